From an optimization exercise on the open Yosys and OpenROAD flow, aimed at small area, a short achievable clock period and few clock cycles; shortcuts taken in it are not production practice. RTL that was checked went through simulation tests only; none was proved equivalent to the original. The runs stand in the order in which they began. Some may have run side by side, so a run need not build on the results above it, and the first need not be the original design. The series may have gaps, and a smaller design here may also do less where the tests do not look. For run 2, only the layout was checked, not whether the RTL still works. Power figures rest on the tool's default switching activity, not on a simulated workload.

==> design.v <==
module ms_fround (
    input  wire               sign,
    input  wire signed [13:0] e,
    input  wire        [55:0] m,
    input  wire               sticky_in,
    output wire        [63:0] result
);
    wire signed [13:0] rsh_s = 14'sd1 - e;
    wire        [13:0] rsh   = (e > 14'sd0) ? 14'd0 : rsh_s;
    wire               big   = (rsh > 14'd57);
    wire        [5:0]  sh    = big ? 6'd0 : rsh[5:0];
    wire [55:0] m_sh      = big ? 56'd0 : (m >> sh);
    wire [55:0] lost_mask = big ? {56{1'b1}} : ~({56{1'b1}} << sh);
    wire        lost      = |(m & lost_mask);
    wire [10:0] e_field = (e > 14'sd0) ? e[10:0] : 11'd0;
    wire [51:0] frac    = m_sh[54:3];
    wire        lsb     = m_sh[3];
    wire        guard   = m_sh[2];
    wire        rest    = m_sh[1] | m_sh[0] | sticky_in | lost;
    wire        rnd_up  = guard & (rest | lsb);
    wire [62:0] mag     = {e_field, frac} + {62'd0, rnd_up};
    wire        ovf     = (e > 14'sd2046);
    assign result = ovf ? {sign, 11'h7FF, 52'd0} : {sign, mag};
endmodule
module ms_fadd (
    input  wire [63:0] a,
    input  wire [63:0] b,
    input  wire        sub,       
    output wire [63:0] result
);
    localparam [63:0] QNAN = 64'h7FF8_0000_0000_0000;
    wire        sa = a[63];
    wire        sb = b[63] ^ sub;
    wire [10:0] ea = a[62:52];
    wire [10:0] eb = b[62:52];
    wire [51:0] fa = a[51:0];
    wire [51:0] fb = b[51:0];
    wire a_nan = (ea == 11'h7FF) && (fa != 52'd0);
    wire b_nan = (eb == 11'h7FF) && (fb != 52'd0);
    wire a_inf = (ea == 11'h7FF) && (fa == 52'd0);
    wire b_inf = (eb == 11'h7FF) && (fb == 52'd0);
    wire [10:0] xa = (ea == 11'd0) ? 11'd1 : ea;
    wire [10:0] xb = (eb == 11'd0) ? 11'd1 : eb;
    wire [52:0] ma = {(ea != 11'd0), fa};
    wire [52:0] mb = {(eb != 11'd0), fb};
    wire        swap = {xb, mb} > {xa, ma};
    wire        sx   = swap ? sb : sa;
    wire        sy   = swap ? sa : sb;
    wire [10:0] ex   = swap ? xb : xa;
    wire [10:0] ey   = swap ? xa : xb;
    wire [52:0] mx   = swap ? mb : ma;
    wire [52:0] my   = swap ? ma : mb;
    wire [10:0] d     = ex - ey;
    wire        far   = (d > 11'd56);
    wire [5:0]  dsh   = far ? 6'd0 : d[5:0];
    wire [55:0] my_full = {my, 3'b000};
    wire [55:0] my_shr  = far ? 56'd0 : (my_full >> dsh);
    wire [55:0] lmask   = far ? {56{1'b1}} : ~({56{1'b1}} << dsh);
    wire        y_stk   = |(my_full & lmask);
    wire [55:0] my_al   = {my_shr[55:1], my_shr[0] | y_stk};
    wire [55:0] mx_al   = {mx, 3'b000};
    wire        eff_sub = sx ^ sy;
    wire [56:0] sum     = eff_sub ? ({1'b0, mx_al} - {1'b0, my_al})
                                  : ({1'b0, mx_al} + {1'b0, my_al});
    reg  [6:0] lz;
    integer i;
    always @* begin
        lz = 7'd56;
        for (i = 0; i < 56; i = i + 1)
            if (sum[i]) lz = 7'd55 - i[6:0];
    end
    wire [55:0] norm_l = sum[55:0] << lz;
    reg  signed [13:0] e_n;
    reg         [55:0] m_n;
    reg                stk_n;
    always @* begin
        if (sum[56]) begin
            m_n   = sum[56:1];
            stk_n = sum[0];
            e_n   = $signed({3'b000, ex}) + 14'sd1;
        end else begin
            m_n   = norm_l;
            stk_n = 1'b0;
            e_n   = $signed({3'b000, ex}) - $signed({7'd0, lz});
        end
    end
    wire [63:0] rounded;
    ms_fround u_round (
        .sign(sx), .e(e_n), .m(m_n), .sticky_in(stk_n), .result(rounded)
    );
    wire zero_res = (sum == 57'd0);
    assign result = (a_nan || b_nan || (a_inf && b_inf && (sa != sb))) ? QNAN :
                    a_inf    ? {sa, 11'h7FF, 52'd0} :
                    b_inf    ? {sb, 11'h7FF, 52'd0} :
                    zero_res ? {sa & sb, 63'd0} :
                    rounded;
endmodule
module ms_mul_seq (
    input  wire         clk,
    input  wire         rst,
    input  wire         start,
    input  wire [63:0]  a,
    input  wire [63:0]  b,
    output reg          done,
    output wire [127:0] prod
);
    reg [127:0] p;        
    reg [63:0]  mcand;
    reg [6:0]   cnt;
    reg         busy;
    wire [64:0] add = {1'b0, p[127:64]} + (p[0] ? {1'b0, mcand} : 65'd0);
    always @(posedge clk) begin
        if (rst) begin
            busy <= 1'b0;
            done <= 1'b0;
            cnt  <= 7'd0;
        end else begin
            done <= 1'b0;
            if (start) begin
                busy <= 1'b1;
                cnt  <= 7'd0;
            end else if (busy) begin
                cnt <= cnt + 7'd1;
                if (cnt == 7'd63) begin
                    busy <= 1'b0;
                    done <= 1'b1;
                end
            end
        end
    end
    always @(posedge clk) begin
        if (start) begin
            p     <= {64'd0, b};
            mcand <= a;
        end else if (busy) begin
            p <= {add, p[63:1]};
        end
    end
    assign prod = p;
endmodule
module ms_idiv_seq (
    input  wire        clk,
    input  wire        rst,
    input  wire        start,
    input  wire [63:0] dividend,
    input  wire [63:0] divisor,
    output reg         done,
    output wire [63:0] quo
);
    reg [63:0] rem;
    reg [63:0] q;         
    reg [63:0] dvs;
    reg [6:0]  cnt;
    reg        busy;
    wire [64:0] trial = {rem, q[63]};
    wire [65:0] diff  = {1'b0, trial} - {2'b00, dvs};
    wire        ge    = ~diff[65];
    always @(posedge clk) begin
        if (rst) begin
            busy <= 1'b0;
            done <= 1'b0;
            cnt  <= 7'd0;
        end else begin
            done <= 1'b0;
            if (start) begin
                busy <= 1'b1;
                cnt  <= 7'd0;
            end else if (busy) begin
                cnt <= cnt + 7'd1;
                if (cnt == 7'd63) begin
                    busy <= 1'b0;
                    done <= 1'b1;
                end
            end
        end
    end
    always @(posedge clk) begin
        if (start) begin
            rem <= 64'd0;
            q   <= dividend;
            dvs <= divisor;
        end else if (busy) begin
            rem <= ge ? diff[63:0] : trial[63:0];
            q   <= {q[62:0], ge};
        end
    end
    assign quo = q;
endmodule
module ms_fdiv_seq (
    input  wire        clk,
    input  wire        rst,
    input  wire        start,
    input  wire [52:0] x,
    input  wire [52:0] y,
    output reg         done,
    output wire [56:0] quo,
    output wire        sticky
);
    reg [53:0] rem;
    reg [56:0] q;
    reg [52:0] dvs;
    reg [5:0]  cnt;
    reg        busy;
    wire [54:0] diff = {1'b0, rem} - {2'b00, dvs};
    wire        ge   = ~diff[54];
    wire [53:0] nrem = ge ? diff[53:0] : rem;
    always @(posedge clk) begin
        if (rst) begin
            busy <= 1'b0;
            done <= 1'b0;
            cnt  <= 6'd0;
        end else begin
            done <= 1'b0;
            if (start) begin
                busy <= 1'b1;
                cnt  <= 6'd0;
            end else if (busy) begin
                cnt <= cnt + 6'd1;
                if (cnt == 6'd56) begin
                    busy <= 1'b0;
                    done <= 1'b1;
                end
            end
        end
    end
    always @(posedge clk) begin
        if (start) begin
            rem <= {1'b0, x};
            q   <= 57'd0;
            dvs <= y;
        end else if (busy) begin
            rem <= {nrem[52:0], 1'b0};
            q   <= {q[55:0], ge};
        end
    end
    assign quo    = q;
    assign sticky = (rem != 54'd0);
endmodule
module ms_alu (
    input  wire        clk,
    input  wire        rst,           
    input  wire        in_valid,
    output wire        in_ready,
    input  wire [7:0]  in_op,
    input  wire [63:0] in_a,
    input  wire [63:0] in_b,
    output reg         out_valid,
    output reg  [63:0] out_result,
    output reg  [3:0]  out_fault
);
    localparam [7:0] OP_ADD  = 8'h01, OP_SUB  = 8'h02, OP_MUL  = 8'h03, OP_DIV  = 8'h04;
    localparam [7:0] OP_ADDF = 8'h05, OP_SUBF = 8'h06, OP_MULF = 8'h07, OP_DIVF = 8'h08;
    localparam [7:0] OP_EQ   = 8'h1C, OP_NEQ  = 8'h1D, OP_LT   = 8'h1E, OP_GT   = 8'h1F;
    localparam [7:0] OP_GEQ  = 8'h20, OP_LEQ  = 8'h21;
    localparam [7:0] OP_EQF  = 8'h22, OP_NEQF = 8'h23, OP_LTF  = 8'h24, OP_GTF  = 8'h25;
    localparam [7:0] OP_GEQF = 8'h26, OP_LEQF = 8'h27;
    localparam [7:0] OP_AND  = 8'h28, OP_OR   = 8'h29, OP_NOT  = 8'h2A;
    localparam [3:0] F_NONE = 4'd0, F_BADOP = 4'd2, F_ARITH = 4'd5, F_NONBOOL = 4'd15;
    localparam [63:0] QNAN = 64'h7FF8_0000_0000_0000;
    localparam [2:0] S_IDLE = 3'd0, S_EXEC = 3'd1, S_MUL = 3'd2, S_IDIV = 3'd3, S_FDIV = 3'd4;
    reg [2:0]  state;
    reg [7:0]  op_q;
    reg [63:0] a_q, b_q;
    assign in_ready = (state == S_IDLE);
    wire        sa = a_q[63];
    wire        sb = b_q[63];
    wire [10:0] ea = a_q[62:52];
    wire [10:0] eb = b_q[62:52];
    wire [51:0] fa = a_q[51:0];
    wire [51:0] fb = b_q[51:0];
    wire a_nan  = (ea == 11'h7FF) && (fa != 52'd0);
    wire b_nan  = (eb == 11'h7FF) && (fb != 52'd0);
    wire a_inf  = (ea == 11'h7FF) && (fa == 52'd0);
    wire b_inf  = (eb == 11'h7FF) && (fb == 52'd0);
    wire a_zero = (a_q[62:0] == 63'd0);
    wire b_zero = (b_q[62:0] == 63'd0);
    wire [52:0] ma = {(ea != 11'd0), fa};
    wire [52:0] mb = {(eb != 11'd0), fb};
    wire [10:0] xa = (ea == 11'd0) ? 11'd1 : ea;
    wire [10:0] xb = (eb == 11'd0) ? 11'd1 : eb;
    wire [63:0] add_res = a_q + b_q;
    wire [63:0] sub_res = a_q - b_q;
    wire i_eq = (a_q == b_q);
    wire i_lt = ($signed(a_q) < $signed(b_q));
    wire i_gt = ($signed(a_q) > $signed(b_q));
    wire unord  = a_nan | b_nan;
    wire both_z = a_zero & b_zero;
    wire f_eq   = !unord && ((a_q == b_q) || both_z);
    reg  f_lt_raw;
    always @* begin
        if (sa != sb)
            f_lt_raw = sa;                        
        else if (!sa)
            f_lt_raw = (a_q[62:0] < b_q[62:0]);
        else
            f_lt_raw = (a_q[62:0] > b_q[62:0]);
    end
    wire f_lt = !unord && !both_z && f_lt_raw;
    wire f_gt = !unord && !f_eq && !f_lt;
    wire a_bool = (a_q[63:1] == 63'd0);
    wire b_bool = (b_q[63:1] == 63'd0);
    wire [63:0] fadd_res;
    ms_fadd u_fadd (.a(a_q), .b(b_q), .sub(op_q == OP_SUBF), .result(fadd_res));
    reg [63:0] simple_res;
    reg [3:0]  simple_fault;
    always @* begin
        simple_res   = 64'd0;
        simple_fault = F_NONE;
        case (op_q)
            OP_ADD:  simple_res = add_res;
            OP_SUB:  simple_res = sub_res;
            OP_ADDF,
            OP_SUBF: simple_res = fadd_res;
            OP_EQ:   simple_res = {63'd0, i_eq};
            OP_NEQ:  simple_res = {63'd0, !i_eq};
            OP_LT:   simple_res = {63'd0, i_lt};
            OP_GT:   simple_res = {63'd0, i_gt};
            OP_GEQ:  simple_res = {63'd0, !i_lt};
            OP_LEQ:  simple_res = {63'd0, !i_gt};
            OP_EQF:  simple_res = {63'd0, f_eq};
            OP_NEQF: simple_res = {63'd0, !f_eq};
            OP_LTF:  simple_res = {63'd0, f_lt};
            OP_GTF:  simple_res = {63'd0, f_gt};
            OP_GEQF: simple_res = {63'd0, f_gt | f_eq};
            OP_LEQF: simple_res = {63'd0, f_lt | f_eq};
            OP_AND: begin
                if (a_bool && b_bool) simple_res = {63'd0, a_q[0] & b_q[0]};
                else                  simple_fault = F_NONBOOL;
            end
            OP_OR: begin
                if (a_bool && b_bool) simple_res = {63'd0, a_q[0] | b_q[0]};
                else                  simple_fault = F_NONBOOL;
            end
            OP_NOT: begin
                if (a_bool) simple_res = {63'd0, !a_q[0]};
                else        simple_fault = F_NONBOOL;
            end
            default: simple_fault = F_BADOP;
        endcase
    end
    wire is_mul  = (op_q == OP_MUL) || (op_q == OP_MULF);
    wire is_idiv = (op_q == OP_DIV);
    wire is_fdiv = (op_q == OP_DIVF);
    wire         mul_start = (state == S_EXEC) && is_mul;
    wire         mul_done;
    wire [127:0] mul_prod;
    wire [63:0]  mul_a = (op_q == OP_MULF) ? {11'd0, ma} : a_q;
    wire [63:0]  mul_b = (op_q == OP_MULF) ? {11'd0, mb} : b_q;
    ms_mul_seq u_mul (
        .clk(clk), .rst(rst), .start(mul_start), .a(mul_a), .b(mul_b),
        .done(mul_done), .prod(mul_prod)
    );
    reg [6:0] mlz;
    integer i;
    always @* begin
        mlz = 7'd106;
        for (i = 0; i < 106; i = i + 1)
            if (mul_prod[i]) mlz = 7'd105 - i[6:0];
    end
    wire [105:0]       mprod_n = mul_prod[105:0] << mlz;
    wire signed [13:0] mul_e   = $signed({3'b000, xa}) + $signed({3'b000, xb})
                               - 14'sd1022 - $signed({7'd0, mlz});
    wire [63:0] fmul_rounded;
    ms_fround u_round_mul (
        .sign(sa ^ sb), .e(mul_e), .m(mprod_n[105:50]), .sticky_in(|mprod_n[49:0]),
        .result(fmul_rounded)
    );
    wire [63:0] fmul_res = (a_nan || b_nan || (a_inf && b_zero) || (b_inf && a_zero)) ? QNAN :
                           (a_inf || b_inf)   ? {sa ^ sb, 11'h7FF, 52'd0} :
                           (a_zero || b_zero) ? {sa ^ sb, 63'd0} :
                           fmul_rounded;
    wire        idiv_start = (state == S_EXEC) && is_idiv;
    wire        idiv_done;
    wire [63:0] idiv_quo;
    wire [63:0] abs_a = sa ? (64'd0 - a_q) : a_q;
    wire [63:0] abs_b = sb ? (64'd0 - b_q) : b_q;
    ms_idiv_seq u_idiv (
        .clk(clk), .rst(rst), .start(idiv_start), .dividend(abs_a), .divisor(abs_b),
        .done(idiv_done), .quo(idiv_quo)
    );
    wire        idiv_trap = (b_q == 64'd0) ||
                            ((a_q == 64'h8000_0000_0000_0000) && (b_q == 64'hFFFF_FFFF_FFFF_FFFF));
    wire [63:0] idiv_res  = (sa ^ sb) ? (64'd0 - idiv_quo) : idiv_quo;
    reg [5:0] lza, lzb;
    integer j;
    always @* begin
        lza = 6'd53;
        lzb = 6'd53;
        for (j = 0; j < 53; j = j + 1) begin
            if (ma[j]) lza = 6'd52 - j[5:0];
            if (mb[j]) lzb = 6'd52 - j[5:0];
        end
    end
    wire [52:0] ma_n = ma << lza;
    wire [52:0] mb_n = mb << lzb;
    wire        fdiv_start = (state == S_EXEC) && is_fdiv;
    wire        fdiv_done;
    wire [56:0] fdiv_q;
    wire        fdiv_stk;
    ms_fdiv_seq u_fdiv (
        .clk(clk), .rst(rst), .start(fdiv_start), .x(ma_n), .y(mb_n),
        .done(fdiv_done), .quo(fdiv_q), .sticky(fdiv_stk)
    );
    wire signed [13:0] div_e0 = $signed({3'b000, xa}) - $signed({8'd0, lza})
                              - $signed({3'b000, xb}) + $signed({8'd0, lzb}) + 14'sd1023;
    wire signed [13:0] div_e  = fdiv_q[56] ? div_e0 : (div_e0 - 14'sd1);
    wire [55:0]        div_m  = fdiv_q[56] ? fdiv_q[56:1] : fdiv_q[55:0];
    wire               div_s  = fdiv_stk | (fdiv_q[56] & fdiv_q[0]);
    wire [63:0] fdiv_rounded;
    ms_fround u_round_div (
        .sign(sa ^ sb), .e(div_e), .m(div_m), .sticky_in(div_s), .result(fdiv_rounded)
    );
    wire [63:0] fdiv_res = (a_nan || b_nan || (a_zero && b_zero) || (a_inf && b_inf)) ? QNAN :
                           (a_inf || b_zero)  ? {sa ^ sb, 11'h7FF, 52'd0} :
                           (a_zero || b_inf)  ? {sa ^ sb, 63'd0} :
                           fdiv_rounded;
    always @(posedge clk) begin
        if (rst) begin
            state     <= S_IDLE;
            out_valid <= 1'b0;
        end else begin
            out_valid <= 1'b0;
            case (state)
                S_IDLE: begin
                    if (in_valid) state <= S_EXEC;
                end
                S_EXEC: begin
                    if (is_mul)       state <= S_MUL;
                    else if (is_idiv) state <= S_IDIV;
                    else if (is_fdiv) state <= S_FDIV;
                    else begin
                        out_valid <= 1'b1;
                        state     <= S_IDLE;
                    end
                end
                S_MUL:  if (mul_done)  begin out_valid <= 1'b1; state <= S_IDLE; end
                S_IDIV: if (idiv_done) begin out_valid <= 1'b1; state <= S_IDLE; end
                S_FDIV: if (fdiv_done) begin out_valid <= 1'b1; state <= S_IDLE; end
                default: state <= S_IDLE;
            endcase
        end
    end
    always @(posedge clk) begin
        if (state == S_IDLE && in_valid) begin
            op_q <= in_op;
            a_q  <= in_a;
            b_q  <= in_b;
        end
    end
    always @(posedge clk) begin
        case (state)
            S_EXEC: if (!is_mul && !is_idiv && !is_fdiv) begin
                out_result <= simple_res;
                out_fault  <= simple_fault;
            end
            S_MUL: if (mul_done) begin
                out_result <= (op_q == OP_MULF) ? fmul_res : mul_prod[63:0];
                out_fault  <= F_NONE;
            end
            S_IDIV: if (idiv_done) begin
                out_result <= idiv_trap ? 64'd0 : idiv_res;
                out_fault  <= idiv_trap ? F_ARITH : F_NONE;
            end
            S_FDIV: if (fdiv_done) begin
                out_result <= fdiv_res;
                out_fault  <= F_NONE;
            end
            default: ;
        endcase
    end
endmodule
==> run.sh <==
#!/bin/bash
# synth_recipe.tcl (not shown) runs the flow's synth.tcl, then flattens the netlist and writes it again
# the make line also repeats each setting of config.mk as NAME=value (left out here)
make -C /OpenROAD-flow-scripts/flow DESIGN_CONFIG=/design/flow/config.mk WORK_HOME=/design/flow/orfs CLKGATE_MAP_FILE= SYNTH_SCRIPT=/design/flow/synth_recipe.tcl finish
==> config.mk <==
export PLATFORM = sky130hd
export DESIGN_NAME = ms_alu
export DESIGN_NICKNAME = ms_alu
export VERILOG_FILES = /design/flow/design.v
export SDC_FILE = /design/flow/constraint.sdc
export NUM_CORES = 8
export LEC_CHECK = 0
export CAP_MARGIN = 20
export CORE_MARGIN = 2
export CORE_UTILIZATION = 40
export PLACE_DENSITY = 0.6
export SLEW_MARGIN = 20
==> constraint.sdc <==
create_clock -name core_clock -period 25.0 [get_ports {clk}]
set_input_delay 5.0000 -clock core_clock [delete_from_list [all_inputs] [get_ports {clk}]]
set_output_delay 5.0000 -clock core_clock [all_outputs]
set_load 0.01 [all_outputs]
==> results of run 1 <==
[cell type report]
class                           count  area [um^2]  share of cell area, %
Multi-Input combinational cell  12700        80900                   66.9
Sequential cell                   781        21300                   17.6
Antenna cell                       63          158                  0.130
Timing Repair Buffer              959         7840                   6.48
Clock buffer                      131         2860                   2.36
Inverter                          747         2820                   2.33
Tap cell                         3570         4470                   3.70
Clock inverter                     55          512                  0.423
[sequential cells by signal (all words and copies together) (netlist names), 3 cells and up]
register / count
u_idiv.rem: 64
op_q: 8
u_mul.cnt: 7
u_fdiv.q: 57
state: 3
u_mul.mcand: 64
u_idiv.dvs: 64
u_fdiv.dvs: 53
u_idiv.cnt: 7
a_q: 64
u_fdiv.rem: 54
out_result: 64
u_fdiv.cnt: 6
u_mul.p: 128
u_idiv.q: 64
b_q: 64
out_fault: 3
[metrics by stage]
| stage | hold WS [ps] | power [mW] | std cells | worst slack (ps) |
|---|---|---|---|---|
| after floorplan | 438 | 5.42 | 15300 | 4940 |
| after global placement | 469 | 8.40 | 18800 | 2610 |
| after detailed placement | 465 | 8.32 | 18800 | 2440 |
| after CTS | 474 | 9.89 | 19000 | 2240 |
| after global routing | 502 | 10.5 | 19000 | -6.60 |
| final | 472 | 10.3 | 19000 | 1560 |
[logic make-up (layout without fill, tap and decap cells)]
logic type	count (synthesis)	count (layout)	share of synthesized area (%)
flip-flops	781	781	19.6
multiplexers	753	753	7.12
buffers and inverters	1798	1892	6.58
other	1	64	0.00345
adder cells (fa/ha/maj)	577	577	6.70
XOR/XNOR	604	604	4.92
AO/OA/AOI/OAI	5192	5192	31.2
AND/OR/NAND/NOR	5587	5587	24.0
[what timing repair did]
action / CTS / global route
resized for setup: 0 / 2
endpoints found under the setup margin: 0 / 1
hold buffers: 0 / 0
hold endpoints to repair: 0 / 0
[final timing paths]
path,end,slack (ps),cells past startpoint
worst max-delay path,out_result[58],1560,86
worst min-delay path,u_mul.p[118],470,2
worst max register to register,out_result[58],1560,86
worst min register to register,u_mul.p[118],470,2
[critical path: cells and delay by family (launching register included)]
family,cells,cell delay (ps)
XOR/XNOR,1,550
AO/OA/AOI/OAI,39,9490
adder cells (fa/ha/maj),7,2790
buffers and inverters,8,1770
flip-flops,1,550
multiplexers,5,1480
AND/OR/NAND/NOR,26,6430
[cells in the mapped netlist (all sizes together) (238+ instances only)]
library cell     n
inv            720
o21ai         1127
nor2          1693
a21oi         1384
xnor2          438
o211ai         371
clkbuf         794
nand3          624
ha             556
mux2i          681
edfxtp         565
nor3           489
a211oi         238
o22ai          246
buf            255
nand2         1513
[layer usage]
layer | GRT usage [%] | routed length (um) | up-vias
met3 | 15.9 | 94200 | 2528
met5 | 0.641 | 553 | -
met4 | 35.4 | 63200 | 43
li1 | - | - | 57100
met1 | 61.2 | 266000 | 63800
met2 | 66.5 | 273000 | 11000
[report_power, final]
part           internal [mW]  total [mW]  switching, mW
Combinational           2.13        7.24           5.10
Clock                  0.880        1.55          0.670
Sequential              1.46        1.56         0.0959
Total                   4.47        10.3           5.87
==> impl_metrics.csv, run 1 <==
group,metric,value,unit
layout,utilization,44.6,%
synthesis,avgSynthCellArea,7.11,um^2
grt,grt_max_degree,102,
detailed_routing,routed_via_density,7.06,
grt,grt_antenna_before_repair,90,
synthesis,yosysSeqAreaShare,19.6,%
synthesis,async_flop_share,0,%
detailed_routing,detail-route-antenna-nets,0,
sta,drv_slew,0,
detailed_routing,drc,0,
floorplan,rows,191,
worst_hold_path,min_path_type,"flip-flop to flip-flop",
synthesis,synth_top_cell_area_share,15.6,%
synthesis,syn_nets,16000,
worst_setup_path,crit_top_cell,"a21oi_1",
worst_setup_path,crit_required,25520,ps
detailed_routing,dr.pass1.iters,11,
clocking,cts_tree,"done",
placed_design,dpl.hpwl,546000,um
synthesis,yosysTopAreaCell,"edfxtp_1",
power,ir_drop,55.5,uV
grt,track_usage,47.9,%
layout,final_common_cell,"nor2_1",
sta,finalCritPeriodShare,93.8,%
grt,overflow,0,
sta,finalSetupViolCount,0,
clocking,clock-sinks,781,
layout,final_cell_mix,"nor2_1 (1,669), nand2_1 (1,500), a21oi_1 (1,364)",
grt,grt_pass1_vias,119000,
layout,layout.nets,16000,
detailed_routing,vias,134000,
floorplan,start_util,40.2,%
synthesis,synthDistinctLibCells,148,
synthesis,synth_seq_cells,781,
clocking,clk_pin_slew,80,ps
layout,nFillCells,28200,
grt,grt_pass1_wl,955000,um
worst_setup_path,crit_type,"flip-flop to flip-flop",
clocking,clk_latency,880,ps
floorplan,ios,209,
worst_setup_path,cp-end-kind,"flip-flop",
placed_design,place.gp.congestion,1.10,
worst_setup_path,slowest_delay,760,ps
floorplan,dieArea,276000,um^2
status,outcome,"finished clean",
layout,drive_gt1_share,8.39,%
placed_design,dpl_cell_area,117000,um^2
floorplan,core_region_area,271000,um^2
detailed_routing,drtIter0Drc,23400,
worst_setup_path,startpoint_type,"flip-flop",
placed_design,port_buffers,208,
worst_setup_path,critPathArrivalTime,23970,ps
worst_setup_path,cp-startpoint,"a_q[55]",
synthesis,netlist_instances,15300,
worst_setup_path,cp_slowest_cell,"ha_1",
worst_setup_path,critPathMaxFanout,37,
sta,period_needed,23440,ps
worst_hold_path,hp-start,"u_mul.p[118]",
job,timing.max_cap.violations,0,
worst_setup_path,r2r-start,"a_q[55]",
sta,max-slew-margin-rel,4.44,%
power,power_density,85.6,nW/um^2
layout,stdcell_area,121000,um^2
synthesis,ys.flop_type,"edfxtp_1",
sta,skew,91.9,ps
detailed_routing,post_drt_wl_per_cell,36.7,um
synthesis,synth_edf_count,565,
power,total_leakage_power,47.8,nW
synthesis,synth_area_leaders,"edfxtp_1 (16%), ha_1 (6.4%), a21oi_1 (6.3%)",
detailed_routing,wirelength,697000,um
clocking,htreeDepth,3,
floorplan,die_w,526,um
clocking,cts_root_buf,"clkbuf_16",
sta,tightest_slew,1430,ps
clocking,clock_path_buffers,4,
clocking,numCtsBuffers,103,
sta,max_freq,0.0427,GHz
synthesis,synth_area,109000,um^2
layout,syn_to_final_growth,11.1,%
sta,setup_tns,0,ps
synthesis,yosysWarnings,5,
floorplan,die_y,526,um
sta,finalHoldViolCount,0,
clocking,cts_setup_buffers,0,
Testbench counts, summed over its fixed seeds: cycles 65,758.
==> run 2, diff against run 1 <==
==> design.v (replaced) <==
module ms_alu (
    input  wire        clk,
    input  wire        rst,           
    input  wire        in_valid,
    output wire        in_ready,
    input  wire [7:0]  in_op,
    input  wire [63:0] in_a,
    input  wire [63:0] in_b,
    output reg         out_valid,
    output reg  [63:0] out_result,
    output reg  [3:0]  out_fault
);
    localparam integer K  = 4;           
    localparam integer W  = 64 + K;
    localparam integer NF = 56 / K;      
    localparam integer G  = 64 / K;      
    localparam [7:0] OP_ADD  = 8'h01, OP_SUB  = 8'h02, OP_MUL  = 8'h03, OP_DIV  = 8'h04;
    localparam [7:0] OP_ADDF = 8'h05, OP_SUBF = 8'h06, OP_MULF = 8'h07, OP_DIVF = 8'h08;
    localparam [7:0] OP_EQ   = 8'h1C, OP_NEQ  = 8'h1D, OP_LT   = 8'h1E, OP_GT   = 8'h1F;
    localparam [7:0] OP_GEQ  = 8'h20, OP_LEQ  = 8'h21;
    localparam [7:0] OP_EQF  = 8'h22, OP_NEQF = 8'h23, OP_LTF  = 8'h24, OP_GTF  = 8'h25;
    localparam [7:0] OP_GEQF = 8'h26, OP_LEQF = 8'h27;
    localparam [7:0] OP_AND  = 8'h28, OP_OR   = 8'h29, OP_NOT  = 8'h2A;
    localparam [3:0] F_NONE = 4'd0, F_BADOP = 4'd2, F_ARITH = 4'd5, F_NONBOOL = 4'd15;
    localparam integer T_ALIGN = 0,  T_FMT   = 1,  T_FADD = 2,  T_LZ    = 3,
                       T_NRM   = 4,  T_DEN   = 5,  T_RND  = 6,  T_NEGB  = 7,
                       T_MSTEP = 8,  T_CPA   = 9,  T_MFUN = 10, T_LZA   = 11,
                       T_SHA   = 12, T_LZB   = 13, T_SHB  = 14, T_DSTEP = 15,
                       T_DFIN  = 16, T_FQ    = 17, NT     = 18;
    reg [63:0] a_q, b_q, cv;
    reg        rx;                  
    reg [7:0]  op_q;
    reg        v_q;                 
    reg        rdy_q;
    reg [NT-1:0] st;
    reg c_mul, c_div, c_fadd, c_mulf, c_divf;    
    reg [6:0]  cnt, tgt;
    reg signed [13:0] ex_q;         
    reg        den_q;               
    reg        sg_q;                
    reg        eff_q;               
    reg        zs_q;                
    reg        swp_q;               
    reg        ci_q;                
    reg [6:0]  lza_q;               
    reg        odd_q;               
    reg [6:0]  ndk_q;               
    reg ax_en, ax_inv, by_b, by_c, by_c1, by_inv, add_ci;
    reg        hsb_q, lsa_q, fmh_q, fml_q, uh_q, ul_q, far_q;
    reg [6:0]  amt_q;
    reg        alg_q;               
    reg [11:0] exb_q;               
    reg [6:0]  amb_q;               
    reg        lab_q, lba_q;        
    assign in_ready = rdy_q;
    wire accept   = rdy_q & in_valid;
    wire in_multi = (in_op[7:4] == 4'h0) && (in_op[3:0] >= 4'h3) && (in_op[3:0] <= 4'h8);
    wire e0 = v_q;
    wire        sa = a_q[63];
    wire        sb = b_q[63];
    wire [10:0] ea = a_q[62:52];
    wire [10:0] eb = b_q[62:52];
    wire        fa_nz = |a_q[51:0];
    wire        fb_nz = |b_q[51:0];
    wire        ea_max = &ea, eb_max = &eb;
    wire        ha = |ea, hb = |eb;            
    wire a_nan  = ea_max & fa_nz;
    wire b_nan  = eb_max & fb_nz;
    wire a_inf  = ea_max & ~fa_nz;
    wire b_inf  = eb_max & ~fb_nz;
    wire a_zero = ~ha & ~fa_nz;
    wire b_zero = ~hb & ~fb_nz;
    wire [10:0] xa = ha ? ea : 11'd1;
    wire [10:0] xb = hb ? eb : 11'd1;
    wire [63:0] ax = (a_q & {64{ax_en}}) ^ {64{ax_inv}};
    wire [63:0] by = ((b_q & {64{by_b}}) | (cv & {64{by_c}}) | ({1'b0, cv[63:1]} & {64{by_c1}}))
                     ^ {64{by_inv}};
    wire [63:0] add_o;
    wire        add_co, add_c63;
    ms_add #(.N(64)) u_add (.a(ax), .b(by), .ci(add_ci), .s(add_o), .co(add_co), .cm(add_c63));
    wire [63:0] hsrc = hsb_q ? b_q : a_q;
    wire [63:0] lsrc = lsa_q ? a_q : b_q;
    wire [6:0]  lzc;
    ms_lzc64 u_lzc (.x(hsrc), .n(lzc));
    wire [63:0] hfm = fmh_q ? {11'd0, |hsrc[62:52], hsrc[51:0]} : hsrc;
    wire [63:0] lfm = fml_q ? {11'd0, |lsrc[62:52], lsrc[51:0]} : lsrc;
    wire        alft = swp_q ? lba_q : lab_q;
    wire        uh = uh_q & (~alg_q | alft);
    wire        ul = ul_q & (~alg_q | ~alft);
    wire [6:0]  amt = (alg_q & swp_q) ? amb_q : amt_q;
    wire [63:0] hi_v = hfm & {64{uh}};
    wire [63:0] lo_v = lfm & {64{ul}};
    wire [63:0] fun;
    ms_funnel u_fun (.hi(hi_v), .lo(lo_v), .t(amt[5:0]), .y(fun));
    wire [63:0] sh_o   = far_q ? 64'd0 : (amt[6] ? lo_v : fun);
    wire [6:0]  keep   = 7'd64 - amt;                      
    wire [63:0] lmask  = ~({64{1'b1}} << keep);
    wire        sh_lost = far_q ? (|lo_v) : (|(lo_v & lmask));
    wire [63:0] sh_ost = {sh_o[63:1], sh_o[0] | sh_lost};
    wire [W-1:0] cs_s, cs_c;
    ms_csa #(.K(K)) u_csa (.s(a_q), .c(cv), .m(out_result), .q(b_q[K-1:0]), .so(cs_s), .co(cs_c));
    wire [K:0]  lowsum = {1'b0, cs_s[K-1:0]} + {1'b0, cs_c[K-1:0]} + {{K{1'b0}}, ci_q};
    reg [4:0] hs;
    integer gi;
    always @* begin
        hs = 5'd0;
        for (gi = 0; gi < G; gi = gi + 1)
            if (|(b_q[gi*K +: K] ^ {K{sb}})) hs = gi + 1;
    end
    wire [5:0] ndig_raw = {1'b0, hs} + {5'd0, sb};
    wire [5:0] ndig = (ndig_raw > G) ? G[5:0] : ndig_raw;
    wire [65:0] r2x  = {rx, a_q, 1'b0};
    wire [65:0] dnx  = ~{2'b00, b_q};
    wire [65:0] d2nx = ~{1'b0, b_q, 1'b0};
    wire [65:0] t1;
    wire        t1_co;
    ms_add #(.N(66)) u_sub2 (.a(r2x), .b(dnx), .ci(1'b1), .s(t1), .co(t1_co), .cm());
    wire [65:0] c3s = r2x ^ dnx ^ d2nx;
    wire [65:0] c3c = {((r2x[64:0] & dnx[64:0]) | (r2x[64:0] & d2nx[64:0]) | (dnx[64:0] & d2nx[64:0])), 1'b1};
    wire [65:0] t3;
    wire        t3_co;
    ms_add #(.N(66)) u_sub3 (.a(c3s), .b(c3c), .ci(1'b1), .s(t3), .co(t3_co), .cm());
    wire        ge2 = rx | add_co;             
    wire        ge1 = t1_co;                   
    wire        ge3 = t3_co;                   
    wire [1:0]  dk  = {ge2, ge2 ? ge3 : ge1};
    wire [63:0] dsel = ge2 ? (ge3 ? t3[63:0] : {add_o[62:0], 1'b0})
                           : (ge1 ? t1[63:0] : r2x[63:0]);
    wire        rem_nz = rx | (|a_q);
    wire        rd_up  = b_q[10] & (b_q[11] | (|b_q[9:0]));
    wire [10:0] rd_e   = b_q[63] ? ex_q[10:0] : 11'd0;
    wire [62:0] rd_mag;
    ms_inc #(.N(63)) u_rinc (.a({rd_e, b_q[62:11]}), .ci(rd_up), .s(rd_mag));
    wire        rd_ovf = b_q[63] & (ex_q > 14'sd2046);
    wire [63:0] rd_res = rd_ovf ? {sg_q, 11'h7FF, 52'd0} : {sg_q, rd_mag};
    wire [63:0] axb  = a_q ^ b_q;
    wire m_eq   = ~|axb[62:0];                  
    wire i_eq   = m_eq & ~axb[63];
    wire i_lt   = axb[63] ? sa : ~add_co;
    wire i_gt   = ~i_lt & ~i_eq;
    wire m_lt   = ~add_c63;                     
    wire unord  = a_nan | b_nan;
    wire both_z = a_zero & b_zero;
    wire f_eq   = ~unord & (i_eq | both_z);
    wire f_ltr  = axb[63] ? sa : (sa ? (~m_lt & ~m_eq) : m_lt);
    wire f_lt   = ~unord & ~both_z & f_ltr;
    wire f_gt   = ~unord & ~f_eq & ~f_lt;
    wire a_bool = (a_q[63:1] == 63'd0);
    wire b_bool = (b_q[63:1] == 63'd0);
    reg       s_bit;        
    reg       s_add;        
    reg [3:0] s_fault;
    always @* begin
        s_bit = 1'b0; s_add = 1'b0; s_fault = F_NONE;
        case (op_q)
            OP_ADD, OP_SUB: s_add = 1'b1;
            OP_EQ:   s_bit = i_eq;
            OP_NEQ:  s_bit = ~i_eq;
            OP_LT:   s_bit = i_lt;
            OP_GT:   s_bit = i_gt;
            OP_GEQ:  s_bit = ~i_lt;
            OP_LEQ:  s_bit = ~i_gt;
            OP_EQF:  s_bit = f_eq;
            OP_NEQF: s_bit = ~f_eq;
            OP_LTF:  s_bit = f_lt;
            OP_GTF:  s_bit = f_gt;
            OP_GEQF: s_bit = f_gt | f_eq;
            OP_LEQF: s_bit = f_lt | f_eq;
            OP_AND: begin
                if (a_bool && b_bool) s_bit = a_q[0] & b_q[0];
                else                  s_fault = F_NONBOOL;
            end
            OP_OR: begin
                if (a_bool && b_bool) s_bit = a_q[0] | b_q[0];
                else                  s_fault = F_NONBOOL;
            end
            OP_NOT: begin
                if (a_bool) s_bit = ~a_q[0];
                else        s_fault = F_NONBOOL;
            end
            default: s_fault = F_BADOP;
        endcase
    end
    wire sbe = sb ^ (op_q[1:0] == 2'b10);         
    reg  spec, sp_s, sp_e, sp_n;
    always @* begin
        spec = 1'b0; sp_s = 1'b0; sp_e = 1'b1; sp_n = 1'b1;      
        if (c_fadd) begin
            if (a_nan | b_nan | (a_inf & b_inf & (sa ^ sbe))) spec = 1'b1;
            else if (a_inf) begin spec = 1'b1; sp_s = sa;  sp_n = 1'b0; end
            else if (b_inf) begin spec = 1'b1; sp_s = sbe; sp_n = 1'b0; end
        end else if (c_mulf) begin
            if (a_nan | b_nan | (a_inf & b_zero) | (b_inf & a_zero)) spec = 1'b1;
            else if (a_inf | b_inf)   begin spec = 1'b1; sp_s = sa ^ sb; sp_n = 1'b0; end
            else if (a_zero | b_zero) begin spec = 1'b1; sp_s = sa ^ sb; sp_n = 1'b0; sp_e = 1'b0; end
        end else begin
            if (a_nan | b_nan | (a_zero & b_zero) | (a_inf & b_inf)) spec = 1'b1;
            else if (a_inf | b_zero)  begin spec = 1'b1; sp_s = sa ^ sb; sp_n = 1'b0; end
            else if (a_zero | b_inf)  begin spec = 1'b1; sp_s = sa ^ sb; sp_n = 1'b0; sp_e = 1'b0; end
        end
    end
    wire        swp = m_lt;
    wire [10:0] dab = xa - xb;
    wire [10:0] dba = xb - xa;
    wire        lft_ab = (dab <= 11'd10);
    wire        lft_ba = (dba <= 11'd10);
    wire [6:0]  amt_ab = lft_ab ? (7'd10 - dab[6:0]) : (dab > 11'd73) ? 7'd0 : (7'd74 - dab[6:0]);
    wire [6:0]  amt_ba = lft_ba ? (7'd10 - dba[6:0]) : (dba > 11'd73) ? 7'd0 : (7'd74 - dba[6:0]);
    wire signed [13:0] xa1 = $signed({3'd0, xa}) + 14'sd1;
    wire signed [13:0] xb1 = $signed({3'd0, xb}) + 14'sd1;
    wire idiv_trap = (b_q == 64'd0) ||
                     ((a_q == 64'h8000_0000_0000_0000) && (b_q == 64'hFFFF_FFFF_FFFF_FFFF));
    wire signed [7:0] nq = {1'b0, lzc} - {1'b0, lza_q};    
    wire signed [13:0] lzc_s  = {7'd0, lzc};
    wire signed [13:0] e_norm = ex_q - lzc_s;
    reg [NT-1:0] st_n;
    reg        fin, set_rdy;
    reg        a_add, a_sh, a_cs, a_dv, a_fm, a_clr, a_orst;
    reg        b_add, b_sh, b_cs, b_fm;
    reg        c_cs, c_dv, c_clr;
    reg        r_add, r_sh, r_rd, r_fm, r_misc;
    reg        m_s, m_e, m_n, m_b0;
    reg [3:0]  f_n;
    reg        rx_n, sg_n, eff_n, zs_n, swp_n, ci_n, den_n, odd_n, mlo_n;
    reg [6:0]  cnt_n, tgt_n, amt_n, lza_n, ndk_n;
    reg signed [13:0] ex_n;
    reg        mlo_q;               
    reg        nrm_q, nrm_n;        
    reg [11:0] exb_n;
    reg [6:0]  amb_n;
    reg        lab_n, lba_n;
    wire signed [13:0] ex_m3 = ex_q - 14'sd3, ex_m4 = ex_q - 14'sd4;
    wire signed [13:0] ex_m8 = ex_q - 14'sd8, ex_m9 = ex_q - 14'sd9;
    wire den_m3 = ex_q < 14'sd4, den_m4 = ex_q < 14'sd5;
    wire den_m8 = ex_q < 14'sd9, den_m9 = ex_q < 14'sd10;
    always @* begin
        st_n = {NT{1'b0}}; fin = 1'b0; set_rdy = 1'b0;
        a_add = 1'b0; a_sh = 1'b0; a_cs = 1'b0; a_dv = 1'b0; a_fm = 1'b0; a_clr = 1'b0; a_orst = 1'b0;
        b_add = 1'b0; b_sh = 1'b0; b_cs = 1'b0; b_fm = 1'b0;
        c_cs = 1'b0; c_dv = 1'b0; c_clr = 1'b0;
        r_add = 1'b0; r_sh = 1'b0; r_rd = 1'b0; r_fm = 1'b0; r_misc = 1'b0;
        m_s = 1'b0; m_e = 1'b0; m_n = 1'b0; m_b0 = 1'b0;
        f_n = out_fault;
        rx_n = rx; sg_n = sg_q; eff_n = eff_q; zs_n = zs_q; swp_n = swp_q; ci_n = ci_q;
        den_n = den_q; odd_n = odd_q; mlo_n = mlo_q; nrm_n = nrm_q;
        exb_n = exb_q; amb_n = amb_q; lab_n = lab_q; lba_n = lba_q;
        cnt_n = cnt; tgt_n = tgt; amt_n = amt_q; lza_n = lza_q; ndk_n = ndk_q; ex_n = ex_q;
        if (e0) begin
            cnt_n = 7'd0;
            if (c_mul) begin
                r_add = 1'b1;                        
                a_clr = 1'b1; c_clr = 1'b1; ci_n = 1'b0;
                tgt_n = {1'b0, ndig};
                ndk_n = {ndig, 2'b00} << ($clog2(K) - 2);
                if (sb) st_n[T_NEGB] = 1'b1;
                else if (ndig == 6'd0) st_n[T_CPA] = 1'b1;
                else st_n[T_MSTEP] = 1'b1;
            end else if (c_div) begin
                if (idiv_trap) begin
                    fin = 1'b1; r_misc = 1'b1; f_n = F_ARITH;
                end else begin
                    a_add = 1'b1;                    
                    sg_n = sa ^ sb; rx_n = 1'b0; c_clr = 1'b1;
                    if (sb) st_n[T_NEGB] = 1'b1;
                    else    st_n[T_LZA] = 1'b1;
                end
            end else if (c_mulf) begin
                if (spec) begin
                    fin = 1'b1; r_misc = 1'b1; m_s = sp_s; m_e = sp_e; m_n = sp_n; f_n = F_NONE;
                end else begin
                    r_fm = 1'b1; b_fm = 1'b1;
                    a_clr = 1'b1; c_clr = 1'b1; ci_n = 1'b0;
                    ex_n = $signed({3'd0, xa}) + $signed({3'd0, xb}) + $signed(K * NF - 1075);
                    sg_n = sa ^ sb; tgt_n = NF; mlo_n = 1'b1; nrm_n = ha & hb;
                    st_n[T_MSTEP] = 1'b1;
                end
            end else if (c_divf) begin
                if (spec) begin
                    fin = 1'b1; r_misc = 1'b1; m_s = sp_s; m_e = sp_e; m_n = sp_n; f_n = F_NONE;
                end else begin
                    a_fm = 1'b1; b_fm = 1'b1;
                    rx_n = 1'b0; c_clr = 1'b1;
                    ex_n = $signed({3'd0, xa}) - $signed({3'd0, xb}) + 14'sd1031;
                    sg_n = sa ^ sb; tgt_n = 7'd28; mlo_n = 1'b0;
                    if (!ha)      st_n[T_LZA] = 1'b1;
                    else if (!hb) st_n[T_LZB] = 1'b1;
                    else          st_n[T_DSTEP] = 1'b1;
                end
            end else if (c_fadd) begin
                if (spec) begin
                    fin = 1'b1; r_misc = 1'b1; m_s = sp_s; m_e = sp_e; m_n = sp_n; f_n = F_NONE;
                end else begin
                    swp_n = swp;
                    ex_n  = xa1;
                    exb_n = xb1[11:0];
                    sg_n  = swp ? sbe : sa;
                    eff_n = sa ^ sbe;
                    zs_n  = sa & sbe;
                    amt_n = amt_ab;
                    amb_n = amt_ba;
                    lab_n = lft_ab;
                    lba_n = lft_ba;
                    mlo_n = 1'b0;
                    st_n[T_ALIGN] = 1'b1;
                end
            end else begin
                fin = 1'b1; f_n = s_fault;
                if (s_add) r_add = 1'b1;
                else begin r_misc = 1'b1; m_b0 = s_bit; end
            end
        end
        if (st[T_ALIGN]) begin
            if (swp_q) a_sh = 1'b1; else b_sh = 1'b1;
            if (swp_q) ex_n = {2'b00, exb_q};
            amt_n = 7'd10;
            st_n[T_FMT] = 1'b1;
        end
        if (st[T_FMT]) begin
            if (swp_q) b_sh = 1'b1; else a_sh = 1'b1;
            st_n[T_FADD] = 1'b1;
        end
        if (st[T_FADD]) begin
            a_add = 1'b1;
            st_n[T_LZ] = 1'b1;
        end
        if (st[T_LZ]) begin
            amt_n = lzc;
            ex_n  = e_norm;
            den_n = (e_norm < 14'sd1);
            if (c_fadd && (lzc == 7'd64)) begin
                fin = 1'b1; r_misc = 1'b1; m_s = zs_q; f_n = F_NONE;
            end else st_n[T_NRM] = 1'b1;
        end
        if (st[T_NRM]) begin
            b_sh = 1'b1;
            amt_n = 7'd63 + ex_q[6:0];
            if (den_q) st_n[T_DEN] = 1'b1;
            else begin st_n[T_RND] = 1'b1; set_rdy = 1'b1; end
        end
        if (st[T_DEN]) begin
            b_sh = 1'b1;
            ex_n = 14'sd1;
            st_n[T_RND] = 1'b1; set_rdy = 1'b1;
        end
        if (st[T_RND]) begin
            fin = 1'b1; r_rd = 1'b1; f_n = F_NONE;
        end
        if (st[T_NEGB]) begin
            b_add = 1'b1;                            
            if (c_div) st_n[T_LZA] = 1'b1;
            else if (tgt == 7'd0) st_n[T_CPA] = 1'b1;
            else st_n[T_MSTEP] = 1'b1;
        end
        if (st[T_MSTEP]) begin
            a_cs = 1'b1; c_cs = 1'b1; b_cs = 1'b1;
            ci_n = lowsum[K];
            cnt_n = cnt + 7'd1;
            if (cnt + 7'd1 == tgt) st_n[T_CPA] = 1'b1;
            else st_n[T_MSTEP] = 1'b1;
        end
        if (st[T_CPA]) begin
            a_add = 1'b1;
            if (c_mul) begin amt_n = ndk_q; st_n[T_MFUN] = 1'b1; set_rdy = 1'b1; end
            else if (nrm_q) begin                   
                amt_n = add_o[60] ? 7'd3 : 7'd4;
                ex_n  = add_o[60] ? ex_m3 : ex_m4;
                den_n = add_o[60] ? den_m3 : den_m4;
                st_n[T_NRM] = 1'b1;
            end else st_n[T_LZ] = 1'b1;
        end
        if (st[T_MFUN]) begin
            fin = 1'b1; r_sh = 1'b1; f_n = F_NONE;
        end
        if (st[T_LZA]) begin
            amt_n = c_divf ? (lzc - 7'd11) : lzc;
            lza_n = lzc;
            if (c_divf) ex_n = ex_q - lzc_s + 14'sd11;
            st_n[T_SHA] = 1'b1;
        end
        if (st[T_SHA]) begin
            a_sh = 1'b1;
            if (c_div || !b_q[52]) st_n[T_LZB] = 1'b1;
            else st_n[T_DSTEP] = 1'b1;
        end
        if (st[T_LZB]) begin
            amt_n = c_divf ? (lzc - 7'd11) : lzc;
            if (c_divf) begin
                ex_n = ex_q + lzc_s - 14'sd11;
                st_n[T_SHB] = 1'b1;
            end else if (nq < 0) begin
                fin = 1'b1; r_misc = 1'b1; f_n = F_NONE;
            end else begin
                tgt_n = (nq[6:0] + 7'd2) >> 1;
                odd_n = ~nq[0];
                st_n[T_SHB] = 1'b1;
            end
        end
        if (st[T_SHB]) begin
            b_sh = 1'b1;
            st_n[T_DSTEP] = 1'b1;
        end
        if (st[T_DSTEP]) begin
            a_dv = 1'b1; c_dv = 1'b1;
            rx_n = dsel[63];
            cnt_n = cnt + 7'd1;
            if (cnt + 7'd1 == tgt) begin
                if (c_div) begin st_n[T_DFIN] = 1'b1; set_rdy = 1'b1; end
                else st_n[T_FQ] = 1'b1;
            end else st_n[T_DSTEP] = 1'b1;
        end
        if (st[T_DFIN]) begin
            fin = 1'b1; r_add = 1'b1; f_n = F_NONE;
        end
        if (st[T_FQ]) begin                          
            a_add = 1'b1; a_orst = 1'b1;
            amt_n = cv[55] ? 7'd8 : 7'd9;            
            ex_n  = cv[55] ? ex_m8 : ex_m9;
            den_n = cv[55] ? den_m8 : den_m9;
            st_n[T_NRM] = 1'b1;
        end
        if (fin) set_rdy = 1'b1;
    end
    reg axe_n, axi_n, byb_n, byc_n, byc1_n, byi_n, aci_n;
    reg uh_n, ul_n, hsb_n, lsa_n, fmh_n, fml_n, far_n, alg_n;
    always @* begin
        alg_n = 1'b0;
        axe_n = 1'b0; axi_n = 1'b0; byb_n = 1'b0; byc_n = 1'b0; byc1_n = 1'b0; byi_n = 1'b0; aci_n = 1'b0;
        uh_n = 1'b0; ul_n = 1'b0; hsb_n = 1'b0; lsa_n = 1'b0; fmh_n = 1'b0; fml_n = 1'b0; far_n = 1'b0;
        if (accept) begin
            if (in_op == OP_MUL) begin
                axe_n = 1'b1; axi_n = in_b[63]; aci_n = in_b[63];
            end else if (in_op == OP_DIV) begin
                axe_n = 1'b1; axi_n = in_a[63]; aci_n = in_a[63];
            end else begin
                axe_n = 1'b1; byb_n = 1'b1; byi_n = (in_op != OP_ADD); aci_n = (in_op != OP_ADD);
            end
        end else begin
            if (st_n[T_NEGB])  begin byb_n = 1'b1; byi_n = 1'b1; aci_n = 1'b1; end
            if (st_n[T_FADD])  begin
                axe_n = 1'b1; byb_n = 1'b1; aci_n = eff_q;
                axi_n = swp_q & eff_q; byi_n = ~swp_q & eff_q;
            end
            if (st_n[T_CPA])   begin axe_n = 1'b1; byc_n = 1'b1; aci_n = ci_n; end
            if (st_n[T_DSTEP]) begin axe_n = 1'b1; byb_n = 1'b1; byi_n = 1'b1; aci_n = 1'b1; end
            if (st_n[T_DFIN])  begin byc_n = ~odd_n; byc1_n = odd_n; byi_n = sg_q; aci_n = sg_q; end
            if (st_n[T_FQ])    begin byc_n = 1'b1; end
            if (st_n[T_ALIGN]) begin
                uh_n = 1'b1; ul_n = 1'b1;           
                hsb_n = ~swp; lsa_n = swp; fmh_n = 1'b1; fml_n = 1'b1; alg_n = 1'b1;
            end
            if (st_n[T_FMT])   begin uh_n = 1'b1; hsb_n = swp_q; fmh_n = 1'b1; end
            if (st_n[T_LZB])   hsb_n = 1'b1;
            if (st_n[T_NRM])   begin uh_n = 1'b1; ul_n = mlo_q; end
            if (st_n[T_DEN])   begin ul_n = 1'b1; far_n = (ex_q < -14'sd62); end
            if (st_n[T_MFUN])  begin uh_n = 1'b1; ul_n = 1'b1; end
            if (st_n[T_SHA])   uh_n = 1'b1;
            if (st_n[T_SHB])   begin uh_n = 1'b1; hsb_n = 1'b1; end
        end
    end
    wire a_hold = ~(a_add | a_sh | a_cs | a_dv | a_fm | a_clr);
    wire b_hold = ~(b_add | b_sh | b_cs | b_fm);
    wire c_hold = ~(c_cs | c_dv | c_clr);
    wire r_hold = ~(r_add | r_sh | r_rd | r_fm | r_misc);
    wire [63:0] a_n = ({64{a_hold}} & a_q)
                    | ({64{a_add}}  & {add_o[63:1], add_o[0] | (a_orst & rem_nz)})
                    | ({64{a_sh}}   & sh_ost)
                    | ({64{a_cs}}   & cs_s[W-1:K])
                    | ({64{a_dv}}   & {dsel[62:0], 1'b0})
                    | ({64{a_fm}}   & {11'd0, ha, a_q[51:0]});
    wire [63:0] b_n = ({64{b_hold}} & b_q)
                    | ({64{b_add}}  & add_o)
                    | ({64{b_sh}}   & sh_ost)
                    | ({64{b_cs}}   & {lowsum[K-1:0], b_q[63:K]})
                    | ({64{b_fm}}   & {11'd0, hb, b_q[51:0]});
    wire [63:0] c_n = ({64{c_hold}} & cv)
                    | ({64{c_cs}}   & cs_c[W-1:K])
                    | ({64{c_dv}}   & {cv[61:0], dk});
    wire [63:0] r_n = ({64{r_hold}} & out_result)
                    | ({64{r_add}}  & add_o)
                    | ({64{r_sh}}   & sh_o)
                    | ({64{r_rd}}   & rd_res)
                    | ({64{r_fm}}   & {ha, a_q[51:0], 11'd0})
                    | ({64{r_misc}} & {m_s, {11{m_e}}, m_n, 50'd0, m_b0});
    always @(posedge clk) begin
        if (rst) begin
            st        <= {NT{1'b0}};
            v_q       <= 1'b0;
            rdy_q     <= 1'b1;
            out_valid <= 1'b0;
        end else begin
            st        <= st_n;
            v_q       <= accept;
            rdy_q     <= accept ? ~in_multi : (rdy_q | set_rdy);
            out_valid <= fin;
        end
    end
    always @(posedge clk) begin
        a_q <= rdy_q ? in_a : a_n;
        b_q <= rdy_q ? in_b : b_n;
        if (rdy_q) begin
            op_q   <= in_op;
            c_mul  <= in_op == OP_MUL;
            c_div  <= in_op == OP_DIV;
            c_fadd <= (in_op == OP_ADDF) || (in_op == OP_SUBF);
            c_mulf <= in_op == OP_MULF;
            c_divf <= in_op == OP_DIVF;
        end
        cv         <= c_n;
        out_result <= r_n;
        out_fault  <= f_n;
        rx    <= rx_n;
        sg_q  <= sg_n;
        eff_q <= eff_n;
        zs_q  <= zs_n;
        swp_q <= swp_n;
        ci_q  <= ci_n;
        den_q <= den_n;
        odd_q <= odd_n;
        mlo_q <= mlo_n;
        nrm_q <= nrm_n;
        cnt   <= cnt_n;
        tgt   <= tgt_n;
        amt_q <= amt_n;
        lza_q <= lza_n;
        ndk_q <= ndk_n;
        ex_q  <= ex_n;
        ax_en  <= axe_n;
        ax_inv <= axi_n;
        by_b   <= byb_n;
        by_c   <= byc_n;
        by_c1  <= byc1_n;
        by_inv <= byi_n;
        add_ci <= aci_n;
        uh_q  <= uh_n;
        ul_q  <= ul_n;
        hsb_q <= hsb_n;
        lsa_q <= lsa_n;
        fmh_q <= fmh_n;
        fml_q <= fml_n;
        far_q <= far_n;
        alg_q <= alg_n;
        exb_q <= exb_n;
        amb_q <= amb_n;
        lab_q <= lab_n;
        lba_q <= lba_n;
    end
endmodule
module ms_lzc64 (
    input  wire [63:0] x,
    output wire [6:0]  n
);
    wire [15:0] v0;
    wire [31:0] c0;
    genvar i;
    generate
        for (i = 0; i < 16; i = i + 1) begin : g0
            wire [3:0] q = x[i*4 +: 4];
            assign v0[i] = |q;
            assign c0[i*2 +: 2] = q[3] ? 2'd0 : q[2] ? 2'd1 : q[1] ? 2'd2 : 2'd3;
        end
        wire [7:0]  v1;
        wire [23:0] c1;
        for (i = 0; i < 8; i = i + 1) begin : g1
            wire vh = v0[2*i+1];
            assign v1[i] = vh | v0[2*i];
            assign c1[i*3 +: 3] = vh ? {1'b0, c0[(2*i+1)*2 +: 2]} : {1'b1, c0[(2*i)*2 +: 2]};
        end
        wire [3:0]  v2;
        wire [15:0] c2;
        for (i = 0; i < 4; i = i + 1) begin : g2
            wire vh = v1[2*i+1];
            assign v2[i] = vh | v1[2*i];
            assign c2[i*4 +: 4] = vh ? {1'b0, c1[(2*i+1)*3 +: 3]} : {1'b1, c1[(2*i)*3 +: 3]};
        end
        wire [1:0]  v3;
        wire [9:0]  c3;
        for (i = 0; i < 2; i = i + 1) begin : g3
            wire vh = v2[2*i+1];
            assign v3[i] = vh | v2[2*i];
            assign c3[i*5 +: 5] = vh ? {1'b0, c2[(2*i+1)*4 +: 4]} : {1'b1, c2[(2*i)*4 +: 4]};
        end
    endgenerate
    assign n = v3[1] ? {2'b00, c3[9:5]} :
               v3[0] ? {2'b01, c3[4:0]} : 7'd64;
endmodule
module ms_funnel (
    input  wire [63:0] hi,
    input  wire [63:0] lo,
    input  wire [5:0]  t,
    output wire [63:0] y
);
    wire [126:0] w0 = {hi, lo[63:1]};
    wire [94:0]  w1 = t[5] ? w0[94:0] : w0[126:32];
    wire [78:0]  w2 = t[4] ? w1[78:0] : w1[94:16];
    wire [70:0]  w3 = t[3] ? w2[70:0] : w2[78:8];
    wire [66:0]  w4 = t[2] ? w3[66:0] : w3[70:4];
    wire [64:0]  w5 = t[1] ? w4[64:0] : w4[66:2];
    assign y        = t[0] ? w5[63:0] : w5[64:1];
endmodule
module ms_add #(parameter N = 64) (
    input  wire [N-1:0] a,
    input  wire [N-1:0] b,
    input  wire         ci,
    output wire [N-1:0] s,
    output wire         co,
    output wire         cm       
);
    localparam L = $clog2(N);
    wire [N-1:0] p = a ^ b;
    wire [N-1:0] g = a & b;
    wire [N-1:0] gu [0:L];    
    wire [N-1:0] pu [0:L];
    wire [N-1:0] gd [0:L];    
    assign gu[0] = {g[N-1:1], g[0] | (p[0] & ci)};
    assign pu[0] = p;
    genvar l, i;
    generate
        for (l = 0; l < L; l = l + 1) begin : up
            for (i = 0; i < N; i = i + 1) begin : b
                if ((i % (2 << l)) == (2 << l) - 1) begin : m
                    assign gu[l+1][i] = gu[l][i] | (pu[l][i] & gu[l][i-(1<<l)]);
                    assign pu[l+1][i] = pu[l][i] & pu[l][i-(1<<l)];
                end else begin : t
                    assign gu[l+1][i] = gu[l][i];
                    assign pu[l+1][i] = pu[l][i];
                end
            end
        end
        assign gd[L] = gu[L];
        for (l = L - 2; l >= 0; l = l - 1) begin : dn
            for (i = 0; i < N; i = i + 1) begin : b
                if (i >= (3 << l) - 1 && ((i - ((3 << l) - 1)) % (2 << l)) == 0) begin : m
                    assign gd[l+1][i] = gd[l+2][i] | (pu[l+1][i] & gd[l+2][i-(1<<l)]);
                end else begin : t
                    assign gd[l+1][i] = gd[l+2][i];
                end
            end
        end
    endgenerate
    wire [N:0] c = {gd[1], ci};
    assign s  = p ^ c[N-1:0];
    assign co = c[N];
    assign cm = c[N-1];
endmodule
module ms_inc #(parameter N = 63) (
    input  wire [N-1:0] a,
    input  wire         ci,
    output wire [N-1:0] s
);
    localparam L = $clog2(N);
    wire [N-1:0] pu [0:L];
    wire [N-1:0] pd [0:L];
    assign pu[0] = a;
    genvar l, i;
    generate
        for (l = 0; l < L; l = l + 1) begin : up
            for (i = 0; i < N; i = i + 1) begin : b
                if ((i % (2 << l)) == (2 << l) - 1) begin : m
                    assign pu[l+1][i] = pu[l][i] & pu[l][i-(1<<l)];
                end else begin : t
                    assign pu[l+1][i] = pu[l][i];
                end
            end
        end
        assign pd[L] = pu[L];
        for (l = L - 2; l >= 0; l = l - 1) begin : dn
            for (i = 0; i < N; i = i + 1) begin : b
                if (i >= (3 << l) - 1 && ((i - ((3 << l) - 1)) % (2 << l)) == 0) begin : m
                    assign pd[l+1][i] = pd[l+2][i] & pd[l+2][i-(1<<l)];
                end else begin : t
                    assign pd[l+1][i] = pd[l+2][i];
                end
            end
        end
    endgenerate
    wire [N:0] c = {pd[1] & {N{ci}}, ci};
    assign s = a ^ c[N-1:0];
endmodule
module ms_csa #(parameter K = 4) (
    input  wire [63:0]   s,
    input  wire [63:0]   c,
    input  wire [63:0]   m,
    input  wire [K-1:0]  q,
    output wire [63+K:0] so,
    output wire [63+K:0] co
);
    localparam W = 64 + K;
    wire [W-1:0] rs [0:K];
    wire [W-1:0] rc [0:K];
    assign rs[0] = {{K{1'b0}}, s};
    assign rc[0] = {{K{1'b0}}, c};
    genvar i;
    generate
        for (i = 0; i < K; i = i + 1) begin : row
            wire [W-1:0] pp = ({{K{1'b0}}, m} << i) & {W{q[i]}};
            assign rs[i+1] = rs[i] ^ rc[i] ^ pp;
            assign rc[i+1] = ((rs[i] & rc[i]) | (rs[i] & pp) | (rc[i] & pp)) << 1;
        end
    endgenerate
    assign so = rs[K];
    assign co = rc[K];
endmodule
==> flow/run.sh (new file) <==
#!/bin/bash
# Standard layout (the standard flow's own ORFS flow and synthesis, unchanged SDC and clock
# period), with timing repair asked to reach a larger setup slack than zero so
# that the critical paths get sized and buffered.
set -euo pipefail
bash standard.sh SETUP_SLACK_MARGIN=18 finish > flow_standard.log 2>&1
==> standard.sh (new file) <==
#!/bin/bash
# synth_recipe.tcl (not shown) runs the flow's synth.tcl, then flattens the netlist and writes it again
# the make line also repeats each setting of config.mk as NAME=value (left out here)
make -C /OpenROAD-flow-scripts/flow DESIGN_CONFIG=/design/flow/config.mk WORK_HOME=/design/flow/orfs CLKGATE_MAP_FILE= SYNTH_SCRIPT=/design/flow/synth_recipe.tcl "${@:-finish}"
removed: run.sh
==> impl_metrics.csv, run 2 <==
group,metric,value,unit
grt,grt.met3_usage,25.9,%
floorplan,die_y,391,um
synthesis,synthAdderAreaFrac,21.7,%
worst_setup_path,crit_type,"flip-flop to flip-flop",
placed_design,dpl_cell_area,64600,um^2
synthesis,synthDistinctLibCells,113,
worst_setup_path,crit_required,25650,ps
grt,track_usage,50.4,%
sta,tightest_slew,1330,ps
clocking,cts_root_buf,"clkbuf_16",
grt,grt_antenna_before_repair,50,
worst_hold_path,min_path_type,"flip-flop to flip-flop",
worst_setup_path,worstPathCellList,"nand4_1, nor2_1, nand4bb_1, or4_1, nor4_2, nand3_1, nor3_1, nand2_1, xnor2_1, o21ai_0, a221o_1",
floorplan,start_util,40.4,%
grt,grt_max_degree,74,
clocking,htreeDepth,2,
sta,finalCritPeriodShare,28.3,%
detailed_routing,drc,0,
clocking,clock_path_buffers,3,
placed_design,dpl.hpwl,302000,um
worst_setup_path,cp-end-kind,"flip-flop",
floorplan,rows,141,
synthesis,yosysWarnings,5,
synthesis,async_flop_share,0,%
synthesis,synth_area_leaders,"fa_1 (14%), dfxtp_1 (11%), ha_1 (7.7%)",
synthesis,synth_top_cell_area_share,14.0,%
detailed_routing,post_drt_wl_per_cell,41.6,um
layout,utilization,45.1,%
grt,busiest_layer,"met2",
detailed_routing,detail-route-antenna-nets,0,
clocking,clock-sinks,386,
floorplan,core_region_area,148000,um^2
sta,setup_tns,0,ps
synthesis,synth-xor-area-share,6.50,%
worst_setup_path,reg2regPathDepth,11,
status,outcome,"finished clean",
floorplan,ios,209,
power,ir_drop,75.9,uV
layout,layout.nets,8471,
synthesis,synth_mux_area_share,5.24,%
clocking,cts_tree,"done",
sta,rsz0062_at_grt,"true",
sta,drv_slew,0,
sta,max_freq,0.141,GHz
grt,grt_util_met1,63.5,%
worst_setup_path,critPathMaxFanout,10,
floorplan,die_w,391,um
synthesis,yosysSeqAreaShare,14.0,%
layout,final_cell_mix,"inv_1 (689), nand2_1 (625), a21oi_1 (470)",
synthesis,yosysMostFrequentCell,"inv_1",
clocking,clk_pin_slew,60,ps
synthesis,synth_area,59800,um^2
clocking,clk_latency,770,ps
sta,max-slew-margin-rel,10.4,%
placed_design,port_buffers,208,
clocking,ctsHoldBuffers,0,
sta,skew,63.5,ps
detailed_routing,drtIter0Drc,13300,
synthesis,synth_top_cells_by_count,"inv_1 (690), nand2_1 (628), a21oi_1 (474)",
worst_hold_path,min_path_cells,2,
synthesis,yosysTopAreaCell,"fa_1",
synthesis,synth_comb_area_leader,"compound AO/OA/AOI/OAI gates",
worst_setup_path,cp.depth,11,
synthesis,netlist_instances,7579,
placed_design,place.gp.congestion,1.17,
layout,final_common_cell,"inv_1",
power,power,3.97,mW
detailed_routing,wirelength,397000,um
layout,syn_to_final_growth,11.8,%
synthesis,ys.flop_type,"dfxtp_1",
worst_setup_path,ff2ff_setup_slack,17930,ps
synthesis,synth_compound_gate_area_share,27.0,%
placed_design,dp_slack,16890,ps
power,power_density,59.3,nW/um^2
sta,setup_slack,17930,ps
sta,period_needed,7070,ps
worst_setup_path,path_delay_family,"simple AND/OR/NAND/NOR gates",
synthesis,synth_edf_count,63,
worst_setup_path,critPathArrivalTime,7720,ps
clocking,numCtsBuffers,55,
job,timing.max_cap.violations,0,
grt,grt_pass1_wl,540000,um
layout,stdcell_area,66900,um^2
floorplan,dieArea,153000,um^2
worst_setup_path,critical_path_buf_inv_count,0,
worst_setup_path,slowest_delay,1040,ps
sta,finalHoldViolCount,0,
grt,overflow,0,
synthesis,synth_simple_gate_area_share,17.1,%
synthesis,syn_nets,8503,
grt,grt_util_met2,66.7,%
synthesis,synth_seq_cells,386,
synthesis,avgSynthCellArea,7.89,um^2
power,total_leakage_power,27.2,nW
detailed_routing,routed_via_density,7.33,
worst_setup_path,cp_slowest_cell,"nor2_1",
worst_setup_path,startpoint_type,"flip-flop",
sta,finalSetupViolCount,0,
grt,grt_pass1_vias,66100,
layout,drive_gt1_share,8.77,%
detailed_routing,dr.pass1.iters,15,
detailed_routing,vias,70000,
run 2: worst paths after layout:
path | from | to
setup / recovery | b_q[14] | out_result[62]
hold reg to reg | out_fault[2] | out_fault[2]
hold / removal | out_fault[2] | out_fault[2]
setup reg to reg | b_q[14] | out_result[62]
run 2: kinds of logic (layout without fill, tap and decap cells):
family          count (synthesis)  in the layout
flops                         386            386
other cells                     0             35
buf+inv                      1319           1332
mux                           289            289
xor+xnor                      444            444
fa+ha+maj                     788            788
simple gates                 2091           2091
compound gates               2262           2263
run 2: where the power goes:
group,switching (mW),leakage [nW],internal [mW]
logic,1.58,22.9,0.724
registers,0.0831,3.31,0.666
clock network,0.394,0.931,0.522
total,2.05,27.2,1.91
run 2: what timing repair did:
item                                    CTS  global route
gates resized for setup                  20            25
pin swaps                                 1             0
cloned                                    1             0
endpoints found under the setup margin  128            85
setup buffers                             2             1
run 2: final cells by class:
class | instances | area (um^2)
antenna | 35 | 87.6
inverter | 701 | 2630
tap | 1930 | 2410
clock inverter | 30 | 432
sequential | 386 | 8420
multi-input combinational | 5875 | 46800
fill | 15000 | 81300
timing repair buffer | 528 | 4570
clock buffer | 73 | 1530
run 2: metal layers:
layer	vias to the layer above	wire (um)
li1	27500	-
met4	36	32000
met1	34500	150000
met3	1672	66100
met2	6342	149000
met5	-	356
run 2: worst min-delay path, cell delays in order, from the launching register on:
cell and delay [ps]:
dfxtp_1 300, nand2_1 50, a21oi_1 50
run 2: per-stage QoR:
stage	hold WS, ps	instances
floorplan	438	7579
global placement	451	9415
detailed placement	450	9416
CTS	458	9522
global route	480	9527
finish	453	9558
==> run 3, diff against run 2 <==
--- a/design.v
+++ b/design.v
@@ -12,6 +12,3 @@
 );
-    localparam integer K  = 4;           
-    localparam integer W  = 64 + K;
-    localparam integer NF = 56 / K;      
-    localparam integer G  = 64 / K;      
+    localparam integer NF = 7;           
     localparam [7:0] OP_ADD  = 8'h01, OP_SUB  = 8'h02, OP_MUL  = 8'h03, OP_DIV  = 8'h04;
@@ -47,2 +44,4 @@
     reg [6:0]  ndk_q;               
+    reg        ql_q;                
+    reg        s64_q, c64_q;        
     reg ax_en, ax_inv, by_b, by_c, by_c1, by_inv, add_ci;
@@ -79,3 +78,3 @@
     wire        add_co, add_c63;
-    ms_add #(.N(64)) u_add (.a(ax), .b(by), .ci(add_ci), .s(add_o), .co(add_co), .cm(add_c63));
+    ms_add #(.N(64), .L(6)) u_add (.a(ax), .b(by), .ci(add_ci), .s(add_o), .co(add_co), .cm(add_c63));
     wire [63:0] hsrc = hsb_q ? b_q : a_q;
@@ -99,14 +98,16 @@
     wire [63:0] sh_ost = {sh_o[63:1], sh_o[0] | sh_lost};
-    wire [W-1:0] cs_s, cs_c;
-    ms_csa #(.K(K)) u_csa (.s(a_q), .c(cv), .m(out_result), .q(b_q[K-1:0]), .so(cs_s), .co(cs_c));
-    wire [K:0]  lowsum = {1'b0, cs_s[K-1:0]} + {1'b0, cs_c[K-1:0]} + {{K{1'b0}}, ci_q};
-    reg [4:0] hs;
-    integer gi;
-    always @* begin
-        hs = 5'd0;
-        for (gi = 0; gi < G; gi = gi + 1)
-            if (|(b_q[gi*K +: K] ^ {K{sb}})) hs = gi + 1;
-    end
-    wire [5:0] ndig_raw = {1'b0, hs} + {5'd0, sb};
-    wire [5:0] ndig = (ndig_raw > G) ? G[5:0] : ndig_raw;
+    wire [72:0] bo_s, bo_c;
+    ms_booth8 u_mul (.s({s64_q, a_q}), .c({c64_q, cv}), .m(out_result), .q(b_q[7:0]), .ql(ql_q),
+                     .so(bo_s), .co(bo_c));
+    wire [8:0]  lowsum = {1'b0, bo_s[7:0]} + {1'b0, bo_c[7:0]} + {8'd0, ci_q};
+    wire [62:0] bdf = b_q[62:0] ^ b_q[63:1];
+    wire [7:1]  bz;
+    genvar bk;
+    generate
+        for (bk = 1; bk < 8; bk = bk + 1) begin : gbz
+            assign bz[bk] = ~|bdf[62:8*bk-1];
+        end
+    endgenerate
+    wire [3:0] ndig = (b_q == 64'd0) ? 4'd0 : bz[1] ? 4'd1 : bz[2] ? 4'd2 : bz[3] ? 4'd3 :
+                      bz[4] ? 4'd4 : bz[5] ? 4'd5 : bz[6] ? 4'd6 : bz[7] ? 4'd7 : 4'd8;
     wire [65:0] r2x  = {rx, a_q, 1'b0};
@@ -116,3 +117,3 @@
     wire        t1_co;
-    ms_add #(.N(66)) u_sub2 (.a(r2x), .b(dnx), .ci(1'b1), .s(t1), .co(t1_co), .cm());
+    ms_add #(.N(66), .L(7)) u_sub2 (.a(r2x), .b(dnx), .ci(1'b1), .s(t1), .co(t1_co), .cm());
     wire [65:0] c3s = r2x ^ dnx ^ d2nx;
@@ -121,3 +122,3 @@
     wire        t3_co;
-    ms_add #(.N(66)) u_sub3 (.a(c3s), .b(c3c), .ci(1'b1), .s(t3), .co(t3_co), .cm());
+    ms_add #(.N(66), .L(7)) u_sub3 (.a(c3s), .b(c3c), .ci(1'b1), .s(t3), .co(t3_co), .cm());
     wire        ge2 = rx | add_co;             
@@ -132,3 +133,3 @@
     wire [62:0] rd_mag;
-    ms_inc #(.N(63)) u_rinc (.a({rd_e, b_q[62:11]}), .ci(rd_up), .s(rd_mag));
+    ms_inc #(.N(63), .L(6)) u_rinc (.a({rd_e, b_q[62:11]}), .ci(rd_up), .s(rd_mag));
     wire        rd_ovf = b_q[63] & (ex_q > 14'sd2046);
@@ -217,3 +218,3 @@
     reg        fin, set_rdy;
-    reg        a_add, a_sh, a_cs, a_dv, a_fm, a_clr, a_orst;
+    reg        a_add, a_sh, a_cs, a_dv, a_fm, a_clr, a_orst, a_bias, a_flip;
     reg        b_add, b_sh, b_cs, b_fm;
@@ -229,7 +230,8 @@
     reg [11:0] exb_n;
+    reg        ql_n;
     reg [6:0]  amb_n;
     reg        lab_n, lba_n;
-    wire signed [13:0] ex_m3 = ex_q - 14'sd3, ex_m4 = ex_q - 14'sd4;
+    wire signed [13:0] ex_m3 = ex_q - 14'sd14, ex_m4 = ex_q - 14'sd15;
     wire signed [13:0] ex_m8 = ex_q - 14'sd8, ex_m9 = ex_q - 14'sd9;
-    wire den_m3 = ex_q < 14'sd4, den_m4 = ex_q < 14'sd5;
+    wire den_m3 = ex_q < 14'sd15, den_m4 = ex_q < 14'sd16;
     wire den_m8 = ex_q < 14'sd9, den_m9 = ex_q < 14'sd10;
@@ -238,2 +240,3 @@
         a_add = 1'b0; a_sh = 1'b0; a_cs = 1'b0; a_dv = 1'b0; a_fm = 1'b0; a_clr = 1'b0; a_orst = 1'b0;
+        a_bias = 1'b0; a_flip = 1'b0;
         b_add = 1'b0; b_sh = 1'b0; b_cs = 1'b0; b_fm = 1'b0;
@@ -245,2 +248,3 @@
         den_n = den_q; odd_n = odd_q; mlo_n = mlo_q; nrm_n = nrm_q;
+        ql_n = ql_q;
         exb_n = exb_q; amb_n = amb_q; lab_n = lab_q; lba_n = lba_q;
@@ -251,7 +255,6 @@
                 r_add = 1'b1;                        
-                a_clr = 1'b1; c_clr = 1'b1; ci_n = 1'b0;
-                tgt_n = {1'b0, ndig};
-                ndk_n = {ndig, 2'b00} << ($clog2(K) - 2);
-                if (sb) st_n[T_NEGB] = 1'b1;
-                else if (ndig == 6'd0) st_n[T_CPA] = 1'b1;
+                a_bias = 1'b1; c_clr = 1'b1; ci_n = 1'b0; ql_n = 1'b0;
+                tgt_n = {3'd0, ndig};
+                ndk_n = {ndig, 3'b000};
+                if (ndig == 4'd0) st_n[T_CPA] = 1'b1;
                 else st_n[T_MSTEP] = 1'b1;
@@ -271,4 +274,4 @@
                     r_fm = 1'b1; b_fm = 1'b1;
-                    a_clr = 1'b1; c_clr = 1'b1; ci_n = 1'b0;
-                    ex_n = $signed({3'd0, xa}) + $signed({3'd0, xb}) + $signed(K * NF - 1075);
+                    a_bias = 1'b1; c_clr = 1'b1; ci_n = 1'b0; ql_n = 1'b0;
+                    ex_n = $signed({3'd0, xa}) + $signed({3'd0, xb}) - 14'sd1008;
                     sg_n = sa ^ sb; tgt_n = NF; mlo_n = 1'b1; nrm_n = ha & hb;
@@ -349,5 +352,3 @@
             b_add = 1'b1;                            
-            if (c_div) st_n[T_LZA] = 1'b1;
-            else if (tgt == 7'd0) st_n[T_CPA] = 1'b1;
-            else st_n[T_MSTEP] = 1'b1;
+            st_n[T_LZA] = 1'b1;
         end
@@ -355,3 +356,4 @@
             a_cs = 1'b1; c_cs = 1'b1; b_cs = 1'b1;
-            ci_n = lowsum[K];
+            ci_n = lowsum[8];
+            ql_n = b_q[7];
             cnt_n = cnt + 7'd1;
@@ -361,8 +363,8 @@
         if (st[T_CPA]) begin
-            a_add = 1'b1;
+            a_add = 1'b1;                            
             if (c_mul) begin amt_n = ndk_q; st_n[T_MFUN] = 1'b1; set_rdy = 1'b1; end
             else if (nrm_q) begin                   
-                amt_n = add_o[60] ? 7'd3 : 7'd4;
-                ex_n  = add_o[60] ? ex_m3 : ex_m4;
-                den_n = add_o[60] ? den_m3 : den_m4;
+                amt_n = add_o[49] ? 7'd14 : 7'd15;
+                ex_n  = add_o[49] ? ex_m3 : ex_m4;
+                den_n = add_o[49] ? den_m3 : den_m4;
                 st_n[T_NRM] = 1'b1;
@@ -430,3 +432,3 @@
             if (in_op == OP_MUL) begin
-                axe_n = 1'b1; axi_n = in_b[63]; aci_n = in_b[63];
+                axe_n = 1'b1;
             end else if (in_op == OP_DIV) begin
@@ -459,3 +461,3 @@
     end
-    wire a_hold = ~(a_add | a_sh | a_cs | a_dv | a_fm | a_clr);
+    wire a_hold = ~(a_add | a_sh | a_cs | a_dv | a_fm | a_clr | a_bias);
     wire b_hold = ~(b_add | b_sh | b_cs | b_fm);
@@ -464,5 +466,5 @@
     wire [63:0] a_n = ({64{a_hold}} & a_q)
-                    | ({64{a_add}}  & {add_o[63:1], add_o[0] | (a_orst & rem_nz)})
+                    | ({64{a_add}}  & {add_o[63] ^ a_flip, add_o[62:1], add_o[0] | (a_orst & rem_nz)})
                     | ({64{a_sh}}   & sh_ost)
-                    | ({64{a_cs}}   & cs_s[W-1:K])
+                    | ({64{a_cs}}   & bo_s[71:8])
                     | ({64{a_dv}}   & {dsel[62:0], 1'b0})
@@ -472,6 +474,6 @@
                     | ({64{b_sh}}   & sh_ost)
-                    | ({64{b_cs}}   & {lowsum[K-1:0], b_q[63:K]})
+                    | ({64{b_cs}}   & {lowsum[7:0], b_q[63:8]})
                     | ({64{b_fm}}   & {11'd0, hb, b_q[51:0]});
     wire [63:0] c_n = ({64{c_hold}} & cv)
-                    | ({64{c_cs}}   & cs_c[W-1:K])
+                    | ({64{c_cs}}   & bo_c[71:8])
                     | ({64{c_dv}}   & {cv[61:0], dk});
@@ -481,3 +483,3 @@
                     | ({64{r_rd}}   & rd_res)
-                    | ({64{r_fm}}   & {ha, a_q[51:0], 11'd0})
+                    | ({64{r_fm}}   & {11'd0, ha, a_q[51:0]})
                     | ({64{r_misc}} & {m_s, {11{m_e}}, m_n, 50'd0, m_b0});
@@ -520,2 +522,5 @@
         nrm_q <= nrm_n;
+        ql_q  <= ql_n;
+        s64_q <= a_bias | (a_cs & bo_s[72]);
+        c64_q <= a_cs & bo_c[72];
         cnt   <= cnt_n;
@@ -599,3 +604,3 @@
 endmodule
-module ms_add #(parameter N = 64) (
+module ms_add #(parameter N = 64, parameter L = 6) (     
     input  wire [N-1:0] a,
@@ -607,3 +612,2 @@
 );
-    localparam L = $clog2(N);
     wire [N-1:0] p = a ^ b;
@@ -644,3 +648,3 @@
 endmodule
-module ms_inc #(parameter N = 63) (
+module ms_inc #(parameter N = 63, parameter L = 6) (     
     input  wire [N-1:0] a,
@@ -649,3 +653,2 @@
 );
-    localparam L = $clog2(N);
     wire [N-1:0] pu [0:L];
@@ -678,25 +681,46 @@
 endmodule
-module ms_csa #(parameter K = 4) (
-    input  wire [63:0]   s,
-    input  wire [63:0]   c,
-    input  wire [63:0]   m,
-    input  wire [K-1:0]  q,
-    output wire [63+K:0] so,
-    output wire [63+K:0] co
+module ms_booth8 (
+    input  wire [64:0] s,
+    input  wire [64:0] c,
+    input  wire [63:0] m,
+    input  wire [7:0]  q,
+    input  wire        ql,       
+    output wire [72:0] so,
+    output wire [72:0] co
 );
-    localparam W = 64 + K;
-    wire [W-1:0] rs [0:K];
-    wire [W-1:0] rc [0:K];
-    assign rs[0] = {{K{1'b0}}, s};
-    assign rc[0] = {{K{1'b0}}, c};
+    wire [8:0]  qq = {q, ql};
+    wire [65:0] m1 = {{2{m[63]}}, m};
+    wire [65:0] m2 = {m[63], m, 1'b0};
+    wire [3:0]  neg;
+    wire [72:0] pr [0:3];
     genvar i;
     generate
-        for (i = 0; i < K; i = i + 1) begin : row
-            wire [W-1:0] pp = ({{K{1'b0}}, m} << i) & {W{q[i]}};
-            assign rs[i+1] = rs[i] ^ rc[i] ^ pp;
-            assign rc[i+1] = ((rs[i] & rc[i]) | (rs[i] & pp) | (rc[i] & pp)) << 1;
+        for (i = 0; i < 4; i = i + 1) begin : dg
+            wire b0 = qq[2*i], b1 = qq[2*i+1], b2 = qq[2*i+2];
+            wire one = b1 ^ b0;
+            wire two = (b2 & ~b1 & ~b0) | (~b2 & b1 & b0);
+            assign neg[i] = b2 & ~(b1 & b0);
+            wire [65:0] mag = ({66{one}} & m1) | ({66{two}} & m2);
+            wire [65:0] y   = mag ^ {66{neg[i]}};
+            wire [72:0] row = {7'd0, ~y[65], y[64:0]} << (2 * i);
+            if (i == 0) begin : r0
+                assign pr[i] = row;
+            end else begin : rn
+                assign pr[i] = row | ({72'd0, neg[i-1]} << (2 * i - 2));
+            end
         end
     endgenerate
-    assign so = rs[K];
-    assign co = rc[K];
+    wire [72:0] kr = ({65'd0, 8'h55} << 64) | ({72'd0, neg[3]} << 6);
+    wire [72:0] r0 = {8'd0, s};
+    wire [72:0] r1 = {8'd0, c};
+    wire [72:0] s1 = r0 ^ r1 ^ pr[0];
+    wire [72:0] c1 = ((r0 & r1) | (r0 & pr[0]) | (r1 & pr[0])) << 1;
+    wire [72:0] s2 = pr[1] ^ pr[2] ^ pr[3];
+    wire [72:0] c2 = ((pr[1] & pr[2]) | (pr[1] & pr[3]) | (pr[2] & pr[3])) << 1;
+    wire [72:0] s3 = s1 ^ c1 ^ s2;
+    wire [72:0] c3 = ((s1 & c1) | (s1 & s2) | (c1 & s2)) << 1;
+    wire [72:0] s4 = s3 ^ c3 ^ c2;
+    wire [72:0] c4 = ((s3 & c3) | (s3 & c2) | (c3 & c2)) << 1;
+    assign so = s4 ^ c4 ^ kr;
+    assign co = ((s4 & c4) | (s4 & kr) | (c4 & kr)) << 1;
 endmodule
==> flow/run.sh (replaced) <==
#!/bin/bash
# The standard layout (its own synthesis, SDC and clock period, unchanged),
# with two knobs: port buffers are sky130 buf_2 cells instead of the default
# delay buffers, and timing repair aims for a setup slack above zero so the
# critical paths get sized and buffered.
set -euo pipefail
bash standard.sh 'BUFFER_PORTS_ARGS=-buffer_cell sky130_fd_sc_hd__buf_2' SETUP_SLACK_MARGIN=18.5 finish \
  > flow_standard.log 2>&1
==> impl_metrics.csv, run 3 <==
group,metric,value,unit
placed_design,place.gp.congestion,1.12,
layout,seq_area,8560,um^2
clocking,clk_latency,750,ps
floorplan,dieArea,170000,um^2
worst_setup_path,crit_required,25570,ps
floorplan,start_util,40.4,%
clocking,htreeDepth,2,
clocking,clock_path_buffers,3,
detailed_routing,post_drt_wl_per_cell,44.4,um
worst_setup_path,critPathArrivalTime,7450,ps
sta,period_needed,6880,ps
grt,track_usage,53.5,%
detailed_routing,routed_via_density,7.51,
status,outcome,"finished clean",
sta,finalHoldViolCount,0,
layout,final_common_cell,"inv_1",
placed_design,dpl.hpwl,357000,um
layout,nFillCells,16600,
placed_design,port_buffers,208,
clocking,clock-sinks,388,
grt,grt_max_degree,113,
synthesis,syn_nets,9496,
floorplan,die_w,413,um
synthesis,yosysTopAreaCell,"fa_1",
power,power_density,79.2,nW/um^2
grt,overflow,0,
grt,grt_pass1_wl,632000,um
synthesis,synth_area_leaders,"fa_1 (13%), ha_1 (11%), dfxtp_1 (9.7%)",
floorplan,rows,149,
synthesis,synth_seq_cells,388,
synthesis,avgSynthCellArea,7.98,um^2
synthesis,yosysMostFrequentCell,"inv_1",
sta,setup_tns,0,ps
layout,stdcell_area,74400,um^2
sta,max-slew-margin-rel,5.79,%
synthesis,synth_top_cell_area_share,12.6,%
synthesis,netlist_instances,8364,
synthesis,yosysSeqAreaShare,12.6,%
power,ir_drop,61.4,uV
job,timing.max_cap.violations,0,
worst_hold_path,min_path_type,"flip-flop to flip-flop",
detailed_routing,vias,79900,
layout,final_cell_mix,"inv_1 (681), nand2_1 (648), ha_1 (570)",
clocking,numCtsBuffers,56,
sta,rsz0062_at_grt,"true",
sta,drv_slew,0,
sta,max_freq,0.145,GHz
sta,skew,53.4,ps
layout,layout.nets,9484,
detailed_routing,drc,0,
layout,utilization,45.0,%
synthesis,synthDistinctLibCells,97,
layout,syn_to_final_growth,11.5,%
sta,finalCritPeriodShare,27.5,%
worst_setup_path,cp-end-kind,"flip-flop",
floorplan,core_region_area,165000,um^2
clocking,clk_pin_slew,70,ps
detailed_routing,drtIter0Drc,15100,
detailed_routing,wirelength,472000,um
layout,instances_no_fill,10600,
synthesis,ys.flop_type,"dfxtp_1",
placed_design,dpl_cell_area,71300,um^2
grt,grt_antenna_before_repair,55,
power,total_leakage_power,30.1,nW
worst_setup_path,critPathMaxFanout,37,
synthesis,async_flop_share,0,%
placed_design,placed_cells,10500,
layout,drive_gt1_share,12.7,%
sta,setup_slack,18120,ps
clocking,cts_tree,"done",
sta,tightest_slew,1410,ps
floorplan,ios,209,
sta,finalSetupViolCount,0,
floorplan,die_y,413,um
synthesis,synth_area,66800,um^2
worst_setup_path,startpoint_type,"flip-flop",
synthesis,synth_top_cells_by_count,"inv_1 (689), nand2_1 (651), ha_1 (574)",
placed_design,dp_slack,17000,ps
layout,multi_input_area,53700,um^2
worst_setup_path,crit_type,"flip-flop to flip-flop",
detailed_routing,detail-route-antenna-nets,0,
synthesis,yosysWarnings,5,
synthesis,synth_edf_count,63,
detailed_routing,dr.pass1.iters,11,
clocking,cts_root_buf,"clkbuf_16",
grt,grt_pass1_vias,73700,
[run 3: cell count changes in the layout (fill, tap and decap cells not counted), moves of 71 or more]
cell,before,now
clkdlybuf4s50_1,208,0
xor2_1,99,175
a211oi_1,90,161
xnor2_1,344,515
buf_4,309,414
and2_1,231,35
buf_2,1,208
a22oi_1,62,385
a222oi_1,156,81
ha_1,368,570
[run 3: timing repair]
item | in CTS | in global routing
endpoints found under the setup margin | 190 | 103
gates cloned | 0 | 2
endpoints found under the hold margin | 0 | 0
setup buffers | 4 | 25
hold buffers | 0 | 0
resized for setup | 113 | 40
pin swaps | 4 | 12
[run 3: area by class of cell]
type / instances / area share (%)
well taps: 2189 / 3.68
multi-input cells: 6562 / 72.2
flip-flops and latches: 388 / 11.5
diodes: 41 / 0.138
inverters: 703 / 3.58
clock buffers: 64 / 2.05
repair buffers: 641 / 5.99
clock inverters: 42 / 0.898
[run 3: path summary, 6_finish.rpt]
path | startpoint | endpoint | slack [ps] | cells past startpoint
worst max-delay path | b_q[51] | a_q[35] | 18120 | 15
worst min-delay path | ci_q | ci_q | 480 | 2
worst max register to register | b_q[51] | a_q[35] | 18120 | 15
worst min register to register | ci_q | ci_q | 480 | 2
[run 3: cell families (layout without fill, tap and decap cells)]
group | Yosys count | count (layout) | synth area share [%]
fa+ha+maj | 994 | 994 | 23.3
other cells | 0 | 41 | 0
mux | 268 | 268 | 4.44
flops | 388 | 388 | 12.6
simple gates | 1904 | 1904 | 13.5
buf+inv | 1414 | 1450 | 8.07
xor+xnor | 693 | 693 | 9.09
compound gates | 2703 | 2703 | 29.0
[run 3: metal layers]
| metal | wire length [um] | up-vias | track usage (%) |
|---|---|---|---|
| li1 | - | 30800 | - |
| met4 | 43500 | 48 | 38.1 |
| met5 | 1090 | - | 2.52 |
| met1 | 172000 | 39200 | 66.3 |
| met2 | 176000 | 7603 | 70.1 |
| met3 | 78900 | 2212 | 27.1 |
[run 3: where the power goes]
group / total [mW] / leakage, nW / switching [mW] / internal, mW
Clock: 1.01 / 1.06 / 0.412 / 0.596
Sequential: 0.866 / 3.36 / 0.170 / 0.696
Combinational: 4.02 / 25.7 / 2.82 / 1.20
[run 3: through the flow]
step,power [mW],hold WS (ps)
floorplan,2.77,438
CTS,5.54,486
detailed placement,4.53,476
finish,5.89,484
global placement,4.52,461
global route,6.01,503
[run 3: critical path: stages, from the launching register on]
cell and delay (ps):
dfxtp_1 710, buf_4 420, inv_1 460, ha_1 260, nand4_1 120, nor4_2 730, nand4_1 430, nand2_1 320
o31a_1 160, buf_4 580, nand4_1 320, a31oi_4 560, or2_4 320, buf_6 460, a211o_1 330, o32a_1 460
Testbench counts for the RTL of run 3, summed over its fixed seeds: cycles 18,753.
==> run 4, diff against run 3 <==
--- a/design.v
+++ b/design.v
@@ -21,9 +21,12 @@
     localparam [3:0] F_NONE = 4'd0, F_BADOP = 4'd2, F_ARITH = 4'd5, F_NONBOOL = 4'd15;
-    localparam integer T_ALIGN = 0,  T_FMT   = 1,  T_FADD = 2,  T_LZ    = 3,
-                       T_NRM   = 4,  T_DEN   = 5,  T_RND  = 6,  T_NEGB  = 7,
-                       T_MSTEP = 8,  T_CPA   = 9,  T_MFUN = 10, T_LZA   = 11,
-                       T_SHA   = 12, T_LZB   = 13, T_SHB  = 14, T_DSTEP = 15,
-                       T_DFIN  = 16, T_FQ    = 17, NT     = 18;
+    localparam integer T_ALIGN = 0,  T_FADD  = 1,  T_LZ    = 2,  T_NRM   = 3,
+                       T_DEN   = 4,  T_RND   = 5,  T_NEGB  = 6,  T_MSTEP = 7,
+                       T_CPA   = 8,  T_MFUN  = 9,  T_LZA   = 10, T_SHA   = 11,
+                       T_LZB   = 12, T_SHB   = 13, T_DSTEP = 14, T_DFIN  = 15,
+                       T_FIX1  = 16, T_DPRE  = 17, T_FIX2  = 18, T_SHQ   = 19,
+                       T_FA    = 20, T_SPEC  = 21, NT      = 22;
     reg [63:0] a_q, b_q, cv;
-    reg        rx;                  
+    reg [2:0]  wsx_q, wcx_q;        
+    reg        neg_q, rnz_q;        
+    reg [1:0]  sft_q;               
     reg [7:0]  op_q;
@@ -42,3 +45,2 @@
     reg [6:0]  lza_q;               
-    reg        odd_q;               
     reg [6:0]  ndk_q;               
@@ -46,3 +48,4 @@
     reg        s64_q, c64_q;        
-    reg ax_en, ax_inv, by_b, by_c, by_c1, by_inv, add_ci;
+    reg ax_en, ax_inv, by_b, by_c, by_inv, add_ci;
+    reg axf_q, byf_q;               
     reg        hsb_q, lsa_q, fmh_q, fml_q, uh_q, ul_q, far_q;
@@ -50,5 +53,8 @@
     reg        alg_q;               
+    reg        amsel_q;             
+    reg        sps_q, spe_q, spn_q, trp_q;    
     reg [11:0] exb_q;               
     reg [6:0]  amb_q;               
-    reg        lab_q, lba_q;        
+    reg        lfr_q;               
+    reg [2:0]  frac_q;              
     assign in_ready = rdy_q;
@@ -71,7 +77,8 @@
     wire b_zero = ~hb & ~fb_nz;
-    wire [10:0] xa = ha ? ea : 11'd1;
-    wire [10:0] xb = hb ? eb : 11'd1;
-    wire [63:0] ax = (a_q & {64{ax_en}}) ^ {64{ax_inv}};
-    wire [63:0] by = ((b_q & {64{by_b}}) | (cv & {64{by_c}}) | ({1'b0, cv[63:1]} & {64{by_c1}}))
-                     ^ {64{by_inv}};
+    wire [10:0] xa = {ea[10:1], ea[0] | ~ha};      
+    wire [10:0] xb = {eb[10:1], eb[0] | ~hb};
+    wire [63:0] axs = axf_q ? {11'd0, ha, a_q[51:0]} : a_q;
+    wire [63:0] bys = byf_q ? {11'd0, hb, b_q[51:0]} : b_q;
+    wire [63:0] ax = (axs & {64{ax_en}}) ^ {64{ax_inv}};
+    wire [63:0] by = ((bys & {64{by_b}}) | (cv & {64{by_c}})) ^ {64{by_inv}};
     wire [63:0] add_o;
@@ -85,15 +92,23 @@
     wire [63:0] lfm = fml_q ? {11'd0, |lsrc[62:52], lsrc[51:0]} : lsrc;
-    wire        alft = swp_q ? lba_q : lab_q;
-    wire        uh = uh_q & (~alg_q | alft);
-    wire        ul = ul_q & (~alg_q | ~alft);
-    wire [6:0]  amt = (alg_q & swp_q) ? amb_q : amt_q;
-    wire [63:0] hi_v = hfm & {64{uh}};
-    wire [63:0] lo_v = lfm & {64{ul}};
+    wire [6:0]  amt  = amsel_q ? amb_q : amt_q;
+    wire [63:0] hi_v = hfm & {64{uh_q}};
+    wire [63:0] lo_v = lfr_q ? {frac_q, 61'd0} : (lfm & {64{ul_q}});
     wire [63:0] fun;
-    ms_funnel u_fun (.hi(hi_v), .lo(lo_v), .t(amt[5:0]), .y(fun));
+    wire [2:0]  funx;
+    ms_funnel u_fun (.hi(hi_v), .lo(lo_v), .t(amt[5:0]), .y(fun), .yx(funx));
     wire [63:0] sh_o   = far_q ? 64'd0 : (amt[6] ? lo_v : fun);
-    wire [6:0]  keep   = 7'd64 - amt;                      
-    wire [63:0] lmask  = ~({64{1'b1}} << keep);
-    wire        sh_lost = far_q ? (|lo_v) : (|(lo_v & lmask));
-    wire [63:0] sh_ost = {sh_o[63:1], sh_o[0] | sh_lost};
+    wire [2:0]  shx    = (far_q | amt[6]) ? 3'd0 : funx;      
+    wire [6:0]  keep3  = (amt > 7'd61) ? 7'd0 : (7'd61 - amt);
+    wire [63:0] lmask  = ~({64{1'b1}} << keep3);
+    wire        lost3  = far_q ? (|lo_v) : (|(lo_v & lmask));
+    wire        sh_lost = lost3 | (|shx);
+    wire [63:0] sh_ost = {sh_o[63:1], sh_o[0] | sh_lost | (c_divf & rnz_q & st[T_NRM])};
+    wire [2:0]  grs    = {shx[2], shx[1], shx[0] | lost3};
+    wire [63:0] fn_lo = c_fadd ? {frac_q, 61'd0} : b_q;
+    wire        fn10  = add_o[53];
+    wire        fn11  = ~add_o[53] & add_o[52];
+    wire [63:0] fn_o  = fn10 ? {add_o[53:0], fn_lo[63:54]} :
+                        fn11 ? {add_o[52:0], fn_lo[63:53]} : {add_o[51:0], fn_lo[63:52]};
+    wire        fn_st = fn10 ? (|fn_lo[53:0]) : fn11 ? (|fn_lo[52:0]) : (|fn_lo[51:0]);
+    wire        fn_ok = |add_o[53:51];
     wire [72:0] bo_s, bo_c;
@@ -112,20 +127,9 @@
                       bz[4] ? 4'd4 : bz[5] ? 4'd5 : bz[6] ? 4'd6 : bz[7] ? 4'd7 : 4'd8;
-    wire [65:0] r2x  = {rx, a_q, 1'b0};
-    wire [65:0] dnx  = ~{2'b00, b_q};
-    wire [65:0] d2nx = ~{1'b0, b_q, 1'b0};
-    wire [65:0] t1;
-    wire        t1_co;
-    ms_add #(.N(66), .L(7)) u_sub2 (.a(r2x), .b(dnx), .ci(1'b1), .s(t1), .co(t1_co), .cm());
-    wire [65:0] c3s = r2x ^ dnx ^ d2nx;
-    wire [65:0] c3c = {((r2x[64:0] & dnx[64:0]) | (r2x[64:0] & d2nx[64:0]) | (dnx[64:0] & d2nx[64:0])), 1'b1};
-    wire [65:0] t3;
-    wire        t3_co;
-    ms_add #(.N(66), .L(7)) u_sub3 (.a(c3s), .b(c3c), .ci(1'b1), .s(t3), .co(t3_co), .cm());
-    wire        ge2 = rx | add_co;             
-    wire        ge1 = t1_co;                   
-    wire        ge3 = t3_co;                   
-    wire [1:0]  dk  = {ge2, ge2 ? ge3 : ge1};
-    wire [63:0] dsel = ge2 ? (ge3 ? t3[63:0] : {add_o[62:0], 1'b0})
-                           : (ge1 ? t1[63:0] : r2x[63:0]);
-    wire        rem_nz = rx | (|a_q);
+    wire [66:0] ws2, wc2;
+    wire [2:0]  dq;                            
+    ms_srt_step u_srt (.ws({wsx_q, a_q}), .wc({wcx_q, b_q}), .d(out_result),
+                       .wso(ws2), .wco(wc2), .q(dq));
+    wire [1:0]  dq2   = dq[2] ? (2'd0 - dq[1:0]) : dq[1:0];
+    wire [63:0] q_upd = {((dq[2] & |dq[1:0]) ? add_o[61:0] : cv[61:0]), dq2};
+    wire [2:0]  r_hi  = wsx_q + wcx_q + {2'b00, add_co};
     wire        rd_up  = b_q[10] & (b_q[11] | (|b_q[9:0]));
@@ -205,8 +209,6 @@
     wire [10:0] dba = xb - xa;
-    wire        lft_ab = (dab <= 11'd10);
-    wire        lft_ba = (dba <= 11'd10);
-    wire [6:0]  amt_ab = lft_ab ? (7'd10 - dab[6:0]) : (dab > 11'd73) ? 7'd0 : (7'd74 - dab[6:0]);
-    wire [6:0]  amt_ba = lft_ba ? (7'd10 - dba[6:0]) : (dba > 11'd73) ? 7'd0 : (7'd74 - dba[6:0]);
-    wire signed [13:0] xa1 = $signed({3'd0, xa}) + 14'sd1;
-    wire signed [13:0] xb1 = $signed({3'd0, xb}) + 14'sd1;
+    wire [6:0]  amt_ab = (dab > 11'd63) ? 7'd0 : (7'd64 - {1'b0, dab[5:0]});
+    wire [6:0]  amt_ba = (dba > 11'd63) ? 7'd0 : (7'd64 - {1'b0, dba[5:0]});
+    wire signed [13:0] xa1 = $signed({3'd0, xa}) + 14'sd11;
+    wire signed [13:0] xb1 = $signed({3'd0, xb}) + 14'sd11;
     wire idiv_trap = (b_q == 64'd0) ||
@@ -214,2 +216,3 @@
     wire signed [7:0] nq = {1'b0, lzc} - {1'b0, lza_q};    
+    wire [6:0]  nc = (nq[6:0] + 7'd3) >> 1;                 
     wire signed [13:0] lzc_s  = {7'd0, lzc};
@@ -218,5 +221,6 @@
     reg        fin, set_rdy;
-    reg        a_add, a_sh, a_cs, a_dv, a_fm, a_clr, a_orst, a_bias, a_flip;
-    reg        b_add, b_sh, b_cs, b_fm;
+    reg        a_add, a_sh, a_cs, a_dv, a_fm, a_clr, a_orst, a_bias, a_flip, b_dv;
+    reg        b_add, b_sh, b_cs, b_fm, b_fn;
     reg        c_cs, c_dv, c_clr;
+    reg        b_clr;
     reg        r_add, r_sh, r_rd, r_fm, r_misc;
@@ -224,3 +228,5 @@
     reg [3:0]  f_n;
-    reg        rx_n, sg_n, eff_n, zs_n, swp_n, ci_n, den_n, odd_n, mlo_n;
+    reg        sg_n, eff_n, zs_n, swp_n, ci_n, den_n, mlo_n, neg_n, rnz_n;
+    reg [1:0]  sft_n;
+    reg [2:0]  wsx_n, wcx_n;
     reg [6:0]  cnt_n, tgt_n, amt_n, lza_n, ndk_n;
@@ -232,7 +238,7 @@
     reg [6:0]  amb_n;
-    reg        lab_n, lba_n;
-    wire signed [13:0] ex_m3 = ex_q - 14'sd14, ex_m4 = ex_q - 14'sd15;
+    reg [2:0]  frac_n;
     wire signed [13:0] ex_m8 = ex_q - 14'sd8, ex_m9 = ex_q - 14'sd9;
-    wire den_m3 = ex_q < 14'sd15, den_m4 = ex_q < 14'sd16;
     wire den_m8 = ex_q < 14'sd9, den_m9 = ex_q < 14'sd10;
+    wire signed [13:0] ex_m10 = ex_q - 14'sd10, ex_m11 = ex_q - 14'sd11, ex_m12 = ex_q - 14'sd12;
+    wire den_m10 = ex_q < 14'sd11, den_m11 = ex_q < 14'sd12, den_m12 = ex_q < 14'sd13;
     always @* begin
@@ -240,5 +246,5 @@
         a_add = 1'b0; a_sh = 1'b0; a_cs = 1'b0; a_dv = 1'b0; a_fm = 1'b0; a_clr = 1'b0; a_orst = 1'b0;
-        a_bias = 1'b0; a_flip = 1'b0;
-        b_add = 1'b0; b_sh = 1'b0; b_cs = 1'b0; b_fm = 1'b0;
-        c_cs = 1'b0; c_dv = 1'b0; c_clr = 1'b0;
+        a_bias = 1'b0; a_flip = 1'b0; b_dv = 1'b0;
+        b_add = 1'b0; b_sh = 1'b0; b_cs = 1'b0; b_fm = 1'b0; b_fn = 1'b0;
+        c_cs = 1'b0; c_dv = 1'b0; c_clr = 1'b0; b_clr = 1'b0;
         r_add = 1'b0; r_sh = 1'b0; r_rd = 1'b0; r_fm = 1'b0; r_misc = 1'b0;
@@ -246,6 +252,6 @@
         f_n = out_fault;
-        rx_n = rx; sg_n = sg_q; eff_n = eff_q; zs_n = zs_q; swp_n = swp_q; ci_n = ci_q;
-        den_n = den_q; odd_n = odd_q; mlo_n = mlo_q; nrm_n = nrm_q;
+        sg_n = sg_q; neg_n = neg_q; rnz_n = rnz_q; sft_n = sft_q; wsx_n = wsx_q; wcx_n = wcx_q; eff_n = eff_q; zs_n = zs_q; swp_n = swp_q; ci_n = ci_q;
+        den_n = den_q; mlo_n = mlo_q; nrm_n = nrm_q;
         ql_n = ql_q;
-        exb_n = exb_q; amb_n = amb_q; lab_n = lab_q; lba_n = lba_q;
+        exb_n = exb_q; amb_n = amb_q; frac_n = frac_q;
         cnt_n = cnt; tgt_n = tgt; amt_n = amt_q; lza_n = lza_q; ndk_n = ndk_q; ex_n = ex_q;
@@ -261,35 +267,26 @@
             end else if (c_div) begin
-                if (idiv_trap) begin
-                    fin = 1'b1; r_misc = 1'b1; f_n = F_ARITH;
-                end else begin
-                    a_add = 1'b1;                    
-                    sg_n = sa ^ sb; rx_n = 1'b0; c_clr = 1'b1;
-                    if (sb) st_n[T_NEGB] = 1'b1;
-                    else    st_n[T_LZA] = 1'b1;
-                end
+                a_add = 1'b1;                        
+                sg_n = sa ^ sb;
+                if (!sa) begin lza_n = lzc; amt_n = lzc; end    
+                if (idiv_trap) begin st_n[T_SPEC] = 1'b1; set_rdy = 1'b1; end
+                else if (sb) st_n[T_NEGB] = 1'b1;
+                else if (sa) st_n[T_LZA] = 1'b1;
+                else st_n[T_SHA] = 1'b1;
             end else if (c_mulf) begin
-                if (spec) begin
-                    fin = 1'b1; r_misc = 1'b1; m_s = sp_s; m_e = sp_e; m_n = sp_n; f_n = F_NONE;
-                end else begin
-                    r_fm = 1'b1; b_fm = 1'b1;
-                    a_bias = 1'b1; c_clr = 1'b1; ci_n = 1'b0; ql_n = 1'b0;
-                    ex_n = $signed({3'd0, xa}) + $signed({3'd0, xb}) - 14'sd1008;
-                    sg_n = sa ^ sb; tgt_n = NF; mlo_n = 1'b1; nrm_n = ha & hb;
-                    st_n[T_MSTEP] = 1'b1;
-                end
+                r_fm = 1'b1; b_fm = 1'b1;
+                a_bias = 1'b1; c_clr = 1'b1; ci_n = 1'b0; ql_n = 1'b0;
+                ex_n = $signed({3'd0, xa}) + $signed({3'd0, xb}) - 14'sd1012;
+                sg_n = sa ^ sb; tgt_n = NF; mlo_n = 1'b1; nrm_n = ha & hb;
+                if (spec) begin st_n[T_SPEC] = 1'b1; set_rdy = 1'b1; end
+                else st_n[T_MSTEP] = 1'b1;
             end else if (c_divf) begin
-                if (spec) begin
-                    fin = 1'b1; r_misc = 1'b1; m_s = sp_s; m_e = sp_e; m_n = sp_n; f_n = F_NONE;
-                end else begin
-                    a_fm = 1'b1; b_fm = 1'b1;
-                    rx_n = 1'b0; c_clr = 1'b1;
-                    ex_n = $signed({3'd0, xa}) - $signed({3'd0, xb}) + 14'sd1031;
-                    sg_n = sa ^ sb; tgt_n = 7'd28; mlo_n = 1'b0;
-                    if (!ha)      st_n[T_LZA] = 1'b1;
-                    else if (!hb) st_n[T_LZB] = 1'b1;
-                    else          st_n[T_DSTEP] = 1'b1;
-                end
+                b_sh = 1'b1;                         
+                ex_n = $signed({3'd0, xa}) - $signed({3'd0, xb}) + 14'sd1032;
+                sg_n = sa ^ sb; tgt_n = 7'd28; mlo_n = 1'b0;
+                if (spec) begin st_n[T_SPEC] = 1'b1; set_rdy = 1'b1; end
+                else if (hb) st_n[T_FA] = 1'b1;
+                else st_n[T_LZB] = 1'b1;
             end else if (c_fadd) begin
                 if (spec) begin
-                    fin = 1'b1; r_misc = 1'b1; m_s = sp_s; m_e = sp_e; m_n = sp_n; f_n = F_NONE;
+                    st_n[T_SPEC] = 1'b1; set_rdy = 1'b1;
                 end else begin
@@ -303,4 +300,2 @@
                     amb_n = amt_ba;
-                    lab_n = lft_ab;
-                    lba_n = lft_ba;
                     mlo_n = 1'b0;
@@ -317,7 +312,3 @@
             if (swp_q) ex_n = {2'b00, exb_q};
-            amt_n = 7'd10;
-            st_n[T_FMT] = 1'b1;
-        end
-        if (st[T_FMT]) begin
-            if (swp_q) b_sh = 1'b1; else a_sh = 1'b1;
+            frac_n = eff_q ? (3'd0 - grs) : grs;
             st_n[T_FADD] = 1'b1;
@@ -326,3 +317,12 @@
             a_add = 1'b1;
-            st_n[T_LZ] = 1'b1;
+            if (fn_ok) begin                         
+                b_fn  = 1'b1;
+                ex_n  = fn10 ? ex_m10 : fn11 ? ex_m11 : ex_m12;
+                if (fn10 ? den_m10 : fn11 ? den_m11 : den_m12) st_n[T_DPRE] = 1'b1;
+                else begin st_n[T_RND] = 1'b1; set_rdy = 1'b1; end
+            end else st_n[T_LZ] = 1'b1;
+        end
+        if (st[T_DPRE]) begin                        
+            amt_n = 7'd63 + ex_q[6:0];
+            st_n[T_DEN] = 1'b1;
         end
@@ -332,3 +332,3 @@
             den_n = (e_norm < 14'sd1);
-            if (c_fadd && (lzc == 7'd64)) begin
+            if (c_fadd && (lzc == 7'd64) && (frac_q == 3'd0)) begin
                 fin = 1'b1; r_misc = 1'b1; m_s = zs_q; f_n = F_NONE;
@@ -347,2 +347,6 @@
         end
+        if (st[T_SPEC]) begin                        
+            fin = 1'b1; r_misc = 1'b1; m_s = sps_q; m_e = spe_q; m_n = spn_q;
+            f_n = trp_q ? F_ARITH : F_NONE;
+        end
         if (st[T_RND]) begin
@@ -352,3 +356,4 @@
             b_add = 1'b1;                            
-            st_n[T_LZA] = 1'b1;
+            if (~sg_q) begin lza_n = lzc; amt_n = lzc; end    
+            st_n[T_SHA] = 1'b1;
         end
@@ -366,6 +371,6 @@
             else if (nrm_q) begin                   
-                amt_n = add_o[49] ? 7'd14 : 7'd15;
-                ex_n  = add_o[49] ? ex_m3 : ex_m4;
-                den_n = add_o[49] ? den_m3 : den_m4;
-                st_n[T_NRM] = 1'b1;
+                b_fn = 1'b1;
+                ex_n = fn10 ? ex_m10 : ex_m11;
+                if (fn10 ? den_m10 : den_m11) st_n[T_DPRE] = 1'b1;
+                else begin st_n[T_RND] = 1'b1; set_rdy = 1'b1; end
             end else st_n[T_LZ] = 1'b1;
@@ -376,5 +381,5 @@
         if (st[T_LZA]) begin
-            amt_n = c_divf ? (lzc - 7'd11) : lzc;
+            amt_n = lzc;
             lza_n = lzc;
-            if (c_divf) ex_n = ex_q - lzc_s + 14'sd11;
+            if (c_divf) ex_n = ex_q - lzc_s;
             st_n[T_SHA] = 1'b1;
@@ -383,3 +388,3 @@
             a_sh = 1'b1;
-            if (c_div || !b_q[52]) st_n[T_LZB] = 1'b1;
+            if (c_div) st_n[T_LZB] = 1'b1;
             else st_n[T_DSTEP] = 1'b1;
@@ -387,11 +392,13 @@
         if (st[T_LZB]) begin
-            amt_n = c_divf ? (lzc - 7'd11) : lzc;
+            amt_n = lzc;
             if (c_divf) begin
-                ex_n = ex_q + lzc_s - 14'sd11;
+                ex_n = ex_q + lzc_s;
                 st_n[T_SHB] = 1'b1;
-            end else if (nq < 0) begin
+            end else if (nq < 0) begin              
                 fin = 1'b1; r_misc = 1'b1; f_n = F_NONE;
+            end else if (nq == 8'sd63) begin        
+                fin = 1'b1; r_misc = 1'b1; m_s = 1'b1; f_n = F_NONE;
             end else begin
-                tgt_n = (nq[6:0] + 7'd2) >> 1;
-                odd_n = ~nq[0];
+                tgt_n = nc;
+                sft_n = {1'b0, nq[0]};               
                 st_n[T_SHB] = 1'b1;
@@ -400,13 +407,44 @@
         if (st[T_SHB]) begin
-            b_sh = 1'b1;
-            st_n[T_DSTEP] = 1'b1;
+            if (c_div) begin                         
+                r_sh = 1'b1; b_clr = 1'b1; c_clr = 1'b1; wsx_n = 3'd0; wcx_n = 3'd0;
+                st_n[T_DSTEP] = 1'b1;
+            end else begin
+                b_sh = 1'b1; amt_n = 7'd11;
+                st_n[T_FA] = 1'b1;
+            end
+        end
+        if (st[T_FA]) begin                          
+            a_sh = 1'b1; r_add = 1'b1; b_clr = 1'b1; c_clr = 1'b1; wsx_n = 3'd0; wcx_n = 3'd0;
+            if (ha) st_n[T_DSTEP] = 1'b1;
+            else    st_n[T_LZA] = 1'b1;
         end
         if (st[T_DSTEP]) begin
-            a_dv = 1'b1; c_dv = 1'b1;
-            rx_n = dsel[63];
+            a_dv = 1'b1; b_dv = 1'b1; c_dv = 1'b1;
+            wsx_n = ws2[66:64]; wcx_n = wc2[66:64];
             cnt_n = cnt + 7'd1;
-            if (cnt + 7'd1 == tgt) begin
-                if (c_div) begin st_n[T_DFIN] = 1'b1; set_rdy = 1'b1; end
-                else st_n[T_FQ] = 1'b1;
-            end else st_n[T_DSTEP] = 1'b1;
+            if (cnt + 7'd1 == tgt) st_n[T_FIX1] = 1'b1;
+            else st_n[T_DSTEP] = 1'b1;
+        end
+        if (st[T_FIX1]) begin                        
+            neg_n = r_hi[2];
+            rnz_n = (|add_o) | (|r_hi);
+            st_n[T_FIX2] = 1'b1;
+        end
+        if (st[T_FIX2]) begin                        
+            a_add = 1'b1;
+            if (c_divf) begin                        
+                amt_n = add_o[54] ? 7'd9 : 7'd10;
+                ex_n  = add_o[54] ? ex_m9 : ex_m10;
+                den_n = add_o[54] ? den_m9 : den_m10;
+                st_n[T_NRM] = 1'b1;
+            end else if (sft_q != 2'd0) begin
+                amt_n = 7'd64 - {5'd0, sft_q};
+                st_n[T_SHQ] = 1'b1;
+            end else begin
+                st_n[T_DFIN] = 1'b1; set_rdy = 1'b1;
+            end
+        end
+        if (st[T_SHQ]) begin                         
+            a_sh = 1'b1;
+            st_n[T_DFIN] = 1'b1; set_rdy = 1'b1;
         end
@@ -415,18 +453,12 @@
         end
-        if (st[T_FQ]) begin                          
-            a_add = 1'b1; a_orst = 1'b1;
-            amt_n = cv[55] ? 7'd8 : 7'd9;            
-            ex_n  = cv[55] ? ex_m8 : ex_m9;
-            den_n = cv[55] ? den_m8 : den_m9;
-            st_n[T_NRM] = 1'b1;
-        end
         if (fin) set_rdy = 1'b1;
     end
-    reg axe_n, axi_n, byb_n, byc_n, byc1_n, byi_n, aci_n;
-    reg uh_n, ul_n, hsb_n, lsa_n, fmh_n, fml_n, far_n, alg_n;
+    reg axe_n, axi_n, byb_n, byc_n, byi_n, aci_n;
+    reg uh_n, ul_n, hsb_n, lsa_n, fmh_n, fml_n, far_n, alg_n, lfr_n, axf_n, byf_n, amsel_n;
     always @* begin
-        alg_n = 1'b0;
-        axe_n = 1'b0; axi_n = 1'b0; byb_n = 1'b0; byc_n = 1'b0; byc1_n = 1'b0; byi_n = 1'b0; aci_n = 1'b0;
+        alg_n = 1'b0; lfr_n = 1'b0; axf_n = 1'b0; byf_n = 1'b0; amsel_n = 1'b0;
+        axe_n = 1'b0; axi_n = 1'b0; byb_n = 1'b0; byc_n = 1'b0; byi_n = 1'b0; aci_n = 1'b0;
         uh_n = 1'b0; ul_n = 1'b0; hsb_n = 1'b0; lsa_n = 1'b0; fmh_n = 1'b0; fml_n = 1'b0; far_n = 1'b0;
         if (accept) begin
+            if (in_op == OP_DIVF) begin uh_n = 1'b1; hsb_n = 1'b1; fmh_n = 1'b1; end
             if (in_op == OP_MUL) begin
@@ -441,16 +473,17 @@
             if (st_n[T_FADD])  begin
-                axe_n = 1'b1; byb_n = 1'b1; aci_n = eff_q;
+                axe_n = 1'b1; byb_n = 1'b1; aci_n = eff_q & (grs == 3'd0);
                 axi_n = swp_q & eff_q; byi_n = ~swp_q & eff_q;
+                axf_n = ~swp_q; byf_n = swp_q;
             end
             if (st_n[T_CPA])   begin axe_n = 1'b1; byc_n = 1'b1; aci_n = ci_n; end
-            if (st_n[T_DSTEP]) begin axe_n = 1'b1; byb_n = 1'b1; byi_n = 1'b1; aci_n = 1'b1; end
-            if (st_n[T_DFIN])  begin byc_n = ~odd_n; byc1_n = odd_n; byi_n = sg_q; aci_n = sg_q; end
-            if (st_n[T_FQ])    begin byc_n = 1'b1; end
+            if (st_n[T_DSTEP]) begin axi_n = 1'b1; byc_n = 1'b1; end           
+            if (st_n[T_FIX1])  begin axe_n = 1'b1; byb_n = 1'b1; end           
+            if (st_n[T_FIX2])  begin axi_n = neg_n; byc_n = 1'b1; end          
+            if (st_n[T_DFIN])  begin axe_n = 1'b1; axi_n = sg_q; aci_n = sg_q; end
+            if (st_n[T_FA])    begin byb_n = 1'b1; end                         
             if (st_n[T_ALIGN]) begin
-                uh_n = 1'b1; ul_n = 1'b1;           
-                hsb_n = ~swp; lsa_n = swp; fmh_n = 1'b1; fml_n = 1'b1; alg_n = 1'b1;
+                ul_n = 1'b1; lsa_n = swp; fml_n = 1'b1; alg_n = 1'b1; amsel_n = swp;
             end
-            if (st_n[T_FMT])   begin uh_n = 1'b1; hsb_n = swp_q; fmh_n = 1'b1; end
             if (st_n[T_LZB])   hsb_n = 1'b1;
-            if (st_n[T_NRM])   begin uh_n = 1'b1; ul_n = mlo_q; end
+            if (st_n[T_NRM])   begin uh_n = 1'b1; ul_n = mlo_q; lfr_n = c_fadd; end
             if (st_n[T_DEN])   begin ul_n = 1'b1; far_n = (ex_q < -14'sd62); end
@@ -458,2 +491,4 @@
             if (st_n[T_SHA])   uh_n = 1'b1;
+            if (st_n[T_FA])    begin uh_n = 1'b1; fmh_n = 1'b1; end           
+            if (st_n[T_SHQ])   begin ul_n = 1'b1; lsa_n = 1'b1; end
             if (st_n[T_SHB])   begin uh_n = 1'b1; hsb_n = 1'b1; end
@@ -462,3 +497,3 @@
     wire a_hold = ~(a_add | a_sh | a_cs | a_dv | a_fm | a_clr | a_bias);
-    wire b_hold = ~(b_add | b_sh | b_cs | b_fm);
+    wire b_hold = ~(b_add | b_sh | b_cs | b_fm | b_fn | b_dv | b_clr);
     wire c_hold = ~(c_cs | c_dv | c_clr);
@@ -466,6 +501,6 @@
     wire [63:0] a_n = ({64{a_hold}} & a_q)
-                    | ({64{a_add}}  & {add_o[63] ^ a_flip, add_o[62:1], add_o[0] | (a_orst & rem_nz)})
-                    | ({64{a_sh}}   & sh_ost)
+                    | ({64{a_add}}  & {add_o[63] ^ a_flip, add_o[62:0]})
+                    | ({64{a_sh}}   & ((alg_q | st[T_SHQ]) ? sh_o : sh_ost))
                     | ({64{a_cs}}   & bo_s[71:8])
-                    | ({64{a_dv}}   & {dsel[62:0], 1'b0})
+                    | ({64{a_dv}}   & ws2[63:0])
                     | ({64{a_fm}}   & {11'd0, ha, a_q[51:0]});
@@ -473,8 +508,10 @@
                     | ({64{b_add}}  & add_o)
-                    | ({64{b_sh}}   & sh_ost)
+                    | ({64{b_sh}}   & (alg_q ? sh_o : sh_ost))
                     | ({64{b_cs}}   & {lowsum[7:0], b_q[63:8]})
-                    | ({64{b_fm}}   & {11'd0, hb, b_q[51:0]});
+                    | ({64{b_fm}}   & {11'd0, hb, b_q[51:0]})
+                    | ({64{b_fn}}   & {fn_o[63:1], fn_o[0] | fn_st})
+                    | ({64{b_dv}}   & wc2[63:0]);
     wire [63:0] c_n = ({64{c_hold}} & cv)
                     | ({64{c_cs}}   & bo_c[71:8])
-                    | ({64{c_dv}}   & {cv[61:0], dk});
+                    | ({64{c_dv}}   & q_upd);
     wire [63:0] r_n = ({64{r_hold}} & out_result)
@@ -483,3 +520,3 @@
                     | ({64{r_rd}}   & rd_res)
-                    | ({64{r_fm}}   & {11'd0, ha, a_q[51:0]})
+                    | ({64{r_fm}}   & {7'd0, ha, a_q[51:0], 4'd0})
                     | ({64{r_misc}} & {m_s, {11{m_e}}, m_n, 50'd0, m_b0});
@@ -512,3 +549,7 @@
         out_fault  <= f_n;
-        rx    <= rx_n;
+        wsx_q <= wsx_n;
+        wcx_q <= wcx_n;
+        neg_q <= neg_n;
+        rnz_q <= rnz_n;
+        sft_q <= sft_n;
         sg_q  <= sg_n;
@@ -519,3 +560,2 @@
         den_q <= den_n;
-        odd_q <= odd_n;
         mlo_q <= mlo_n;
@@ -527,3 +567,3 @@
         tgt   <= tgt_n;
-        amt_q <= amt_n;
+        amt_q <= (accept && in_op == OP_DIVF) ? 7'd11 : amt_n;
         lza_q <= lza_n;
@@ -535,3 +575,2 @@
         by_c   <= byc_n;
-        by_c1  <= byc1_n;
         by_inv <= byi_n;
@@ -546,6 +585,15 @@
         alg_q <= alg_n;
+        amsel_q <= amsel_n;
+        if (e0) begin                                
+            sps_q <= c_div ? 1'b0 : sp_s;
+            spe_q <= c_div ? 1'b0 : sp_e;
+            spn_q <= c_div ? 1'b0 : sp_n;
+            trp_q <= c_div;
+        end
+        lfr_q <= lfr_n;
+        axf_q <= axf_n;
+        byf_q <= byf_n;
+        frac_q <= frac_n;
         exb_q <= exb_n;
         amb_q <= amb_n;
-        lab_q <= lab_n;
-        lba_q <= lba_n;
     end
@@ -594,11 +642,14 @@
     input  wire [5:0]  t,
-    output wire [63:0] y
+    output wire [63:0] y,
+    output wire [2:0]  yx
 );
-    wire [126:0] w0 = {hi, lo[63:1]};
-    wire [94:0]  w1 = t[5] ? w0[94:0] : w0[126:32];
-    wire [78:0]  w2 = t[4] ? w1[78:0] : w1[94:16];
-    wire [70:0]  w3 = t[3] ? w2[70:0] : w2[78:8];
-    wire [66:0]  w4 = t[2] ? w3[66:0] : w3[70:4];
-    wire [64:0]  w5 = t[1] ? w4[64:0] : w4[66:2];
-    assign y        = t[0] ? w5[63:0] : w5[64:1];
+    wire [129:0] w0 = {hi, lo, 2'b00};
+    wire [97:0]  w1 = t[5] ? w0[97:0] : w0[129:32];
+    wire [81:0]  w2 = t[4] ? w1[81:0] : w1[97:16];
+    wire [73:0]  w3 = t[3] ? w2[73:0] : w2[81:8];
+    wire [69:0]  w4 = t[2] ? w3[69:0] : w3[73:4];
+    wire [67:0]  w5 = t[1] ? w4[67:0] : w4[69:2];
+    wire [66:0]  w6 = t[0] ? w5[66:0] : w5[67:1];
+    assign y  = w6[66:3];
+    assign yx = w6[2:0];
 endmodule
@@ -726 +777,490 @@
 endmodule
+module ms_srt_step (
+    input  wire [66:0] ws,
+    input  wire [66:0] wc,
+    input  wire [63:0] d,
+    output wire [66:0] wso,
+    output wire [66:0] wco,
+    output wire [2:0]  q
+);
+    wire [6:0] y = ws[66:60] + wc[66:60];        
+    ms_qsl u_qsl (.dh(d[62:60]), .y(y), .q(q));
+    wire pos = ~q[2] & (q[1] | q[0]);
+    wire [68:0] d1 = {3'b000, d, 2'b00};
+    wire [68:0] d2 = {2'b00, d, 3'b000};
+    wire [68:0] mg = ({69{q[0]}} & d1) | ({69{q[1]}} & d2);
+    wire [68:0] m  = mg ^ {69{pos}};                  
+    wire [68:0] s4 = {ws, 2'b00};
+    wire [68:0] c4 = {wc, 1'b0, pos};
+    wire [68:0] s  = s4 ^ c4 ^ m;
+    wire [68:0] c  = ((s4 & c4) | (s4 & m) | (c4 & m)) << 1;
+    assign wso = s[66:0];
+    assign wco = c[66:0];
+endmodule
+module ms_qsl (
+    input  wire [2:0] dh,
+    input  wire [6:0] y,
+    output reg  [2:0] q
+);
+    always @* begin
+        case ({dh, y})
+            10'b000_0000100: q = 3'b001;
+            10'b000_0000101: q = 3'b001;
+            10'b000_0000110: q = 3'b001;
+            10'b000_0000111: q = 3'b001;
+            10'b000_0001000: q = 3'b001;
+            10'b000_0001001: q = 3'b001;
+            10'b000_0001010: q = 3'b001;
+            10'b000_0001011: q = 3'b001;
+            10'b000_0001100: q = 3'b010;
+            10'b000_0001101: q = 3'b010;
+            10'b000_0001110: q = 3'b010;
+            10'b000_0001111: q = 3'b010;
+            10'b000_0010000: q = 3'b010;
+            10'b000_0010001: q = 3'b010;
+            10'b000_0010010: q = 3'b010;
+            10'b000_0010011: q = 3'b010;
+            10'b000_0010100: q = 3'b010;
+            10'b000_0010101: q = 3'b010;
+            10'b000_0010110: q = 3'b010;
+            10'b000_0010111: q = 3'b010;
+            10'b000_0011000: q = 3'b010;
+            10'b000_1100110: q = 3'b110;
+            10'b000_1100111: q = 3'b110;
+            10'b000_1101000: q = 3'b110;
+            10'b000_1101001: q = 3'b110;
+            10'b000_1101010: q = 3'b110;
+            10'b000_1101011: q = 3'b110;
+            10'b000_1101100: q = 3'b110;
+            10'b000_1101101: q = 3'b110;
+            10'b000_1101110: q = 3'b110;
+            10'b000_1101111: q = 3'b110;
+            10'b000_1110000: q = 3'b110;
+            10'b000_1110001: q = 3'b110;
+            10'b000_1110010: q = 3'b110;
+            10'b000_1110011: q = 3'b101;
+            10'b000_1110100: q = 3'b101;
+            10'b000_1110101: q = 3'b101;
+            10'b000_1110110: q = 3'b101;
+            10'b000_1110111: q = 3'b101;
+            10'b000_1111000: q = 3'b101;
+            10'b000_1111001: q = 3'b101;
+            10'b000_1111010: q = 3'b101;
+            10'b001_0000100: q = 3'b001;
+            10'b001_0000101: q = 3'b001;
+            10'b001_0000110: q = 3'b001;
+            10'b001_0000111: q = 3'b001;
+            10'b001_0001000: q = 3'b001;
+            10'b001_0001001: q = 3'b001;
+            10'b001_0001010: q = 3'b001;
+            10'b001_0001011: q = 3'b001;
+            10'b001_0001100: q = 3'b001;
+            10'b001_0001101: q = 3'b001;
+            10'b001_0001110: q = 3'b010;
+            10'b001_0001111: q = 3'b010;
+            10'b001_0010000: q = 3'b010;
+            10'b001_0010001: q = 3'b010;
+            10'b001_0010010: q = 3'b010;
+            10'b001_0010011: q = 3'b010;
+            10'b001_0010100: q = 3'b010;
+            10'b001_0010101: q = 3'b010;
+            10'b001_0010110: q = 3'b010;
+            10'b001_0010111: q = 3'b010;
+            10'b001_0011000: q = 3'b010;
+            10'b001_0011001: q = 3'b010;
+            10'b001_0011010: q = 3'b010;
+            10'b001_1100100: q = 3'b110;
+            10'b001_1100101: q = 3'b110;
+            10'b001_1100110: q = 3'b110;
+            10'b001_1100111: q = 3'b110;
+            10'b001_1101000: q = 3'b110;
+            10'b001_1101001: q = 3'b110;
+            10'b001_1101010: q = 3'b110;
+            10'b001_1101011: q = 3'b110;
+            10'b001_1101100: q = 3'b110;
+            10'b001_1101101: q = 3'b110;
+            10'b001_1101110: q = 3'b110;
+            10'b001_1101111: q = 3'b110;
+            10'b001_1110000: q = 3'b110;
+            10'b001_1110001: q = 3'b101;
+            10'b001_1110010: q = 3'b101;
+            10'b001_1110011: q = 3'b101;
+            10'b001_1110100: q = 3'b101;
+            10'b001_1110101: q = 3'b101;
+            10'b001_1110110: q = 3'b101;
+            10'b001_1110111: q = 3'b101;
+            10'b001_1111000: q = 3'b101;
+            10'b001_1111001: q = 3'b101;
+            10'b001_1111010: q = 3'b101;
+            10'b010_0000101: q = 3'b001;
+            10'b010_0000110: q = 3'b001;
+            10'b010_0000111: q = 3'b001;
+            10'b010_0001000: q = 3'b001;
+            10'b010_0001001: q = 3'b001;
+            10'b010_0001010: q = 3'b001;
+            10'b010_0001011: q = 3'b001;
+            10'b010_0001100: q = 3'b001;
+            10'b010_0001101: q = 3'b001;
+            10'b010_0001110: q = 3'b001;
+            10'b010_0001111: q = 3'b010;
+            10'b010_0010000: q = 3'b010;
+            10'b010_0010001: q = 3'b010;
+            10'b010_0010010: q = 3'b010;
+            10'b010_0010011: q = 3'b010;
+            10'b010_0010100: q = 3'b010;
+            10'b010_0010101: q = 3'b010;
+            10'b010_0010110: q = 3'b010;
+            10'b010_0010111: q = 3'b010;
+            10'b010_0011000: q = 3'b010;
+            10'b010_0011001: q = 3'b010;
+            10'b010_0011010: q = 3'b010;
+            10'b010_0011011: q = 3'b010;
+            10'b010_0011100: q = 3'b010;
+            10'b010_0011101: q = 3'b010;
+            10'b010_1100001: q = 3'b110;
+            10'b010_1100010: q = 3'b110;
+            10'b010_1100011: q = 3'b110;
+            10'b010_1100100: q = 3'b110;
+            10'b010_1100101: q = 3'b110;
+            10'b010_1100110: q = 3'b110;
+            10'b010_1100111: q = 3'b110;
+            10'b010_1101000: q = 3'b110;
+            10'b010_1101001: q = 3'b110;
+            10'b010_1101010: q = 3'b110;
+            10'b010_1101011: q = 3'b110;
+            10'b010_1101100: q = 3'b110;
+            10'b010_1101101: q = 3'b110;
+            10'b010_1101110: q = 3'b110;
+            10'b010_1101111: q = 3'b110;
+            10'b010_1110000: q = 3'b101;
+            10'b010_1110001: q = 3'b101;
+            10'b010_1110010: q = 3'b101;
+            10'b010_1110011: q = 3'b101;
+            10'b010_1110100: q = 3'b101;
+            10'b010_1110101: q = 3'b101;
+            10'b010_1110110: q = 3'b101;
+            10'b010_1110111: q = 3'b101;
+            10'b010_1111000: q = 3'b101;
+            10'b010_1111001: q = 3'b101;
+            10'b011_0000101: q = 3'b001;
+            10'b011_0000110: q = 3'b001;
+            10'b011_0000111: q = 3'b001;
+            10'b011_0001000: q = 3'b001;
+            10'b011_0001001: q = 3'b001;
+            10'b011_0001010: q = 3'b001;
+            10'b011_0001011: q = 3'b001;
+            10'b011_0001100: q = 3'b001;
+            10'b011_0001101: q = 3'b001;
+            10'b011_0001110: q = 3'b001;
+            10'b011_0001111: q = 3'b001;
+            10'b011_0010000: q = 3'b001;
+            10'b011_0010001: q = 3'b010;
+            10'b011_0010010: q = 3'b010;
+            10'b011_0010011: q = 3'b010;
+            10'b011_0010100: q = 3'b010;
+            10'b011_0010101: q = 3'b010;
+            10'b011_0010110: q = 3'b010;
+            10'b011_0010111: q = 3'b010;
+            10'b011_0011000: q = 3'b010;
+            10'b011_0011001: q = 3'b010;
+            10'b011_0011010: q = 3'b010;
+            10'b011_0011011: q = 3'b010;
+            10'b011_0011100: q = 3'b010;
+            10'b011_0011101: q = 3'b010;
+            10'b011_0011110: q = 3'b010;
+            10'b011_0011111: q = 3'b010;
+            10'b011_0100000: q = 3'b010;
+            10'b011_1011110: q = 3'b110;
+            10'b011_1011111: q = 3'b110;
+            10'b011_1100000: q = 3'b110;
+            10'b011_1100001: q = 3'b110;
+            10'b011_1100010: q = 3'b110;
+            10'b011_1100011: q = 3'b110;
+            10'b011_1100100: q = 3'b110;
+            10'b011_1100101: q = 3'b110;
+            10'b011_1100110: q = 3'b110;
+            10'b011_1100111: q = 3'b110;
+            10'b011_1101000: q = 3'b110;
+            10'b011_1101001: q = 3'b110;
+            10'b011_1101010: q = 3'b110;
+            10'b011_1101011: q = 3'b110;
+            10'b011_1101100: q = 3'b110;
+            10'b011_1101101: q = 3'b110;
+            10'b011_1101110: q = 3'b101;
+            10'b011_1101111: q = 3'b101;
+            10'b011_1110000: q = 3'b101;
+            10'b011_1110001: q = 3'b101;
+            10'b011_1110010: q = 3'b101;
+            10'b011_1110011: q = 3'b101;
+            10'b011_1110100: q = 3'b101;
+            10'b011_1110101: q = 3'b101;
+            10'b011_1110110: q = 3'b101;
+            10'b011_1110111: q = 3'b101;
+            10'b011_1111000: q = 3'b101;
+            10'b011_1111001: q = 3'b101;
+            10'b100_0000110: q = 3'b001;
+            10'b100_0000111: q = 3'b001;
+            10'b100_0001000: q = 3'b001;
+            10'b100_0001001: q = 3'b001;
+            10'b100_0001010: q = 3'b001;
+            10'b100_0001011: q = 3'b001;
+            10'b100_0001100: q = 3'b001;
+            10'b100_0001101: q = 3'b001;
+            10'b100_0001110: q = 3'b001;
+            10'b100_0001111: q = 3'b001;
+            10'b100_0010000: q = 3'b001;
+            10'b100_0010001: q = 3'b001;
+            10'b100_0010010: q = 3'b010;
+            10'b100_0010011: q = 3'b010;
+            10'b100_0010100: q = 3'b010;
+            10'b100_0010101: q = 3'b010;
+            10'b100_0010110: q = 3'b010;
+            10'b100_0010111: q = 3'b010;
+            10'b100_0011000: q = 3'b010;
+            10'b100_0011001: q = 3'b010;
+            10'b100_0011010: q = 3'b010;
+            10'b100_0011011: q = 3'b010;
+            10'b100_0011100: q = 3'b010;
+            10'b100_0011101: q = 3'b010;
+            10'b100_0011110: q = 3'b010;
+            10'b100_0011111: q = 3'b010;
+            10'b100_0100000: q = 3'b010;
+            10'b100_0100001: q = 3'b010;
+            10'b100_0100010: q = 3'b010;
+            10'b100_1011100: q = 3'b110;
+            10'b100_1011101: q = 3'b110;
+            10'b100_1011110: q = 3'b110;
+            10'b100_1011111: q = 3'b110;
+            10'b100_1100000: q = 3'b110;
+            10'b100_1100001: q = 3'b110;
+            10'b100_1100010: q = 3'b110;
+            10'b100_1100011: q = 3'b110;
+            10'b100_1100100: q = 3'b110;
+            10'b100_1100101: q = 3'b110;
+            10'b100_1100110: q = 3'b110;
+            10'b100_1100111: q = 3'b110;
+            10'b100_1101000: q = 3'b110;
+            10'b100_1101001: q = 3'b110;
+            10'b100_1101010: q = 3'b110;
+            10'b100_1101011: q = 3'b110;
+            10'b100_1101100: q = 3'b110;
+            10'b100_1101101: q = 3'b101;
+            10'b100_1101110: q = 3'b101;
+            10'b100_1101111: q = 3'b101;
+            10'b100_1110000: q = 3'b101;
+            10'b100_1110001: q = 3'b101;
+            10'b100_1110010: q = 3'b101;
+            10'b100_1110011: q = 3'b101;
+            10'b100_1110100: q = 3'b101;
+            10'b100_1110101: q = 3'b101;
+            10'b100_1110110: q = 3'b101;
+            10'b100_1110111: q = 3'b101;
+            10'b100_1111000: q = 3'b101;
+            10'b101_0000110: q = 3'b001;
+            10'b101_0000111: q = 3'b001;
+            10'b101_0001000: q = 3'b001;
+            10'b101_0001001: q = 3'b001;
+            10'b101_0001010: q = 3'b001;
+            10'b101_0001011: q = 3'b001;
+            10'b101_0001100: q = 3'b001;
+            10'b101_0001101: q = 3'b001;
+            10'b101_0001110: q = 3'b001;
+            10'b101_0001111: q = 3'b001;
+            10'b101_0010000: q = 3'b001;
+            10'b101_0010001: q = 3'b001;
+            10'b101_0010010: q = 3'b001;
+            10'b101_0010011: q = 3'b001;
+            10'b101_0010100: q = 3'b010;
+            10'b101_0010101: q = 3'b010;
+            10'b101_0010110: q = 3'b010;
+            10'b101_0010111: q = 3'b010;
+            10'b101_0011000: q = 3'b010;
+            10'b101_0011001: q = 3'b010;
+            10'b101_0011010: q = 3'b010;
+            10'b101_0011011: q = 3'b010;
+            10'b101_0011100: q = 3'b010;
+            10'b101_0011101: q = 3'b010;
+            10'b101_0011110: q = 3'b010;
+            10'b101_0011111: q = 3'b010;
+            10'b101_0100000: q = 3'b010;
+            10'b101_0100001: q = 3'b010;
+            10'b101_0100010: q = 3'b010;
+            10'b101_0100011: q = 3'b010;
+            10'b101_0100100: q = 3'b010;
+            10'b101_0100101: q = 3'b010;
+            10'b101_1011001: q = 3'b110;
+            10'b101_1011010: q = 3'b110;
+            10'b101_1011011: q = 3'b110;
+            10'b101_1011100: q = 3'b110;
+            10'b101_1011101: q = 3'b110;
+            10'b101_1011110: q = 3'b110;
+            10'b101_1011111: q = 3'b110;
+            10'b101_1100000: q = 3'b110;
+            10'b101_1100001: q = 3'b110;
+            10'b101_1100010: q = 3'b110;
+            10'b101_1100011: q = 3'b110;
+            10'b101_1100100: q = 3'b110;
+            10'b101_1100101: q = 3'b110;
+            10'b101_1100110: q = 3'b110;
+            10'b101_1100111: q = 3'b110;
+            10'b101_1101000: q = 3'b110;
+            10'b101_1101001: q = 3'b110;
+            10'b101_1101010: q = 3'b110;
+            10'b101_1101011: q = 3'b101;
+            10'b101_1101100: q = 3'b101;
+            10'b101_1101101: q = 3'b101;
+            10'b101_1101110: q = 3'b101;
+            10'b101_1101111: q = 3'b101;
+            10'b101_1110000: q = 3'b101;
+            10'b101_1110001: q = 3'b101;
+            10'b101_1110010: q = 3'b101;
+            10'b101_1110011: q = 3'b101;
+            10'b101_1110100: q = 3'b101;
+            10'b101_1110101: q = 3'b101;
+            10'b101_1110110: q = 3'b101;
+            10'b101_1110111: q = 3'b101;
+            10'b101_1111000: q = 3'b101;
+            10'b110_0000111: q = 3'b001;
+            10'b110_0001000: q = 3'b001;
+            10'b110_0001001: q = 3'b001;
+            10'b110_0001010: q = 3'b001;
+            10'b110_0001011: q = 3'b001;
+            10'b110_0001100: q = 3'b001;
+            10'b110_0001101: q = 3'b001;
+            10'b110_0001110: q = 3'b001;
+            10'b110_0001111: q = 3'b001;
+            10'b110_0010000: q = 3'b001;
+            10'b110_0010001: q = 3'b001;
+            10'b110_0010010: q = 3'b001;
+            10'b110_0010011: q = 3'b001;
+            10'b110_0010100: q = 3'b001;
+            10'b110_0010101: q = 3'b010;
+            10'b110_0010110: q = 3'b010;
+            10'b110_0010111: q = 3'b010;
+            10'b110_0011000: q = 3'b010;
+            10'b110_0011001: q = 3'b010;
+            10'b110_0011010: q = 3'b010;
+            10'b110_0011011: q = 3'b010;
+            10'b110_0011100: q = 3'b010;
+            10'b110_0011101: q = 3'b010;
+            10'b110_0011110: q = 3'b010;
+            10'b110_0011111: q = 3'b010;
+            10'b110_0100000: q = 3'b010;
+            10'b110_0100001: q = 3'b010;
+            10'b110_0100010: q = 3'b010;
+            10'b110_0100011: q = 3'b010;
+            10'b110_0100100: q = 3'b010;
+            10'b110_0100101: q = 3'b010;
+            10'b110_0100110: q = 3'b010;
+            10'b110_0100111: q = 3'b010;
+            10'b110_0101000: q = 3'b010;
+            10'b110_1010110: q = 3'b110;
+            10'b110_1010111: q = 3'b110;
+            10'b110_1011000: q = 3'b110;
+            10'b110_1011001: q = 3'b110;
+            10'b110_1011010: q = 3'b110;
+            10'b110_1011011: q = 3'b110;
+            10'b110_1011100: q = 3'b110;
+            10'b110_1011101: q = 3'b110;
+            10'b110_1011110: q = 3'b110;
+            10'b110_1011111: q = 3'b110;
+            10'b110_1100000: q = 3'b110;
+            10'b110_1100001: q = 3'b110;
+            10'b110_1100010: q = 3'b110;
+            10'b110_1100011: q = 3'b110;
+            10'b110_1100100: q = 3'b110;
+            10'b110_1100101: q = 3'b110;
+            10'b110_1100110: q = 3'b110;
+            10'b110_1100111: q = 3'b110;
+            10'b110_1101000: q = 3'b110;
+            10'b110_1101001: q = 3'b110;
+            10'b110_1101010: q = 3'b101;
+            10'b110_1101011: q = 3'b101;
+            10'b110_1101100: q = 3'b101;
+            10'b110_1101101: q = 3'b101;
+            10'b110_1101110: q = 3'b101;
+            10'b110_1101111: q = 3'b101;
+            10'b110_1110000: q = 3'b101;
+            10'b110_1110001: q = 3'b101;
+            10'b110_1110010: q = 3'b101;
+            10'b110_1110011: q = 3'b101;
+            10'b110_1110100: q = 3'b101;
+            10'b110_1110101: q = 3'b101;
+            10'b110_1110110: q = 3'b101;
+            10'b110_1110111: q = 3'b101;
+            10'b111_0000111: q = 3'b001;
+            10'b111_0001000: q = 3'b001;
+            10'b111_0001001: q = 3'b001;
+            10'b111_0001010: q = 3'b001;
+            10'b111_0001011: q = 3'b001;
+            10'b111_0001100: q = 3'b001;
+            10'b111_0001101: q = 3'b001;
+            10'b111_0001110: q = 3'b001;
+            10'b111_0001111: q = 3'b001;
+            10'b111_0010000: q = 3'b001;
+            10'b111_0010001: q = 3'b001;
+            10'b111_0010010: q = 3'b001;
+            10'b111_0010011: q = 3'b001;
+            10'b111_0010100: q = 3'b001;
+            10'b111_0010101: q = 3'b001;
+            10'b111_0010110: q = 3'b001;
+            10'b111_0010111: q = 3'b010;
+            10'b111_0011000: q = 3'b010;
+            10'b111_0011001: q = 3'b010;
+            10'b111_0011010: q = 3'b010;
+            10'b111_0011011: q = 3'b010;
+            10'b111_0011100: q = 3'b010;
+            10'b111_0011101: q = 3'b010;
+            10'b111_0011110: q = 3'b010;
+            10'b111_0011111: q = 3'b010;
+            10'b111_0100000: q = 3'b010;
+            10'b111_0100001: q = 3'b010;
+            10'b111_0100010: q = 3'b010;
+            10'b111_0100011: q = 3'b010;
+            10'b111_0100100: q = 3'b010;
+            10'b111_0100101: q = 3'b010;
+            10'b111_0100110: q = 3'b010;
+            10'b111_0100111: q = 3'b010;
+            10'b111_0101000: q = 3'b010;
+            10'b111_0101001: q = 3'b010;
+            10'b111_0101010: q = 3'b010;
+            10'b111_1010100: q = 3'b110;
+            10'b111_1010101: q = 3'b110;
+            10'b111_1010110: q = 3'b110;
+            10'b111_1010111: q = 3'b110;
+            10'b111_1011000: q = 3'b110;
+            10'b111_1011001: q = 3'b110;
+            10'b111_1011010: q = 3'b110;
+            10'b111_1011011: q = 3'b110;
+            10'b111_1011100: q = 3'b110;
+            10'b111_1011101: q = 3'b110;
+            10'b111_1011110: q = 3'b110;
+            10'b111_1011111: q = 3'b110;
+            10'b111_1100000: q = 3'b110;
+            10'b111_1100001: q = 3'b110;
+            10'b111_1100010: q = 3'b110;
+            10'b111_1100011: q = 3'b110;
+            10'b111_1100100: q = 3'b110;
+            10'b111_1100101: q = 3'b110;
+            10'b111_1100110: q = 3'b110;
+            10'b111_1100111: q = 3'b110;
+            10'b111_1101000: q = 3'b101;
+            10'b111_1101001: q = 3'b101;
+            10'b111_1101010: q = 3'b101;
+            10'b111_1101011: q = 3'b101;
+            10'b111_1101100: q = 3'b101;
+            10'b111_1101101: q = 3'b101;
+            10'b111_1101110: q = 3'b101;
+            10'b111_1101111: q = 3'b101;
+            10'b111_1110000: q = 3'b101;
+            10'b111_1110001: q = 3'b101;
+            10'b111_1110010: q = 3'b101;
+            10'b111_1110011: q = 3'b101;
+            10'b111_1110100: q = 3'b101;
+            10'b111_1110101: q = 3'b101;
+            10'b111_1110110: q = 3'b101;
+            10'b111_1110111: q = 3'b101;
+            default: q = 3'b000;
+        endcase
+    end
+endmodule
--- a/flow/run.sh
+++ b/flow/run.sh
@@ -6,3 +6,3 @@
 set -euo pipefail
-bash standard.sh 'BUFFER_PORTS_ARGS=-buffer_cell sky130_fd_sc_hd__buf_2' SETUP_SLACK_MARGIN=18.5 finish \
+bash standard.sh 'BUFFER_PORTS_ARGS=-buffer_cell sky130_fd_sc_hd__buf_2' SETUP_SLACK_MARGIN=19 finish \
   > flow_standard.log 2>&1
==> impl_metrics.csv, run 4 <==
group,metric,value,unit
status,outcome,"finished clean",
synthesis,yosysMostFrequentCell,"inv_1",
power,pwr-share-clk,15.3,%
layout,final_cell_mix,"inv_1 (678), nand2_1 (655), buf_4 (538)",
layout,nFillCells,15700,
synthesis,syn_nets,9124,
synthesis,synth_area,64300,um^2
layout,stdcell_area,77100,um^2
grt,grt_max_degree,66,
detailed_routing,detail-route-antenna-nets,0,
synthesis,yosysSeqAreaShare,13.7,%
detailed_routing,dr.pass1.iters,14,
placed_design,place.gp.congestion,1.12,
synthesis,synth_top_cells_by_count,"inv_1 (691), nand2_1 (664), clkbuf_1 (543)",
sta,skew,83.9,ps
synthesis,async_flop_share,0,%
grt,grt_antenna_before_repair,57,
power,ir_drop,144,uV
power,intPower,2.81,mW
sta,drv_slew,0,
detailed_routing,routed_via_density,7.33,
power,total_leakage_power,30.7,nW
clocking,clock_path_buffers,3,
clocking,cts_tree,"done",
sta,period_needed,6720,ps
floorplan,core_region_area,160000,um^2
floorplan,rows,147,
detailed_routing,drc,0,
clocking,clock-sinks,406,
sta,max-slew-margin-rel,6.54,%
power,p_sw_share,55.9,%
layout,utilization,48.2,%
sta,max_freq,0.149,GHz
floorplan,ios,209,
worst_setup_path,critPathMaxFanout,6,
synthesis,synth_area_leaders,"fa_1 (11%), dfxtp_1 (11%), ha_1 (8.2%)",
floorplan,die_y,405,um
sta,finalCritPeriodShare,26.9,%
floorplan,die_w,405,um
grt,grt_pass1_wl,613000,um
worst_setup_path,critPathArrivalTime,7180,ps
synthesis,ys.flop_type,"dfxtp_1",
grt,overflow,0,
floorplan,dieArea,164000,um^2
layout,syn_to_final_growth,20.0,%
synthesis,yosysTopAreaCell,"fa_1",
synthesis,synth_top_cell_area_share,11.3,%
worst_hold_path,min_path_type,"flip-flop to flip-flop",
synthesis,avgSynthCellArea,7.84,um^2
synthesis,synth_edf_count,66,
synthesis,netlist_instances,8200,
worst_setup_path,crit_type,"flip-flop to flip-flop",
power,power,6.38,mW
detailed_routing,vias,77500,
floorplan,start_util,40.2,%
clocking,clk_pin_slew,70,ps
synthesis,synth_seq_cells,406,
power,pwr-share-comb,70.5,%
worst_setup_path,startpoint_type,"flip-flop",
layout,drive_gt1_share,19.6,%
power,sequentialPowerShare,14.2,%
clocking,numCtsBuffers,59,
clocking,htreeDepth,2,
power,power_density,82.7,nW/um^2
clocking,clk_latency,780,ps
detailed_routing,drtIter0Drc,14000,
layout,final_common_cell,"inv_1",
detailed_routing,wirelength,461000,um
worst_setup_path,cp-end-kind,"flip-flop",
grt,track_usage,53.7,%
synthesis,yosysWarnings,5,
detailed_routing,post_drt_wl_per_cell,43.6,um
sta,setup_tns,0,ps
clocking,cts_root_buf,"clkbuf_16",
placed_design,dpl.hpwl,327000,um
worst_setup_path,crit_required,25460,ps
power,power_switching,3.57,mW
synthesis,synthDistinctLibCells,115,
sta,tightest_slew,1400,ps
grt,grt_pass1_vias,72000,
layout,layout.nets,9320,
sta,rsz0062_at_grt,"true",
placed_design,dpl_cell_area,68200,um^2
job,timing.max_cap.violations,0,
sta,finalSetupViolCount,0,
sta,finalHoldViolCount,0,
sta,hold_ws,441,ps
placed_design,port_buffers,208,
[run 4: changes by cell type in the layout (fill, tap and decap cells not counted), sizes merged, moves of 41 or more]
cell / delta
a211oi: -98
ha: -151
a221o: -55
buf: +237
a2bb2oi: -44
o21ai: +103
a21o: -69
nand3: -41
mux2i: +97
nor2: +45
fa: -57
a22oi: +73
[run 4: path summary, 6_finish.rpt]
path	from	to	slack (ps)	cells past startpoint
setup / recovery	b_q[59]	rnz_q	18280	20
hold / removal	tgt[6]	tgt[6]	440	2
setup reg to reg	b_q[59]	rnz_q	18280	20
hold reg to reg	tgt[6]	tgt[6]	440	2
[run 4: cells by family (layout without fill, tap and decap cells)]
family	after synthesis	count (layout)	synth area share (%)
multiplexers	389	389	6.53
AND/OR/NAND/NOR	1908	1914	14.1
flip-flops	406	406	13.7
AO/OA/AOI/OAI	2575	2575	27.9
XOR/XNOR	670	670	9.14
adder cells (fa/ha/maj)	785	785	19.5
buffers and inverters	1467	1707	9.06
other	0	36	0
[run 4: what timing repair did]
item | in CTS | in global routing
hold buffers | 0 | 0
resized for setup | 588 | 305
setup endpoints to repair | 379 | 311
pin swaps | 85 | 134
cloned | 25 | 13
setup buffers | 173 | 82
[run 4: power by group through the flow]
stage                     Clock (mW)  Combinational, mW  Sequential [mW]
after floorplan                    0               2.33            0.842
after global placement             0               3.95            0.921
after detailed placement           0               3.97            0.923
after CTS                      0.964               4.17            0.897
after global routing           0.987               4.67            0.911
final                          0.977               4.50            0.905
[run 4: cell type report]
type	count	area (um^2)	share of cell area [%]
diodes	36	90.1	0.117
clock inverters	31	459	0.595
inverters	703	2710	3.52
flip-flops and latches	406	9070	11.8
well taps	2086	2610	3.38
clock buffers	80	1680	2.17
repair buffers	893	8400	10.9
multi-input cells	6333	52100	67.6
[run 4: worst max-delay path, stage by stage, from the launching register on]
cell and delay (ps):
dfxtp_1 310, inv_1 520, ha_1 260, and3_1 180, nand4_1 190, nand2_1 210
o21ai_4 130, a22oi_1 210, xnor2_1 130, ha_1 250, a21o_1 190, a21o_1 170
a21oi_1 200, nor2_1 90, a211oi_2 280, o31a_1 250, fa_2 230, nand4_1 710
nor4_2 520, nand4_1 590, or4_4 770
[run 4: through the flow]
step                      instances  setup WS, ps
after CTS                     10400         18640
after floorplan                8200         18670
after detailed placement      10100         14810
after global placement        10100         15030
final                         10600         18280
after global routing          10500         18480
[run 4: routing by layer]
| layer | GRT usage, % | wire (um) | vias up |
|---|---|---|---|
| met4 | 34.0 | 38600 | 52 |
| met2 | 71.8 | 175000 | 7072 |
| li1 | - | - | 30100 |
| met3 | 27.2 | 75800 | 1938 |
| met5 | 2.17 | 1190 | - |
| met1 | 67.1 | 171000 | 38300 |
Testbench counts for the RTL of run 4, summed over its fixed seeds: cycles 17,446.
==> run 5, diff against run 4 <==
--- a/design.v
+++ b/design.v
@@ -106,8 +106,11 @@
     wire [2:0]  grs    = {shx[2], shx[1], shx[0] | lost3};
-    wire [63:0] fn_lo = c_fadd ? {frac_q, 61'd0} : b_q;
-    wire        fn10  = add_o[53];
-    wire        fn11  = ~add_o[53] & add_o[52];
-    wire [63:0] fn_o  = fn10 ? {add_o[53:0], fn_lo[63:54]} :
+    wire [63:0] fn_lo = c_fadd ? {frac_q, 61'd0} : c_mulf ? b_q : 64'd0;
+    wire        fn9   = add_o[54];
+    wire        fn10  = ~add_o[54] & add_o[53];
+    wire        fn11  = ~add_o[54] & ~add_o[53] & add_o[52];
+    wire [63:0] fn_o  = fn9  ? {add_o[54:0], fn_lo[63:55]} :
+                        fn10 ? {add_o[53:0], fn_lo[63:54]} :
                         fn11 ? {add_o[52:0], fn_lo[63:53]} : {add_o[51:0], fn_lo[63:52]};
-    wire        fn_st = fn10 ? (|fn_lo[53:0]) : fn11 ? (|fn_lo[52:0]) : (|fn_lo[51:0]);
+    wire        fn_st = (fn9 ? (|fn_lo[54:0]) : fn10 ? (|fn_lo[53:0]) : fn11 ? (|fn_lo[52:0]) :
+                         (|fn_lo[51:0])) | (c_divf & rnz_q);
     wire        fn_ok = |add_o[53:51];
@@ -140,6 +143,7 @@
     wire [63:0] rd_res = rd_ovf ? {sg_q, 11'h7FF, 52'd0} : {sg_q, rd_mag};
-    wire [63:0] axb  = a_q ^ b_q;
+    wire [63:0] axb = a_q ^ b_q;
+    wire sdif   = axb[63];
     wire m_eq   = ~|axb[62:0];                  
-    wire i_eq   = m_eq & ~axb[63];
-    wire i_lt   = axb[63] ? sa : ~add_co;
+    wire i_eq   = m_eq & ~sdif;
+    wire i_lt   = sdif ? sa : ~add_co;
     wire i_gt   = ~i_lt & ~i_eq;
@@ -149,3 +153,3 @@
     wire f_eq   = ~unord & (i_eq | both_z);
-    wire f_ltr  = axb[63] ? sa : (sa ? (~m_lt & ~m_eq) : m_lt);
+    wire f_ltr  = sdif ? sa : (sa ? (~m_lt & ~m_eq) : m_lt);
     wire f_lt   = ~unord & ~both_z & f_ltr;
@@ -213,4 +217,3 @@
     wire signed [13:0] xb1 = $signed({3'd0, xb}) + 14'sd11;
-    wire idiv_trap = (b_q == 64'd0) ||
-                     ((a_q == 64'h8000_0000_0000_0000) && (b_q == 64'hFFFF_FFFF_FFFF_FFFF));
+    wire idiv_trap = (b_bool & ~b_q[0]) || (sa & a_zero & (&b_q));    
     wire signed [7:0] nq = {1'b0, lzc} - {1'b0, lza_q};    
@@ -433,9 +436,9 @@
         if (st[T_FIX2]) begin                        
-            a_add = 1'b1;
             if (c_divf) begin                        
-                amt_n = add_o[54] ? 7'd9 : 7'd10;
-                ex_n  = add_o[54] ? ex_m9 : ex_m10;
-                den_n = add_o[54] ? den_m9 : den_m10;
-                st_n[T_NRM] = 1'b1;
+                b_fn = 1'b1;
+                ex_n = fn9 ? ex_m9 : ex_m10;
+                if (fn9 ? den_m9 : den_m10) st_n[T_DPRE] = 1'b1;
+                else begin st_n[T_RND] = 1'b1; set_rdy = 1'b1; end
             end else if (sft_q != 2'd0) begin
+                a_add = 1'b1;
                 amt_n = 7'd64 - {5'd0, sft_q};
@@ -443,2 +446,3 @@
             end else begin
+                a_add = 1'b1;
                 st_n[T_DFIN] = 1'b1; set_rdy = 1'b1;
==> flow/run.sh (replaced) <==
#!/bin/bash
# The standard layout (its own synthesis, SDC and clock period, unchanged),
# with these knobs: port buffers are sky130 buf_2 cells instead of the default
# delay buffers, and timing repair aims for a setup slack above zero so the
# critical paths get sized and buffered. Clock-tree settings are in config.mk.
set -euo pipefail
bash standard.sh 'BUFFER_PORTS_ARGS=-buffer_cell sky130_fd_sc_hd__buf_2' SETUP_SLACK_MARGIN=18.5 finish \
  > flow_standard.log 2>&1
--- a/config.mk
+++ b/config.mk
@@ -10,2 +10,4 @@
 export CORE_UTILIZATION = 40
+export CTS_CLUSTER_DIAMETER = 100
+export CTS_CLUSTER_SIZE = 20
 export PLACE_DENSITY = 0.6
==> impl_metrics.csv, run 5 <==
group,metric,value,unit
clocking,numCtsBuffers,36,
sta,setup_slack,18170,ps
status,outcome,"finished clean",
grt,grt_max_degree,75,
power,total_leakage_power,28.2,nW
power,power,5.65,mW
power,sequentialPowerShare,16.4,%
layout,stdcell_area,72300,um^2
synthesis,ys.flop_type,"dfxtp_1",
detailed_routing,vias,77200,
detailed_routing,wirelength,453000,um
floorplan,dieArea,164000,um^2
detailed_routing,post_drt_wl_per_cell,43.5,um
synthesis,yosysSeqAreaShare,13.7,%
placed_design,dpl.hpwl,328000,um
layout,drive_gt1_share,14.6,%
clocking,ctsHoldBuffers,0,
power,pwr-share-clk,12.0,%
worst_setup_path,startpoint_type,"flip-flop",
placed_design,placed_cells,10200,
worst_hold_path,min_path_type,"flip-flop to flip-flop",
detailed_routing,drc,0,
layout,final_common_cell,"inv_1",
clocking,clk_latency,680,ps
worst_hold_path,min_path_cells,2,
synthesis,yosysTopAreaCell,"fa_1",
power,ir_drop,72.8,uV
power,intPower,2.40,mW
worst_setup_path,reg2regPathDepth,13,
synthesis,yosysMostFrequentCell,"inv_1",
worst_setup_path,critPathArrivalTime,7430,ps
detailed_routing,detail-route-antenna-nets,0,
floorplan,start_util,40.1,%
synthesis,synth_area_leaders,"fa_1 (11%), dfxtp_1 (11%), ha_1 (8.2%)",
grt,grt_pass1_vias,71100,
grt,grt_antenna_before_repair,61,
synthesis,synth_seq_cells,406,
worst_setup_path,cp_slowest_cell,"mux2i_1",
sta,rsz0062_at_grt,"true",
synthesis,yosysWarnings,5,
layout,multi_input_area,51100,um^2
floorplan,die_w,405,um
power,p_sw_share,57.6,%
placed_design,dp_slack,15890,ps
sta,max-slew-margin-rel,7.60,%
clocking,htreeDepth,2,
sta,finalHoldViolCount,0,
sta,period_needed,6830,ps
detailed_routing,dr.pass1.iters,13,
synthesis,synth_area,64300,um^2
sta,drv_slew,0,
clocking,cts_root_buf,"clkbuf_16",
sta,skew,44.1,ps
synthesis,synth_edf_count,67,
placed_design,dpl_cell_area,68400,um^2
clocking,clock_path_buffers,3,
layout,final_cell_mix,"inv_1 (686), nand2_1 (614), xnor2_1 (500)",
sta,finalCritPeriodShare,27.3,%
synthesis,synthDistinctLibCells,105,
detailed_routing,routed_via_density,7.41,
layout,instances_no_fill,10400,
synthesis,avgSynthCellArea,7.81,um^2
floorplan,core_region_area,160000,um^2
sta,finalSetupViolCount,0,
worst_setup_path,cp-end-kind,"flip-flop",
grt,grt_pass1_wl,602000,um
floorplan,die_y,405,um
layout,nFillCells,16300,
worst_setup_path,critPathMaxFanout,26,
job,timing.max_cap.violations,0,
sta,setup_tns,0,ps
floorplan,rows,147,
layout,syn_to_final_growth,12.4,%
synthesis,synth_top_cells_by_count,"inv_1 (692), clkbuf_1 (622), nand2_1 (618)",
clocking,cts_tree,"done",
worst_setup_path,crit_type,"flip-flop to flip-flop",
worst_setup_path,crit_top_cell,"mux2i_1",
synthesis,syn_nets,9156,
sta,max_freq,0.146,GHz
grt,track_usage,52.6,%
detailed_routing,drtIter0Drc,13800,
grt,overflow,0,
synthesis,async_flop_share,0,%
synthesis,synth_top_cell_area_share,11.3,%
worst_setup_path,crit_required,25600,ps
worst_setup_path,worstPathCellList,"buf_4, buf_4, mux2i_1, nand2b_1, o21ai_0, mux2i_1, mux2i_1, mux2i_1, mux2i_1, nor2_1, nor3_1, o21ai_0, a2bb2oi_1",
worst_setup_path,slowest_delay,920,ps
clocking,clk_pin_slew,100,ps
synthesis,netlist_instances,8232,
sta,tightest_slew,1380,ps
power,power_density,78.1,nW/um^2
floorplan,ios,209,
layout,layout.nets,9108,
placed_design,place.gp.congestion,1.13,
power,power_switching,3.25,mW
placed_design,port_buffers,208,
power,pwr-share-comb,71.6,%
clocking,clock-sinks,406,
layout,seq_area,8910,um^2
-- run 5: logic make-up after synthesis --
logic type / after synthesis / share of synthesized area (%)
muxes: 375 / 6.66
AOI/OAI and AO/OA: 2593 / 28.0
xor gates and xnor gates: 689 / 9.38
buffers and inverters: 1487 / 8.91
adders and majority gates: 788 / 19.5
and+or+nand+nor: 1894 / 13.8
DFF: 406 / 13.7
-- run 5: layer usage --
layer,wire length (um),GRT usage (%),share of wire [%]
met1,167000,65.2,37
met2,172000,70.7,38
met3,74200,25.5,16
met4,40100,35.8,8.9
met5,337,0.952,0.074
-- run 5: stage by stage --
step / util [%] / hold WS [ps]
floorplan: - / 424
global placement: 42.6 / 443
detailed placement: 42.7 / 450
CTS: 44.4 / 466
global route: 45.1 / 505
finish: 45.1 / 465
-- run 5: final timing paths --
check,slack [ps],endpoint,startpoint
worst min register to register,470,out_fault[3],out_fault[3]
worst min-delay path,470,out_fault[3],out_fault[3]
worst max register to register,18170,a_q[16],lsa_q
worst max-delay path,18170,a_q[16],lsa_q
-- run 5: layout make-up --
cell class,instances,area share (%)
multi-input combinational,6340,70.6
sequential,406,12.3
timing repair buffer,692,7.69
inverter,707,3.75
tap,2160,3.74
clock buffer,44,1.34
clock inverter,21,0.358
antenna,50,0.173
timing repair inverter,1,0.0225
-- run 5: power groups by stage --
| stage | sequential, mW | combinational (mW) | clock [mW] |
|---|---|---|---|
| floorplan | 0.838 | 2.17 | 0 |
| global placement | 0.930 | 3.61 | 0 |
| detailed placement | 0.930 | 3.63 | 0 |
| CTS | 0.915 | 3.76 | 0.668 |
| global route | 0.929 | 4.22 | 0.685 |
| finish | 0.924 | 4.05 | 0.678 |
-- run 5: worst max-delay path: cells and delay by family, from the launching register on --
family / cells / cell delay, ps
buffers and inverters: 2 / 1190
DFF: 1 / 700
muxes: 5 / 2530
and+or+nand+nor: 3 / 1120
AOI/OAI and AO/OA: 3 / 1110
-- run 5: what timing repair did --
action / in CTS / in global routing
gates cloned: 13 / 8
setup buffers: 33 / 40
hold endpoints to repair: 0 / 0
resized for setup: 197 / 116
setup endpoints to repair: 333 / 201
pin swaps: 15 / 31
Testbench counts for the RTL of run 5, summed over its fixed seeds: cycles 17,296.
==> run 6, diff against run 5 <==
--- a/flow/run.sh
+++ b/flow/run.sh
@@ -6,3 +6,3 @@
 set -euo pipefail
-bash standard.sh 'BUFFER_PORTS_ARGS=-buffer_cell sky130_fd_sc_hd__buf_2' SETUP_SLACK_MARGIN=18.5 finish \
+bash standard.sh 'BUFFER_PORTS_ARGS=-buffer_cell sky130_fd_sc_hd__buf_2' SETUP_SLACK_MARGIN=18.75 finish \
   > flow_standard.log 2>&1
--- a/config.mk
+++ b/config.mk
@@ -9,6 +9,6 @@
 export CORE_MARGIN = 2
-export CORE_UTILIZATION = 40
+export CORE_UTILIZATION = 45
 export CTS_CLUSTER_DIAMETER = 100
 export CTS_CLUSTER_SIZE = 20
-export PLACE_DENSITY = 0.6
+export PLACE_DENSITY = 0.65
 export SLEW_MARGIN = 20
==> impl_metrics.csv, run 6 <==
group,metric,value,unit
synthesis,synth_mux_area_share,6.66,%
floorplan,dieArea,146000,um^2
layout,nFillCells,13900,
layout,final_cell_mix,"inv_1 (686), nand2_1 (611), xnor2_1 (495)",
clocking,cts_tree,"done",
synthesis,yosysSeqAreaShare,13.7,%
worst_setup_path,cp-end-kind,"flip-flop",
synthesis,synth_area_leaders,"fa_1 (11%), dfxtp_1 (11%), ha_1 (8.2%)",
power,intPower,2.40,mW
sta,finalCritPeriodShare,25.5,%
synthesis,avgSynthCellArea,7.81,um^2
sta,period_needed,6390,ps
layout,instances_no_fill,10200,
power,power,5.59,mW
floorplan,die_w,382,um
grt,overflow,0,
placed_design,dpl.hpwl,314000,um
synthesis,synth_edf_count,67,
layout,final_common_cell,"inv_1",
sta,max-slew-margin-rel,4.42,%
synthesis,yosysWarnings,5,
synthesis,synthDistinctLibCells,105,
worst_setup_path,crit_type,"flip-flop to flip-flop",
synthesis,yosysMostFrequentCell,"inv_1",
grt,grt_pass1_wl,579000,um
synthesis,async_flop_share,0,%
synthesis,synth_top_cells_by_count,"inv_1 (692), clkbuf_1 (622), nand2_1 (618)",
synthesis,synth_seq_cells,406,
worst_setup_path,slowest_delay,850,ps
synthesis,synth_simple_gate_area_share,13.8,%
synthesis,synth-xor-area-share,9.38,%
synthesis,syn_nets,9156,
synthesis,netlist_instances,8232,
placed_design,port_buffers,208,
power,sequentialPowerShare,16.5,%
sta,tightest_slew,1430,ps
job,timing.max_cap.violations,0,
placed_design,placed_cells,9919,
worst_setup_path,critPathArrivalTime,6820,ps
floorplan,die_y,382,um
power,total_leakage_power,28.6,nW
floorplan,core_region_area,142000,um^2
layout,syn_to_final_growth,13.2,%
grt,grt_max_degree,96,
sta,max_freq,0.157,GHz
clocking,cts_root_buf,"clkbuf_16",
power,ir_drop,168,uV
detailed_routing,vias,77900,
power,power_switching,3.19,mW
sta,rsz0062_at_grt,"true",
detailed_routing,drc,0,
clocking,clk_pin_slew,100,ps
layout,layout.nets,9181,
grt,grt_antenna_before_repair,58,
detailed_routing,drtIter0Drc,15600,
sta,setup_slack,18610,ps
synthesis,ys.flop_type,"dfxtp_1",
detailed_routing,wirelength,432000,um
grt,track_usage,56.1,%
floorplan,ios,209,
grt,grt_pass1_vias,71300,
synthesis,yosysTopAreaCell,"fa_1",
power,pwr-share-comb,71.2,%
sta,finalSetupViolCount,0,
detailed_routing,detail-route-antenna-nets,0,
clocking,numCtsBuffers,36,
detailed_routing,post_drt_wl_per_cell,42.3,um
synthesis,synthAdderAreaFrac,19.5,%
detailed_routing,routed_via_density,7.62,
clocking,clock_path_buffers,3,
worst_setup_path,ff2ff_setup_slack,18610,ps
worst_setup_path,crit_required,25430,ps
clocking,clk_latency,690,ps
status,outcome,"finished clean",
placed_design,dp_slack,16080,ps
layout,drive_gt1_share,15.6,%
worst_setup_path,critPathMaxFanout,30,
power,power_density,76.7,nW/um^2
sta,drv_slew,0,
synthesis,synth_area,64300,um^2
floorplan,start_util,45.4,%
sta,skew,63.5,ps
synthesis,synth_top_cell_area_share,11.3,%
sta,setup_tns,0,ps
floorplan,rows,138,
worst_setup_path,cp_slowest_cell,"nor2_2",
clocking,clock-sinks,406,
sta,finalHoldViolCount,0,
worst_setup_path,startpoint_type,"flip-flop",
clocking,htreeDepth,2,
power,pwr-share-clk,12.3,%
worst_hold_path,min_path_type,"flip-flop to flip-flop",
synthesis,synth_comb_area_leader,"compound AO/OA/AOI/OAI gates",
power,p_sw_share,57.1,%
placed_design,place.gp.congestion,1.17,
detailed_routing,dr.pass1.iters,14,
worst_setup_path,worstPathCellList,"buf_4, buf_4, mux2i_1, nor2_2, a22oi_1, nand2_1, nor2_1, a2111oi_1, nor3_1, a311oi_1, nor2_1, ha_1, ha_1, a31oi_1, a21o_1, a32oi_2",
synthesis,synth_compound_gate_area_share,28.0,%
## run 6: cell types whose count changed in the layout (fill, tap and decap cells not counted), sizes merged, moves of 2 or more
cell      previous run  this run
buf                673       750
diode               50        45
clkbuf              53        49
bufbuf              10         8
bufinv               1         3
clkinvlp             4         6
inv                710       708
## run 6: kinds of logic (layout without fill, tap and decap cells)
| logic type | Yosys count | after routing |
|---|---|---|
| AO/OA/AOI/OAI | 2593 | 2593 |
| multiplexers | 375 | 375 |
| AND/OR/NAND/NOR | 1894 | 1894 |
| other | 0 | 45 |
| XOR/XNOR | 689 | 689 |
| flip-flops | 406 | 406 |
| adder cells (fa/ha/maj) | 788 | 788 |
| buffers and inverters | 1487 | 1539 |
## run 6: area by class of cell
cell class	count	area (um^2)	share of cell area, %
Timing Repair Buffer	767	6190	8.51
Inverter	707	2690	3.70
Clock inverter	25	344	0.473
Antenna cell	45	113	0.155
Clock buffer	40	937	1.29
Multi-Input combinational cell	6339	51100	70.2
Tap cell	1890	2360	3.25
Sequential cell	406	9050	12.4
## run 6: per-stage QoR
stage                     util [%]  cell area [um^2]  hold WS (ps)
after floorplan                  -             64300           424
after global placement        47.9             67900           440
after detailed placement      47.9             67900           454
after CTS                     50.4             71400           473
after global routing          51.3             72700           506
final                         51.4             72800           471
## run 6: per-layer routing
metal  up-vias  routed length, um  global-route usage [%]
met2      8012             161000                    74.2
li1      29900                  -                       -
met5         -                891                    2.81
met4        56              39300                    37.4
met3      2243              74200                    27.8
met1     37700             156000                    70.4
## run 6: critical path, delay by kind of cell, from the launching register on
kind | cells | cell delay, ps
AO/OA/AOI/OAI | 6 | 2250
AND/OR/NAND/NOR | 5 | 1340
buffers and inverters | 2 | 1250
flip-flops | 1 | 590
adder cells (fa/ha/maj) | 2 | 440
multiplexers | 1 | 170
## run 6: path summary, 6_finish.rpt
kind | from | to | depth (start not counted)
max | lsa_q | add_ci | 16
min reg2reg | lza_q[4] | lza_q[4] | 2
min | lza_q[4] | lza_q[4] | 2
max reg2reg | lsa_q | add_ci | 16
## run 6: power by group through the flow
| stage | logic (mW) | clock network (mW) | registers, mW |
|---|---|---|---|
| finish | 3.98 | 0.690 | 0.920 |
| global route | 4.15 | 0.695 | 0.921 |
| CTS | 3.70 | 0.675 | 0.906 |
| detailed placement | 3.57 | 0 | 0.935 |
| global placement | 3.54 | 0 | 0.934 |
| floorplan | 2.17 | 0 | 0.838 |
## run 6: timing repair
action / CTS / global route
pin swaps: 14 / 44
hold buffers: 0 / 0
gates cloned: 12 / 9
setup endpoints to repair: 362 / 174
setup buffers: 96 / 71
resized for setup: 297 / 118
==> run 7, diff against run 6 <==
--- a/design.v
+++ b/design.v
@@ -44,4 +44,2 @@
     reg        ci_q;                
-    reg [6:0]  lza_q;               
-    reg [6:0]  ndk_q;               
     reg        ql_q;                
@@ -121,11 +119,15 @@
     wire [62:0] bdf = b_q[62:0] ^ b_q[63:1];
-    wire [7:1]  bz;
+    wire [8:1]  sf;
+    assign sf[8] = 1'b0;
     genvar bk;
     generate
-        for (bk = 1; bk < 8; bk = bk + 1) begin : gbz
-            assign bz[bk] = ~|bdf[62:8*bk-1];
+        for (bk = 1; bk < 8; bk = bk + 1) begin : gsf
+            assign sf[bk] = sf[bk+1] | (|bdf[(bk == 7 ? 62 : 8*bk+6):8*bk-1]);
         end
     endgenerate
-    wire [3:0] ndig = (b_q == 64'd0) ? 4'd0 : bz[1] ? 4'd1 : bz[2] ? 4'd2 : bz[3] ? 4'd3 :
-                      bz[4] ? 4'd4 : bz[5] ? 4'd5 : bz[6] ? 4'd6 : bz[7] ? 4'd7 : 4'd8;
+    wire       b_hz = ~|b_q[63:1];
+    wire       b_z  = b_hz & ~b_q[0];
+    wire [3:0] nd1  = {sf[7], sf[3] & ~sf[7], (sf[1] & ~sf[3]) | (sf[5] & ~sf[7]),
+                       ~sf[1] | (sf[2] & ~sf[3]) | (sf[4] & ~sf[5]) | (sf[6] & ~sf[7])};
+    wire [3:0] ndig = b_z ? 4'd0 : nd1;
     wire [66:0] ws2, wc2;
@@ -137,2 +139,5 @@
     wire [2:0]  r_hi  = wsx_q + wcx_q + {2'b00, add_co};
+    wire [66:0] rws   = {wsx_q, a_q};
+    wire [66:0] rwc   = {wcx_q, b_q};
+    wire        r_nz  = |((rws ^ rwc) ^ {(rws[65:0] | rwc[65:0]), 1'b0});
     wire        rd_up  = b_q[10] & (b_q[11] | (|b_q[9:0]));
@@ -157,3 +162,3 @@
     wire a_bool = (a_q[63:1] == 63'd0);
-    wire b_bool = (b_q[63:1] == 63'd0);
+    wire b_bool = b_hz;
     reg       s_bit;        
@@ -217,4 +222,4 @@
     wire signed [13:0] xb1 = $signed({3'd0, xb}) + 14'sd11;
-    wire idiv_trap = (b_bool & ~b_q[0]) || (sa & a_zero & (&b_q));    
-    wire signed [7:0] nq = {1'b0, lzc} - {1'b0, lza_q};    
+    wire idiv_trap = b_z || (sa & a_zero & (&b_q));    
+    wire signed [7:0] nq = {1'b0, lzc} - {1'b0, amb_q};    
     wire [6:0]  nc = (nq[6:0] + 7'd3) >> 1;                 
@@ -234,3 +239,3 @@
     reg [2:0]  wsx_n, wcx_n;
-    reg [6:0]  cnt_n, tgt_n, amt_n, lza_n, ndk_n;
+    reg [6:0]  cnt_n, tgt_n, amt_n;
     reg signed [13:0] ex_n;
@@ -259,3 +264,3 @@
         exb_n = exb_q; amb_n = amb_q; frac_n = frac_q;
-        cnt_n = cnt; tgt_n = tgt; amt_n = amt_q; lza_n = lza_q; ndk_n = ndk_q; ex_n = ex_q;
+        cnt_n = cnt; tgt_n = tgt; amt_n = amt_q; ex_n = ex_q;
         if (e0) begin
@@ -266,3 +271,2 @@
                 tgt_n = {3'd0, ndig};
-                ndk_n = {ndig, 3'b000};
                 if (ndig == 4'd0) st_n[T_CPA] = 1'b1;
@@ -272,3 +276,3 @@
                 sg_n = sa ^ sb;
-                if (!sa) begin lza_n = lzc; amt_n = lzc; end    
+                if (!sa) begin amb_n = lzc; amt_n = lzc; end    
                 if (idiv_trap) begin st_n[T_SPEC] = 1'b1; set_rdy = 1'b1; end
@@ -335,4 +339,5 @@
             den_n = (e_norm < 14'sd1);
+            r_misc = 1'b1; m_s = zs_q;
             if (c_fadd && (lzc == 7'd64) && (frac_q == 3'd0)) begin
-                fin = 1'b1; r_misc = 1'b1; m_s = zs_q; f_n = F_NONE;
+                fin = 1'b1; f_n = F_NONE;
             end else st_n[T_NRM] = 1'b1;
@@ -359,3 +364,3 @@
             b_add = 1'b1;                            
-            if (~sg_q) begin lza_n = lzc; amt_n = lzc; end    
+            if (~sg_q) begin amb_n = lzc; amt_n = lzc; end    
             st_n[T_SHA] = 1'b1;
@@ -372,3 +377,3 @@
             a_add = 1'b1;                            
-            if (c_mul) begin amt_n = ndk_q; st_n[T_MFUN] = 1'b1; set_rdy = 1'b1; end
+            if (c_mul) begin amt_n = {tgt[3:0], 3'b000}; st_n[T_MFUN] = 1'b1; set_rdy = 1'b1; end
             else if (nrm_q) begin                   
@@ -385,3 +390,3 @@
             amt_n = lzc;
-            lza_n = lzc;
+            amb_n = lzc;
             if (c_divf) ex_n = ex_q - lzc_s;
@@ -395,2 +400,3 @@
         if (st[T_LZB]) begin
+            r_misc = 1'b1; m_s = (nq == 8'sd63);
             amt_n = lzc;
@@ -399,6 +405,4 @@
                 st_n[T_SHB] = 1'b1;
-            end else if (nq < 0) begin              
-                fin = 1'b1; r_misc = 1'b1; f_n = F_NONE;
-            end else if (nq == 8'sd63) begin        
-                fin = 1'b1; r_misc = 1'b1; m_s = 1'b1; f_n = F_NONE;
+            end else if ((nq < 0) || (nq == 8'sd63)) begin    
+                fin = 1'b1; f_n = F_NONE;
             end else begin
@@ -432,3 +436,3 @@
             neg_n = r_hi[2];
-            rnz_n = (|add_o) | (|r_hi);
+            rnz_n = r_nz;
             st_n[T_FIX2] = 1'b1;
@@ -460,2 +464,5 @@
     reg axe_n, axi_n, byb_n, byc_n, byi_n, aci_n;
+    wire in_add = in_op[0] & ~in_op[1] & ~in_op[2] & ~in_op[3] & ~in_op[5];
+    wire in_mul = in_op[0] &  in_op[1] & ~in_op[2] & ~in_op[3] & ~in_op[4] & ~in_op[5];
+    wire in_div = ~in_op[0] & ~in_op[1] & in_op[2] & ~in_op[3] & ~in_op[4] & ~in_op[5];
     reg uh_n, ul_n, hsb_n, lsa_n, fmh_n, fml_n, far_n, alg_n, lfr_n, axf_n, byf_n, amsel_n;
@@ -465,10 +472,10 @@
         uh_n = 1'b0; ul_n = 1'b0; hsb_n = 1'b0; lsa_n = 1'b0; fmh_n = 1'b0; fml_n = 1'b0; far_n = 1'b0;
-        if (accept) begin
+        if (rdy_q) begin
             if (in_op == OP_DIVF) begin uh_n = 1'b1; hsb_n = 1'b1; fmh_n = 1'b1; end
-            if (in_op == OP_MUL) begin
+            if (in_mul) begin
                 axe_n = 1'b1;
-            end else if (in_op == OP_DIV) begin
+            end else if (in_div) begin
                 axe_n = 1'b1; axi_n = in_a[63]; aci_n = in_a[63];
             end else begin
-                axe_n = 1'b1; byb_n = 1'b1; byi_n = (in_op != OP_ADD); aci_n = (in_op != OP_ADD);
+                axe_n = 1'b1; byb_n = 1'b1; byi_n = ~in_add; aci_n = ~in_add;
             end
@@ -535,3 +542,3 @@
             v_q       <= accept;
-            rdy_q     <= accept ? ~in_multi : (rdy_q | set_rdy);
+            rdy_q     <= rdy_q ? ~(in_valid & in_multi) : set_rdy;
             out_valid <= fin;
@@ -571,5 +578,3 @@
         tgt   <= tgt_n;
-        amt_q <= (accept && in_op == OP_DIVF) ? 7'd11 : amt_n;
-        lza_q <= lza_n;
-        ndk_q <= ndk_n;
+        amt_q <= (rdy_q && in_op == OP_DIVF) ? 7'd11 : amt_n;
         ex_q  <= ex_n;
--- a/config.mk
+++ b/config.mk
@@ -9,6 +9,6 @@
 export CORE_MARGIN = 2
-export CORE_UTILIZATION = 45
+export CORE_UTILIZATION = 40
 export CTS_CLUSTER_DIAMETER = 100
 export CTS_CLUSTER_SIZE = 20
-export PLACE_DENSITY = 0.65
+export PLACE_DENSITY = 0.6
 export SLEW_MARGIN = 20
==> impl_metrics.csv, run 7 <==
group,metric,value,unit
layout,multi_input_area,52700,um^2
power,sequentialPowerShare,15.2,%
synthesis,synthDistinctLibCells,104,
clocking,clock-sinks,395,
placed_design,place.gp.congestion,1.17,
grt,grt_util_met2,72.7,%
power,power_density,77.8,nW/um^2
detailed_routing,wirelength,479000,um
floorplan,start_util,40.4,%
floorplan,ios,209,
floorplan,rows,147,
clocking,ctsHoldBuffers,0,
power,ir_drop,203,uV
sta,skew,55.6,ps
sta,finalSetupViolCount,0,
grt,busiest_layer,"met2",
worst_setup_path,cp_slowest_cell,"fa_4",
worst_setup_path,crit_top_cell,"buf_12",
synthesis,synth_top_cells_by_count,"nand2_1 (758), inv_1 (702), clkbuf_1 (589)",
synthesis,synth_area,64900,um^2
sta,max-slew-margin-rel,5.79,%
detailed_routing,detail-route-antenna-nets,0,
sta,drv_slew,0,
worst_setup_path,slowest_delay,960,ps
clocking,htreeDepth,2,
detailed_routing,dr.pass1.iters,17,
power,total_leakage_power,30.3,nW
grt,grt_pass1_wl,632000,um
detailed_routing,vias,80900,
detailed_routing,routed_via_density,7.48,
floorplan,core_region_area,161000,um^2
floorplan,die_y,407,um
layout,utilization,47.3,%
synthesis,yosysSeqAreaShare,13.1,%
detailed_routing,drc,0,
synthesis,avgSynthCellArea,7.70,um^2
worst_setup_path,crit_required,25570,ps
clocking,clk_latency,700,ps
synthesis,yosysWarnings,5,
grt,grt.met3_usage,31.8,%
clocking,cts_tree,"done",
power,pwr-share-clk,12.5,%
grt,grt_max_degree,69,
power,power,5.92,mW
synthesis,synth_seq_cells,395,
synthesis,synth_area_leaders,"fa_1 (11%), dfxtp_1 (10%), ha_1 (8.3%)",
worst_setup_path,critPathMaxFanout,47,
worst_setup_path,startpoint_type,"flip-flop",
detailed_routing,drtIter0Drc,16100,
sta,tightest_slew,1400,ps
power,intPower,2.53,mW
synthesis,synth_top_cell_area_share,11.1,%
worst_setup_path,critPathArrivalTime,7680,ps
detailed_routing,post_drt_wl_per_cell,44.3,um
grt,grt_pass1_vias,73200,
layout,drive_gt1_share,17.5,%
worst_setup_path,cp-end-kind,"flip-flop",
power,p_sw_share,57.2,%
worst_setup_path,crit_type,"flip-flop to flip-flop",
grt,overflow,0,
clocking,cts_root_buf,"clkbuf_16",
grt,grt_util_met1,66.4,%
synthesis,yosysTopAreaCell,"fa_1",
layout,seq_area,8710,um^2
synthesis,synthAdderAreaFrac,19.4,%
synthesis,synth_comb_area_leader,"compound AO/OA/AOI/OAI gates",
power,pwr-share-comb,72.3,%
layout,final_common_cell,"nand2_1",
sta,rsz0062_at_grt,"true",
synthesis,synth-xor-area-share,10.1,%
worst_setup_path,worstPathCellList,"buf_12, xnor2_1, ha_1, nand4_1, o21ai_1, a21oi_1, o31ai_4, buf_12, nand2_4, or2_4, nand2_2, a21o_1, a21oi_2, fa_4, buf_12, buf_12, buf_16, o211ai_1, nor4_4, o211ai_1, a22o_1, a221oi_1, a2bb2oi_1",
worst_hold_path,min_path_type,"flip-flop to flip-flop",
clocking,clk_pin_slew,90,ps
status,outcome,"finished clean",
layout,syn_to_final_growth,17.3,%
layout,nFillCells,16200,
placed_design,dpl.hpwl,347000,um
placed_design,dpl_cell_area,68900,um^2
power,power_switching,3.39,mW
sta,period_needed,7110,ps
grt,track_usage,55.4,%
placed_design,port_buffers,208,
synthesis,synth_compound_gate_area_share,26.9,%
synthesis,syn_nets,9359,
sta,max_freq,0.141,GHz
synthesis,synth_edf_count,56,
sta,setup_tns,0,ps
synthesis,yosysMostFrequentCell,"nand2_1",
clocking,numCtsBuffers,38,
grt,grt_antenna_before_repair,61,
synthesis,netlist_instances,8429,
sta,finalHoldViolCount,0,
floorplan,dieArea,165000,um^2
sta,finalCritPeriodShare,28.5,%
job,timing.max_cap.violations,0,
sta,hold_ws,448,ps
synthesis,synth_simple_gate_area_share,14.9,%
synthesis,async_flop_share,0,%
layout,stdcell_area,76100,um^2
clocking,clock_path_buffers,3,
synthesis,synth_mux_area_share,6.91,%
synthesis,ys.flop_type,"dfxtp_1",
floorplan,die_w,407,um
layout,layout.nets,9508,
layout,final_cell_mix,"nand2_1 (737), inv_1 (691), buf_4 (524)",
[run 7: cell types whose count changed in the layout (fill, tap and decap cells not counted), sizes merged, moves of 20 or more]
cell / previous run / this run
a21o: 34 / 57
a21oi: 451 / 492
a22oi: 462 / 393
buf: 750 / 838
mux2i: 233 / 275
nand2: 619 / 759
nand2b: 70 / 48
nand3: 153 / 178
nor2b: 33 / 110
o211a: 30 / 10
o221ai: 103 / 83
xnor2: 507 / 470
xor2: 182 / 275
[run 7: final timing paths]
check | startpoint | to | slack, ps | cells after the start
max | ax_inv | b_q[0] | 17890 | 23
min | tgt[6] | tgt[6] | 450 | 2
max reg2reg | ax_inv | b_q[0] | 17890 | 23
min reg2reg | tgt[6] | tgt[6] | 450 | 2
[run 7: metal layers]
| layer | routed length, um | up-vias | part of all wire (%) |
|---|---|---|---|
| li1 | - | 30600 | - |
| met1 | 171000 | 39400 | 36 |
| met2 | 178000 | 8308 | 37 |
| met3 | 83900 | 2537 | 18 |
| met4 | 44300 | 76 | 9.2 |
| met5 | 1560 | - | 0.32 |
[run 7: logic make-up (layout without fill, tap and decap cells)]
logic type      count (synthesis)  in the layout
compound gates               2537           2537
simple gates                 2093           2093
buf+inv                      1468           1647
fa+ha+maj                     792            792
xor+xnor                      745            745
mux                           399            399
flops                         395            395
other cells                     0             46
[run 7: final cells by class]
cell class / count / share of cell area, %
flip-flops and latches: 395 / 11.5
clock buffers: 44 / 1.36
repair inverters: 2 / 0.0214
repair buffers: 858 / 10.1
diodes: 46 / 0.151
clock inverters: 26 / 0.477
inverters: 717 / 3.64
multi-input cells: 6566 / 69.2
well taps: 2160 / 3.55
[run 7: worst max-delay path: cells and delay by family, from the launching register on]
family | cells | cell delay (ps)
AND/OR/NAND/NOR | 5 | 1420
flip-flops | 1 | 580
adder cells (fa/ha/maj) | 2 | 1520
AO/OA/AOI/OAI | 10 | 2170
buffers and inverters | 5 | 840
XOR/XNOR | 1 | 170
[run 7: repair_timing]
action | 4_1_cts | 5_1_grt
pin swaps | 63 | 137
endpoints found under the setup margin | 312 | 191
cloned | 24 | 7
gates resized for setup | 448 | 276
setup buffers | 161 | 88
[run 7: power by group through the flow]
stage	Combinational (mW)	Sequential [mW]	Clock (mW)
2_1_floorplan	2.10	0.820	0
3_3_place_gp	3.56	0.913	0
3_5_place_dp	3.58	0.914	0
4_1_cts	3.89	0.887	0.723
5_1_grt	4.44	0.900	0.742
6_report	4.28	0.900	0.740
[run 7: stage by stage]
step | setup WS (ps) | cells
after CTS | 18170 | 10700
after floorplan | 18760 | 8429
after global routing | 17950 | 10800
after global placement | 14890 | 10400
after detailed placement | 14830 | 10400
final | 17890 | 10800
Testbench counts for the RTL of run 7, summed over its fixed seeds: cycles 17,296.

## static timing again, ports no longer ideal
The results above use ideal ports. As a check the final layouts listed here were re-extracted and re-timed, cells and wires unchanged. Step 1 sets driving cells, clkbuf_16 on the clock port and buf_2 on the other inputs (assumed; they add their load-dependent delay and slew). Step 2 adds t to the input delays and takes it off the output delays; t is the mean of the earliest and latest rising clock arrival at the registers after step 1. Input paths then give back, and output paths get back, about the clock's delay inside the block. Slacks: ideal / step 1 / step 2; pairs: ideal / step 1.
run	t, ns	slack for setup (ns)	worst hold slack (ns)	worst setup path at the end	worst data-port slew with drivers (ns)
run 1	0.922	1.557 / 1.557 / 1.557	0.472 / 0.472 / 0.472	register to register	0.18
run 2	0.831	17.930 / 17.879 / 17.512	0.453 / 0.453 / 0.453	input to register	0.15
run 3	0.809	18.118 / 18.118 / 17.932	0.484 / 0.484 / 0.484	input to register	0.12
run 4	0.824	18.280 / 18.280 / 18.280	0.441 / 0.441 / 0.441	register to register	0.18
run 5	0.745	18.173 / 18.173 / 17.962	0.465 / 0.465 / 0.465	input to register	0.22
run 6	0.746	18.614 / 18.614 / 18.096	0.471 / 0.471 / 0.471	input to register	0.23
run 7	0.752	17.887 / 17.887 / 17.887	0.448 / 0.448 / 0.448	register to register	0.23
After both steps every run listed still meets setup and hold. The setup slack of run 6, which loses most, moves by 0.000 ns with the drivers and by -0.518 ns with both steps.
